From an optimization exercise on the open Yosys and OpenROAD flow, aimed at small area, a short achievable clock period and few clock cycles; shortcuts taken in it are not production practice.
RTL that was checked went through simulation tests only; none was proved equivalent to the original.
Runs are listed by start time; runs that overlapped did not see each other's results, and the first one shown may already differ from the original design.
Some runs may be left out. An edit can pass the tests and still lose a function that they never use.
No functional check of the RTL was part of runs 1 to 6, 8, 16, 18, 19, 28, 32 and 33.
Power and IR drop assume default switching activity.

File: design.v
module rbsm_matcher #(
    parameter PAT_MAX = 8,     
    parameter N_SLOT  = 11     
) (
    input  wire        clk,
    input  wire        rst,           
    input  wire        pl_clr,        
    input  wire        pl_push,       
    input  wire [3:0]  pl_slot,
    input  wire [7:0]  pl_byte,
    input  wire        cmd_wait,
    input  wire        cmd_mok,
    input  wire        cmd_merr,
    input  wire        cmd_clr,
    input  wire [31:0] cmd_timeout,
    input  wire        ms_tick,
    input  wire        rx_valid,
    input  wire [7:0]  rx_byte,
    output wire        rx_ready,
    output wire        busy,
    output reg         done,
    output reg  [2:0]  outcome,
    output wire        urc_valid,
    output reg  [2:0]  urc_index,
    input  wire        urc_done
);
    localparam LW = $clog2(PAT_MAX + 1);
    localparam [1:0] S_IDLE    = 2'd0,
                     S_WAITING = 2'd1,
                     S_HANDLER = 2'd2;
    localparam [2:0] O_OK      = 3'd1,
                     O_ERROR   = 3'd2,
                     O_TIMEOUT = 3'd3,
                     O_MATCH1  = 3'd4;
    reg [1:0]  state;
    reg        mok, merr;
    reg [31:0] remain;
    reg [7:0]    pat [0:N_SLOT-1][0:PAT_MAX-1];
    reg [LW-1:0] len [0:N_SLOT-1];
    integer s;
    always @(posedge clk) begin
        if (rst) begin
            for (s = 0; s < N_SLOT; s = s + 1)
                len[s] <= {LW{1'b0}};
        end else if (pl_slot < N_SLOT) begin
            if (pl_clr) begin
                len[pl_slot] <= {LW{1'b0}};
            end else if (pl_push && len[pl_slot] < PAT_MAX) begin
                pat[pl_slot][len[pl_slot][LW-2:0]] <= pl_byte;
                len[pl_slot] <= len[pl_slot] + 1'b1;
            end
        end
    end
    reg [8*PAT_MAX-1:0] hist;
    reg [LW-1:0]        cnt;
    assign rx_ready  = (state == S_WAITING);
    assign busy      = (state != S_IDLE);
    assign urc_valid = (state == S_HANDLER);
    wire take = rx_valid && rx_ready;
    wire [8*PAT_MAX-1:0] cand     = {hist[8*PAT_MAX-9:0], rx_byte};
    wire [LW-1:0]        cand_cnt = (cnt == PAT_MAX) ? cnt : cnt + 1'b1;
    reg [8*PAT_MAX-1:0] cand_rev;
    integer k;
    always @(*) begin
        for (k = 0; k < PAT_MAX; k = k + 1)
            cand_rev[8*k +: 8] = cand[8*(PAT_MAX-1-k) +: 8];
    end
    reg [N_SLOT-1:0]    slot_hit;
    reg [8*PAT_MAX-1:0] window;
    reg                 eq;
    integer i, j;
    always @(*) begin
        for (i = 0; i < N_SLOT; i = i + 1) begin
            window = cand_rev >> (8 * (PAT_MAX - len[i]));
            eq = 1'b1;
            for (j = 0; j < PAT_MAX; j = j + 1)
                if (j < len[i] && window[8*j +: 8] != pat[i][j])
                    eq = 1'b0;
            slot_hit[i] = eq && (len[i] != 0) && (len[i] <= cand_cnt);
        end
    end
    wire hit_ok  = (cand_cnt >= 4) && (cand[31:0] == {"O", "K", 8'h0D, 8'h0A});
    wire hit_err = (cand_cnt >= 7) &&
                   (cand[55:0] == {"E", "R", "R", "O", "R", 8'h0D, 8'h0A});
    reg       arb_urc, arb_out;
    reg [2:0] arb_idx, arb_outcome;
    integer u;
    always @(*) begin
        arb_urc     = 1'b0;
        arb_out     = 1'b0;
        arb_idx     = 3'd0;
        arb_outcome = 3'd0;
        for (u = 7; u >= 0; u = u - 1)
            if (slot_hit[u]) begin
                arb_urc = 1'b1;
                arb_idx = u[2:0];
            end
        if (!arb_urc) begin
            if (slot_hit[8]) begin
                arb_out = 1'b1; arb_outcome = O_MATCH1;
            end else if (slot_hit[9]) begin
                arb_out = 1'b1; arb_outcome = O_MATCH1 + 3'd1;
            end else if (slot_hit[10]) begin
                arb_out = 1'b1; arb_outcome = O_MATCH1 + 3'd2;
            end else if (mok && hit_ok) begin
                arb_out = 1'b1; arb_outcome = O_OK;
            end else if (merr && hit_err) begin
                arb_out = 1'b1; arb_outcome = O_ERROR;
            end
        end
    end
    always @(posedge clk) begin
        if (rst) begin
            state     <= S_IDLE;
            mok       <= 1'b0;
            merr      <= 1'b0;
            remain    <= 32'd0;
            cnt       <= {LW{1'b0}};
            done      <= 1'b0;
            outcome   <= 3'd0;
            urc_index <= 3'd0;
        end else begin
            done <= 1'b0;
            if (ms_tick && state != S_IDLE && remain != 0)
                remain <= remain - 1'b1;
            case (state)
            S_IDLE: begin
                if (cmd_wait) begin
                    state  <= S_WAITING;
                    mok    <= cmd_mok;
                    merr   <= cmd_merr;
                    remain <= cmd_timeout;
                    if (cmd_clr)
                        cnt <= {LW{1'b0}};
                end
            end
            S_WAITING: begin
                if (take) begin
                    hist <= cand;
                    cnt  <= cand_cnt;
                    if (arb_urc) begin
                        state     <= S_HANDLER;
                        urc_index <= arb_idx;
                    end else if (arb_out) begin
                        state   <= S_IDLE;
                        done    <= 1'b1;
                        outcome <= arb_outcome;
                    end
                end else if (!rx_valid && remain == 0) begin
                    state   <= S_IDLE;
                    done    <= 1'b1;
                    outcome <= O_TIMEOUT;
                end
            end
            S_HANDLER: begin
                if (urc_done) begin
                    state <= S_WAITING;
                    cnt   <= {LW{1'b0}};    
                end
            end
            default: state <= S_IDLE;
            endcase
        end
    end
endmodule
File: run.sh
#!/bin/bash
# synth_recipe.tcl (not shown) runs the flow's synth.tcl, then flattens the netlist and writes it again
# the make line also repeats each setting of config.mk as NAME=value (left out here)
make -C /OpenROAD-flow-scripts/flow DESIGN_CONFIG=/design/flow/config.mk WORK_HOME=/design/flow/orfs CLKGATE_MAP_FILE= SYNTH_SCRIPT=/design/flow/synth_recipe.tcl finish
File: config.mk
export PLATFORM = sky130hd
export DESIGN_NAME = rbsm_matcher
export DESIGN_NICKNAME = rbsm_matcher
export VERILOG_FILES = /design/flow/design.v
export SDC_FILE = /design/flow/constraint.sdc
export NUM_CORES = 4
export LEC_CHECK = 0
export CAP_MARGIN = 20
export CORE_MARGIN = 2
export CORE_UTILIZATION = 30
export PLACE_DENSITY = 0.45
export SLEW_MARGIN = 20
File: constraint.sdc
create_clock -name core_clock -period 8.0 [get_ports {clk}]
set_input_delay 1.6000 -clock core_clock [delete_from_list [all_inputs] [get_ports {clk}]]
set_output_delay 1.6000 -clock core_clock [all_outputs]
set_load 0.01 [all_outputs]
==> flow_summary.yaml, run 1 <==
global_routing:
  grt_pass1_wl_mm: 456
  grt_pass1_vias: 57253
  grt_max_degree: 80
  grt_usage_pct: 28.6
  antenna_found_initial: 38
  grt-ovfl-total: 0
cts:
  post_cts_buffers: 0
  clock-root-buffer: "clkbuf_16"
  clock-sinks: 851
  ctsHoldBuffers: 0
  numCtsBuffers: 108
  cts_tree: "built"
  clk_latency_ps: 790
  ctsResizeCount: 0
  cts_buffer_depth: 3
  htreeDepth: 3
  path_clk_slew_ps: 70
sta:
  slew_viol_final: 0
  min_period_over_period_pct: 87.6
  rsz0062_at_grt: "no"
  setup_viol: 0
  fin_skew_ps: 59.1
  tns_ps: 0
  worst_pin_slew_ps: 1310
  timing.fmax_mhz: 143
  whs_ps: 495
  min_period_ps: 7010
  slew_headroom_pct: 12.9
  hold_viol_final: 0
floorplan:
  design.core.area_um2: 217000
  rows: 171
  die_h_um: 472
  ios: 73
  die_x_um: 472
  initial_core_util_pct: 30.2
  fp.dieArea_um2: 223000
synth:
  yosysSeqAreaShare_pct: 37.5
  synth_edf_count: 760
  yosys_most_used_dff: "edfxtp_1"
  yosys-top-cells-area: "edfxtp_1 (35%), mux2i_1 (7.7%), mux4_2 (6.1%), xnor2_1 (3.1%), dfxtp_1 (2.8%)"
  synth_area_leader_cell: "edfxtp_1"
  synth_cells: 6557
  syn_nets: 6696
  synth_compound_area_share_pct: 19.9
  synth_area_per_cell_um2: 10.0
  post_synth_fa_ha_maj_area_fraction_pct: 1.46
  synth_top_area_share_pct: 34.8
  synth_area_um2: 65600
  ys_ff_latch: 851
  synth_comb_area_leader: "compound AO/OA/AOI/OAI gates"
  synthXorXnorAreaFrac_pct: 5.88
  async_reset_ff_share_pct: 0
  yosys_warnings: 2
  synthMuxAreaShare_pct: 16.6
  yosys.area_share.simple_pct: 13.3
  synth_cell_types: 113
critical_path:
  cpMostUsedCell: "inv_1"
  cp-end-kind: "flip-flop"
  critical_path_required_ps: 8650
  ff2ff_setup_slack_ps: 990
  path_cells: "inv_1 -> ha_2 -> inv_1 -> a211oi_1 -> nor2_1 -> o2bb2a_1 -> xnor2_1 -> a2111oi_0 -> nand4_1 -> nor4b_1 -> o21bai_1 -> nand4bb_1 -> o31ai_2 -> mux2_4"
  critPathKind: "reg -> reg"
  worstReg2RegEnd: "state[0]$_SDFFE_PP0P_"
  r2r_start: "len[2][0]$_SDFFE_PP0P_"
  max_stage_delay_ps: 1180
  path_buf_inv: 2
  crit_fanout: 62
  cp_top_family: "compound AO/OA/AOI/OAI gates"
  reg2reg_depth: 14
  arrival_ps: 7660
  slowest_stage: "ha_2"
  startpoint_type: "flip-flop"
power_and_ir_drop:
  p_leak_nw: 22.5
  worst_ir_drop_vdd_mv: 0.168
  power.density_nw_per_um2: 164
hold_path:
  hold_path.class: "reg -> reg"
  hp-start: "cnt[3]$_SDFFE_PP0P_"
  hold-path-cell-count: 2
  min_to: "cnt[3]$_SDFFE_PP0P_"
layout:
  drive_gt1_share_pct: 13.7
  final_cell_count_no_fill: 9340
  nNetsFinal: 6491
  area_delta_synth_final_pct: 11.4
  mostFrequentLayoutCell: "edfxtp_1"
  most-common-layout-cells: "edfxtp_1 (760), mux2i_1 (505), nand2_1 (433), nor2_1 (418), o21ai_0 (281)"
drt:
  dr.pass1.iters: 9
  ant_nets: 0
  drc: 0
  drt_wl_total_mm: 332
  drtIter0Drc: 9411
  dr_total_vias: 61032
  vias_per_cell: 6.53
  post_drt_wl_per_cell_um: 35.6
flow_run:
  maxCapViolCount: 0
placement:
  placed_cells: 9096
  port_buffers: 72
  gp_congestion: 0.952
  post-dp-hpwl_mm: 212
outcome:
  outcome: "finished clean"
synthesized netlist by cell type, drive strengths merged, types with 22 or more instances:
| master | number |
|---|---|
| edfxtp | 760 |
| mux2i | 505 |
| nand2 | 435 |
| nor2 | 420 |
| clkbuf | 311 |
| buf | 308 |
| o21ai | 290 |
| a21oi | 271 |
| xnor2 | 230 |
| xor2 | 207 |
| inv | 203 |
| mux4 | 179 |
| o32ai | 169 |
| a211oi | 160 |
| mux2 | 160 |
| a31oi | 135 |
| o22ai | 116 |
| nand3 | 110 |
| nor3 | 107 |
| a22oi | 106 |
| dfxtp | 91 |
| nor4 | 83 |
| ha | 76 |
| nor3b | 70 |
| nor2b | 66 |
| nand2b | 60 |
| nand4 | 59 |
| nor4b | 56 |
| o22a | 54 |
| a32oi | 50 |
| o211ai | 38 |
| or3 | 38 |
| nand3b | 36 |
| o21a | 36 |
| a2111oi | 31 |
| a221oi | 31 |
| o31ai | 29 |
| or2 | 29 |
| a2bb2oi | 28 |
| and3 | 22 |
| or4 | 22 |
stage by stage:
| stage | utilization (%) | total power [mW] | worst slack, ps | cell area, µm² |
|---|---|---|---|---|
| floorplan | - | 6.00 | 3120 | 65600 |
| global placement | 31.9 | 6.81 | 1320 | 69300 |
| detailed placement | 31.9 | 6.83 | 1330 | 69300 |
| CTS | 33.6 | 12.0 | 1310 | 73000 |
| global route | 33.6 | 12.2 | 806 | 73000 |
| finish | 33.6 | 12.0 | 990 | 73100 |
power by group:
group          leakage, nW  switching, mW  internal [mW]  total [mW]
clock network         1.78           2.12           3.05        5.17
registers             7.59         0.0978           4.89        4.99
logic                 13.1           1.26          0.560        1.82
total                 22.5           3.48           8.50        12.0
flip-flops by register name, indices dropped and copies added, names as in the netlist, 2 cells and up:
register / cells
cnt: 4
hist: 56
len: 44
outcome: 3
pat: 704
remain: 32
state: 2
urc_index: 3
worst max-delay path by stage:
stage	startpoint	endpoint	slack, ps	cells past startpoint
6_report	len[2][0]$_SDFFE_PP0P_	state[0]$_SDFFE_PP0P_	990	14
5_1_grt	len[2][0]$_SDFFE_PP0P_	state[0]$_SDFFE_PP0P_	810	14
4_1_cts	len[2][0]$_SDFFE_PP0P_	state[0]$_SDFFE_PP0P_	1310	14
3_5_place_dp	len[2][0]$_SDFFE_PP0P_	state[0]$_SDFFE_PP0P_	1330	14
3_3_place_gp	len[2][0]$_SDFFE_PP0P_	state[0]$_SDFFE_PP0P_	1320	14
2_1_floorplan	rx_byte[7]	outcome[0]$_SDFFE_PP0P_	3120	14
logic make-up after synthesis:
group	after synthesis
AO/OA/AOI/OAI	1826
XOR/XNOR	437
adder cells (fa/ha/maj)	77
buffers and inverters	826
AND/OR/NAND/NOR	1696
multiplexers	844
flip-flops	851
routing by layer:
layer	global-route usage (%)	share of wire, %
met3	7.16	10
met1	37.0	40
met5	0.324	0.0033
met2	43.5	44
met4	15.9	6.1
cell type report:
type                    instances  area [µm²]
diodes                         45         113
clock buffers                 138        2990
clock inverters                61         691
fillers                     21900      144000
inverters                     207         777
multi-input cells            4880       37600
flip-flops and latches        851       24700
well taps                    2854        3570
repair buffers                304        2630
worst min-delay path: cells and delay by family (launching register included):
family | cells | cell delay, ps
and+or+nand+nor | 1 | 70
DFF | 1 | 330
AOI/OAI and AO/OA | 1 | 50
==> run 2: changes to the inputs <==
==> design.v (replaced) <==
module rbsm_matcher #(
    parameter PAT_MAX = 8,     
    parameter N_SLOT  = 11     
) (
    input  wire        clk,
    input  wire        rst,           
    input  wire        pl_clr,        
    input  wire        pl_push,       
    input  wire [3:0]  pl_slot,
    input  wire [7:0]  pl_byte,
    input  wire        cmd_wait,
    input  wire        cmd_mok,
    input  wire        cmd_merr,
    input  wire        cmd_clr,
    input  wire [31:0] cmd_timeout,
    input  wire        ms_tick,
    input  wire        rx_valid,
    input  wire [7:0]  rx_byte,
    output wire        rx_ready,
    output wire        busy,
    output reg         done,
    output reg  [2:0]  outcome,
    output wire        urc_valid,
    output reg  [2:0]  urc_index,
    input  wire        urc_done
);
    localparam LW = $clog2(PAT_MAX + 1);
    localparam HN = PAT_MAX - 1;           
    localparam [2:0] O_OK      = 3'd1,
                     O_ERROR   = 3'd2,
                     O_TIMEOUT = 3'd3,
                     O_MATCH1  = 3'd4;
    reg        busy_r, scan_r, urc_r;
    reg        mok, merr;
    reg [31:0] remain;
    assign busy      = busy_r;
    assign rx_ready  = scan_r;
    assign urc_valid = urc_r;
    wire take = rx_valid && scan_r;
    reg [8*PAT_MAX-1:0] pat [0:N_SLOT-1];
    reg [LW-1:0]        len [0:N_SLOT-1];
    integer s;
    always @(posedge clk) begin
        for (s = 0; s < N_SLOT; s = s + 1) begin
            if (rst || (pl_clr && pl_slot == s))
                len[s] <= {LW{1'b0}};
            else if (pl_push && pl_slot == s && len[s] != PAT_MAX)
                len[s] <= len[s] + 1'b1;
            if (pl_push && !pl_clr && pl_slot == s && len[s] != PAT_MAX)
                pat[s] <= {pat[s][8*PAT_MAX-9:0], pl_byte};
        end
    end
    reg [8*HN-1:0] hist;
    reg [2:0]      hcnt;
    reg [N_SLOT-1:0] pre;
    reg              ok_k;
    integer i, k;
    always @(*) begin
        for (i = 0; i < N_SLOT; i = i + 1) begin
            ok_k = (len[i] != 0) && (len[i] <= {1'b0, hcnt} + 1'b1);
            for (k = 1; k < PAT_MAX; k = k + 1)
                if (k < len[i] && hist[8*(k-1) +: 8] != pat[i][8*k +: 8])
                    ok_k = 1'b0;
            pre[i] = ok_k;
        end
    end
    wire pre_ok  = mok && (hcnt >= 3) &&
                   (hist[23:0] == {"O", "K", 8'h0D});
    wire pre_err = merr && (hcnt >= 6) &&
                   (hist[47:0] == {"E", "R", "R", "O", "R", 8'h0D});
    reg [N_SLOT-1:0] hit;
    integer j;
    always @(*) begin
        for (j = 0; j < N_SLOT; j = j + 1)
            hit[j] = pre[j] && (rx_byte == pat[j][7:0]);
    end
    wire hit_lf  = (rx_byte == 8'h0A) && (pre_ok || pre_err);
    wire       urc_any = |hit[7:0];
    wire       out_any = |hit[10:8] || hit_lf;
    reg  [2:0] arb_idx, arb_outcome;
    integer u;
    always @(*) begin
        arb_idx = 3'd0;
        for (u = 7; u >= 0; u = u - 1)
            if (hit[u]) arb_idx = u[2:0];
        if (hit[8])       arb_outcome = O_MATCH1;
        else if (hit[9])  arb_outcome = O_MATCH1 + 3'd1;
        else if (hit[10]) arb_outcome = O_MATCH1 + 3'd2;
        else if (pre_ok)  arb_outcome = O_OK;
        else              arb_outcome = O_ERROR;
    end
    wire remain_zero = (remain == 32'd0);
    wire finish = scan_r && (rx_valid ? (out_any && !urc_any) : remain_zero);
    always @(posedge clk) begin
        if (rst) begin
            busy_r <= 1'b0;
            scan_r <= 1'b0;
            urc_r  <= 1'b0;
            done   <= 1'b0;
            hcnt   <= 3'd0;
        end else begin
            done <= finish;
            if (!busy_r) begin
                busy_r <= cmd_wait;
                scan_r <= cmd_wait;
                if (cmd_wait && cmd_clr)
                    hcnt <= 3'd0;
            end else if (urc_r) begin
                if (urc_done) begin
                    urc_r  <= 1'b0;
                    scan_r <= 1'b1;
                    hcnt   <= 3'd0;    
                end
            end else begin
                if (take) begin
                    if (hcnt != HN)
                        hcnt <= hcnt + 1'b1;
                    if (urc_any) begin
                        scan_r <= 1'b0;
                        urc_r  <= 1'b1;
                    end
                end
                if (finish) begin
                    scan_r <= 1'b0;
                    busy_r <= 1'b0;
                end
            end
        end
    end
    always @(posedge clk) begin
        if (!busy_r && cmd_wait) begin
            mok    <= cmd_mok;
            merr   <= cmd_merr;
            remain <= cmd_timeout;
        end else if (busy_r && ms_tick && !remain_zero) begin
            remain <= remain - 1'b1;
        end
        if (take)
            hist <= {hist[8*HN-9:0], rx_byte};
        outcome <= rx_valid ? arb_outcome : O_TIMEOUT;
        if (scan_r)
            urc_index <= arb_idx;
    end
endmodule
==> run 2 against run 1 <==
  * Critical path type is now in -> reg
  * Synthesized cell count down 61%
  * Highest routed layer unchanged
  * Clock power down 18%
  * Largest cell class is now flip-flops and latches
  * Non-clock buffer count down 164
  * Critical path depth down 9
  * Global-route usage down 12 points
  * Core utilization up 1.1 points
  * Die area down 42%
  * Setup slack better by 2500 ps
  * First-iteration DRC count down 82%
==> flow_summary.yaml, run 2 <==
power_and_ir_drop:
  power.density_nw_per_um2: 219
  seqPwrFrac_pct: 51.8
  internal_power_mw: 7.48
  clkPwrFrac_pct: 44.4
  p_switching_mw: 2.04
  worst_ir_drop_vdd_mv: 0.150
  swShare_pct: 21.5
  combPwrFrac_pct: 3.8
  p_leak_nw: 13.6
  p_total_mw: 9.52
drt:
  ant_nets: 0
  dr.pass1.iters: 5
  drc: 0
  drtIter0Drc: 1672
  dr_total_vias: 20850
  drt_wl_total_mm: 105
  vias_per_cell: 4.70
  post_drt_wl_per_cell_um: 23.7
sta:
  slew_viol_final: 0
  fin_skew_ps: 36.6
  min_period_ps: 4560
  hold_viol_final: 0
  worst_pin_slew_ps: 1210
  whs_ps: 458
  rsz0062_at_grt: "no"
  slew_headroom_pct: 18.7
  setup_viol: 0
  timing.fmax_mhz: 219
  tns_ps: 0
  min_period_over_period_pct: 57.0
layout:
  seqCellArea_um2: 25000
  mostFrequentLayoutCell: "edfxtp_1"
  drive_gt1_share_pct: 9.01
  largest_register_ffs: 704
  most-common-layout-cells: "edfxtp_1 (797), xnor2_1 (451), xor2_1 (300), nand4_1 (116), nor2_1 (99)"
  nNetsFinal: 2833
  nFillCells: 11929
  multi_input_area_um2: 12100
  area_delta_synth_final_pct: 15.0
hold_path:
  hold_path.class: "reg -> reg"
  hold-path-cell-count: 0
placement:
  post-dp-hpwl_mm: 81.6
  port_buffers: 72
  gp_congestion: 0.872
global_routing:
  antenna_found_initial: 7
  use_met3_pct: 3.77
  grt_usage_pct: 16.1
  grt_pass1_wl_mm: 152
  met2_usage_pct: 25.3
  grt-ovfl-total: 0
  grt_pass1_vias: 21259
  grt_max_degree: 68
  top_usage_layer: "met2"
  grtUsageMet1_pct: 21.8
critical_path:
  arrival_ps: 4870
  critical_path_required_ps: 8310
  critPathKind: "in -> reg"
  reg2reg_depth: 11
  startpoint_type: "input port"
  crit_fanout: 33
  cp-end-kind: "flip-flop"
synth:
  synth_cell_types: 75
  yosys_most_used_dff: "edfxtp_1"
  synth_area_per_cell_um2: 14.8
  async_reset_ff_share_pct: 0
  synth_cells: 2564
  yosysMostFrequentCell: "edfxtp_1"
  yosysSeqAreaShare_pct: 66.1
  yosys_warnings: 3
  ys_ff_latch: 851
  synth_common_cells: "edfxtp_1 (797), xnor2_1 (451), xor2_1 (300)"
  synth_area_leader_cell: "edfxtp_1"
  yosys-top-cells-area: "edfxtp_1 (63%), xnor2_1 (10%), xor2_1 (6.9%), dfxtp_1 (2.9%), ha_1 (1.9%)"
  synth_area_um2: 37900
  syn_nets: 2685
  synth_edf_count: 797
  synth_top_area_share_pct: 63.2
cts:
  clock-root-buffer: "clkbuf_16"
  cts_tree: "built"
  clock-sinks: 851
  path_clk_slew_ps: 60
  numCtsBuffers: 91
  clk_latency_ps: 680
  post_cts_buffers: 0
  ctsHoldBuffers: 0
  htreeDepth: 3
  ctsResizeCount: 0
  cts_buffer_depth: 3
outcome:
  outcome: "finished clean"
flow_run:
  maxCapViolCount: 0
floorplan:
  die_h_um: 359
  design.core.area_um2: 125000
  initial_core_util_pct: 30.2
  die_x_um: 359
  rows: 130
  fp.dieArea_um2: 129000
  ios: 73
-- run 2: worst max-delay path: stages --
cell	delay [ps]
clkdlybuf4s50_1	590
nor2_1	750
o211ai_1	480
nor2_4	860
buf_4	540
-- run 2: final cells by class --
cell class              count  area share, %
inverters                  48          0.414
diodes                      1        0.00574
clock buffers             110           5.56
flip-flops and latches    851           57.4
clock inverters            56           1.32
multi-input cells        1580           27.7
well taps                1650           4.74
repair buffers            140           2.81
-- run 2: final timing paths --
check	start	to	slack [ps]
worst min-delay path	pat[3][12]$_DFFE_PP_	pat[3][20]$_DFFE_PP_	460
worst min register to register	pat[3][12]$_DFFE_PP_	pat[3][20]$_DFFE_PP_	460
worst max-delay path	pl_slot[0]	pat[4][45]$_DFFE_PP_	3440
worst max register to register	hcnt[2]$_SDFFE_PP0P_	urc_r$_SDFFE_PP0P_	3850
-- run 2: per-layer routing --
layer | part of all wire [%] | wire length (µm)
met4 | 2.9 | 3040
met2 | 45 | 47400
met3 | 7.2 | 7560
met5 | 0.035 | 37
met1 | 45 | 47000
-- run 2: stage by stage --
step | instances | area, µm² | utilization [%] | setup WS [ps]
final | 4436 | 43600 | 34.7 | 3440
after detailed placement | 4269 | 40600 | 32.3 | 2790
after CTS | 4435 | 43600 | 34.7 | 3500
after floorplan | 2564 | 37900 | - | 2450
after global placement | 4269 | 40600 | 32.3 | 2880
after global routing | 4435 | 43600 | 34.7 | 3320
-- run 2: cell families after synthesis --
kind of cell | after synthesis | share of synthesized area [%]
AO/OA/AOI/OAI | 229 | 4.11
XOR/XNOR | 760 | 17.8
AND/OR/NAND/NOR | 515 | 7.38
flip-flops | 851 | 66.1
buffers and inverters | 133 | 2.30
adder cells (fa/ha/maj) | 67 | 2.16
multiplexers | 9 | 0.241
-- run 2: power groups by stage --
stage | sequential (mW) | combinational, mW | clock (mW)
2_1_floorplan | 5.01 | 0.230 | 0
3_3_place_gp | 5.03 | 0.358 | 0
3_5_place_dp | 5.03 | 0.364 | 0
4_1_cts | 4.94 | 0.367 | 4.33
5_1_grt | 4.94 | 0.390 | 4.50
6_report | 4.93 | 0.360 | 4.23
==> run 3: changes to the inputs <==
--- a/design.v
+++ b/design.v
@@ -39,34 +39,43 @@
     wire take = rx_valid && scan_r;
     reg [8*PAT_MAX-1:0] pat [0:N_SLOT-1];
     reg [LW-1:0]        len [0:N_SLOT-1];
+    reg       ld_clr, ld_push;
+    reg [3:0] ld_slot;
+    reg [7:0] ld_byte;
+    always @(posedge clk) begin
+        ld_clr  <= pl_clr && !rst;
+        ld_push <= pl_push && !pl_clr && !rst;
+        ld_slot <= pl_slot;
+        ld_byte <= pl_byte;
+    end
     integer s;
     always @(posedge clk) begin
         for (s = 0; s < N_SLOT; s = s + 1) begin
-            if (rst || (pl_clr && pl_slot == s))
+            if (rst || (ld_clr && ld_slot == s))
                 len[s] <= {LW{1'b0}};
-            else if (pl_push && pl_slot == s && len[s] != PAT_MAX)
+            else if (ld_push && ld_slot == s && len[s] != PAT_MAX)
                 len[s] <= len[s] + 1'b1;
-            if (pl_push && !pl_clr && pl_slot == s && len[s] != PAT_MAX)
-                pat[s] <= {pat[s][8*PAT_MAX-9:0], pl_byte};
+            if (ld_push && ld_slot == s && len[s] != PAT_MAX)
+                pat[s] <= {pat[s][8*PAT_MAX-9:0], ld_byte};
         end
     end
     reg [8*HN-1:0] hist;
-    reg [2:0]      hcnt;
+    reg [HN-1:0]   hval;
     reg [N_SLOT-1:0] pre;
     reg              ok_k;
     integer i, k;
     always @(*) begin
         for (i = 0; i < N_SLOT; i = i + 1) begin
-            ok_k = (len[i] != 0) && (len[i] <= {1'b0, hcnt} + 1'b1);
+            ok_k = (len[i] != 0);
             for (k = 1; k < PAT_MAX; k = k + 1)
-                if (k < len[i] && hist[8*(k-1) +: 8] != pat[i][8*k +: 8])
+                if (k < len[i] && !(hval[k-1] && hist[8*(k-1) +: 8] == pat[i][8*k +: 8]))
                     ok_k = 1'b0;
             pre[i] = ok_k;
         end
     end
-    wire pre_ok  = mok && (hcnt >= 3) &&
+    wire pre_ok  = mok && hval[2] &&
                    (hist[23:0] == {"O", "K", 8'h0D});
-    wire pre_err = merr && (hcnt >= 6) &&
+    wire pre_err = merr && hval[5] &&
                    (hist[47:0] == {"E", "R", "R", "O", "R", 8'h0D});
     reg [N_SLOT-1:0] hit;
     integer j;
@@ -97,24 +106,23 @@
             scan_r <= 1'b0;
             urc_r  <= 1'b0;
             done   <= 1'b0;
-            hcnt   <= 3'd0;
+            hval   <= {HN{1'b0}};
         end else begin
             done <= finish;
             if (!busy_r) begin
                 busy_r <= cmd_wait;
                 scan_r <= cmd_wait;
                 if (cmd_wait && cmd_clr)
-                    hcnt <= 3'd0;
+                    hval <= {HN{1'b0}};
             end else if (urc_r) begin
                 if (urc_done) begin
                     urc_r  <= 1'b0;
                     scan_r <= 1'b1;
-                    hcnt   <= 3'd0;    
+                    hval   <= {HN{1'b0}};    
                 end
             end else begin
                 if (take) begin
-                    if (hcnt != HN)
-                        hcnt <= hcnt + 1'b1;
+                    hval <= {hval[HN-2:0], 1'b1};
                     if (urc_any) begin
                         scan_r <= 1'b0;
                         urc_r  <= 1'b1;
--- a/config.mk
+++ b/config.mk
@@ -9,4 +9,5 @@
 export CORE_MARGIN = 2
 export CORE_UTILIZATION = 30
 export PLACE_DENSITY = 0.45
+export SETUP_SLACK_MARGIN = 5
 export SLEW_MARGIN = 20
==> run 3 against run 2 <==
  * Hold slack gained 12 ps
  * Via count grew 2.2%
  * Sequential cell count grew 18
  * Largest cell class unchanged
  * Highest routed layer is now met4
  * Maximum frequency grew 45%
  * Clock-buffer cell count grew 2
  * Setup slack gained 1400 ps
  * Still clean
  * Power grew 2.3%
==> flow_summary.yaml, run 3 <==
outcome:
  outcome: "finished clean"
sta:
  setup_viol: 0
  fin_ws_ps: 4860
  hold_viol_final: 0
  worst_pin_slew_ps: 973
  min_period_over_period_pct: 39.2
  min_period_ps: 3140
  rsz0062_at_grt: "yes"
  fin_skew_ps: 17.8
  tns_ps: 0
  whs_ps: 471
  slew_headroom_pct: 35.1
  slew_viol_final: 0
  timing.fmax_mhz: 319
layout:
  most-common-layout-cells: "edfxtp_1 (797), xnor2_1 (498), xor2_1 (254), buf_4 (143), nand2_1 (107)"
  antenna_cells: 0
  mostFrequentLayoutCell: "edfxtp_1"
  area_delta_synth_final_pct: 20.8
  largest_register_ffs: 704
  nNetsFinal: 2880
  drive_gt1_share_pct: 16.0
  nFillCells: 11642
power_and_ir_drop:
  worst_ir_drop_vdd_mv: 0.132
  internal_power_mw: 7.63
  power.density_nw_per_um2: 215
  p_switching_mw: 2.11
  clkPwrFrac_pct: 44.7
  combPwrFrac_pct: 3.8
  seqPwrFrac_pct: 51.5
  swShare_pct: 21.6
  p_leak_nw: 14.2
synth:
  synth_cell_types: 82
  yosys-top-cells-area: "edfxtp_1 (64%), xnor2_1 (12%), xor2_1 (6.0%), dfxtp_1 (3.8%), nand4_1 (1.8%)"
  yosys_warnings: 3
  syn_nets: 2627
  yosysMostFrequentCell: "edfxtp_1"
  yosysSeqAreaShare_pct: 67.7
  async_reset_ff_share_pct: 0
  synth_area_um2: 37500
  synth_area_leader_cell: "edfxtp_1"
  synth_common_cells: "edfxtp_1 (797), xnor2_1 (507), xor2_1 (256)"
  synth_edf_count: 797
  synth_cells: 2540
  yosys_most_used_dff: "edfxtp_1"
  synth_top_area_share_pct: 63.9
  synth_area_per_cell_um2: 14.8
  ys_ff_latch: 869
cts:
  ctsHoldBuffers: 0
  path_clk_slew_ps: 60
  clock-sinks: 869
  numCtsBuffers: 94
  htreeDepth: 3
  clk_latency_ps: 670
  cts_tree: "built"
  cts_buffer_depth: 3
  clock-root-buffer: "clkbuf_16"
drt:
  dr.pass1.iters: 5
  highest_layer: "met4"
  drtIter0Drc: 1702
  dr_total_vias: 21307
  vias_per_cell: 4.72
  met2_length_mm: 48.1
  ant_nets: 0
  met3_length_mm: 7.04
  wl_met1_mm: 51.8
  drc: 0
  drt_wl_total_mm: 109
  post_drt_wl_per_cell_um: 24.3
global_routing:
  grt-ovfl-total: 0
  grt_pass1_vias: 21594
  antenna_found_initial: 3
  grt_max_degree: 69
  grt_usage_pct: 17.2
  grt_pass1_wl_mm: 158
critical_path:
  critical_path_required_ps: 8370
  crit_fanout: 8
  cp-end-kind: "flip-flop"
  critPathKind: "reg -> reg"
  arrival_ps: 3510
  startpoint_type: "flip-flop"
flow_run:
  maxCapViolCount: 0
floorplan:
  die_h_um: 357
  fp.dieArea_um2: 128000
  die_x_um: 357
  initial_core_util_pct: 30.3
  design.core.area_um2: 124000
  ios: 73
  rows: 129
placement:
  post-dp-hpwl_mm: 81.5
  gp_congestion: 0.858
  port_buffers: 72
  dp_slack_ps: 3240
hold_path:
  hold_path.class: "reg -> reg"
run 3: per-stage QoR:
step                      area (µm²)  utilization (%)  std cells  total power [mW]
after floorplan                37800                -       2540              5.30
after global placement         40600             32.8       4241              5.43
after detailed placement       40600             32.8       4241              5.44
after CTS                      44900             36.2       4490              9.84
after global routing           45300             36.6       4510              10.0
final                          45300             36.6       4510              9.74
run 3: kinds of logic (layout without fill, tap and decap cells):
family                     after synthesis  in the layout  synth area share (%)
DFF                                    869            869                  67.7
and+or+nand+nor                        554            554                  8.07
buffers and inverters                  139            472                  1.78
xor gates and xnor gates               764            764                  17.9
adders and majority gates               24             24                 0.801
muxes                                   11             11                 0.294
AOI/OAI and AO/OA                      179            179                  3.46
run 3: final timing paths:
path / startpoint / end / slack, ps / cells after the start
setup / recovery: hval[0]$_SDFFE_PP0P_ / urc_index[0]$_SDFFCE_PP0P_ / 4860 / 9
setup reg to reg: hval[0]$_SDFFE_PP0P_ / urc_index[0]$_SDFFCE_PP0P_ / 4860 / 9
hold reg to reg: pat[0][36]$_DFFE_PP_ / pat[0][44]$_DFFE_PP_ / 470 / 0
hold / removal: pat[0][36]$_DFFE_PP_ / pat[0][44]$_DFFE_PP_ / 470 / 0
run 3: what timing repair did:
action                                  CTS  global route
cloned                                    2             0
resized for setup                       147            45
hold endpoints to repair                  0             0
pin swaps                                36            32
setup buffers                            71            20
endpoints found under the setup margin   54            20
run 3: cell type report:
cell class                      count  area, µm²  share of cell area (%)
Sequential cell                   869      25400                    56.1
Tap cell                         1637       2050                    4.52
Inverter                           49        188                   0.415
Clock buffer                      112       2470                    5.46
Clock inverter                     64        617                    1.36
Timing Repair Buffer              247       2370                    5.23
Multi-Input combinational cell   1532      12200                    26.9
run 3: worst max-delay path, cell delays in order, from the launching register on:
cell	delay, ps
dfxtp_1	640
buf_4	290
nand2_1	70
o32ai_1	440
o2111ai_1	360
a211oi_4	360
and3b_1	240
o21ba_4	210
o2bb2ai_4	140
a32oi_1	80
run 3: layer usage:
| layer | vias up | global-route usage, % |
|---|---|---|
| met5 | - | 0 |
| met3 | 140 | 3.66 |
| met2 | 642 | 25.9 |
| met1 | 10723 | 24.9 |
| met4 | 0 | 4.36 |
| li1 | 9802 | - |
run 3: power groups by stage:
stage	Combinational (mW)	Sequential [mW]	Clock (mW)
after global routing	0.400	5.02	4.63
final	0.370	5.01	4.36
after global placement	0.309	5.12	0
after floorplan	0.206	5.09	0
after CTS	0.366	5.02	4.45
after detailed placement	0.313	5.13	0
==> run 4: changes to the inputs <==
--- a/config.mk
+++ b/config.mk
@@ -9,5 +9,5 @@
 export CORE_MARGIN = 2
 export CORE_UTILIZATION = 30
 export PLACE_DENSITY = 0.45
-export SETUP_SLACK_MARGIN = 5
+export SETUP_SLACK_MARGIN = 4
 export SLEW_MARGIN = 20
==> run 4 against run 3 <==
  * Still clean on timing, DRC and antenna
  * Maximum frequency down 19%
  * Hold slack is essentially flat
  * Sequential cell count did not move
  * Critical path depth increased by 2
  * Global-route usage is 0.77 points lower
==> flow_summary.yaml, run 4 <==
drt:
  drt_wl_total_mm: 105
  dr.pass1.iters: 5
  post_drt_wl_per_cell_um: 23.7
  ant_nets: 0
  vias_per_cell: 4.69
  drtIter0Drc: 2060
  dr_total_vias: 20684
  drc: 0
synth:
  async_reset_ff_share_pct: 0
  ys_ff_latch: 869
  synthMuxAreaShare_pct: 0.294
  yosys_warnings: 3
  yosysSeqAreaShare_pct: 67.7
  synth_common_cells: "edfxtp_1 (797), xnor2_1 (507), xor2_1 (256)"
  syn_nets: 2627
  yosysMostFrequentCell: "edfxtp_1"
  yosys_most_used_dff: "edfxtp_1"
  synth_area_per_cell_um2: 14.8
  synth_area_um2: 37500
  synth_cells: 2540
  synth_edf_count: 797
  synth_compound_area_share_pct: 3.46
  synth_cell_types: 82
  synth_top_area_share_pct: 63.9
  yosys.area_share.simple_pct: 8.07
  yosys-top-cells-area: "edfxtp_1 (64%), xnor2_1 (12%), xor2_1 (6.0%), dfxtp_1 (3.8%), nand4_1 (1.8%)"
  synthXorXnorAreaFrac_pct: 17.9
  synth_area_leader_cell: "edfxtp_1"
  post_synth_fa_ha_maj_area_fraction_pct: 0.801
  synth_comb_area_leader: "XOR/XNOR gates"
hold_path:
  hold_path.class: "reg -> reg"
  hp-start: "pat[3][34]$_DFFE_PP_"
global_routing:
  grt_max_degree: 70
  grt_pass1_wl_mm: 152
  grt_pass1_vias: 21100
  grt-ovfl-total: 0
  grt_usage_pct: 16.4
  antenna_found_initial: 1
cts:
  cts_tree: "built"
  clock-sinks: 869
  clock-root-buffer: "clkbuf_16"
  path_clk_slew_ps: 60
  numCtsBuffers: 93
  ctsHoldBuffers: 0
  clk_latency_ps: 660
  cts_buffer_depth: 3
  htreeDepth: 3
  post_cts_buffers: 0
sta:
  worst_pin_slew_ps: 1110
  setup_viol: 0
  min_period_over_period_pct: 48.3
  rsz0062_at_grt: "no"
  hold_viol_final: 0
  slew_viol_final: 0
  tns_ps: 0
  min_period_ps: 3870
  slew_headroom_pct: 25.2
  timing.fmax_mhz: 259
  fin_skew_ps: 30.1
placement:
  port_buffers: 72
  gp_congestion: 0.869
  placed_cells: 4239
  post-dp-hpwl_mm: 79.5
power_and_ir_drop:
  power.density_nw_per_um2: 219
  combPwrFrac_pct: 3.4
  worst_ir_drop_vdd_mv: 0.150
  seqPwrFrac_pct: 52.6
  internal_power_mw: 7.52
  p_switching_mw: 2.02
  p_total_mw: 9.54
  clkPwrFrac_pct: 44.1
  swShare_pct: 21.2
  p_leak_nw: 13.3
critical_path:
  cp-end-kind: "flip-flop"
  r2r_start: "hval[4]$_SDFFE_PP0P_"
  cp_top_family: "compound AO/OA/AOI/OAI gates"
  slowest_stage: "clkdlybuf4s50_1"
  path_buf_inv: 2
  cp-startpoint: "rx_byte[6]"
  crit_fanout: 13
  startpoint_type: "input port"
  path_cells: "clkdlybuf4s50_1 -> buf_4 -> xnor2_1 -> o311ai_0 -> nor4_1 -> nand4_1 -> a2111oi_2 -> nand3_1 -> a31oi_2 -> a2bb2oi_2 -> o32ai_1"
  critical_path_required_ps: 8520
  critPathKind: "in -> reg"
  arrival_ps: 4390
  max_stage_delay_ps: 480
layout:
  mostFrequentLayoutCell: "edfxtp_1"
  largest_register_ffs: 704
  drive_gt1_share_pct: 9.95
  nNetsFinal: 2787
  most-common-layout-cells: "edfxtp_1 (797), xnor2_1 (507), xor2_1 (256), nand2_1 (110), nand4_1 (105)"
  multi_input_area_um2: 11600
  seqCellArea_um2: 25400
  final_cell_count_no_fill: 4414
  nFillCells: 11755
  area_delta_synth_final_pct: 16.1
floorplan:
  initial_core_util_pct: 30.3
  design.core.area_um2: 124000
  fp.dieArea_um2: 128000
  die_x_um: 357
  die_h_um: 357
  ios: 73
  rows: 129
flow_run:
  maxCapViolCount: 0
outcome:
  outcome: "finished clean"
## run 4: layout make-up
class,count,share of cell area (%)
antenna,3,0.0173
clock buffer,116,5.69
clock inverter,53,1.09
inverter,49,0.423
multi-input combinational,1532,26.7
sequential,869,58.3
tap,1637,4.71
timing repair buffer,155,3.07
## run 4: timing repair
item / 4_1_cts / 5_1_grt
endpoints found under the hold margin: 0 / 0
endpoints found under the setup margin: 7 / 3
resized for setup: 5 / 5
## run 4: final timing paths
path                               end  slack [ps]  cells past startpoint
hold reg to reg   pat[3][42]$_DFFE_PP_         470                      0
setup reg to reg   scan_r$_SDFFE_PP0P_        4180                      8
hold / removal    pat[3][42]$_DFFE_PP_         470                      0
setup / recovery   scan_r$_SDFFE_PP0P_        4130                     11
## run 4: metrics by stage
step                      hold WS (ps)  worst slack, ps  area, µm²  util (%)
after global placement             459             3060      40500      32.7
after global routing               480             4000      43500      35.1
after CTS                          472             4080      43500      35.1
final                              470             4130      43500      35.1
after detailed placement           459             2970      40500      32.7
after floorplan                    447             3620      37600         -
## run 4: per-layer routing
metal	vias up	wire [µm]	global-route usage, %
met5	-	0	0
met1	10347	50700	24.1
met3	176	5380	2.47
li1	9598	-	-
met4	0	2910	5.47
met2	563	45600	24.6
## run 4: power groups by stage
stage | Clock (mW) | Combinational, mW | Sequential, mW
5_1_grt | 4.51 | 0.348 | 5.02
4_1_cts | 4.31 | 0.326 | 5.02
6_report | 4.21 | 0.320 | 5.01
3_5_place_dp | 0 | 0.325 | 5.11
3_3_place_gp | 0 | 0.319 | 5.11
2_1_floorplan | 0 | 0.201 | 5.09
## run 4: logic make-up after synthesis
family | count (synthesis)
buf+inv | 139
mux | 11
fa+ha+maj | 24
xor+xnor | 764
flops | 869
compound gates | 179
simple gates | 554
## run 4: worst reg2reg max path, cell delays in order (launching register included)
cell and delay [ps]:
dfxtp_1 940, nand2_1 140, nor3_1 790, nand4_1 530
a221oi_1 430, o211ai_1 200, a31oi_2 340, a2bb2oi_2 210
o32ai_1 110
==> run 5: changes to the inputs <==
--- a/config.mk
+++ b/config.mk
@@ -7,7 +7,7 @@
 export LEC_CHECK = 0
 export CAP_MARGIN = 20
 export CORE_MARGIN = 2
-export CORE_UTILIZATION = 30
-export PLACE_DENSITY = 0.45
-export SETUP_SLACK_MARGIN = 4
+export CORE_UTILIZATION = 55
+export PLACE_DENSITY = 0.65
+export SETUP_SLACK_MARGIN = 5
 export SLEW_MARGIN = 20
==> run 5 against run 4 <==
  * First-iteration DRC count grew 13%
  * Clock skew fell by 10 ps
  * Largest cell class unchanged
  * Critical path type is now reg -> reg
  * Largest power group unchanged
  * Sequential share of layout area is 0.084 points lower
  * Critical endpoint is now urc_r$_SDFFE_PP0P_
  * Still clean on timing, DRC and antenna
  * Highest routed layer unchanged
==> flow_summary.yaml, run 5 <==
sta:
  slew_headroom_pct: 33.7
  tns_ps: 0
  rsz0062_at_grt: "yes"
  timing.fmax_mhz: 313
  setup_viol: 0
  worst_pin_slew_ps: 994
  fin_skew_ps: 19.8
  min_period_ps: 3200
  slew_viol_final: 0
  hold_viol_final: 0
  min_period_over_period_pct: 40.0
synth:
  yosysSeqAreaShare_pct: 67.7
  synth_common_cells: "edfxtp_1 (797), xnor2_1 (507), xor2_1 (256)"
  yosys-top-cells-area: "edfxtp_1 (64%), xnor2_1 (12%), xor2_1 (6.0%), dfxtp_1 (3.8%), nand4_1 (1.8%)"
  synth_area_um2: 37500
  yosys_most_used_dff: "edfxtp_1"
  synth_area_per_cell_um2: 14.8
  yosys_warnings: 3
  synth_area_leader_cell: "edfxtp_1"
  yosysMostFrequentCell: "edfxtp_1"
  synth_top_area_share_pct: 63.9
  synth_cell_types: 82
  ys_ff_latch: 869
  synth_cells: 2540
  async_reset_ff_share_pct: 0
  syn_nets: 2627
  synth_edf_count: 797
drt:
  drt_wl_total_mm: 99.1
  drtIter0Drc: 2321
  ant_nets: 0
  dr_total_vias: 21625
  post_drt_wl_per_cell_um: 26.6
  dr.pass1.iters: 5
  vias_per_cell: 5.81
  drc: 0
layout:
  nNetsFinal: 2860
  most-common-layout-cells: "edfxtp_1 (797), xnor2_1 (504), xor2_1 (256), buf_4 (138), nand2_1 (107)"
  mostFrequentLayoutCell: "edfxtp_1"
  area_delta_synth_final_pct: 16.3
  largest_register_ffs: 704
  drive_gt1_share_pct: 14.6
floorplan:
  fp.dieArea_um2: 70200
  die_x_um: 265
  die_h_um: 265
  initial_core_util_pct: 55.7
  ios: 73
  rows: 95
  design.core.area_um2: 67300
placement:
  port_buffers: 72
  post-dp-hpwl_mm: 71.4
  gp_congestion: 0.928
cts:
  numCtsBuffers: 87
  cts_tree: "built"
  cts_buffer_depth: 3
  ctsHoldBuffers: 0
  clk_latency_ps: 640
  clock-root-buffer: "clkbuf_16"
  htreeDepth: 3
  path_clk_slew_ps: 60
  clock-sinks: 869
global_routing:
  grt_pass1_vias: 21392
  grt_max_degree: 69
  grt-ovfl-total: 0
  antenna_found_initial: 1
  grt_usage_pct: 28.3
  grt_pass1_wl_mm: 144
power_and_ir_drop:
  power.density_nw_per_um2: 213
  worst_ir_drop_vdd_mv: 0.194
  p_leak_nw: 13.9
  p_total_mw: 9.30
hold_path:
  min_to: "pat[0][61]$_DFFE_PP_"
  hold-path-cell-count: 0
  hp-start: "pat[0][53]$_DFFE_PP_"
  hold_path.class: "reg -> reg"
critical_path:
  critPathKind: "reg -> reg"
  cp-end-kind: "flip-flop"
  crit_fanout: 13
  r2r_start: "hist[16]$_DFFE_PP_"
  critical_path_required_ps: 8530
  arrival_ps: 3730
  ff2ff_setup_slack_ps: 4800
  worstReg2RegEnd: "urc_r$_SDFFE_PP0P_"
  cp-startpoint: "hist[16]$_DFFE_PP_"
  reg2reg_depth: 9
  startpoint_type: "flip-flop"
flow_run:
  maxCapViolCount: 0
outcome:
  outcome: "finished clean"
run 5: cell count changes in the layout (fill, tap and decap cells not counted), sizes merged:
cell,change
buf,+86
clkdlybuf4s50,-15
dlygate4sd2,+7
inv,-6
bufinv,-4
clkbuf,-3
clkdlybuf4s15,+2
clkinv,+2
clkinvlp,+2
diode,-2
nor2,+2
run 5: power by group:
group | switching, mW | internal (mW) | leakage, nW
Combinational | 0.189 | 0.159 | 4.69
Clock | 1.70 | 2.24 | 1.36
Sequential | 0.0607 | 4.96 | 7.80
run 5: repair_timing:
action	CTS	global route
setup endpoints to repair	96	45
gates resized for setup	94	34
setup buffers	59	47
gates cloned	1	1
pin swaps	16	23
run 5: layout make-up:
cell class | count | area, µm²
flip-flops and latches | 869 | 25400
fillers | 4813 | 23700
multi-input cells | 1534 | 12000
clock buffers | 116 | 2430
repair buffers | 232 | 2200
well taps | 873 | 1090
clock inverters | 47 | 330
inverters | 49 | 188
diodes | 1 | 2.50
run 5: worst max-delay path by stage:
stage | endpoint | slack, ps | cells after the start
after floorplan | len[5][3]$_SDFFE_PP0P_ | 4720 | 6
after global placement | urc_index[0]$_SDFFCE_PP0P_ | 3290 | 10
after detailed placement | urc_index[0]$_SDFFCE_PP0P_ | 3270 | 10
after CTS | urc_index[0]$_SDFFCE_PP0P_ | 4760 | 11
after global routing | urc_r$_SDFFE_PP0P_ | 4730 | 9
final | urc_r$_SDFFE_PP0P_ | 4800 | 9
run 5: logic make-up after synthesis:
logic type	share of synthesized area, %
AO/OA/AOI/OAI	3.46
XOR/XNOR	17.9
adder cells (fa/ha/maj)	0.801
buffers and inverters	1.78
flip-flops	67.7
multiplexers	0.294
AND/OR/NAND/NOR	8.07
run 5: metal layers:
metal / vias up / GRT usage (%) / part of all wire, %
met5: - / 0 / 0
met3: 159 / 6.00 / 7.5
met4: 0 / 8.52 / 2.7
li1: 9756 / - / -
met1: 10861 / 41.0 / 44
met2: 849 / 43.5 / 45
run 5: through the flow:
step                      worst slack (ps)  hold WS (ps)  std cells  util, %  area (µm²)
after global placement                3290           453       3448     58.6       39400
after floorplan                       4720           447       2540        -       37800
after global routing                  4730           469       3720     64.8       43600
final                                 4800           468       3721     64.8       43600
after CTS                             4760           465       3672     63.9       43000
after detailed placement              3270           455       3449     58.7       39500
run 5: worst max-delay path, stage by stage, from the launching register on:
cell,delay (ps)
edfxtp_1,890
xnor2_1,190
nand2_1,70
nor3_1,610
nand4_1,300
a2bb2oi_1,310
a21oi_2,160
a41oi_2,240
a21oi_2,90
a311oi_2,240
==> run 6: changes to the inputs <==
--- a/config.mk
+++ b/config.mk
@@ -5,6 +5,7 @@
 export SDC_FILE = /design/flow/constraint.sdc
 export NUM_CORES = 4
 export LEC_CHECK = 0
+export ABC_AREA = 1
 export CAP_MARGIN = 20
 export CORE_MARGIN = 2
 export CORE_UTILIZATION = 55
==> run 6 against run 5 <==
  * Critical path type is now reg -> out
  * Area after synthesis rose by 8.0%
  * Largest power group unchanged
  * Sequential share of layout area fell by 2.8 points
  * Largest cell class unchanged
  * Combinational power rose by about 10%
  * Power rose by 3.6%
  * Via count rose by 31%
==> flow_summary.yaml, run 6 <==
synth:
  synth_cells: 4061
  synth_cell_types: 44
  synth_common_cells: "nand2_1 (1106), edfxtp_1 (797), inv_1 (489)"
  synth_area_per_cell_um2: 9.97
  synth_edf_count: 797
  syn_nets: 4148
  yosysSeqAreaShare_pct: 62.7
  yosysMostFrequentCell: "nand2_1"
  yosys_warnings: 3
  yosys-top-cells-area: "edfxtp_1 (59%), nand2_1 (10%), inv_1 (4.5%), nor2_1 (3.8%), dfxtp_1 (3.6%)"
  synth_area_leader_cell: "edfxtp_1"
  yosys_most_used_dff: "edfxtp_1"
  async_reset_ff_share_pct: 0
  synth_area_um2: 40500
  ys_ff_latch: 869
  synth_top_area_share_pct: 59.1
flow_run:
  maxCapViolCount: 0
power_and_ir_drop:
  p_leak_nw: 17.8
  worst_ir_drop_vdd_mv: 0.197
  power.density_nw_per_um2: 210
floorplan:
  rows: 99
  fp.dieArea_um2: 75800
  ios: 73
  die_x_um: 275
  initial_core_util_pct: 55.5
  design.core.area_um2: 73000
  die_h_um: 275
critical_path:
  slowest_stage: "edfxtp_1"
  reg2reg_depth: 19
  arrival_ps: 1380
  max_stage_delay_ps: 530
  worstReg2RegEnd: "busy_r$_SDFF_PP0_"
  crit_end: "urc_index[0]"
  path_buf_inv: 1
  cp-end-kind: "output port"
  cp-startpoint: "urc_index[0]$_SDFFCE_PP0P_"
  critical_path_required_ps: 6400
  critPathKind: "reg -> out"
  startpoint_type: "flip-flop"
  r2r_start: "hist[22]$_DFFE_PP_"
  cp_top_family: "flip-flops"
  ff2ff_setup_slack_ps: 5080
  path_cells: "buf_2"
  cp_num_cells: 1
  crit_fanout: 2
sta:
  slew_headroom_pct: 32.0
  setup_viol: 0
  worst_pin_slew_ps: 1020
  whs_ps: 449
  min_period_over_period_pct: 37.2
  fin_skew_ps: 25.3
  hold_viol_final: 0
  rsz0062_at_grt: "yes"
  tns_ps: 0
  slew_viol_final: 0
  min_period_ps: 2980
  timing.fmax_mhz: 336
  fin_ws_ps: 5020
drt:
  vias_per_cell: 5.39
  dr.pass1.iters: 6
  dr_total_vias: 28371
  drc: 0
  post_drt_wl_per_cell_um: 21.3
  drtIter0Drc: 2903
  ant_nets: 0
  drt_wl_total_mm: 112
layout:
  final_cell_count_no_fill: 5264
  largest_register_ffs: 704
  nFillCells: 5871
  nNetsFinal: 4316
  drive_gt1_share_pct: 10.1
  finalInstanceArea_um2: 45800
  area_delta_synth_final_pct: 13.2
  mostFrequentLayoutCell: "nand2_1"
  most-common-layout-cells: "nand2_1 (1103), edfxtp_1 (797), inv_1 (461), nor2_1 (403), nand3_1 (227)"
cts:
  ctsHoldBuffers: 0
  path_clk_slew_ps: 60
  clock-sinks: 869
  numCtsBuffers: 89
  cts_tree: "built"
  htreeDepth: 3
  clock-root-buffer: "clkbuf_16"
  clk_latency_ps: 660
  cts_buffer_depth: 3
global_routing:
  grt_pass1_vias: 25821
  grt_usage_pct: 29.5
  antenna_found_initial: 1
  grt_max_degree: 68
  grt-ovfl-total: 0
  grt_pass1_wl_mm: 164
placement:
  gp_congestion: 0.968
  placed_cell_area_um2: 42100
  port_buffers: 72
  post-dp-hpwl_mm: 83.7
  placed_cells: 5016
  dp_slack_ps: 3430
hold_path:
  hold_path.class: "reg -> reg"
  hp-start: "pat[7][1]$_DFFE_PP_"
outcome:
  outcome: "finished clean"
-- run 6: cell types whose count changed in the layout (fill, tap and decap cells not counted), moves of 122 or more --
cell and delta:
nand2_1 +996, inv_1 +413, xnor2_1 -345, nand3_1 +173, xor2_1 -161, nor2_1 +335, o21ai_0 +122
-- run 6: logic make-up after synthesis --
group | count (synthesis) | synth area share [%]
AO/OA/AOI/OAI | 338 | 4.50
XOR/XNOR | 254 | 5.49
adder cells (fa/ha/maj) | 24 | 0.742
buffers and inverters | 623 | 6.48
flip-flops | 869 | 62.7
AND/OR/NAND/NOR | 1953 | 20.1
-- run 6: how the worst min path moves through the flow --
| stage | end | cells after the start | slack (ps) |
|---|---|---|---|
| 3_3_place_gp | pat[1][15]$_DFFE_PP_ | 0 | 430 |
| 4_1_cts | pat[7][9]$_DFFE_PP_ | 0 | 450 |
| 2_1_floorplan | hist[51]$_DFFE_PP_ | 0 | 420 |
| 3_5_place_dp | pat[7][9]$_DFFE_PP_ | 0 | 430 |
| 5_1_grt | pat[7][9]$_DFFE_PP_ | 0 | 460 |
| 6_report | pat[7][9]$_DFFE_PP_ | 0 | 450 |
-- run 6: layout make-up --
type | count | area [µm²] | area share, %
Antenna cell | 2 | 5.00 | 0.0109
Sequential cell | 869 | 25400 | 55.4
Timing Repair Buffer | 175 | 1530 | 3.33
Tap cell | 959 | 1200 | 2.62
Clock inverter | 55 | 582 | 1.27
Inverter | 521 | 2040 | 4.45
Timing Repair inverter | 3 | 22.5 | 0.0491
Multi-Input combinational cell | 2570 | 12700 | 27.6
Clock buffer | 110 | 2400 | 5.23
-- run 6: timing repair --
action	CTS	global route
setup buffers	19	58
pin swaps	1	16
endpoints found under the setup margin	105	54
resized for setup	79	61
gates cloned	2	2
-- run 6: metal layers --
layer / vias to the layer above / global-route usage [%] / wire [µm] / share of wire (%)
met4: 0 / 11.9 / 4590 / 4.1
met3: 254 / 4.45 / 8100 / 7.2
li1: 13671 / - / - / -
met5: - / 0 / 0 / 0
met2: 1218 / 47.1 / 51700 / 46
met1: 13228 / 41.0 / 47700 / 43
-- run 6: power by group --
| group | internal [mW] | switching, mW |
|---|---|---|
| Sequential | 4.96 | 0.0587 |
| Clock | 2.47 | 1.77 |
| Combinational | 0.143 | 0.241 |
-- run 6: per-stage QoR --
stage | power [mW] | utilization (%)
finish | 9.63 | 62.8
detailed placement | 5.46 | 57.6
floorplan | 5.33 | -
global route | 9.90 | 62.8
CTS | 9.66 | 62.0
global placement | 5.46 | 57.6
==> run 7: changes to the inputs <==
==> design.v (replaced) <==
module rbsm_matcher #(
    parameter PAT_MAX = 8,     
    parameter N_SLOT  = 11     
) (
    input  wire        clk,
    input  wire        rst,           
    input  wire        pl_clr,        
    input  wire        pl_push,       
    input  wire [3:0]  pl_slot,
    input  wire [7:0]  pl_byte,
    input  wire        cmd_wait,
    input  wire        cmd_mok,
    input  wire        cmd_merr,
    input  wire        cmd_clr,
    input  wire [31:0] cmd_timeout,
    input  wire        ms_tick,
    input  wire        rx_valid,
    input  wire [7:0]  rx_byte,
    output wire        rx_ready,
    output wire        busy,
    output reg         done,
    output reg  [2:0]  outcome,
    output wire        urc_valid,
    output reg  [2:0]  urc_index,
    input  wire        urc_done
);
    localparam LW = $clog2(PAT_MAX + 1);
    localparam HN = PAT_MAX - 1;           
    localparam [2:0] O_OK      = 3'd1,
                     O_ERROR   = 3'd2,
                     O_TIMEOUT = 3'd3,
                     O_MATCH1  = 3'd4;
    reg        busy_r, scan_r, urc_r, rep_r;
    reg        mok, merr;
    reg [31:0] remain;
    reg        dirty;                      
    assign busy      = busy_r;
    assign rx_ready  = scan_r;
    assign urc_valid = urc_r;
    wire take   = rx_valid && scan_r;
    wire accept = !busy_r && cmd_wait;
    reg [8*PAT_MAX-1:0] pat [0:N_SLOT-1];
    reg [LW-1:0]        len [0:N_SLOT-1];
    integer s;
    always @(posedge clk) begin
        for (s = 0; s < N_SLOT; s = s + 1) begin
            if (rst || (pl_clr && pl_slot == s))
                len[s] <= {LW{1'b0}};
            else if (pl_push && pl_slot == s && len[s] != PAT_MAX)
                len[s] <= len[s] + 1'b1;
            if (pl_push && !pl_clr && pl_slot == s && len[s] != PAT_MAX)
                pat[s] <= {pat[s][8*PAT_MAX-9:0], pl_byte};
        end
    end
    reg [8*HN-1:0] hist;
    reg [HN-1:0]   hval;
    reg [7:0]      rbyte;                  
    wire [7:0] nbyte = rep_r ? rbyte : rx_byte;
    wire clr_hist = (accept && cmd_clr) || (urc_r && urc_done);
    wire clr_pre  = clr_hist || (accept && dirty && !hval[0]);
    wire unshift  = accept && !cmd_clr && dirty && hval[0];
    reg [N_SLOT-1:0] pre, pre_n;
    reg              ok_k;
    integer i, k;
    always @(*) begin
        for (i = 0; i < N_SLOT; i = i + 1) begin
            ok_k = (nbyte == pat[i][15:8]);
            for (k = 2; k < PAT_MAX; k = k + 1)
                if (k < len[i] && !(hval[k-2] && hist[8*(k-2) +: 8] == pat[i][8*k +: 8]))
                    ok_k = 1'b0;
            pre_n[i] = (len[i] == 1) || (len[i] > 1 && ok_k);
        end
    end
    reg pre_ok, pre_err;
    wire pre_ok_n  = (nbyte == 8'h0D) && hval[1] && (hist[15:0] == {"O", "K"});
    wire pre_err_n = (nbyte == 8'h0D) && hval[4] &&
                     (hist[39:0] == {"E", "R", "R", "O", "R"});
    always @(posedge clk) begin
        if (rst) begin
            pre     <= {N_SLOT{1'b0}};
            pre_ok  <= 1'b0;
            pre_err <= 1'b0;
        end else if (clr_pre) begin
            for (i = 0; i < N_SLOT; i = i + 1)
                pre[i] <= (len[i] == 1);
            pre_ok  <= 1'b0;
            pre_err <= 1'b0;
        end else if (take || rep_r) begin
            pre     <= pre_n;
            pre_ok  <= pre_ok_n;
            pre_err <= pre_err_n;
        end
    end
    always @(posedge clk) begin
        if (rst || clr_hist)
            hval <= {HN{1'b0}};
        else if (unshift)
            hval <= {1'b0, hval[HN-1:1]};
        else if (take || rep_r)
            hval <= {hval[HN-2:0], 1'b1};
    end
    always @(posedge clk) begin
        if (unshift) begin
            hist  <= {hist[8*HN-1 -: 8], hist[8*HN-1:8]};
            rbyte <= hist[7:0];
        end else if (take || rep_r) begin
            hist  <= {hist[8*HN-9:0], nbyte};
        end
    end
    always @(posedge clk) begin
        if (rst || clr_pre || rep_r)
            dirty <= 1'b0;
        else if (pl_clr || pl_push)
            dirty <= 1'b1;
    end
    reg [N_SLOT-1:0] hit;
    integer j;
    always @(*) begin
        for (j = 0; j < N_SLOT; j = j + 1)
            hit[j] = pre[j] && (rx_byte == pat[j][7:0]);
    end
    wire lf     = (rx_byte == 8'h0A);
    wire hit_ok = mok && pre_ok && lf;
    wire hit_er = merr && pre_err && lf;
    wire       urc_any = |hit[7:0];
    wire       out_any = |hit[10:8] || hit_ok || hit_er;
    reg  [2:0] arb_idx, arb_outcome;
    integer u;
    always @(*) begin
        arb_idx = 3'd0;
        for (u = 7; u >= 0; u = u - 1)
            if (hit[u]) arb_idx = u[2:0];
        if (hit[8])       arb_outcome = O_MATCH1;
        else if (hit[9])  arb_outcome = O_MATCH1 + 3'd1;
        else if (hit[10]) arb_outcome = O_MATCH1 + 3'd2;
        else if (hit_ok)  arb_outcome = O_OK;
        else              arb_outcome = O_ERROR;
    end
    wire remain_zero = (remain == 32'd0);
    wire finish = scan_r && (rx_valid ? (out_any && !urc_any) : remain_zero);
    always @(posedge clk) begin
        if (rst) begin
            busy_r <= 1'b0;
            scan_r <= 1'b0;
            urc_r  <= 1'b0;
            rep_r  <= 1'b0;
            done   <= 1'b0;
        end else begin
            done  <= finish;
            rep_r <= unshift;
            if (!busy_r) begin
                busy_r <= cmd_wait;
                scan_r <= cmd_wait && !unshift;
            end else if (rep_r) begin
                scan_r <= 1'b1;
            end else if (urc_r) begin
                if (urc_done) begin
                    urc_r  <= 1'b0;
                    scan_r <= 1'b1;
                end
            end else begin
                if (take && urc_any) begin
                    scan_r <= 1'b0;
                    urc_r  <= 1'b1;
                end
                if (finish) begin
                    scan_r <= 1'b0;
                    busy_r <= 1'b0;
                end
            end
        end
    end
    always @(posedge clk) begin
        if (accept) begin
            mok    <= cmd_mok;
            merr   <= cmd_merr;
            remain <= cmd_timeout;
        end else if (busy_r && ms_tick && !remain_zero) begin
            remain <= remain - 1'b1;
        end
        outcome <= rx_valid ? arb_outcome : O_TIMEOUT;
        if (scan_r)
            urc_index <= arb_idx;
    end
endmodule
--- a/config.mk
+++ b/config.mk
@@ -5,10 +5,9 @@
 export SDC_FILE = /design/flow/constraint.sdc
 export NUM_CORES = 4
 export LEC_CHECK = 0
-export ABC_AREA = 1
 export CAP_MARGIN = 20
 export CORE_MARGIN = 2
-export CORE_UTILIZATION = 55
-export PLACE_DENSITY = 0.65
+export CORE_UTILIZATION = 30
+export PLACE_DENSITY = 0.45
 export SETUP_SLACK_MARGIN = 5
 export SLEW_MARGIN = 20
==> run 7 against run 6 <==
  * Combinational power increased by about 60%
  * Still clean on timing, DRC and antenna
  * Critical path type is now in -> reg
  * Area after synthesis fell by 4.2%
  * Die area up 74%
  * Highest routed layer is now met5
  * Final area is 3.4% higher
  * Routed wire length up 11%
  * Clock-buffer cell count increased by 14
  * Maximum frequency is 0.60% lower
  * Clock skew shrank 7.6 ps
==> flow_summary.yaml, run 7 <==
outcome:
  outcome: "finished clean"
sta:
  min_period_over_period_pct: 37.4
  slew_headroom_pct: 30.1
  hold_viol_final: 0
  slew_viol_final: 0
  tns_ps: 0
  setup_viol: 0
  whs_ps: 469
  min_period_ps: 3000
  fin_skew_ps: 17.6
  worst_pin_slew_ps: 1050
  timing.fmax_mhz: 334
  rsz0062_at_grt: "no"
cts:
  clk_latency_ps: 660
  clock-root-buffer: "clkbuf_16"
  ctsHoldBuffers: 0
  numCtsBuffers: 97
  cts_tree: "built"
  htreeDepth: 3
  path_clk_slew_ps: 60
  clock-sinks: 878
  cts_buffer_depth: 3
placement:
  gp_congestion: 0.870
  placed_cell_area_um2: 42000
  post-dp-hpwl_mm: 86.2
  port_buffers: 72
critical_path:
  ff2ff_setup_slack_ps: 5110
  cp-end-kind: "flip-flop"
  slowest_stage: "nor4_1"
  critical_path_required_ps: 8580
  arrival_ps: 3570
  critPathKind: "in -> reg"
  cp_top_family: "simple AND/OR/NAND/NOR gates"
  path_buf_inv: 1
  max_stage_delay_ps: 550
  crit_fanout: 8
  startpoint_type: "input port"
  path_cells: "clkdlybuf4s15_1 -> a21oi_4 -> or3_4 -> nor4_1 -> o2111ai_1 -> o22ai_1"
floorplan:
  design.core.area_um2: 128000
  die_x_um: 364
  fp.dieArea_um2: 132000
  rows: 131
  ios: 73
  initial_core_util_pct: 30.3
  die_h_um: 364
drt:
  vias_per_cell: 4.82
  drt_wl_total_mm: 125
  dr.pass1.iters: 5
  ant_nets: 0
  drtIter0Drc: 2277
  dr_total_vias: 23532
  drc: 0
  post_drt_wl_per_cell_um: 25.5
synth:
  synth_area_per_cell_um2: 13.7
  async_reset_ff_share_pct: 0
  yosys_most_used_dff: "edfxtp_1"
  synth_area_um2: 38800
  synth_common_cells: "edfxtp_1 (805), xnor2_1 (481), xor2_1 (281)"
  yosysSeqAreaShare_pct: 66.1
  synth_cells: 2835
  synth_edf_count: 805
  ys_ff_latch: 878
  yosysMostFrequentCell: "edfxtp_1"
  synth_top_area_share_pct: 62.3
  yosys_warnings: 3
  syn_nets: 2943
  synth_area_leader_cell: "edfxtp_1"
  synth_cell_types: 70
  yosys-top-cells-area: "edfxtp_1 (62%), xnor2_1 (11%), xor2_1 (6.3%), dfxtp_1 (3.8%), nand2_1 (2.4%)"
hold_path:
  hold_path.class: "reg -> reg"
global_routing:
  grt_usage_pct: 18.6
  antenna_found_initial: 6
  grt_max_degree: 65
  grt-ovfl-total: 0
  grt_pass1_wl_mm: 176
  grt_pass1_vias: 23293
power_and_ir_drop:
  p_leak_nw: 15.3
  worst_ir_drop_vdd_mv: 0.166
  power.density_nw_per_um2: 219
  p_total_mw: 10.4
layout:
  largest_register_ffs: 704
  nFillCells: 12095
  drive_gt1_share_pct: 15.4
  finalInstanceArea_um2: 47400
  area_delta_synth_final_pct: 22.2
  mostFrequentLayoutCell: "edfxtp_1"
  nNetsFinal: 3178
  seqCellArea_um2: 25600
  most-common-layout-cells: "edfxtp_1 (805), xnor2_1 (481), xor2_1 (280), nand2_1 (245), buf_4 (143)"
  multi_input_area_um2: 13200
flow_run:
  maxCapViolCount: 0
==> run 7: changes by cell type after synthesis, sizes merged, moves of 58 or more <==
cell	before	now
nand2	1111	250
inv	516	38
xnor2	159	481
nor2	419	124
xor2	95	281
nand3	228	61
o21ai	182	48
or2	73	11
clkbuf	19	77
nor4	6	64
==> run 7: kinds of logic after synthesis <==
kind of cell,share of synthesized area [%]
XOR/XNOR,17.2
flip-flops,66.1
multiplexers,0.400
adder cells (fa/ha/maj),1.45
buffers and inverters,1.99
AND/OR/NAND/NOR,9.73
AO/OA/AOI/OAI,3.15
==> run 7: final timing paths <==
path                              from              endpoint  cells after the start
hold / removal    pat[7][38]$_DFFE_PP_  pat[7][46]$_DFFE_PP_                      0
setup reg to reg   remain[0]$_DFFE_PP_  remain[11]$_DFFE_PP_                      9
setup / recovery              rx_valid   pre[9]$_SDFFE_PP0P_                      6
hold reg to reg   pat[7][38]$_DFFE_PP_  pat[7][46]$_DFFE_PP_                      0
==> run 7: layout make-up <==
class / count / share of cell area, %
Clock inverter: 54 / 1.52
Clock buffer: 124 / 5.47
Multi-Input combinational cell: 1778 / 27.8
Inverter: 39 / 0.319
Sequential cell: 878 / 54.1
Antenna cell: 2 / 0.0106
Tap cell: 1729 / 4.56
Timing Repair Buffer: 276 / 6.23
==> run 7: power by group <==
group	switching, mW	internal, mW
clock	1.85	2.84
sequential	0.0678	5.03
combinational	0.359	0.254
total	2.27	8.12
==> run 7: timing repair <==
action                                  in CTS  in global routing
gates cloned                                14                  3
setup buffers                               82                 27
resized for setup                          168                 45
pin swaps                                   24                 22
endpoints found under the setup margin     893                670
==> run 7: per-layer routing <==
layer	global-route usage, %	up-vias	wire length (µm)
li1	-	10669	-
met2	28.8	776	55900
met4	5.11	6	2900
met3	2.92	167	7400
met1	26.9	11914	58400
met5	0	-	33
==> run 7: through the flow <==
step,setup slack (ps),cells,utilization (%)
6_report,5000,4880,37.0
5_1_grt,5010,4879,37.0
4_1_cts,4950,4848,36.7
3_5_place_dp,2970,4574,32.8
3_3_place_gp,3000,4573,32.8
2_1_floorplan,3540,2835,-
Testbench counts for the RTL of run 7, summed over its fixed seeds: cycles 21,841.
==> run 8: changes to the inputs <==
==> design.v: back to that of run 3 <==
--- a/config.mk
+++ b/config.mk
@@ -7,7 +7,9 @@
 export LEC_CHECK = 0
 export CAP_MARGIN = 20
 export CORE_MARGIN = 2
-export CORE_UTILIZATION = 30
-export PLACE_DENSITY = 0.45
+export CORE_UTILIZATION = 40
+export CTS_CLUSTER_DIAMETER = 100
+export CTS_CLUSTER_SIZE = 24
+export PLACE_DENSITY = 0.55
 export SETUP_SLACK_MARGIN = 5
 export SLEW_MARGIN = 20
==> run 8 against run 7 <==
  * Still clean
  * Power shrank 25%
  * Die area shrank 27%
  * Sequential share of layout area grew 5.0 points
  * Routed wire length shrank 20%
  * Combinational power shrank about 40%
  * Hold slack lost 1.3 ps
  * Clock power shrank 48%
  * Final cell count shrank 17%
  * Final area shrank 9.4%
  * First-iteration DRC count shrank 10%
  * Largest cell class unchanged
  * Largest power group unchanged
  * Highest routed layer is now met4
==> flow_summary.yaml, run 8 <==
floorplan:
  die_h_um: 310
  fp.dieArea_um2: 96100
  die_x_um: 310
  design.core.area_um2: 93000
  initial_core_util_pct: 40.3
  rows: 112
  ios: 73
drt:
  vias_per_cell: 5.19
  post_drt_wl_per_cell_um: 24.7
  dr.pass1.iters: 5
  drt_wl_total_mm: 99.7
  drtIter0Drc: 2039
  drc: 0
  ant_nets: 0
  dr_total_vias: 20967
critical_path:
  crit_fanout: 13
  arrival_ps: 3690
  critical_path_required_ps: 8490
  cp-end-kind: "flip-flop"
  startpoint_type: "flip-flop"
  critPathKind: "reg -> reg"
cts:
  path_clk_slew_ps: 100
  clock-root-buffer: "clkbuf_16"
  clk_latency_ps: 620
  cts_buffer_depth: 3
  ctsHoldBuffers: 0
  cts_tree: "built"
  clock-sinks: 869
  htreeDepth: 2
  numCtsBuffers: 42
layout:
  final_core_util_pct: 46.2
  area_delta_synth_final_pct: 14.7
  seqCellArea_um2: 25400
  mostFrequentLayoutCell: "edfxtp_1"
  nFillCells: 8167
  multi_input_area_um2: 12100
  drive_gt1_share_pct: 13.3
  most-common-layout-cells: "edfxtp_1 (797), xnor2_1 (500), xor2_1 (253), buf_4 (150), nand2_1 (107)"
  largest_register_ffs: 704
  nNetsFinal: 2837
sta:
  rsz0062_at_grt: "yes"
  worst_pin_slew_ps: 976
  setup_viol: 0
  min_period_ps: 3210
  tns_ps: 0
  hold_viol_final: 0
  timing.fmax_mhz: 312
  whs_ps: 468
  fin_ws_ps: 4790
  slew_headroom_pct: 35.0
  fin_skew_ps: 33.5
  slew_viol_final: 0
  min_period_over_period_pct: 40.1
synth:
  yosys-top-cells-area: "edfxtp_1 (64%), xnor2_1 (12%), xor2_1 (6.0%), dfxtp_1 (3.8%), nand4_1 (1.8%)"
  synth_top_area_share_pct: 63.9
  yosysMostFrequentCell: "edfxtp_1"
  ys_ff_latch: 869
  synth_common_cells: "edfxtp_1 (797), xnor2_1 (507), xor2_1 (256)"
  syn_nets: 2627
  synth_area_per_cell_um2: 14.8
  synth_area_leader_cell: "edfxtp_1"
  yosysSeqAreaShare_pct: 67.7
  synth_edf_count: 797
  yosys_warnings: 3
  synth_area_um2: 37500
  synth_cells: 2540
  synth_cell_types: 82
  async_reset_ff_share_pct: 0
  yosys_most_used_dff: "edfxtp_1"
placement:
  dp_slack_ps: 3160
  post-dp-hpwl_mm: 72.7
  gp_congestion: 0.903
  port_buffers: 72
power_and_ir_drop:
  power.density_nw_per_um2: 182
  worst_ir_drop_vdd_mv: 0.182
  p_leak_nw: 13.3
global_routing:
  grt_pass1_vias: 20982
  antenna_found_initial: 4
  grt-ovfl-total: 0
  grt_usage_pct: 20.7
  grt_max_degree: 69
  grt_pass1_wl_mm: 144
outcome:
  outcome: "finished clean"
hold_path:
  hold_path.class: "reg -> reg"
flow_run:
  maxCapViolCount: 0
==> run 8: cell types whose count changed after synthesis, moves of 11 or more <==
cell | before | now
xor2_1 | 281 | 256
a21oi_1 | 49 | 23
inv_1 | 38 | 49
nand2_1 | 250 | 110
nor4_1 | 63 | 47
xnor2_1 | 481 | 507
ha_1 | 45 | 24
buf_2 | 17 | 53
clkbuf_1 | 77 | 19
nor2_1 | 123 | 74
buf_1 | 44 | 0
==> run 8: logic make-up (layout without fill, tap and decap cells) <==
group / after synthesis / count (layout) / share of synthesized area [%]
buf+inv: 139 / 381 / 1.78
compound gates: 179 / 179 / 3.46
simple gates: 554 / 555 / 8.07
xor+xnor: 764 / 764 / 17.9
other cells: 0 / 1 / 0
mux: 11 / 11 / 0.294
fa+ha+maj: 24 / 24 / 0.801
flops: 869 / 869 / 67.7
==> run 8: stage by stage <==
| step | cell area, µm² | power (mW) | std cells |
|---|---|---|---|
| after floorplan | 37800 | 5.30 | 2540 |
| after global placement | 40000 | 5.42 | 3845 |
| after detailed placement | 40100 | 5.43 | 3846 |
| after CTS | 42400 | 7.88 | 4004 |
| after global routing | 43000 | 8.07 | 4037 |
| final | 43000 | 7.82 | 4038 |
==> run 8: layout make-up <==
cell class | instances | share of cell area (%)
clock inverters | 2 | 0.0670
multi-input cells | 1533 | 28.2
flip-flops and latches | 869 | 59.1
inverters | 49 | 0.443
well taps | 1254 | 3.65
clock buffers | 75 | 2.81
diodes | 1 | 0.00582
repair buffers | 255 | 5.67
==> run 8: timing repair <==
action / 4_1_cts / 5_1_grt
hold endpoints to repair: 0 / 0
gates resized for setup: 134 / 58
pin swaps: 44 / 52
endpoints found under the setup margin: 98 / 21
setup buffers: 79 / 32
gates cloned: 2 / 1
==> run 8: power breakdown <==
part,internal [mW],switching (mW),leakage [nW],total [mW]
clock,1.04,1.40,0.588,2.44
sequential,4.95,0.0566,7.80,5.01
combinational,0.172,0.198,4.91,0.371
==> run 8: final timing paths <==
path	start	to	slack [ps]	depth (start not counted)
setup reg to reg	hist[7]$_DFFE_PP_	scan_r$_SDFFE_PP0P_	4790	10
setup / recovery	hist[7]$_DFFE_PP_	scan_r$_SDFFE_PP0P_	4790	10
hold reg to reg	pat[4][0]$_DFFE_PP_	pat[4][8]$_DFFE_PP_	470	0
hold / removal	pat[4][0]$_DFFE_PP_	pat[4][8]$_DFFE_PP_	470	0
==> run 8: critical path: stages (launching register included) <==
cell and delay [ps]:
edfxtp_1 380, buf_4 250, xnor2_1 220, nand3_1 120, nor3_1 580, nand4_1 410
o21ai_0 370, nand3_2 210, a31oi_4 210, a2bb2oi_2 210, o32ai_2 90
==> run 8: per-layer routing <==
| metal | global-route usage (%) | up-vias | wire length, µm |
|---|---|---|---|
| li1 | - | 9643 | - |
| met5 | 0 | - | 0 |
| met4 | 6.73 | 0 | 3160 |
| met1 | 29.8 | 10524 | 45600 |
| met2 | 32.3 | 637 | 45500 |
| met3 | 2.88 | 163 | 5430 |
==> run 9: changes to the inputs <==
==> design.v: back to that of run 7 <==
==> run 9 against run 8 <==
  * Die area increased by 3.5%
  * Final cell count increased by 6.7%
  * Via count increased by 8.2%
  * Maximum frequency increased by 5.2%
  * Synthesized cell count increased by 12%
  * Still clean on timing, DRC and antenna
  * Combinational power increased by 58%
  * Non-clock buffer count increased by 8
  * Clock power increased by 2%
==> flow_summary.yaml, run 9 <==
flow_run:
  maxCapViolCount: 0
synth:
  yosysMostFrequentCell: "edfxtp_1"
  yosys_most_used_dff: "edfxtp_1"
  synth_area_um2: 38800
  yosys_warnings: 3
  yosysSeqAreaShare_pct: 66.1
  yosys.area_share.simple_pct: 9.73
  synth_compound_area_share_pct: 3.15
  synth_cell_types: 70
  syn_nets: 2943
  post_synth_fa_ha_maj_area_fraction_pct: 1.45
  synth_area_per_cell_um2: 13.7
  synthXorXnorAreaFrac_pct: 17.2
  synthMuxAreaShare_pct: 0.400
  synth_area_leader_cell: "edfxtp_1"
  synth_cells: 2835
  ys_ff_latch: 878
  synth_edf_count: 805
  synth_top_area_share_pct: 62.3
  synth_comb_area_leader: "XOR/XNOR gates"
  synth_common_cells: "edfxtp_1 (805), xnor2_1 (481), xor2_1 (281)"
  yosys-top-cells-area: "edfxtp_1 (62%), xnor2_1 (11%), xor2_1 (6.3%), dfxtp_1 (3.8%), nand2_1 (2.4%)"
  async_reset_ff_share_pct: 0
floorplan:
  ios: 73
  initial_core_util_pct: 40.2
  design.core.area_um2: 96400
  rows: 114
  fp.dieArea_um2: 99500
  die_x_um: 315
  die_h_um: 315
power_and_ir_drop:
  seqPwrFrac_pct: 62.4
  internal_power_mw: 6.34
  worst_ir_drop_vdd_mv: 0.134
  p_switching_mw: 1.83
  power.density_nw_per_um2: 183
  combPwrFrac_pct: 7.2
  swShare_pct: 22.4
  clkPwrFrac_pct: 30.4
  p_total_mw: 8.16
  p_leak_nw: 14.2
hold_path:
  min_to: "rbyte[6]$_DFFE_PP_"
  hold_path.class: "reg -> reg"
  hp-start: "hist[6]$_DFFE_PP_"
  hold-path-cell-count: 0
placement:
  gp_congestion: 0.874
  port_buffers: 72
  post-dp-hpwl_mm: 75.8
  placed_cell_area_um2: 41400
  placed_cells: 4110
layout:
  final_cell_count_no_fill: 4308
  most-common-layout-cells: "edfxtp_1 (805), xnor2_1 (481), xor2_1 (278), nand2_1 (244), buf_4 (134)"
  final_core_util_pct: 46.2
  antenna_cells: 0
  finalInstanceArea_um2: 44600
  nFillCells: 8594
  nNetsFinal: 3107
  area_delta_synth_final_pct: 14.9
  mostFrequentLayoutCell: "edfxtp_1"
  drive_gt1_share_pct: 12.4
  largest_register_ffs: 704
global_routing:
  grt_max_degree: 65
  grt_pass1_wl_mm: 156
  grt_usage_pct: 21.5
  antenna_found_initial: 2
  grt_pass1_vias: 22355
  grt-ovfl-total: 0
drt:
  drc: 0
  drt_wl_total_mm: 109
  drtIter0Drc: 2436
  dr_total_vias: 22694
  vias_per_cell: 5.27
  dr.pass1.iters: 6
  ant_nets: 0
  post_drt_wl_per_cell_um: 25.2
critical_path:
  crit_fanout: 7
  cp-end-kind: "flip-flop"
  arrival_ps: 3580
  worstReg2RegEnd: "pre[0]$_SDFFE_PP0P_"
  ff2ff_setup_slack_ps: 5090
  startpoint_type: "input port"
  critical_path_required_ps: 8530
  reg2reg_depth: 7
  critPathKind: "in -> reg"
  r2r_start: "hval[0]$_SDFFE_PP0P_"
sta:
  worst_pin_slew_ps: 1070
  setup_viol: 0
  slew_viol_final: 0
  hold_viol_final: 0
  tns_ps: 0
  timing.fmax_mhz: 328
  fin_skew_ps: 33.2
  min_period_over_period_pct: 38.1
  rsz0062_at_grt: "yes"
  slew_headroom_pct: 28.7
  min_period_ps: 3050
cts:
  clk_latency_ps: 620
  cts_tree: "built"
  clock-root-buffer: "clkbuf_16"
  path_clk_slew_ps: 110
  numCtsBuffers: 42
  ctsHoldBuffers: 0
  htreeDepth: 2
  clock-sinks: 878
  cts_buffer_depth: 3
outcome:
  outcome: "finished clean"
run 9: cell types whose count changed after synthesis, sizes merged, moves of 21 or more:
cell    change
xor2       +24
a21oi      +25
nand2     +139
ha         +21
xnor2      -26
nor2       +50
clkbuf     +58
run 9: stage by stage:
stage	hold slack (ps)	setup WS [ps]
after floorplan	424	3540
after global placement	450	3150
after detailed placement	456	3060
after CTS	460	5000
after global routing	478	4910
final	461	4950
run 9: power groups by stage:
| stage | sequential, mW | combinational, mW | clock, mW |
|---|---|---|---|
| after global placement | 5.20 | 0.485 | 0 |
| final | 5.09 | 0.587 | 2.49 |
| after floorplan | 5.16 | 0.336 | 0 |
| after CTS | 5.09 | 0.565 | 2.54 |
| after global routing | 5.10 | 0.623 | 2.68 |
| after detailed placement | 5.20 | 0.492 | 0 |
run 9: layer usage:
layer / up-vias / global-route usage [%] / part of all wire [%]
li1: 10459 / - / -
met1: 11282 / 31.0 / 45
met2: 796 / 33.9 / 46
met3: 153 / 3.56 / 6.7
met4: 4 / 5.69 / 2.7
met5: - / 0 / 0.018
run 9: cell type report:
type / count / area (µm²) / area share, %
Sequential cell: 878 / 25600 / 57.5
Multi-Input combinational cell: 1775 / 13100 / 29.4
Timing Repair Buffer: 263 / 2850 / 6.40
Tap cell: 1276 / 1600 / 3.58
Clock buffer: 74 / 1190 / 2.68
Inverter: 39 / 146 / 0.328
Clock inverter: 3 / 47.5 / 0.107
run 9: kinds of logic after synthesis:
group	Yosys count
adders and majority gates	45
xor gates and xnor gates	762
muxes	14
and+or+nand+nor	761
AOI/OAI and AO/OA	188
buffers and inverters	187
DFF	878
run 9: worst max-delay path by stage:
stage | startpoint | endpoint | cells past startpoint
2_1_floorplan | pl_slot[2] | pat[7][0]$_DFFE_PP_ | 3
3_3_place_gp | rx_byte[3] | pre[8]$_SDFFE_PP0P_ | 8
3_5_place_dp | rx_byte[3] | pre[2]$_SDFFE_PP0P_ | 8
4_1_cts | urc_index[2]$_SDFFCE_PP0P_ | urc_index[2] | 1
5_1_grt | rx_byte[0] | scan_r$_SDFFE_PP0P_ | 10
6_report | rx_byte[0] | scan_r$_SDFFE_PP0P_ | 10
run 9: worst max-delay path: stages:
cell	delay [ps]
buf_2	110
buf_12	140
buf_12	140
buf_4	140
xnor2_1	120
nand4_1	130
nor3_4	60
or4_4	430
or3_4	400
a221oi_2	280
run 9: what timing repair did:
| action | 4_1_cts | 5_1_grt |
|---|---|---|
| pin swaps | 23 | 21 |
| setup buffers | 77 | 28 |
| gates resized for setup | 163 | 67 |
| endpoints found under the setup margin | 895 | 515 |
| cloned | 13 | 3 |
Testbench counts for the RTL of run 9, summed over its fixed seeds: cycles 21,841.
==> run 10: changes to the inputs <==
==> flow/run.sh (new file) <==
#!/bin/bash
set -euo pipefail
bash standard.sh SETUP_SLACK_MARGIN=5.4 RECOVER_POWER=100 finish > standard_flow.log 2>&1
==> standard.sh (new file) <==
#!/bin/bash
# synth_recipe.tcl (not shown) runs the flow's synth.tcl, then flattens the netlist and writes it again
# the make line also repeats each setting of config.mk as NAME=value (left out here)
make -C /OpenROAD-flow-scripts/flow DESIGN_CONFIG=/design/flow/config.mk WORK_HOME=/design/flow/orfs CLKGATE_MAP_FILE= SYNTH_SCRIPT=/design/flow/synth_recipe.tcl "${@:-finish}"
removed: run.sh
==> run 10 against run 9 <==
  * Core utilization grew 0.53 points
  * Routed wire length grew 3.5%
  * Sequential power is essentially flat
  * The layout now fails its checks (max-capacitance violations, max-slew violations)
  * Sequential cell count is the same
  * Critical path depth shrank 1
  * Maximum frequency shrank 38%
  * Sequential share of layout area shrank 0.66 points
  * Global-route usage grew 0.77 points
==> flow_summary.yaml, run 10 <==
outcome:
  outcome: "complete, but fails checks"
  so_faults: "max-capacitance violations, max-slew violations"
power_and_ir_drop:
  internal_power_mw: 6.32
  p_total_mw: 8.18
  p_leak_nw: 14.4
  seqPwrFrac_pct: 62.2
  clkPwrFrac_pct: 30.1
  swShare_pct: 22.7
  p_switching_mw: 1.86
  power.density_nw_per_um2: 181
  worst_ir_drop_vdd_mv: 0.163
  combPwrFrac_pct: 7.7
hold_path:
  hp-start: "pat[7][24]$_DFFE_PP_"
  hold_path.class: "reg -> reg"
synth:
  yosysSeqAreaShare_pct: 66.1
  synth_area_um2: 38800
  ys_ff_latch: 878
  synth_edf_count: 805
  syn_nets: 2943
  synth_area_leader_cell: "edfxtp_1"
  yosys_most_used_dff: "edfxtp_1"
  synth_cells: 2835
  yosys-top-cells-area: "edfxtp_1 (62%), xnor2_1 (11%), xor2_1 (6.3%), dfxtp_1 (3.8%), nand2_1 (2.4%)"
  yosys_warnings: 3
  async_reset_ff_share_pct: 0
  synth_cell_types: 70
  yosysMostFrequentCell: "edfxtp_1"
  synth_area_per_cell_um2: 13.7
  synth_top_area_share_pct: 62.3
  synth_common_cells: "edfxtp_1 (805), xnor2_1 (481), xor2_1 (281)"
cts:
  clock-root-buffer: "clkbuf_16"
  clock-sinks: 878
  path_clk_slew_ps: 100
  numCtsBuffers: 42
  clk_latency_ps: 630
  htreeDepth: 2
  cts_tree: "built"
  cts_buffer_depth: 3
sta:
  hold_viol_final: 0
  slew_headroom_pct: -39.0
  fin_skew_ps: 33.6
  min_period_over_period_pct: 61.4
  slew_viol_final: 298
  rsz0062_at_grt: "yes"
  tns_ps: 0
  worst_pin_slew_ps: 2080
  min_period_ps: 4920
  setup_viol: 0
  timing.fmax_mhz: 203
placement:
  port_buffers: 72
  placed_cell_area_um2: 41400
  post-dp-hpwl_mm: 76.1
  gp_congestion: 0.895
  placed_cells: 4114
critical_path:
  cp-end-kind: "flip-flop"
  r2r_start: "busy_r$_SDFF_PP0_"
  crit_end: "hist[50]$_DFFE_PP_"
  cp-startpoint: "cmd_wait"
  reg2reg_depth: 10
  arrival_ps: 5180
  startpoint_type: "input port"
  worstReg2RegEnd: "hist[50]$_DFFE_PP_"
  critPathKind: "in -> reg"
  critical_path_required_ps: 8260
  crit_fanout: 50
  ff2ff_setup_slack_ps: 3530
drt:
  dr.pass1.iters: 7
  dr_total_vias: 23388
  post_drt_wl_per_cell_um: 25.5
  drt_wl_total_mm: 112
  drc: 0
  drtIter0Drc: 2311
  vias_per_cell: 5.31
  ant_nets: 0
floorplan:
  design.core.area_um2: 96400
  initial_core_util_pct: 40.2
  rows: 114
  ios: 73
  die_h_um: 315
  fp.dieArea_um2: 99500
  die_x_um: 315
global_routing:
  antenna_found_initial: 3
  grt_pass1_wl_mm: 162
  grt_max_degree: 65
  grt-ovfl-total: 0
  grt_pass1_vias: 22837
  grt_usage_pct: 22.3
layout:
  final_core_util_pct: 46.7
  mostFrequentLayoutCell: "edfxtp_1"
  drive_gt1_share_pct: 13.4
  nNetsFinal: 3204
  most-common-layout-cells: "edfxtp_1 (805), xnor2_1 (469), xor2_1 (277), nand2_1 (244), buf_4 (146)"
  seqCellArea_um2: 25600
  finalInstanceArea_um2: 45100
  area_delta_synth_final_pct: 16.2
  multi_input_area_um2: 13200
  final_cell_count_no_fill: 4407
  largest_register_ffs: 704
  nFillCells: 8482
flow_run:
  maxCapViolCount: 9
[run 10: cell counts after synthesis]
Identical to the previous run, type by type.
[run 10: how the worst min path moves through the flow]
stage                                  to  slack, ps  cells after the start
floorplan              rbyte[0]$_DFFE_PP_        420                      0
finish               pat[7][32]$_DFFE_PP_        470                      0
global route         pat[1][62]$_DFFE_PP_        480                      0
detailed placement   pat[4][62]$_DFFE_PP_        460                      0
global placement    pat[10][13]$_DFFE_PP_        450                      0
CTS                  pat[7][32]$_DFFE_PP_        460                      0
[run 10: metrics by stage]
| step | hold WS [ps] | setup WS [ps] |
|---|---|---|
| floorplan | 424 | 3540 |
| global placement | 453 | 3210 |
| detailed placement | 455 | 3210 |
| CTS | 464 | 5010 |
| global route | 478 | 2820 |
| finish | 470 | 3080 |
[run 10: final cells by class]
cell class | instances | share of cell area [%]
timing repair buffer | 358 | 7.26
sequential | 878 | 56.9
inverter | 39 | 0.364
timing repair inverter | 2 | 0.0222
clock buffer | 74 | 2.62
multi-input combinational | 1775 | 29.2
tap | 1276 | 3.54
antenna | 1 | 0.00555
clock inverter | 4 | 0.0944
[run 10: power by group through the flow]
stage	clock, mW	sequential, mW	combinational, mW
detailed placement	0	5.20	0.500
global route	2.67	5.09	0.669
floorplan	0	5.16	0.335
finish	2.46	5.08	0.634
CTS	2.52	5.09	0.638
global placement	0	5.19	0.492
[run 10: what timing repair did]
item,in CTS,in global routing
gates resized for setup,354,85
gates cloned,28,6
hold buffers,0,0
setup buffers,134,46
setup endpoints to repair,961,429
pin swaps,62,71
[run 10: cells by family (layout without fill, tap and decap cells)]
logic type                 count (synthesis)  in the layout  share of synthesized area (%)
DFF                                      878            878                           66.1
buffers and inverters                    187            477                           1.99
and+or+nand+nor                          761            766                           9.73
muxes                                     14             14                          0.400
xor gates and xnor gates                 762            762                           17.2
adders and majority gates                 45             45                           1.45
AOI/OAI and AO/OA                        188            188                           3.15
other                                      0              1                              0
[run 10: worst max-delay path, stage by stage]
cell and delay (ps):
clkbuf_1 120, nand2b_1 180, clkbuf_1 490, inv_16 30, nand2_1 80, or3_1 170
buf_12 170, clkinvlp_2 1490, nor2_4 830
[run 10: metal layers]
metal  up-vias  part of all wire [%]  track usage [%]
li1      10653                     -                -
met1     11717                    45             32.0
met2       846                    46             35.0
met3       170                   6.5             3.81
met4         2                   2.5             6.06
met5         -                 0.012            0.852
==> run 11: changes to the inputs <==
==> flow/run.sh (replaced) <==
#!/bin/bash
set -euo pipefail
bash standard.sh SETUP_SLACK_MARGIN=5.4 finish > standard_flow.log 2>&1
==> run 11 against run 10 <==
  * Via count up 0.23%
  * Routed wire length down 0.18%
  * Clock power about the same
  * Highest routed layer unchanged
  * Critical endpoint is now scan_r$_SDFFE_PP0P_
  * Final area up 2.8%
  * Setup slack better by 1900 ps
  * Die area unchanged
  * The run now finishes clean
  * Combinational power up 7.4%
==> flow_summary.yaml, run 11 <==
synth:
  synth_common_cells: "edfxtp_1 (805), xnor2_1 (481), xor2_1 (281)"
  synth_area_um2: 38800
  synth_top_area_share_pct: 62.3
  yosys_warnings: 3
  yosysMostFrequentCell: "edfxtp_1"
  synth_edf_count: 805
  yosys-top-cells-area: "edfxtp_1 (62%), xnor2_1 (11%), xor2_1 (6.3%), dfxtp_1 (3.8%), nand2_1 (2.4%)"
  synth_area_leader_cell: "edfxtp_1"
  async_reset_ff_share_pct: 0
  synth_cell_types: 70
  yosysSeqAreaShare_pct: 66.1
  yosys_most_used_dff: "edfxtp_1"
  synth_area_per_cell_um2: 13.7
  ys_ff_latch: 878
  synth_cells: 2835
  syn_nets: 2943
floorplan:
  die_h_um: 315
  ios: 73
  die_x_um: 315
  initial_core_util_pct: 40.2
  design.core.area_um2: 96400
  fp.dieArea_um2: 99500
  rows: 114
sta:
  slew_headroom_pct: 35.2
  slew_viol_final: 0
  min_period_ps: 3060
  setup_viol: 0
  hold_viol_final: 0
  worst_pin_slew_ps: 972
  timing.fmax_mhz: 327
  min_period_over_period_pct: 38.2
  rsz0062_at_grt: "yes"
  whs_ps: 470
  tns_ps: 0
  fin_skew_ps: 30.3
cts:
  cts_buffer_depth: 3
  htreeDepth: 2
  ctsHoldBuffers: 0
  numCtsBuffers: 42
  clock-root-buffer: "clkbuf_16"
  path_clk_slew_ps: 100
  cts_tree: "built"
  clock-sinks: 878
  clk_latency_ps: 630
outcome:
  outcome: "finished clean"
layout:
  nFillCells: 8317
  nNetsFinal: 3204
  largest_register_ffs: 704
  mostFrequentLayoutCell: "edfxtp_1"
  drive_gt1_share_pct: 17.2
  most-common-layout-cells: "edfxtp_1 (805), xnor2_1 (468), xor2_1 (277), nand2_1 (239), buf_4 (174)"
  area_delta_synth_final_pct: 19.4
drt:
  drtIter0Drc: 2252
  dr_total_vias: 23441
  post_drt_wl_per_cell_um: 25.5
  drc: 0
  dr.pass1.iters: 7
  ant_nets: 0
  vias_per_cell: 5.32
  drt_wl_total_mm: 112
placement:
  port_buffers: 72
  post-dp-hpwl_mm: 76.1
  gp_congestion: 0.895
power_and_ir_drop:
  internal_power_mw: 6.36
  power.density_nw_per_um2: 178
  worst_ir_drop_vdd_mv: 0.163
  clkPwrFrac_pct: 30.0
  swShare_pct: 22.8
  combPwrFrac_pct: 8.3
  p_leak_nw: 15.0
  p_switching_mw: 1.87
  p_total_mw: 8.23
  seqPwrFrac_pct: 61.8
critical_path:
  path_buf_inv: 5
  path_cells: "buf_6 -> buf_12 -> buf_12 -> buf_6 -> buf_6 -> xnor2_2 -> nand4_1 -> nor4b_4 -> nand3_1 -> or3_4 -> a221oi_2"
  cp-end-kind: "flip-flop"
  max_stage_delay_ps: 360
  critPathKind: "in -> reg"
  arrival_ps: 3580
  critical_path_required_ps: 8520
  crit_fanout: 5
  startpoint_type: "input port"
  cpMostUsedCell: "buf_6"
  cp_top_family: "simple AND/OR/NAND/NOR gates"
  ff2ff_setup_slack_ps: 5190
  slowest_stage: "or3_4"
flow_run:
  maxCapViolCount: 0
global_routing:
  grt_pass1_vias: 22837
  grt_max_degree: 65
  grt-ovfl-total: 0
  grt_pass1_wl_mm: 162
  antenna_found_initial: 3
  grt_usage_pct: 22.3
hold_path:
  hold_path.class: "reg -> reg"
-- run 11: changes by cell type in the layout (fill, tap and decap cells not counted), sizes merged --
| cell | delta |
|---|---|
| buf | +77 |
| bufbuf | +1 |
| clkbuf | -76 |
| clkdlybuf4s25 | -2 |
| clkdlybuf4s50 | +10 |
| clkinv | +1 |
| clkinvlp | -3 |
| dlygate4sd3 | -10 |
| inv | +2 |
-- run 11: power groups by stage --
stage / clock network [mW] / registers, mW / logic (mW)
after global placement: 0 / 5.19 / 0.492
after global routing: 2.67 / 5.09 / 0.717
after CTS: 2.52 / 5.09 / 0.638
final: 2.46 / 5.08 / 0.681
after floorplan: 0 / 5.16 / 0.335
after detailed placement: 0 / 5.20 / 0.500
-- run 11: timing repair --
item,4_1_cts,5_1_grt
setup endpoints to repair,961,429
setup buffers,134,46
resized for setup,354,85
pin swaps,62,71
hold endpoints to repair,0,0
cloned,28,6
-- run 11: metal layers --
layer	track usage, %	routed length [µm]	vias up
li1	-	-	10660
met1	32.0	50800	11749
met2	35.0	51500	868
met3	3.81	7140	162
met4	6.06	2730	2
met5	0.852	13	-
-- run 11: cell type report --
| type | instances | area (µm²) | share of cell area, % |
|---|---|---|---|
| sequential | 878 | 25600 | 55.4 |
| timing repair buffer | 358 | 4200 | 9.07 |
| inverter | 39 | 175 | 0.378 |
| clock buffer | 74 | 1180 | 2.55 |
| tap | 1276 | 1600 | 3.45 |
| timing repair inverter | 2 | 17.5 | 0.0378 |
| multi-input combinational | 1775 | 13500 | 29.0 |
| clock inverter | 4 | 42.5 | 0.0918 |
| antenna | 1 | 2.50 | 0.00540 |
-- run 11: worst paths after layout --
check	from	end	cells after the start
min	pat[7][24]$_DFFE_PP_	pat[7][32]$_DFFE_PP_	0
min reg2reg	pat[7][24]$_DFFE_PP_	pat[7][32]$_DFFE_PP_	0
max	rx_byte[0]	scan_r$_SDFFE_PP0P_	11
max reg2reg	remain[0]$_DFFE_PP_	remain[8]$_DFFE_PP_	10
-- run 11: cell families (layout without fill, tap and decap cells) --
kind of cell | after synthesis | after routing | share of synthesized area, %
AND/OR/NAND/NOR | 761 | 766 | 9.73
buffers and inverters | 187 | 477 | 1.99
multiplexers | 14 | 14 | 0.400
adder cells (fa/ha/maj) | 45 | 45 | 1.45
AO/OA/AOI/OAI | 188 | 188 | 3.15
XOR/XNOR | 762 | 762 | 17.2
flip-flops | 878 | 878 | 66.1
other | 0 | 1 | 0
-- run 11: metrics by stage --
stage               area, µm²  setup WS, ps  utilization, %  cells
CTS                     45400          5010            47.1   4354
floorplan               39300          3540               -   2835
finish                  46300          4940            48.0   4407
global route            46300          4930            48.0   4406
global placement        41400          3210            43.0   4114
detailed placement      41400          3210            43.0   4114
==> run 12: changes to the inputs <==
==> run.sh (new file) <==
#!/bin/bash
# synth_recipe.tcl (not shown) runs the flow's synth.tcl, then flattens the netlist and writes it again
# the make line also repeats each setting of config.mk as NAME=value (left out here)
make -C /OpenROAD-flow-scripts/flow DESIGN_CONFIG=/design/flow/config.mk WORK_HOME=/design/flow/orfs CLKGATE_MAP_FILE= SYNTH_SCRIPT=/design/flow/synth_recipe.tcl finish
--- a/config.mk
+++ b/config.mk
@@ -5,11 +5,11 @@
 export SDC_FILE = /design/flow/constraint.sdc
 export NUM_CORES = 4
 export LEC_CHECK = 0
-export CAP_MARGIN = 20
+export CAP_MARGIN = 0
 export CORE_MARGIN = 2
 export CORE_UTILIZATION = 40
 export CTS_CLUSTER_DIAMETER = 100
 export CTS_CLUSTER_SIZE = 24
 export PLACE_DENSITY = 0.55
 export SETUP_SLACK_MARGIN = 5
-export SLEW_MARGIN = 20
+export SLEW_MARGIN = 0
removed: flow/run.sh
removed: standard.sh
==> run 12 against run 11 <==
  * Still clean
  * Die area unchanged
  * Clock power is essentially flat
  * Critical path type unchanged
  * Core utilization down 2.0 points
  * Global-route usage is 0.75 points lower
  * Non-clock buffer count shrank 108
  * Critical endpoint is now pat[9][33]$_DFFE_PP_
  * Power fell by 0.87%
  * Synthesized cell count did not move
==> flow_summary.yaml, run 12 <==
synth:
  synth_cells: 2835
  synth_comb_area_leader: "XOR/XNOR gates"
  synth_cell_types: 70
  yosysSeqAreaShare_pct: 66.1
  synth_area_leader_cell: "edfxtp_1"
  synth_area_um2: 38800
  synthXorXnorAreaFrac_pct: 17.2
  synth_compound_area_share_pct: 3.15
  yosysMostFrequentCell: "edfxtp_1"
  yosys-top-cells-area: "edfxtp_1 (62%), xnor2_1 (11%), xor2_1 (6.3%), dfxtp_1 (3.8%), nand2_1 (2.4%)"
  yosys_most_used_dff: "edfxtp_1"
  async_reset_ff_share_pct: 0
  yosys.area_share.simple_pct: 9.73
  syn_nets: 2943
  yosys_warnings: 3
  synth_common_cells: "edfxtp_1 (805), xnor2_1 (481), xor2_1 (281)"
  synth_top_area_share_pct: 62.3
  synth_area_per_cell_um2: 13.7
  post_synth_fa_ha_maj_area_fraction_pct: 1.45
  synth_edf_count: 805
  ys_ff_latch: 878
  synthMuxAreaShare_pct: 0.400
sta:
  worst_pin_slew_ps: 1210
  slew_viol_final: 0
  fin_skew_ps: 24.0
  slew_headroom_pct: 19.5
  tns_ps: 0
  min_period_over_period_pct: 37.9
  setup_viol: 0
  rsz0062_at_grt: "yes"
  whs_ps: 466
  min_period_ps: 3030
  hold_viol_final: 0
  timing.fmax_mhz: 330
floorplan:
  fp.dieArea_um2: 99500
  die_h_um: 315
  rows: 114
  die_x_um: 315
  design.core.area_um2: 96400
  initial_core_util_pct: 40.2
  ios: 73
drt:
  ant_nets: 0
  vias_per_cell: 5.31
  highest_layer: "met5"
  post_drt_wl_per_cell_um: 25.3
  drc: 0
  drt_wl_total_mm: 109
  met3_length_mm: 6.35
  drtIter0Drc: 2269
  wl_met1_mm: 49.6
  dr_total_vias: 22807
  met2_length_mm: 49.7
  dr.pass1.iters: 5
critical_path:
  cp-end-kind: "flip-flop"
  startpoint_type: "input port"
  slowest_stage: "clkdlybuf4s15_1"
  path_cells: "clkdlybuf4s15_1 -> nor2b_4 -> nand2_4 -> or2_4 -> nor2_4 -> bufbuf_16"
  ff2ff_setup_slack_ps: 5100
  max_stage_delay_ps: 420
  critPathKind: "in -> reg"
  critical_path_required_ps: 8320
  crit_fanout: 32
  arrival_ps: 3350
flow_run:
  maxCapViolCount: 0
global_routing:
  grt_pass1_wl_mm: 156
  antenna_found_initial: 5
  grt_usage_pct: 21.6
  grt_max_degree: 65
  grt_pass1_vias: 22377
  grt-ovfl-total: 0
layout:
  area_delta_synth_final_pct: 14.4
  finalInstanceArea_um2: 44400
  largest_register_ffs: 704
  nNetsFinal: 3093
  final_core_util_pct: 46.0
  drive_gt1_share_pct: 11.9
  mostFrequentLayoutCell: "edfxtp_1"
  most-common-layout-cells: "edfxtp_1 (805), xnor2_1 (478), xor2_1 (278), nand2_1 (244), buf_4 (127)"
power_and_ir_drop:
  power.density_nw_per_um2: 184
  p_leak_nw: 14.1
  p_total_mw: 8.16
  worst_ir_drop_vdd_mv: 0.154
cts:
  clock-sinks: 878
  clock-root-buffer: "clkbuf_16"
  clk_latency_ps: 620
  cts_buffer_depth: 3
  numCtsBuffers: 42
  path_clk_slew_ps: 100
  htreeDepth: 2
  cts_tree: "built"
outcome:
  outcome: "finished clean"
placement:
  port_buffers: 72
  placed_cell_area_um2: 41400
  post-dp-hpwl_mm: 75.9
  gp_congestion: 0.874
hold_path:
  hold_path.class: "reg -> reg"
run 12: cell types whose count changed in the layout (fill, tap and decap cells not counted), sizes merged, moves of 3 or more:
cell,previous run,this run
buf,303,179
dlygate4sd2,0,12
nand2,253,250
clkdlybuf4s15,1,4
inv,43,39
run 12: routing by layer:
layer  global-route usage [%]  vias up
met1                     31.2    11435
li1                         -    10413
met4                     5.67        2
met2                     34.3      808
met5                        0        -
met3                     2.81      149
run 12: critical path: cells and delay by family:
kind                   cells  cell delay [ps]
and+or+nand+nor            4              930
buffers and inverters      2              810
run 12: final cells by class:
| cell class | count | area (µm²) |
|---|---|---|
| tap | 1276 | 1600 |
| inverter | 39 | 146 |
| fill | 8579 | 52000 |
| clock inverter | 2 | 13.8 |
| clock buffer | 74 | 1230 |
| sequential | 878 | 25600 |
| multi-input combinational | 1774 | 13100 |
| antenna | 2 | 5.00 |
| timing repair buffer | 250 | 2670 |
run 12: worst paths after layout:
check,start,end,cells past startpoint
max,pl_slot[3],pat[9][33]$_DFFE_PP_,6
min,pat[3][2]$_DFFE_PP_,pat[3][10]$_DFFE_PP_,0
max reg2reg,remain[0]$_DFFE_PP_,remain[4]$_DFFE_PP_,9
min reg2reg,pat[3][2]$_DFFE_PP_,pat[3][10]$_DFFE_PP_,0
run 12: through the flow:
stage          cells  setup slack [ps]
2_1_floorplan   2835              3540
3_3_place_gp    4110              3150
3_5_place_dp    4110              3090
4_1_cts         4264              4990
5_1_grt         4293              4930
6_report        4295              4970
run 12: power breakdown:
| part | internal, mW | leakage, nW | total, mW | switching [mW] |
|---|---|---|---|---|
| Clock | 1.06 | 0.597 | 2.49 | 1.43 |
| Sequential | 5.02 | 7.88 | 5.09 | 0.0717 |
| Combinational | 0.246 | 5.63 | 0.574 | 0.327 |
run 12: cell families (layout without fill, tap and decap cells):
kind of cell,after synthesis,after routing
AO/OA/AOI/OAI,188,188
XOR/XNOR,762,762
adder cells (fa/ha/maj),45,45
buffers and inverters,187,365
flip-flops,878,878
multiplexers,14,14
other,0,2
AND/OR/NAND/NOR,761,765
run 12: timing repair:
action                                  CTS  global route
gates resized for setup                 166            47
pin swaps                                25            27
cloned                                   11             3
endpoints found under the setup margin  895           468
hold buffers                              0             0
setup buffers                            67            26
==> run 13: changes to the inputs <==
--- a/design.v
+++ b/design.v
@@ -41,15 +41,30 @@
     wire accept = !busy_r && cmd_wait;
     reg [8*PAT_MAX-1:0] pat [0:N_SLOT-1];
     reg [LW-1:0]        len [0:N_SLOT-1];
+    reg       ld_clr, ld_push;
+    reg [3:0] ld_slot;
+    reg [7:0] ld_byte;
+    always @(posedge clk) begin
+        ld_clr  <= pl_clr && !rst;
+        ld_push <= pl_push && !pl_clr && !rst;
+        ld_slot <= pl_slot;
+        ld_byte <= pl_byte;
+    end
+    reg [N_SLOT-1:0] len_is1;
     integer s;
+    always @(*) begin
+        for (s = 0; s < N_SLOT; s = s + 1)
+            len_is1[s] = ((ld_clr || ld_push) && ld_slot == s) ? (ld_push && len[s] == 0)
+                                                               : (len[s] == 1);
+    end
     always @(posedge clk) begin
         for (s = 0; s < N_SLOT; s = s + 1) begin
-            if (rst || (pl_clr && pl_slot == s))
+            if (rst || (ld_clr && ld_slot == s))
                 len[s] <= {LW{1'b0}};
-            else if (pl_push && pl_slot == s && len[s] != PAT_MAX)
+            else if (ld_push && ld_slot == s && len[s] != PAT_MAX)
                 len[s] <= len[s] + 1'b1;
-            if (pl_push && !pl_clr && pl_slot == s && len[s] != PAT_MAX)
-                pat[s] <= {pat[s][8*PAT_MAX-9:0], pl_byte};
+            if (ld_push && ld_slot == s && len[s] != PAT_MAX)
+                pat[s] <= {pat[s][8*PAT_MAX-9:0], ld_byte};
         end
     end
     reg [8*HN-1:0] hist;
@@ -76,19 +91,14 @@
     wire pre_err_n = (nbyte == 8'h0D) && hval[4] &&
                      (hist[39:0] == {"E", "R", "R", "O", "R"});
     always @(posedge clk) begin
-        if (rst) begin
-            pre     <= {N_SLOT{1'b0}};
-            pre_ok  <= 1'b0;
-            pre_err <= 1'b0;
-        end else if (clr_pre) begin
-            for (i = 0; i < N_SLOT; i = i + 1)
-                pre[i] <= (len[i] == 1);
-            pre_ok  <= 1'b0;
-            pre_err <= 1'b0;
-        end else if (take || rep_r) begin
+        if (take || rep_r) begin
             pre     <= pre_n;
             pre_ok  <= pre_ok_n;
             pre_err <= pre_err_n;
+        end else if (clr_pre) begin
+            pre     <= len_is1;
+            pre_ok  <= 1'b0;
+            pre_err <= 1'b0;
         end
     end
     always @(posedge clk) begin
@@ -108,10 +118,10 @@
         end
     end
     always @(posedge clk) begin
-        if (rst || clr_pre || rep_r)
+        if (rst || pl_clr || pl_push)
+            dirty <= 1'b1;
+        else if (clr_pre || rep_r)
             dirty <= 1'b0;
-        else if (pl_clr || pl_push)
-            dirty <= 1'b1;
     end
     reg [N_SLOT-1:0] hit;
     integer j;
==> run 13 against run 12 <==
  * Routed wire length grew 0.98%
  * First-iteration DRC count shrank 7.9%
  * Clock skew grew 13 ps
  * Power grew 0.97%
  * Combinational power shrank 9.9%
  * Synthesized cell count shrank 0.46%
  * Sequential cell count grew 14
  * Final area grew 0.46%
  * Largest power group unchanged
  * Area after synthesis grew 1.1%
  * Largest cell class unchanged
  * Non-clock buffer count shrank 2
==> flow_summary.yaml, run 13 <==
synth:
  yosys_most_used_dff: "edfxtp_1"
  synth_cell_types: 70
  ys_ff_latch: 892
  synth_area_leader_cell: "edfxtp_1"
  synth_top_area_share_pct: 62.6
  synth_common_cells: "edfxtp_1 (818), xnor2_1 (391), xor2_1 (372)"
  synth_edf_count: 818
  yosys-top-cells-area: "edfxtp_1 (63%), xnor2_1 (8.7%), xor2_1 (8.3%), dfxtp_1 (3.8%), nand2_1 (2.3%)"
  yosys_warnings: 3
  synth_area_per_cell_um2: 13.9
  syn_nets: 2930
  synth_area_um2: 39200
  async_reset_ff_share_pct: 0
  synth_cells: 2822
  yosysSeqAreaShare_pct: 66.4
  yosysMostFrequentCell: "edfxtp_1"
cts:
  clock-sinks: 892
  path_clk_slew_ps: 100
  htreeDepth: 2
  cts_buffer_depth: 3
  numCtsBuffers: 43
  clk_latency_ps: 630
  cts_tree: "built"
  clock-root-buffer: "clkbuf_16"
sta:
  hold_viol_final: 0
  worst_pin_slew_ps: 1170
  min_period_over_period_pct: 37.7
  min_period_ps: 3020
  fin_skew_ps: 37.0
  slew_headroom_pct: 21.3
  rsz0062_at_grt: "yes"
  setup_viol: 0
  slew_viol_final: 0
  timing.fmax_mhz: 332
  tns_ps: 0
floorplan:
  design.core.area_um2: 97000
  ios: 73
  die_h_um: 317
  initial_core_util_pct: 40.4
  rows: 114
  fp.dieArea_um2: 101000
  die_x_um: 317
layout:
  multi_input_area_um2: 13000
  most-common-layout-cells: "edfxtp_1 (818), xnor2_1 (389), xor2_1 (365), nand2_1 (236), buf_4 (133)"
  area_delta_synth_final_pct: 13.7
  seqCellArea_um2: 26100
  finalInstanceArea_um2: 44600
  mostFrequentLayoutCell: "edfxtp_1"
  nFillCells: 8568
  final_core_util_pct: 46.0
  drive_gt1_share_pct: 11.2
  nNetsFinal: 3081
  largest_register_ffs: 704
power_and_ir_drop:
  p_leak_nw: 14.3
  power.density_nw_per_um2: 185
  worst_ir_drop_vdd_mv: 0.150
outcome:
  outcome: "finished clean"
drt:
  dr.pass1.iters: 5
  drt_wl_total_mm: 110
  ant_nets: 0
  post_drt_wl_per_cell_um: 25.6
  drc: 0
  dr_total_vias: 23074
  vias_per_cell: 5.39
  drtIter0Drc: 2089
critical_path:
  startpoint_type: "flip-flop"
  critical_path_required_ps: 8500
  crit_fanout: 34
  arrival_ps: 3520
  cp-end-kind: "flip-flop"
  critPathKind: "reg -> reg"
global_routing:
  grt_max_degree: 69
  grt-ovfl-total: 0
  grt_pass1_vias: 22841
  grt_usage_pct: 21.6
  antenna_found_initial: 4
  grt_pass1_wl_mm: 158
placement:
  port_buffers: 72
  placed_cell_area_um2: 41700
  gp_congestion: 0.880
  post-dp-hpwl_mm: 75.7
flow_run:
  maxCapViolCount: 0
hold_path:
  hold_path.class: "reg -> reg"
## run 13: changes by cell type after synthesis, sizes merged, moves of 11 or more
| cell | before | now |
|---|---|---|
| edfxtp | 805 | 818 |
| nand2 | 250 | 237 |
| xnor2 | 481 | 391 |
| nand3 | 61 | 39 |
| a21oi | 49 | 32 |
| a31oi | 7 | 20 |
| and3 | 16 | 5 |
| nor4 | 64 | 78 |
| xor2 | 281 | 372 |
| or3 | 16 | 3 |
## run 13: worst max-delay path, cell delays in order, from the launching register on
cell and delay [ps]:
dfxtp_1 510, nand2b_1 350, nor3_1 990, o211a_4 620, nand4_1 180, xnor2_1 170
nor2_1 50
## run 13: report_power, final
group          internal [mW]  switching (mW)  total (mW)  leakage [nW]
logic                  0.229           0.288       0.517          5.71
clock network           1.10            1.44        2.55         0.609
registers               5.09          0.0778        5.17          8.01
total                   6.42            1.81        8.24          14.3
## run 13: repair_timing
action	CTS	global route
hold buffers	0	0
hold endpoints to repair	0	0
resized for setup	117	56
setup buffers	77	17
setup endpoints to repair	300	242
gates cloned	10	5
pin swaps	21	29
## run 13: path summary, 6_finish.rpt
kind,from,slack (ps),cells past startpoint,to
setup / recovery,ld_slot[3]$_DFF_P_,4980,6,len[8][3]$_SDFFE_PP0P_
hold / removal,pat[0][27]$_DFFE_PP_,460,0,pat[0][35]$_DFFE_PP_
setup reg to reg,ld_slot[3]$_DFF_P_,4980,6,len[8][3]$_SDFFE_PP0P_
hold reg to reg,pat[0][27]$_DFFE_PP_,460,0,pat[0][35]$_DFFE_PP_
## run 13: cells by family (layout without fill, tap and decap cells)
kind of cell | after synthesis | after routing | synth area share, %
xor+xnor | 763 | 763 | 17.0
buf+inv | 189 | 368 | 2.06
fa+ha+maj | 45 | 45 | 1.44
simple gates | 729 | 731 | 9.24
mux | 20 | 20 | 0.654
compound gates | 184 | 188 | 3.16
flops | 892 | 892 | 66.4
other cells | 0 | 1 | 0
## run 13: cell type report
class / count / share of cell area (%)
Clock buffer: 75 / 2.78
Timing Repair Buffer: 248 / 5.67
Multi-Input combinational cell: 1747 / 29.1
Tap cell: 1276 / 3.58
Antenna cell: 1 / 0.00561
Inverter: 41 / 0.348
Sequential cell: 892 / 58.5
Clock inverter: 4 / 0.115
## run 13: metrics by stage
stage | total power, mW | cells | hold slack [ps] | setup slack [ps]
finish | 8.24 | 4284 | 458 | 4980
detailed placement | 5.71 | 4095 | 442 | 3320
CTS | 8.27 | 4261 | 459 | 4810
global route | 8.47 | 4283 | 463 | 4900
global placement | 5.70 | 4095 | 434 | 3370
floorplan | 5.53 | 2822 | 424 | 4750
## run 13: per-layer routing
layer  wire, µm  GRT usage [%]
met3       6550           2.92
met2      49400           33.9
met1      50500           31.2
met5         15              0
met4       3440           6.81
Testbench counts for the RTL of run 13, summed over its fixed seeds: cycles 21,841.
==> run 14: changes to the inputs <==
--- a/config.mk
+++ b/config.mk
@@ -7,9 +7,9 @@
 export LEC_CHECK = 0
 export CAP_MARGIN = 0
 export CORE_MARGIN = 2
-export CORE_UTILIZATION = 40
-export CTS_CLUSTER_DIAMETER = 100
+export CORE_UTILIZATION = 60
+export CTS_CLUSTER_DIAMETER = 70
 export CTS_CLUSTER_SIZE = 24
-export PLACE_DENSITY = 0.55
+export PLACE_DENSITY = 0.7
 export SETUP_SLACK_MARGIN = 5
 export SLEW_MARGIN = 0
==> run 14 against run 13 <==
  * Clock-buffer cell count down 6
  * Final cell count fell by 9.9%
  * Setup slack improved by 3.8 ps
  * Routed wire length fell by 7.5%
  * Clock power up 8.2%
  * Clock skew down 1.6 ps
  * Via count rose by 1.6%
  * Critical endpoint is now scan_r$_SDFFE_PP0P_
  * Largest power group unchanged
==> flow_summary.yaml, run 14 <==
drt:
  post_drt_wl_per_cell_um: 26.3
  vias_per_cell: 6.07
  drc: 0
  dr.pass1.iters: 6
  ant_nets: 0
  drt_wl_total_mm: 102
  dr_total_vias: 23434
  drtIter0Drc: 2925
critical_path:
  max_stage_delay_ps: 270
  r2r_start: "ld_clr$_DFF_P_"
  critPathKind: "in -> reg"
  slowest_stage: "nand4_1"
  startpoint_type: "input port"
  cp_top_family: "simple AND/OR/NAND/NOR gates"
  arrival_ps: 3530
  path_cells: "buf_2 -> buf_12 -> buf_4 -> xor2_1 -> nor3_1 -> nand4_1 -> and2_4 -> nand4_1 -> buf_4 -> nor2_1 -> o31a_1"
  critical_path_required_ps: 8510
  crit_fanout: 4
  ff2ff_setup_slack_ps: 5040
  path_buf_inv: 4
  cp-end-kind: "flip-flop"
  worstReg2RegEnd: "pre[4]$_DFFE_PP_"
  reg2reg_depth: 7
global_routing:
  grt_pass1_wl_mm: 147
  grt_usage_pct: 30.1
  grt_pass1_vias: 22551
  grt-ovfl-total: 0
  grt_max_degree: 69
  antenna_found_initial: 1
sta:
  worst_pin_slew_ps: 1230
  rsz0062_at_grt: "yes"
  setup_viol: 0
  hold_viol_final: 0
  slew_headroom_pct: 18.2
  slew_viol_final: 0
  tns_ps: 0
  fin_skew_ps: 35.4
  min_period_ps: 3010
  timing.fmax_mhz: 332
  min_period_over_period_pct: 37.6
layout:
  mostFrequentLayoutCell: "edfxtp_1"
  area_delta_synth_final_pct: 12.8
  seqCellArea_um2: 26100
  antenna_cells: 0
  most-common-layout-cells: "edfxtp_1 (818), xnor2_1 (388), xor2_1 (371), nand2_1 (236), buf_4 (123)"
  nNetsFinal: 3075
  largest_register_ffs: 704
  multi_input_area_um2: 12800
  nFillCells: 4406
  drive_gt1_share_pct: 11.4
cts:
  path_clk_slew_ps: 100
  htreeDepth: 2
  cts_buffer_depth: 3
  numCtsBuffers: 48
  clock-sinks: 892
  ctsHoldBuffers: 0
  clk_latency_ps: 650
  cts_tree: "built"
  clock-root-buffer: "clkbuf_16"
floorplan:
  rows: 93
  ios: 73
  design.core.area_um2: 64600
  fp.dieArea_um2: 67400
  die_x_um: 260
  initial_core_util_pct: 60.7
  die_h_um: 260
placement:
  post-dp-hpwl_mm: 68.6
  gp_congestion: 0.916
  port_buffers: 72
flow_run:
  maxCapViolCount: 0
power_and_ir_drop:
  p_switching_mw: 1.88
  swShare_pct: 22.2
  p_total_mw: 8.44
  seqPwrFrac_pct: 61.4
  clkPwrFrac_pct: 32.7
  p_leak_nw: 14.5
  combPwrFrac_pct: 5.9
  power.density_nw_per_um2: 191
  internal_power_mw: 6.56
  worst_ir_drop_vdd_mv: 0.204
synth:
  yosysMostFrequentCell: "edfxtp_1"
  synth_cell_types: 70
  yosys_most_used_dff: "edfxtp_1"
  synth_edf_count: 818
  async_reset_ff_share_pct: 0
  synth_top_area_share_pct: 62.6
  yosys_warnings: 3
  synth_cells: 2822
  yosys-top-cells-area: "edfxtp_1 (63%), xnor2_1 (8.7%), xor2_1 (8.3%), dfxtp_1 (3.8%), nand2_1 (2.3%)"
  yosysSeqAreaShare_pct: 66.4
  synth_area_per_cell_um2: 13.9
  syn_nets: 2930
  ys_ff_latch: 892
  synth_area_um2: 39200
  synth_area_leader_cell: "edfxtp_1"
  synth_common_cells: "edfxtp_1 (818), xnor2_1 (391), xor2_1 (372)"
outcome:
  outcome: "finished clean"
hold_path:
  hold_path.class: "reg -> reg"
  min_to: "pat[5][21]$_DFFE_PP_"
  hp-start: "pat[5][13]$_DFFE_PP_"
  hold-path-cell-count: 0
-- run 14: worst max path at each step --
stage | startpoint | endpoint | depth (start not counted)
after detailed placement | cmd_wait | hist[14]$_DFFE_PP_ | 8
after global routing | rx_byte[1] | pre[6]$_DFFE_PP_ | 11
after global placement | cmd_wait | hist[13]$_DFFE_PP_ | 8
after CTS | cmd_wait | hval[1]$_SDFFE_PP0P_ | 6
after floorplan | cmd_wait | hval[1]$_SDFFE_PP0P_ | 6
final | rx_byte[7] | scan_r$_SDFFE_PP0P_ | 11
-- run 14: cells by family after synthesis --
kind of cell | synth area share [%]
fa+ha+maj | 1.44
flops | 66.4
xor+xnor | 17.0
simple gates | 9.24
mux | 0.654
compound gates | 3.16
buf+inv | 2.06
-- run 14: area by class of cell --
cell class | instances | share of cell area [%]
Clock buffer | 69 | 3.01
Clock inverter | 21 | 0.475
Inverter | 41 | 0.365
Multi-Input combinational cell | 1744 | 29.0
Sequential cell | 892 | 58.9
Tap cell | 855 | 2.42
Timing Repair Buffer | 240 | 5.78
-- run 14: per-stage QoR --
| step | hold slack, ps | instances | worst slack (ps) | cell area, µm² | utilization, % |
|---|---|---|---|---|---|
| 5_1_grt | 473 | 3862 | 4920 | 44200 | 68.5 |
| 6_report | 456 | 3862 | 4990 | 44200 | 68.5 |
| 2_1_floorplan | 424 | 2822 | 4750 | 39500 | - |
| 3_5_place_dp | 455 | 3669 | 3340 | 41100 | 63.6 |
| 3_3_place_gp | 450 | 3669 | 3440 | 41100 | 63.6 |
| 4_1_cts | 443 | 3830 | 5000 | 43700 | 67.7 |
-- run 14: power by group through the flow --
stage / clock network, mW / logic, mW / registers [mW]
floorplan: 0 / 0.296 / 5.23
global placement: 0 / 0.395 / 5.29
detailed placement: 0 / 0.404 / 5.29
CTS: 2.78 / 0.471 / 5.18
global route: 2.93 / 0.530 / 5.19
finish: 2.76 / 0.499 / 5.18
-- run 14: metal layers --
| metal | part of all wire [%] | track usage [%] | up-vias |
|---|---|---|---|
| li1 | - | - | 10417 |
| met1 | 42 | 43.8 | 11538 |
| met2 | 45 | 46.6 | 1267 |
| met3 | 9.2 | 4.94 | 212 |
| met4 | 3.5 | 10.2 | 0 |
| met5 | 0 | 0 | - |
-- run 14: worst register-to-register path, cell delays in order, from the launching register on --
cell and delay, ps:
dfxtp_1 1020, or2_1 600, and2_2 440, nand3_1 180, nand4_1 110, nor4_1 50
a32oi_1 220, o22ai_1 110
-- run 14: what timing repair did --
item,CTS,global route
hold endpoints to repair,0,0
gates resized for setup,106,47
cloned,9,4
pin swaps,21,22
endpoints found under the setup margin,214,136
setup buffers,62,28
==> run 15: changes to the inputs <==
==> config.mk (replaced) <==
export PLATFORM = sky130hd
export DESIGN_NAME = rbsm_matcher
export DESIGN_NICKNAME = rbsm_matcher
export VERILOG_FILES = /design/flow/design.v
export SDC_FILE = /design/flow/constraint.sdc
export NUM_CORES = 4
export LEC_CHECK = 0
export ABC_AREA = 1
export CAP_MARGIN = 0
export CORE_MARGIN = 2
export CORE_UTILIZATION = 50
export CTS_CLUSTER_DIAMETER = 80
export CTS_CLUSTER_SIZE = 24
export PLACE_DENSITY = 0.62
export SETUP_SLACK_MARGIN = 5
export SLEW_MARGIN = 0
==> run 15 against run 14 <==
  * First-iteration DRC count grew 11%
  * Sequential power is essentially flat
  * Hold slack got worse by 3.1 ps
  * Clock-buffer cell count grew 2
  * Critical path depth decreased by 1
  * Power grew 2.8%
  * Maximum frequency increased by 1.8%
==> flow_summary.yaml, run 15 <==
outcome:
  outcome: "finished clean"
sta:
  fin_skew_ps: 44.7
  slew_headroom_pct: 35.5
  slew_viol_final: 0
  timing.fmax_mhz: 338
  whs_ps: 453
  min_period_over_period_pct: 37.0
  tns_ps: 0
  rsz0062_at_grt: "yes"
  worst_pin_slew_ps: 965
  min_period_ps: 2960
  setup_viol: 0
  hold_viol_final: 0
layout:
  drive_gt1_share_pct: 9.86
  nNetsFinal: 3843
  final_core_util_pct: 56.0
  most-common-layout-cells: "edfxtp_1 (818), nand2_1 (645), inv_1 (315), nor2_1 (215), o21ai_0 (200)"
  nFillCells: 6893
  mostFrequentLayoutCell: "edfxtp_1"
  area_delta_synth_final_pct: 10.9
  largest_register_ffs: 704
critical_path:
  slowest_stage: "edfxtp_1"
  cp-startpoint: "hist[26]$_DFFE_PP_"
  arrival_ps: 3450
  cp_num_cells: 10
  cp_top_family: "compound AO/OA/AOI/OAI gates"
  crit_fanout: 14
  cpMostUsedCell: "o21ai_0"
  reg2reg_depth: 10
  path_cells: "inv_1 -> nand2_1 -> o21ai_0 -> a221oi_1 -> nand3_1 -> o21ai_0 -> o21ai_0 -> nor2_1 -> nand2_1 -> a21oi_1"
  ff2ff_setup_slack_ps: 5040
  path_buf_inv: 1
  critical_path_required_ps: 8490
  critPathKind: "reg -> reg"
  crit_end: "pre[0]$_DFFE_PP_"
  max_stage_delay_ps: 750
  worstReg2RegEnd: "pre[0]$_DFFE_PP_"
  startpoint_type: "flip-flop"
  r2r_start: "hist[26]$_DFFE_PP_"
  cp-end-kind: "flip-flop"
floorplan:
  ios: 73
  die_x_um: 290
  die_h_um: 290
  fp.dieArea_um2: 83800
  initial_core_util_pct: 50.5
  rows: 104
  design.core.area_um2: 80700
global_routing:
  grt_pass1_wl_mm: 170
  grt_usage_pct: 27.7
  grt_pass1_vias: 25400
  grt-ovfl-total: 0
  grt_max_degree: 69
  antenna_found_initial: 2
drt:
  ant_nets: 0
  drt_wl_total_mm: 117
  drtIter0Drc: 3255
  dr_total_vias: 27631
  post_drt_wl_per_cell_um: 24.2
  vias_per_cell: 5.71
  drc: 0
  dr.pass1.iters: 8
cts:
  clk_latency_ps: 640
  cts_buffer_depth: 3
  path_clk_slew_ps: 100
  clock-root-buffer: "clkbuf_16"
  htreeDepth: 2
  cts_tree: "built"
  numCtsBuffers: 48
  clock-sinks: 892
synth:
  synth_area_leader_cell: "edfxtp_1"
  synth_area_per_cell_um2: 11.2
  synth_edf_count: 818
  yosysMostFrequentCell: "edfxtp_1"
  yosysSeqAreaShare_pct: 63.9
  syn_nets: 3737
  yosys_most_used_dff: "edfxtp_1"
  synth_cells: 3629
  async_reset_ff_share_pct: 0
  synth_cell_types: 65
  synth_top_area_share_pct: 60.2
  yosys-top-cells-area: "edfxtp_1 (60%), nand2_1 (6.0%), dfxtp_1 (3.6%), xor2_1 (3.4%), xnor2_1 (3.3%)"
  synth_common_cells: "edfxtp_1 (818), nand2_1 (656), inv_1 (327)"
  yosys_warnings: 3
  ys_ff_latch: 892
  synth_area_um2: 40800
placement:
  gp_congestion: 0.901
  port_buffers: 72
  post-dp-hpwl_mm: 84.7
power_and_ir_drop:
  power.density_nw_per_um2: 192
  internal_power_mw: 6.67
  swShare_pct: 23.2
  p_leak_nw: 15.9
  seqPwrFrac_pct: 59.9
  combPwrFrac_pct: 6.1
  clkPwrFrac_pct: 34.0
  p_switching_mw: 2.01
  worst_ir_drop_vdd_mv: 0.151
hold_path:
  hold_path.class: "reg -> reg"
flow_run:
  maxCapViolCount: 0
==> run 15: cell count changes after synthesis, sizes merged, moves of 29 or more <==
cell    previous run  this run
a21oi             32       117
nand3             39       154
xor2             372       159
o21ai             47       223
nor4              78        30
inv               40       344
or2                3        81
nand2            237       662
a211oi             2        31
nor2             124       222
xnor2            391       153
o22ai              7        63
==> run 15: power by group through the flow <==
| stage | Clock [mW] | Sequential (mW) | Combinational (mW) |
|---|---|---|---|
| final | 2.95 | 5.20 | 0.533 |
| after global routing | 3.14 | 5.21 | 0.579 |
| after CTS | 2.99 | 5.20 | 0.515 |
| after detailed placement | 0 | 5.30 | 0.478 |
| after global placement | 0 | 5.30 | 0.471 |
| after floorplan | 0 | 5.24 | 0.341 |
==> run 15: cell type report <==
| class | instances | area (µm²) | share of cell area (%) |
|---|---|---|---|
| multi-input cells | 2264 | 13100 | 28.9 |
| flip-flops and latches | 892 | 26100 | 57.6 |
| clock inverters | 18 | 278 | 0.614 |
| inverters | 348 | 1380 | 3.06 |
| diodes | 2 | 5.00 | 0.0111 |
| well taps | 1060 | 1330 | 2.93 |
| clock buffers | 71 | 1370 | 3.03 |
| repair buffers | 179 | 1700 | 3.77 |
| repair inverters | 2 | 15.0 | 0.0332 |
==> run 15: worst reg2reg max path, cell delays in order, from the launching register on <==
cell	delay, ps
edfxtp_1	750
inv_1	490
nand2_1	140
o21ai_0	80
a221oi_1	300
nand3_1	140
o21ai_0	310
o21ai_0	250
nor2_1	160
nand2_1	70
a21oi_1	120
==> run 15: timing repair <==
action	in CTS	in global routing
cloned	8	3
pin swaps	23	6
resized for setup	99	39
setup endpoints to repair	228	77
setup buffers	40	23
hold buffers	0	0
==> run 15: worst min path at each step <==
stage	slack, ps	from	depth (start not counted)	endpoint
after floorplan	420	hist[42]$_DFFE_PP_	0	hist[50]$_DFFE_PP_
after global placement	430	pat[10][7]$_DFFE_PP_	0	pat[10][15]$_DFFE_PP_
after detailed placement	430	pat[7][5]$_DFFE_PP_	0	pat[7][13]$_DFFE_PP_
after CTS	450	pat[7][5]$_DFFE_PP_	0	pat[7][13]$_DFFE_PP_
after global routing	480	pat[0][5]$_DFFE_PP_	0	pat[0][13]$_DFFE_PP_
final	450	pat[7][5]$_DFFE_PP_	0	pat[7][13]$_DFFE_PP_
==> run 15: layer usage <==
metal	GRT usage, %	part of all wire, %	wire length [µm]	up-vias
li1	-	-	-	12900
met1	40.2	44	51200	13273
met2	43.3	45	52800	1246
met3	3.95	7.8	9140	210
met4	8.67	3.4	4010	2
met5	0	0.010	12	-
==> run 15: logic make-up after synthesis <==
family | Yosys count | synth area share, %
AOI/OAI and AO/OA | 558 | 8.40
xor gates and xnor gates | 312 | 6.70
adders and majority gates | 45 | 1.38
buffers and inverters | 478 | 4.93
DFF | 892 | 63.9
and+or+nand+nor | 1344 | 14.7
==> run 15: metrics by stage <==
stage | std cells | total power, mW | cell area (µm²) | setup WS (ps)
after floorplan | 3629 | 5.58 | 40900 | 4890
after global placement | 4671 | 5.78 | 42500 | 3230
after detailed placement | 4671 | 5.78 | 42500 | 3190
after CTS | 4808 | 8.71 | 44900 | 5000
after global routing | 4834 | 8.92 | 45200 | 4940
final | 4836 | 8.68 | 45200 | 5040
==> run 16: changes to the inputs <==
--- a/design.v
+++ b/design.v
@@ -30,7 +30,7 @@
                      O_ERROR   = 3'd2,
                      O_TIMEOUT = 3'd3,
                      O_MATCH1  = 3'd4;
-    reg        busy_r, scan_r, urc_r, rep_r;
+    reg        busy_r, scan_r, urc_r, uns_r, rep_r;
     reg        mok, merr;
     reg [31:0] remain;
     reg        dirty;                      
@@ -73,7 +73,8 @@
     wire [7:0] nbyte = rep_r ? rbyte : rx_byte;
     wire clr_hist = (accept && cmd_clr) || (urc_r && urc_done);
     wire clr_pre  = clr_hist || (accept && dirty && !hval[0]);
-    wire unshift  = accept && !cmd_clr && dirty && hval[0];
+    wire replay   = accept && !cmd_clr && dirty && hval[0];
+    wire unshift  = uns_r;
     reg [N_SLOT-1:0] pre, pre_n;
     reg              ok_k;
     integer i, k;
@@ -153,14 +154,18 @@
             busy_r <= 1'b0;
             scan_r <= 1'b0;
             urc_r  <= 1'b0;
+            uns_r  <= 1'b0;
             rep_r  <= 1'b0;
             done   <= 1'b0;
         end else begin
             done  <= finish;
-            rep_r <= unshift;
+            uns_r <= replay;
+            rep_r <= uns_r;
             if (!busy_r) begin
                 busy_r <= cmd_wait;
-                scan_r <= cmd_wait && !unshift;
+                scan_r <= cmd_wait && !replay;
+            end else if (uns_r) begin
+                scan_r <= 1'b0;
             end else if (rep_r) begin
                 scan_r <= 1'b1;
             end else if (urc_r) begin
--- a/config.mk
+++ b/config.mk
@@ -5,7 +5,6 @@
 export SDC_FILE = /design/flow/constraint.sdc
 export NUM_CORES = 4
 export LEC_CHECK = 0
-export ABC_AREA = 1
 export CAP_MARGIN = 0
 export CORE_MARGIN = 2
 export CORE_UTILIZATION = 50
==> run 16 against run 15 <==
  * Still clean on timing, DRC and antenna
  * Clock power fell by 9.5%
  * Area after synthesis shrank 3.6%
  * Combinational power is 16% lower
  * Synthesized cell count down 25%
  * Clock-buffer cell count increased by 1
  * First-iteration DRC count is 18% lower
  * Final cell count shrank 19%
  * Routed wire length is 8.5% lower
  * Largest cell class unchanged
  * Largest power group unchanged
  * Highest routed layer unchanged
==> flow_summary.yaml, run 16 <==
critical_path:
  path_cells: "buf_4 -> xnor2_1 -> nand4_1 -> nor4_1 -> nand4_1 -> o32ai_1 -> o21a_1"
  reg2reg_depth: 7
  slowest_stage: "edfxtp_1"
  critical_path_required_ps: 8500
  critPathKind: "reg -> reg"
  crit_fanout: 8
  r2r_start: "hist[4]$_DFFE_PP_"
  cp_top_family: "simple AND/OR/NAND/NOR gates"
  max_stage_delay_ps: 820
  ff2ff_setup_slack_ps: 4940
  worstReg2RegEnd: "pre[2]$_DFFE_PP_"
  startpoint_type: "flip-flop"
  cp-startpoint: "hist[4]$_DFFE_PP_"
  cp-end-kind: "flip-flop"
  arrival_ps: 3560
  path_buf_inv: 1
  cpMostUsedCell: "nand4_1"
global_routing:
  grtUsageMet1_pct: 38.1
  grt_max_degree: 69
  grt_usage_pct: 26.0
  use_met3_pct: 4.62
  top_usage_layer: "met2"
  grt-ovfl-total: 0
  met2_usage_pct: 39.9
  grt_pass1_vias: 22075
  grt_pass1_wl_mm: 154
  antenna_found_initial: 4
synth:
  ys_ff_latch: 893
  synth_area_um2: 39300
  synth_cells: 2730
  synth_cell_types: 79
  async_reset_ff_share_pct: 0
  yosys_warnings: 3
  synth_top_area_share_pct: 62.5
  synth_common_cells: "edfxtp_1 (818), xnor2_1 (471), xor2_1 (291)"
  yosysMostFrequentCell: "edfxtp_1"
  yosys_most_used_dff: "edfxtp_1"
  yosysSeqAreaShare_pct: 66.3
  syn_nets: 2838
  synth_area_per_cell_um2: 14.4
  synth_edf_count: 818
  yosys-top-cells-area: "edfxtp_1 (63%), xnor2_1 (10%), xor2_1 (6.5%), dfxtp_1 (3.8%), nand4_1 (1.7%)"
  synth_area_leader_cell: "edfxtp_1"
layout:
  area_delta_synth_final_pct: 12.3
  nFillCells: 6280
  most-common-layout-cells: "edfxtp_1 (818), xnor2_1 (469), xor2_1 (289), buf_4 (114), nor2_1 (107)"
  nNetsFinal: 2970
  drive_gt1_share_pct: 12.5
  final_core_util_pct: 56.9
  largest_register_ffs: 704
  mostFrequentLayoutCell: "edfxtp_1"
sta:
  slew_viol_final: 0
  timing.fmax_mhz: 326
  min_period_over_period_pct: 38.3
  rsz0062_at_grt: "yes"
  fin_skew_ps: 28.9
  slew_headroom_pct: 23.8
  whs_ps: 467
  setup_viol: 0
  hold_viol_final: 0
  min_period_ps: 3060
  worst_pin_slew_ps: 1140
  tns_ps: 0
drt:
  drt_wl_total_mm: 107
  ant_nets: 0
  vias_per_cell: 5.77
  dr_total_vias: 22732
  drtIter0Drc: 2682
  dr.pass1.iters: 7
  post_drt_wl_per_cell_um: 27.2
  drc: 0
hold_path:
  hold_path.class: "reg -> reg"
  hold-path-cell-count: 0
  hp-start: "pat[2][7]$_DFFE_PP_"
  min_to: "pat[2][15]$_DFFE_PP_"
placement:
  post-dp-hpwl_mm: 75.5
  port_buffers: 72
  gp_congestion: 0.940
power_and_ir_drop:
  p_leak_nw: 13.8
  worst_ir_drop_vdd_mv: 0.171
  power.density_nw_per_um2: 188
cts:
  clock-root-buffer: "clkbuf_16"
  cts_tree: "built"
  clock-sinks: 893
  cts_buffer_depth: 3
  numCtsBuffers: 46
  clk_latency_ps: 630
  path_clk_slew_ps: 100
  htreeDepth: 2
  ctsHoldBuffers: 0
floorplan:
  ios: 73
  initial_core_util_pct: 50.6
  die_x_um: 284
  die_h_um: 284
  fp.dieArea_um2: 80800
  design.core.area_um2: 77600
  rows: 102
flow_run:
  maxCapViolCount: 0
outcome:
  outcome: "finished clean"
==> run 16: cell count changes after synthesis, moves of 111 or more <==
cell     change
nand2_1    -551
nor2_1     -111
xnor2_1    +318
inv_1      -273
xor2_1     +132
o21ai_0    -164
==> run 16: worst max-delay path by stage <==
stage / to / slack (ps) / cells after the start
final: pre[2]$_DFFE_PP_ / 4940 / 7
after global routing: len[9][3]$_SDFFE_PP0P_ / 4860 / 6
after CTS: len[9][3]$_SDFFE_PP0P_ / 4940 / 6
after detailed placement: pre[3]$_DFFE_PP_ / 3670 / 9
after global placement: pre[3]$_DFFE_PP_ / 3770 / 9
after floorplan: pre[3]$_DFFE_PP_ / 4890 / 9
==> run 16: layout make-up <==
cell class | instances | area, µm² | share of cell area (%)
Antenna cell | 2 | 5.00 | 0.0113
Clock buffer | 72 | 1280 | 2.90
Clock inverter | 12 | 143 | 0.323
Inverter | 55 | 213 | 0.482
Multi-Input combinational cell | 1644 | 13000 | 29.4
Sequential cell | 893 | 26100 | 59.1
Tap cell | 1040 | 1300 | 2.95
Timing Repair Buffer | 222 | 2150 | 4.87
==> run 16: routing by layer <==
metal  up-vias  routed length [µm]
met4         4                3300
li1      10171                   -
met1     11425               47600
met5         -                  23
met3       184                8330
met2       948               47900
==> run 16: power breakdown <==
group | switching [mW] | internal (mW) | leakage [nW] | total, mW
Clock | 1.50 | 1.17 | 0.678 | 2.67
Sequential | 0.0829 | 5.09 | 8.02 | 5.18
Combinational | 0.242 | 0.206 | 5.12 | 0.447
Total | 1.82 | 6.47 | 13.8 | 8.29
==> run 16: cell families after synthesis <==
group | share of synthesized area (%)
xor+xnor | 17.0
mux | 1.87
flops | 66.3
simple gates | 7.90
compound gates | 3.32
fa+ha+maj | 1.43
buf+inv | 2.16
==> run 16: repair_timing <==
item / in CTS / in global routing
gates cloned: 2 / 5
resized for setup: 81 / 70
setup endpoints to repair: 135 / 210
setup buffers: 64 / 24
pin swaps: 27 / 38
==> run 16: metrics by stage <==
step / setup WS [ps] / cell area, µm² / total power, mW / std cells
2_1_floorplan: 4890 / 39600 / 5.51 / 2730
3_5_place_dp: 3670 / 41300 / 5.66 / 3759
3_3_place_gp: 3770 / 41300 / 5.65 / 3759
6_report: 4940 / 44100 / 8.29 / 3940
4_1_cts: 4940 / 43600 / 8.32 / 3909
5_1_grt: 4860 / 44100 / 8.53 / 3938
==> run 17: changes to the inputs <==
--- a/design.v
+++ b/design.v
@@ -30,7 +30,7 @@
                      O_ERROR   = 3'd2,
                      O_TIMEOUT = 3'd3,
                      O_MATCH1  = 3'd4;
-    reg        busy_r, scan_r, urc_r, uns_r, rep_r;
+    reg        busy_r, scan_r, urc_r, rep_r;
     reg        mok, merr;
     reg [31:0] remain;
     reg        dirty;                      
@@ -73,8 +73,7 @@
     wire [7:0] nbyte = rep_r ? rbyte : rx_byte;
     wire clr_hist = (accept && cmd_clr) || (urc_r && urc_done);
     wire clr_pre  = clr_hist || (accept && dirty && !hval[0]);
-    wire replay   = accept && !cmd_clr && dirty && hval[0];
-    wire unshift  = uns_r;
+    wire unshift  = accept && !cmd_clr && dirty && hval[0];
     reg [N_SLOT-1:0] pre, pre_n;
     reg              ok_k;
     integer i, k;
@@ -154,18 +153,14 @@
             busy_r <= 1'b0;
             scan_r <= 1'b0;
             urc_r  <= 1'b0;
-            uns_r  <= 1'b0;
             rep_r  <= 1'b0;
             done   <= 1'b0;
         end else begin
             done  <= finish;
-            uns_r <= replay;
-            rep_r <= uns_r;
+            rep_r <= unshift;
             if (!busy_r) begin
                 busy_r <= cmd_wait;
-                scan_r <= cmd_wait && !replay;
-            end else if (uns_r) begin
-                scan_r <= 1'b0;
+                scan_r <= cmd_wait && !unshift;
             end else if (rep_r) begin
                 scan_r <= 1'b1;
             end else if (urc_r) begin
==> run 17 against run 16 <==
  * Still clean on timing, DRC and antenna
  * Setup slack better by 57 ps
  * Final cell count is 1.8% higher
  * Clock skew is 1.6 ps lower
  * Sequential cell count is 1 lower
  * Synthesized cell count is 3.4% higher
  * Core utilization is 0.32 points lower
  * Sequential share of layout area is 0.28 points higher
  * Clock power hardly changed
  * Final area is 0.56% lower
  * Via count is 2.2% higher
  * Critical path type is now in -> reg
  * Largest cell class unchanged
==> flow_summary.yaml, run 17 <==
outcome:
  outcome: "finished clean"
cts:
  cts_tree: "built"
  clock-sinks: 892
  htreeDepth: 2
  path_clk_slew_ps: 90
  clk_latency_ps: 630
  clock-root-buffer: "clkbuf_16"
  cts_buffer_depth: 3
  numCtsBuffers: 46
synth:
  synth_area_leader_cell: "edfxtp_1"
  synth_top_area_share_pct: 62.6
  synth_common_cells: "edfxtp_1 (818), xnor2_1 (391), xor2_1 (372)"
  ys_ff_latch: 892
  synth_cell_types: 70
  synth_area_per_cell_um2: 13.9
  yosys_most_used_dff: "edfxtp_1"
  yosys-top-cells-area: "edfxtp_1 (63%), xnor2_1 (8.7%), xor2_1 (8.3%), dfxtp_1 (3.8%), nand2_1 (2.3%)"
  yosysMostFrequentCell: "edfxtp_1"
  syn_nets: 2930
  yosysSeqAreaShare_pct: 66.4
  async_reset_ff_share_pct: 0
  synth_area_um2: 39200
  synth_edf_count: 818
  synth_cells: 2822
  yosys_warnings: 3
drt:
  ant_nets: 0
  drc: 0
  dr.pass1.iters: 5
  vias_per_cell: 5.79
  post_drt_wl_per_cell_um: 26.6
  drtIter0Drc: 2554
  dr_total_vias: 23237
  drt_wl_total_mm: 107
critical_path:
  cp-end-kind: "flip-flop"
  critical_path_required_ps: 8370
  crit_fanout: 11
  critPathKind: "in -> reg"
  arrival_ps: 3380
  startpoint_type: "input port"
  ff2ff_setup_slack_ps: 5100
layout:
  most-common-layout-cells: "edfxtp_1 (818), xnor2_1 (389), xor2_1 (367), nand2_1 (235), nor2_1 (122)"
  mostFrequentLayoutCell: "edfxtp_1"
  finalInstanceArea_um2: 43900
  area_delta_synth_final_pct: 11.9
  drive_gt1_share_pct: 10.1
  antenna_cells: 0
  nNetsFinal: 3048
  largest_register_ffs: 704
global_routing:
  grt-ovfl-total: 0
  grt_pass1_wl_mm: 156
  grt_max_degree: 69
  grt_usage_pct: 26.2
  grt_pass1_vias: 22957
  antenna_found_initial: 1
floorplan:
  die_x_um: 284
  design.core.area_um2: 77600
  ios: 73
  fp.dieArea_um2: 80700
  die_h_um: 284
  rows: 102
  initial_core_util_pct: 50.5
sta:
  slew_viol_final: 0
  fin_skew_ps: 27.3
  slew_headroom_pct: 18.7
  worst_pin_slew_ps: 1220
  setup_viol: 0
  min_period_ps: 3010
  min_period_over_period_pct: 37.6
  rsz0062_at_grt: "yes"
  tns_ps: 0
  timing.fmax_mhz: 333
  hold_viol_final: 0
  whs_ps: 475
flow_run:
  maxCapViolCount: 0
power_and_ir_drop:
  p_leak_nw: 14.1
  worst_ir_drop_vdd_mv: 0.181
  power.density_nw_per_um2: 190
placement:
  gp_congestion: 0.938
  post-dp-hpwl_mm: 73.8
  placed_cell_area_um2: 41400
  port_buffers: 72
hold_path:
  hold_path.class: "reg -> reg"
==> run 17: cell types whose count changed after synthesis, moves of 15 or more <==
cell     before  now
nor4_1       92   77
nor3_1       57   78
nand2_1     105  237
nor2_1      108  123
mux2_2       32    0
xnor2_1     471  391
xor2_1      291  372
==> run 17: metal layers <==
metal  vias up  routed length, µm  GRT usage [%]
met5         -                  0              0
met4         0               2660           6.36
met3       158               8930           4.82
met2      1023              49100           41.8
met1     11699              46100           37.4
li1      10357                  -              -
==> run 17: worst paths after layout <==
| check | start | depth (start not counted) | to |
|---|---|---|---|
| max reg2reg | hist[6]$_DFFE_PP_ | 7 | pre[5]$_DFFE_PP_ |
| min | pat[6][44]$_DFFE_PP_ | 0 | pat[6][52]$_DFFE_PP_ |
| max | cmd_clr | 6 | hist[53]$_DFFE_PP_ |
| min reg2reg | pat[6][44]$_DFFE_PP_ | 0 | pat[6][52]$_DFFE_PP_ |
==> run 17: worst max-delay path, cell delays in order <==
cell,delay [ps]
clkdlybuf4s50_1,640
or3_4,560
buf_12,170
inv_6,150
buf_12,180
nor2_4,80
==> run 17: repair_timing <==
item | in CTS | in global routing
resized for setup | 92 | 37
pin swaps | 8 | 16
setup endpoints to repair | 259 | 91
setup buffers | 50 | 10
hold buffers | 0 | 0
gates cloned | 7 | 5
==> run 17: area by class of cell <==
class                   count  area [µm²]
clock buffers              65        1310
inverters                  41         159
well taps                1040        1300
flip-flops and latches    892       26100
multi-input cells        1747       12900
clock inverters            14         114
fillers                  6327       33700
repair buffers            212        2050
==> run 17: cells by family (layout without fill, tap and decap cells) <==
kind of cell	Yosys count	in the layout	share of synthesized area, %
flops	892	892	66.4
xor+xnor	763	763	17.0
simple gates	729	732	9.24
buf+inv	189	332	2.06
compound gates	184	187	3.16
fa+ha+maj	45	45	1.44
mux	20	20	0.654
==> run 17: per-stage QoR <==
| stage | std cells | power (mW) | utilization, % | setup WS (ps) |
|---|---|---|---|---|
| 3_5_place_dp | 3860 | 5.70 | 53.3 | 3190 |
| 6_report | 4011 | 8.32 | 56.5 | 4990 |
| 4_1_cts | 3996 | 8.35 | 56.2 | 4940 |
| 5_1_grt | 4011 | 8.56 | 56.5 | 4950 |
| 3_3_place_gp | 3860 | 5.69 | 53.3 | 3290 |
| 2_1_floorplan | 2822 | 5.53 | - | 4750 |
==> run 17: where the power goes <==
part           switching [mW]  leakage (nW)  total [mW]  internal, mW
Sequential             0.0740          8.01        5.17          5.09
Clock                    1.50         0.697        2.67          1.17
Combinational           0.273          5.43       0.479         0.205
Total                    1.85          14.1        8.32          6.47
Testbench counts for the RTL of run 17, summed over its fixed seeds: cycles 21,841.
==> run 18: changes to the inputs <==
--- a/design.v
+++ b/design.v
@@ -31,6 +31,7 @@
                      O_TIMEOUT = 3'd3,
                      O_MATCH1  = 3'd4;
     reg        busy_r, scan_r, urc_r, rep_r;
+    reg [2:0]  rcnt;
     reg        mok, merr;
     reg [31:0] remain;
     reg        dirty;                      
@@ -69,11 +70,11 @@
     end
     reg [8*HN-1:0] hist;
     reg [HN-1:0]   hval;
-    reg [7:0]      rbyte;                  
-    wire [7:0] nbyte = rep_r ? rbyte : rx_byte;
+    wire [7:0] nbyte = rep_r ? hist[8*HN-1 -: 8] : rx_byte;
     wire clr_hist = (accept && cmd_clr) || (urc_r && urc_done);
     wire clr_pre  = clr_hist || (accept && dirty && !hval[0]);
-    wire unshift  = accept && !cmd_clr && dirty && hval[0];
+    wire replay   = accept && !cmd_clr && dirty && hval[0];
+    wire rep_end  = rep_r && rcnt == HN - 1;
     reg [N_SLOT-1:0] pre, pre_n;
     reg              ok_k;
     integer i, k;
@@ -104,23 +105,23 @@
     always @(posedge clk) begin
         if (rst || clr_hist)
             hval <= {HN{1'b0}};
-        else if (unshift)
-            hval <= {1'b0, hval[HN-1:1]};
-        else if (take || rep_r)
+        else if (rep_r)
+            hval <= {hval[HN-2:0], hval[HN-1]};
+        else if (take)
             hval <= {hval[HN-2:0], 1'b1};
     end
     always @(posedge clk) begin
-        if (unshift) begin
-            hist  <= {hist[8*HN-1 -: 8], hist[8*HN-1:8]};
-            rbyte <= hist[7:0];
-        end else if (take || rep_r) begin
-            hist  <= {hist[8*HN-9:0], nbyte};
-        end
+        if (take || rep_r)
+            hist <= {hist[8*HN-9:0], nbyte};
+        if (replay)
+            rcnt <= 3'd0;
+        else if (rep_r)
+            rcnt <= rcnt + 1'b1;
     end
     always @(posedge clk) begin
         if (rst || pl_clr || pl_push)
             dirty <= 1'b1;
-        else if (clr_pre || rep_r)
+        else if (clr_pre || rep_end)
             dirty <= 1'b0;
     end
     reg [N_SLOT-1:0] hit;
@@ -157,12 +158,13 @@
             done   <= 1'b0;
         end else begin
             done  <= finish;
-            rep_r <= unshift;
             if (!busy_r) begin
                 busy_r <= cmd_wait;
-                scan_r <= cmd_wait && !unshift;
+                scan_r <= cmd_wait && !replay;
+                rep_r  <= replay;
             end else if (rep_r) begin
-                scan_r <= 1'b1;
+                scan_r <= rep_end;
+                rep_r  <= !rep_end;
             end else if (urc_r) begin
                 if (urc_done) begin
                     urc_r  <= 1'b0;
==> run 18 against run 17 <==
  * Via count shrank 6.5%
  * Sequential cell count shrank 5
  * Combinational power shrank 15%
  * Final area shrank 2.0%
  * Sequential share of layout area grew 0.81 points
  * Global-route usage shrank 1.1 points
  * Sequential power shrank 1%
  * Hold slack lost 6.3 ps
  * Critical endpoint is now pre[0]$_DFFE_PP_
  * Highest routed layer unchanged
==> flow_summary.yaml, run 18 <==
floorplan:
  design.core.area_um2: 75900
  die_h_um: 281
  rows: 101
  initial_core_util_pct: 50.4
  fp.dieArea_um2: 78800
  ios: 73
  die_x_um: 281
global_routing:
  grt_pass1_vias: 21255
  grt_pass1_wl_mm: 144
  antenna_found_initial: 1
  grt_usage_pct: 25.1
  grt_max_degree: 69
  grt-ovfl-total: 0
sta:
  whs_ps: 469
  rsz0062_at_grt: "yes"
  min_period_ps: 3220
  fin_skew_ps: 19.6
  worst_pin_slew_ps: 1240
  hold_viol_final: 0
  tns_ps: 0
  min_period_over_period_pct: 40.3
  setup_viol: 0
  slew_headroom_pct: 16.8
  slew_viol_final: 0
  timing.fmax_mhz: 310
hold_path:
  hold-path-cell-count: 2
  hold_path.class: "reg -> reg"
critical_path:
  reg2reg_depth: 3
  cp-end-kind: "flip-flop"
  startpoint_type: "input port"
  crit_fanout: 4
  arrival_ps: 3680
  critPathKind: "in -> reg"
  critical_path_required_ps: 8460
cts:
  numCtsBuffers: 44
  cts_buffer_depth: 3
  clock-root-buffer: "clkbuf_16"
  htreeDepth: 2
  cts_tree: "built"
  clk_latency_ps: 610
  path_clk_slew_ps: 100
  clock-sinks: 887
layout:
  largest_register_ffs: 704
  mostFrequentLayoutCell: "edfxtp_1"
  most-common-layout-cells: "edfxtp_1 (810), xnor2_1 (431), xor2_1 (328), nand2_1 (136), buf_4 (116)"
  nNetsFinal: 2935
  area_delta_synth_final_pct: 12.2
  drive_gt1_share_pct: 9.92
  antenna_cells: 0
  final_cell_count_no_fill: 3882
synth:
  ys_ff_latch: 887
  synth_top_area_share_pct: 63.5
  async_reset_ff_share_pct: 0
  synth_area_leader_cell: "edfxtp_1"
  synth_area_um2: 38300
  syn_nets: 2770
  yosysMostFrequentCell: "edfxtp_1"
  synth_area_per_cell_um2: 14.4
  yosysSeqAreaShare_pct: 67.5
  synth_edf_count: 810
  yosys_most_used_dff: "edfxtp_1"
  synth_cell_types: 68
  yosys-top-cells-area: "edfxtp_1 (64%), xnor2_1 (9.9%), xor2_1 (7.6%), dfxtp_1 (4.0%), nand4_1 (1.8%)"
  synth_cells: 2660
  synth_common_cells: "edfxtp_1 (810), xnor2_1 (433), xor2_1 (331)"
  yosys_warnings: 3
drt:
  post_drt_wl_per_cell_um: 25.4
  drtIter0Drc: 2168
  drc: 0
  dr_total_vias: 21720
  ant_nets: 0
  vias_per_cell: 5.60
  dr.pass1.iters: 7
  drt_wl_total_mm: 98.5
power_and_ir_drop:
  worst_ir_drop_vdd_mv: 0.195
  p_leak_nw: 13.5
  power.density_nw_per_um2: 188
placement:
  port_buffers: 72
  placed_cells: 3736
  post-dp-hpwl_mm: 71.3
  gp_congestion: 0.901
outcome:
  outcome: "finished clean"
flow_run:
  maxCapViolCount: 0
## run 18: cell count changes after synthesis, moves of 8 or more
cell,delta
xor2_1,-41
xnor2_1,+42
buf_1,+11
nor2_1,-11
edfxtp_1,-8
clkbuf_1,-36
inv_1,+18
buf_4,-12
a21o_1,-10
nand2_1,-101
## run 18: metrics by stage
step / util [%] / setup slack (ps) / power, mW / cell area [µm²]
floorplan: - / 4700 / 5.44 / 38700
global placement: 53.5 / 3390 / 5.57 / 40600
detailed placement: 53.5 / 3330 / 5.58 / 40600
CTS: 56.1 / 4780 / 8.09 / 42600
global route: 56.6 / 4670 / 8.30 / 43000
finish: 56.6 / 4780 / 8.06 / 43000
## run 18: layout make-up
cell class                 instances  area [µm²]
fill                            6032       33000
sequential                       887       25900
multi-input combinational       1612       12200
timing repair buffer             220        2070
tap                             1030        1290
clock buffer                      64        1220
inverter                          60         229
clock inverter                     9        82.6
## run 18: path summary, 6_finish.rpt
path | startpoint | endpoint | slack [ps]
hold / removal | hval[6]$_SDFFE_PP0N_ | hval[6]$_SDFFE_PP0N_ | 470
setup / recovery | rx_byte[4] | pre[0]$_DFFE_PP_ | 4780
setup reg to reg | ld_slot[0]$_DFF_P_ | pat[1][1]$_DFFE_PP_ | 4910
hold reg to reg | hval[6]$_SDFFE_PP0N_ | hval[6]$_SDFFE_PP0N_ | 470
## run 18: power breakdown
part	internal (mW)	switching (mW)	total, mW
logic	0.182	0.227	0.409
clock network	1.11	1.43	2.54
registers	5.05	0.0635	5.12
total	6.35	1.72	8.06
## run 18: critical path, stage by stage
cell,delay [ps]
buf_6,100
buf_12,120
mux2i_4,170
buf_6,120
buf_6,90
buf_4,100
buf_6,110
xor2_1,170
nand4_1,180
or4_1,480
nor4_2,160
a22o_1,150
nor2b_1,120
## run 18: repair_timing
item / CTS / global route
hold endpoints to repair: 0 / 0
setup buffers: 49 / 21
gates resized for setup: 103 / 46
hold buffers: 0 / 0
pin swaps: 25 / 26
gates cloned: 1 / 2
setup endpoints to repair: 142 / 174
## run 18: metal layers
metal	track usage, %	vias up	routed length, µm
li1	-	9941	-
met1	36.6	10834	44100
met2	39.0	786	45000
met3	4.23	159	6500
met4	7.23	0	2840
met5	0	-	0
## run 18: cells by family (layout without fill, tap and decap cells)
family	after synthesis	in the layout	synth area share, %
AO/OA/AOI/OAI	169	171	2.97
XOR/XNOR	764	764	17.5
adder cells (fa/ha/maj)	47	47	1.54
buffers and inverters	163	353	1.68
flip-flops	887	887	67.5
multiplexers	20	20	0.663
AND/OR/NAND/NOR	610	610	8.16
==> run 19: changes to the inputs <==
--- a/config.mk
+++ b/config.mk
@@ -7,9 +7,9 @@
 export LEC_CHECK = 0
 export CAP_MARGIN = 0
 export CORE_MARGIN = 2
-export CORE_UTILIZATION = 50
+export CORE_UTILIZATION = 45
 export CTS_CLUSTER_DIAMETER = 80
-export CTS_CLUSTER_SIZE = 24
-export PLACE_DENSITY = 0.62
+export CTS_CLUSTER_SIZE = 26
+export PLACE_DENSITY = 0.6
 export SETUP_SLACK_MARGIN = 5
 export SLEW_MARGIN = 0
==> run 19 against run 18 <==
  * Routed wire length grew 3.2%
  * Area after synthesis did not move
  * Sequential power hardly changed
  * Clock-buffer cell count grew 1
  * Critical path type is now reg -> reg
  * Maximum frequency grew 5.5%
  * Power up 0.44%
  * Synthesized cell count is the same
  * Register-to-register slack improved by 40 ps
  * Global-route usage is 1.8 points lower
  * Setup slack better by 170 ps
  * Still clean on timing, DRC and antenna
  * Largest cell class unchanged
  * Hold slack worse by 2.0 ps
  * Clock skew rose by 4.9 ps
==> flow_summary.yaml, run 19 <==
sta:
  tns_ps: 0
  slew_viol_final: 0
  hold_viol_final: 0
  min_period_ps: 3050
  timing.fmax_mhz: 328
  setup_viol: 0
  min_period_over_period_pct: 38.1
  fin_ws_ps: 4950
  whs_ps: 467
  worst_pin_slew_ps: 1110
  slew_headroom_pct: 25.5
  fin_skew_ps: 24.4
  rsz0062_at_grt: "yes"
synth:
  yosys-top-cells-area: "edfxtp_1 (64%), xnor2_1 (9.9%), xor2_1 (7.6%), dfxtp_1 (4.0%), nand4_1 (1.8%)"
  yosys_most_used_dff: "edfxtp_1"
  synth_edf_count: 810
  synth_cell_types: 68
  synth_common_cells: "edfxtp_1 (810), xnor2_1 (433), xor2_1 (331)"
  synth_compound_area_share_pct: 2.97
  ys_ff_latch: 887
  yosysSeqAreaShare_pct: 67.5
  async_reset_ff_share_pct: 0
  synth_top_area_share_pct: 63.5
  yosysMostFrequentCell: "edfxtp_1"
  synthMuxAreaShare_pct: 0.663
  synth_cells: 2660
  synth_area_leader_cell: "edfxtp_1"
  synth_area_um2: 38300
  yosys_warnings: 3
  syn_nets: 2770
  synth_area_per_cell_um2: 14.4
  yosys.area_share.simple_pct: 8.16
  synthXorXnorAreaFrac_pct: 17.5
  synth_comb_area_leader: "XOR/XNOR gates"
  post_synth_fa_ha_maj_area_fraction_pct: 1.54
power_and_ir_drop:
  swShare_pct: 21.6
  internal_power_mw: 6.35
  seqPwrFrac_pct: 63.2
  worst_ir_drop_vdd_mv: 0.171
  clkPwrFrac_pct: 31.6
  p_leak_nw: 13.6
  p_switching_mw: 1.75
  combPwrFrac_pct: 5.2
  power.density_nw_per_um2: 187
critical_path:
  startpoint_type: "flip-flop"
  cp-end-kind: "flip-flop"
  critPathKind: "reg -> reg"
  critical_path_required_ps: 8500
  crit_fanout: 12
  arrival_ps: 3550
placement:
  gp_congestion: 0.890
  post-dp-hpwl_mm: 73.0
  dp_slack_ps: 3260
  port_buffers: 72
drt:
  post_drt_wl_per_cell_um: 25.4
  dr_total_vias: 21952
  ant_nets: 0
  drc: 0
  vias_per_cell: 5.48
  drtIter0Drc: 2333
  drt_wl_total_mm: 102
  dr.pass1.iters: 7
global_routing:
  grt_pass1_wl_mm: 148
  grt_pass1_vias: 21695
  grt_max_degree: 69
  grt_usage_pct: 23.3
  grt-ovfl-total: 0
  antenna_found_initial: 5
outcome:
  outcome: "finished clean"
hold_path:
  hold_path.class: "reg -> reg"
cts:
  htreeDepth: 2
  clock-root-buffer: "clkbuf_16"
  cts_buffer_depth: 3
  cts_tree: "built"
  clk_latency_ps: 630
  clock-sinks: 887
  numCtsBuffers: 42
  path_clk_slew_ps: 100
  ctsHoldBuffers: 0
layout:
  drive_gt1_share_pct: 10.2
  seqCellArea_um2: 25900
  nFillCells: 6916
  most-common-layout-cells: "edfxtp_1 (810), xnor2_1 (433), xor2_1 (330), nand2_1 (135), buf_4 (130)"
  nNetsFinal: 2948
  area_delta_synth_final_pct: 13.1
  final_core_util_pct: 51.6
  mostFrequentLayoutCell: "edfxtp_1"
  multi_input_area_um2: 12200
  largest_register_ffs: 704
floorplan:
  design.core.area_um2: 84000
  initial_core_util_pct: 45.6
  die_h_um: 296
  fp.dieArea_um2: 87500
  ios: 73
  rows: 106
  die_x_um: 296
flow_run:
  maxCapViolCount: 0
[run 19: cell types whose count changed in the layout (fill, tap and decap cells not counted), moves of 3 or more]
| cell | previous run | this run |
|---|---|---|
| buf_12 | 13 | 19 |
| buf_4 | 116 | 130 |
| buf_8 | 3 | 0 |
| buf_6 | 19 | 11 |
| bufbuf_16 | 1 | 4 |
| inv_6 | 1 | 4 |
[run 19: cell type report]
type | instances | area share, %
sequential | 887 | 59.7
multi-input combinational | 1612 | 28.0
timing repair buffer | 235 | 5.35
tap | 1134 | 3.27
clock buffer | 65 | 2.75
inverter | 60 | 0.540
clock inverter | 13 | 0.329
antenna | 1 | 0.00578
[run 19: worst paths after layout]
path	from	to	slack, ps	depth (start not counted)
worst max-delay path	hist[42]$_DFFE_PN_	pre[4]$_DFFE_PP_	4950	6
worst min-delay path	hval[6]$_SDFFE_PP0N_	hval[6]$_SDFFE_PP0N_	470	2
worst max register to register	hist[42]$_DFFE_PN_	pre[4]$_DFFE_PP_	4950	6
worst min register to register	hval[6]$_SDFFE_PP0N_	hval[6]$_SDFFE_PP0N_	470	2
[run 19: cells by family (layout without fill, tap and decap cells)]
| group | Yosys count | in the layout |
|---|---|---|
| AOI/OAI and AO/OA | 169 | 171 |
| other | 0 | 1 |
| adders and majority gates | 47 | 47 |
| buffers and inverters | 163 | 373 |
| and+or+nand+nor | 610 | 610 |
| DFF | 887 | 887 |
| muxes | 20 | 20 |
| xor gates and xnor gates | 764 | 764 |
[run 19: repair_timing]
item / CTS / global route
resized for setup: 100 / 34
setup endpoints to repair: 186 / 90
cloned: 5 / 2
setup buffers: 64 / 23
pin swaps: 13 / 8
[run 19: power by group through the flow]
stage | combinational, mW | clock, mW | sequential (mW)
5_1_grt | 0.454 | 2.76 | 5.13
3_3_place_gp | 0.343 | 0 | 5.23
3_5_place_dp | 0.350 | 0 | 5.23
6_report | 0.421 | 2.56 | 5.12
2_1_floorplan | 0.242 | 0 | 5.20
4_1_cts | 0.407 | 2.61 | 5.12
[run 19: routing by layer]
metal  GRT usage (%)  vias up  share of wire [%]
met1            33.1    10979                 44
met3            4.17      149                7.2
li1                -     9992                  -
met4            6.87        6                2.7
met2            36.8      826                 46
met5               0        -              0.033
[run 19: worst max-delay path, stage by stage (launching register included)]
cell	delay (ps)
edfxtp_1	980
xnor2_1	220
nand4_1	120
nor4_1	700
a41oi_1	340
o31a_1	360
o21ba_4	220
[run 19: metrics by stage]
stage / instance area, µm² / total power, mW / cells
finish: 43300 / 8.10 / 4007
global route: 43300 / 8.35 / 4006
CTS: 43000 / 8.14 / 3981
detailed placement: 40700 / 5.58 / 3834
global placement: 40700 / 5.57 / 3834
floorplan: 38700 / 5.44 / 2660
==> run 20: changes to the inputs <==
--- a/design.v
+++ b/design.v
@@ -75,16 +75,18 @@
     wire clr_pre  = clr_hist || (accept && dirty && !hval[0]);
     wire replay   = accept && !cmd_clr && dirty && hval[0];
     wire rep_end  = rep_r && rcnt == HN - 1;
-    reg [N_SLOT-1:0] pre, pre_n;
+    reg [N_SLOT-1:0] pre_a, pre_r, pre_a_n, pre_r_n;
+    wire [N_SLOT-1:0] pre = pre_a & pre_r;
     reg              ok_k;
     integer i, k;
     always @(*) begin
         for (i = 0; i < N_SLOT; i = i + 1) begin
-            ok_k = (nbyte == pat[i][15:8]);
+            pre_a_n[i] = (len[i] == 1) || (nbyte == pat[i][15:8]);
+            ok_k = (len[i] != 0);
             for (k = 2; k < PAT_MAX; k = k + 1)
                 if (k < len[i] && !(hval[k-2] && hist[8*(k-2) +: 8] == pat[i][8*k +: 8]))
                     ok_k = 1'b0;
-            pre_n[i] = (len[i] == 1) || (len[i] > 1 && ok_k);
+            pre_r_n[i] = ok_k;
         end
     end
     reg pre_ok, pre_err;
@@ -93,11 +95,13 @@
                      (hist[39:0] == {"E", "R", "R", "O", "R"});
     always @(posedge clk) begin
         if (take || rep_r) begin
-            pre     <= pre_n;
+            pre_a   <= pre_a_n;
+            pre_r   <= pre_r_n;
             pre_ok  <= pre_ok_n;
             pre_err <= pre_err_n;
         end else if (clr_pre) begin
-            pre     <= len_is1;
+            pre_a   <= {N_SLOT{1'b1}};
+            pre_r   <= len_is1;
             pre_ok  <= 1'b0;
             pre_err <= 1'b0;
         end
--- a/config.mk
+++ b/config.mk
@@ -7,9 +7,9 @@
 export LEC_CHECK = 0
 export CAP_MARGIN = 0
 export CORE_MARGIN = 2
-export CORE_UTILIZATION = 45
+export CORE_UTILIZATION = 50
 export CTS_CLUSTER_DIAMETER = 80
-export CTS_CLUSTER_SIZE = 26
-export PLACE_DENSITY = 0.6
+export CTS_CLUSTER_SIZE = 24
+export PLACE_DENSITY = 0.62
 export SETUP_SLACK_MARGIN = 5
 export SLEW_MARGIN = 0
==> run 20 against run 19 <==
  * Hold slack lost 5.1 ps
  * Sequential power increased by 2%
  * Via count fell by 1.7%
  * Clock skew fell by 1.1 ps
  * First-iteration DRC count decreased by 1.9%
  * Maximum frequency grew 1.4%
  * Power rose by 3.2%
  * Combinational power down 4%
  * Sequential cell count rose by 11
  * Setup slack improved by 43 ps
==> flow_summary.yaml, run 20 <==
outcome:
  outcome: "finished clean"
layout:
  area_delta_synth_final_pct: 10.6
  drive_gt1_share_pct: 7.37
  seqCellArea_um2: 26200
  most-common-layout-cells: "edfxtp_1 (821), xor2_1 (445), xnor2_1 (320), nand2_1 (118), nand4_1 (111)"
  nFillCells: 6221
  largest_register_ffs: 704
  mostFrequentLayoutCell: "edfxtp_1"
  nNetsFinal: 2860
  antenna_cells: 0
  multi_input_area_um2: 12000
  final_cell_count_no_fill: 3826
  final_core_util_pct: 56.0
  finalInstanceArea_um2: 42600
cts:
  clock-root-buffer: "clkbuf_16"
  clk_latency_ps: 620
  clock-sinks: 898
  path_clk_slew_ps: 90
  cts_tree: "built"
  numCtsBuffers: 47
  cts_buffer_depth: 3
  htreeDepth: 2
  ctsHoldBuffers: 0
hold_path:
  hold_path.class: "reg -> reg"
  hp-start: "hval[6]$_SDFFE_PP0N_"
sta:
  min_period_ps: 3010
  min_period_over_period_pct: 37.6
  hold_viol_final: 0
  rsz0062_at_grt: "yes"
  worst_pin_slew_ps: 1130
  tns_ps: 0
  whs_ps: 462
  slew_headroom_pct: 24.4
  slew_viol_final: 0
  fin_ws_ps: 4990
  fin_skew_ps: 23.3
  setup_viol: 0
  timing.fmax_mhz: 332
synth:
  synth_edf_count: 821
  async_reset_ff_share_pct: 0
  synth_area_per_cell_um2: 14.5
  yosys-top-cells-area: "edfxtp_1 (64%), xor2_1 (10%), xnor2_1 (7.3%), dfxtp_1 (4.0%), nand4_1 (1.8%)"
  yosys_most_used_dff: "edfxtp_1"
  yosysSeqAreaShare_pct: 68.1
  synth_top_area_share_pct: 64.1
  yosysMostFrequentCell: "edfxtp_1"
  yosys_warnings: 3
  ys_ff_latch: 898
  synth_area_leader_cell: "edfxtp_1"
  synth_common_cells: "edfxtp_1 (821), xor2_1 (445), xnor2_1 (320)"
  syn_nets: 2759
  synth_cells: 2660
  synth_area_um2: 38500
  synth_cell_types: 67
global_routing:
  met2_usage_pct: 37.6
  grt_pass1_vias: 21105
  grt_max_degree: 69
  antenna_found_initial: 3
  use_met3_pct: 3.82
  grtUsageMet1_pct: 36.7
  grt-ovfl-total: 0
  grt_pass1_wl_mm: 141
  grt_usage_pct: 24.5
  top_usage_layer: "met2"
critical_path:
  cp-end-kind: "flip-flop"
  arrival_ps: 3460
  critical_path_required_ps: 8450
  reg2reg_depth: 5
  ff2ff_setup_slack_ps: 5180
  crit_end: "pre_err$_SDFFCE_PP0P_"
  crit_fanout: 27
  cp-startpoint: "rx_valid"
  startpoint_type: "input port"
  critPathKind: "in -> reg"
  r2r_start: "hist[26]$_DFFE_PN_"
  worstReg2RegEnd: "pre_r[5]$_DFFE_PP_"
placement:
  placed_cells: 3714
  post-dp-hpwl_mm: 69.3
  dp_slack_ps: 3100
  gp_congestion: 0.925
  placed_cell_area_um2: 40700
  port_buffers: 72
drt:
  vias_per_cell: 5.64
  dr.pass1.iters: 7
  drtIter0Drc: 2288
  drc: 0
  post_drt_wl_per_cell_um: 25.3
  ant_nets: 0
  drt_wl_total_mm: 96.7
  dr_total_vias: 21570
power_and_ir_drop:
  p_leak_nw: 13.5
  worst_ir_drop_vdd_mv: 0.173
  p_total_mw: 8.36
  power.density_nw_per_um2: 196
floorplan:
  ios: 73
  die_h_um: 281
  rows: 101
  initial_core_util_pct: 50.6
  design.core.area_um2: 76100
  die_x_um: 281
  fp.dieArea_um2: 79200
flow_run:
  maxCapViolCount: 0
==> run 20: area by class of cell <==
type	instances	area share [%]
clock inverters	20	0.464
repair buffers	150	3.18
flip-flops and latches	898	61.6
multi-input cells	1611	28.3
well taps	1030	3.03
clock buffers	64	3.04
inverters	53	0.467
==> run 20: worst min path at each step <==
stage                            to  slack, ps  cells past startpoint
2_1_floorplan    hist[11]$_DFFE_PN_        420                      0
3_3_place_gp   hval[6]$_SDFFE_PP0N_        450                      2
3_5_place_dp   hval[6]$_SDFFE_PP0N_        450                      2
4_1_cts        hval[6]$_SDFFE_PP0N_        470                      2
5_1_grt        pat[10][9]$_DFFE_PP_        480                      0
6_report       hval[6]$_SDFFE_PP0N_        460                      2
==> run 20: what timing repair did <==
item / 4_1_cts / 5_1_grt
cloned: 4 / 0
setup buffers: 7 / 17
pin swaps: 1 / 2
gates resized for setup: 60 / 21
endpoints found under the setup margin: 166 / 57
==> run 20: worst max-delay path, cell delays in order <==
cell	delay [ps]
clkbuf_2	210
a21oi_2	80
buf_4	260
inv_2	270
nand4_1	260
nor4_1	270
nand4_1	210
nor4_1	290
==> run 20: metal layers <==
| metal | vias up | wire length [µm] |
|---|---|---|
| met3 | 127 | 6660 |
| met2 | 758 | 43500 |
| met1 | 10832 | 44100 |
| met4 | 0 | 2460 |
| li1 | 9853 | - |
| met5 | - | 0 |
==> run 20: power breakdown <==
group	total [mW]	switching, mW	internal, mW
clock	2.73	1.50	1.23
sequential	5.23	0.0896	5.14
combinational	0.404	0.236	0.168
==> run 20: cell families after synthesis <==
group                      count (synthesis)  share of synthesized area (%)
DFF                                      898                           68.1
xor gates and xnor gates                 765                           17.4
and+or+nand+nor                          595                           8.08
AOI/OAI and AO/OA                        194                           3.19
buffers and inverters                    153                           1.56
adders and majority gates                 36                           1.17
muxes                                     19                          0.494
Testbench counts for the RTL of run 20, summed over its fixed seeds: cycles 21,841.
==> run 21: changes to the inputs <==
--- a/config.mk
+++ b/config.mk
@@ -7,9 +7,9 @@
 export LEC_CHECK = 0
 export CAP_MARGIN = 0
 export CORE_MARGIN = 2
-export CORE_UTILIZATION = 50
+export CORE_UTILIZATION = 45
 export CTS_CLUSTER_DIAMETER = 80
-export CTS_CLUSTER_SIZE = 24
-export PLACE_DENSITY = 0.62
+export CTS_CLUSTER_SIZE = 26
+export PLACE_DENSITY = 0.6
 export SETUP_SLACK_MARGIN = 5
 export SLEW_MARGIN = 0
==> run 21 against run 20 <==
  * Routed wire length increased by 2.7%
  * Core utilization decreased by 5.6 points
  * Synthesized cell count unchanged
  * Register-to-register slack got worse by 30 ps
  * Sequential share of layout area decreased by 0.34 points
  * Via count about the same
  * Critical path depth increased by 1
  * Clock-buffer cell count decreased by 1
  * Final cell count increased by 3.1%
  * Hold slack improved by 7.7 ps
  * Setup slack improved by 56 ps
==> flow_summary.yaml, run 21 <==
outcome:
  outcome: "finished clean"
drt:
  drt_wl_total_mm: 99.3
  highest_layer: "met4"
  post_drt_wl_per_cell_um: 25.2
  vias_per_cell: 5.47
  met3_length_mm: 5.56
  dr_total_vias: 21586
  ant_nets: 0
  met2_length_mm: 45.5
  dr.pass1.iters: 5
  drtIter0Drc: 2200
  wl_met1_mm: 46.0
  drc: 0
power_and_ir_drop:
  worst_ir_drop_vdd_mv: 0.141
  clkPwrFrac_pct: 32.0
  seqPwrFrac_pct: 63.0
  power.density_nw_per_um2: 194
  internal_power_mw: 6.47
  p_leak_nw: 13.6
  p_switching_mw: 1.83
  swShare_pct: 22.1
  combPwrFrac_pct: 5.0
placement:
  placed_cells: 3834
  port_buffers: 72
  gp_congestion: 0.915
  post-dp-hpwl_mm: 70.3
sta:
  rsz0062_at_grt: "no"
  hold_viol_final: 0
  slew_viol_final: 0
  fin_skew_ps: 24.0
  tns_ps: 0
  timing.fmax_mhz: 339
  slew_headroom_pct: 27.8
  worst_pin_slew_ps: 1080
  setup_viol: 0
  min_period_ps: 2950
  min_period_over_period_pct: 36.9
cts:
  htreeDepth: 2
  numCtsBuffers: 44
  ctsHoldBuffers: 0
  clock-sinks: 898
  path_clk_slew_ps: 100
  cts_tree: "built"
  cts_buffer_depth: 3
  clk_latency_ps: 620
  clock-root-buffer: "clkbuf_16"
synth:
  yosys-top-cells-area: "edfxtp_1 (64%), xor2_1 (10%), xnor2_1 (7.3%), dfxtp_1 (4.0%), nand4_1 (1.8%)"
  ys_ff_latch: 898
  async_reset_ff_share_pct: 0
  yosys_warnings: 3
  yosysSeqAreaShare_pct: 68.1
  synth_area_per_cell_um2: 14.5
  synth_area_um2: 38500
  yosys_most_used_dff: "edfxtp_1"
  synth_cells: 2660
  synth_edf_count: 821
  synth_top_area_share_pct: 64.1
  synth_common_cells: "edfxtp_1 (821), xor2_1 (445), xnor2_1 (320)"
  synth_area_leader_cell: "edfxtp_1"
  synth_cell_types: 67
  yosysMostFrequentCell: "edfxtp_1"
  syn_nets: 2759
critical_path:
  startpoint_type: "input port"
  ff2ff_setup_slack_ps: 5150
  cp_top_family: "simple AND/OR/NAND/NOR gates"
  slowest_stage: "nor3_4"
  path_cells: "clkdlybuf4s15_2 -> bufbuf_16 -> xnor2_1 -> and3_1 -> nand3_1 -> nand2b_1 -> nor3_4 -> nor3b_2 -> o21a_1"
  path_buf_inv: 2
  critPathKind: "in -> reg"
  critical_path_required_ps: 8560
  crit_fanout: 5
  max_stage_delay_ps: 420
  arrival_ps: 3510
  cp-end-kind: "flip-flop"
floorplan:
  ios: 73
  rows: 107
  design.core.area_um2: 85000
  fp.dieArea_um2: 87900
  die_x_um: 296
  die_h_um: 296
  initial_core_util_pct: 45.3
layout:
  largest_register_ffs: 704
  final_cell_count_no_fill: 3944
  antenna_cells: 0
  area_delta_synth_final_pct: 11.3
  drive_gt1_share_pct: 7.86
  seqCellArea_um2: 26200
  most-common-layout-cells: "edfxtp_1 (821), xor2_1 (445), xnor2_1 (319), nand2_1 (118), nand4_1 (111)"
  nFillCells: 7066
  mostFrequentLayoutCell: "edfxtp_1"
  multi_input_area_um2: 12100
  nNetsFinal: 2865
global_routing:
  antenna_found_initial: 5
  grt_usage_pct: 22.7
  grt_pass1_wl_mm: 145
  grt_max_degree: 69
  grt_pass1_vias: 21224
  grt-ovfl-total: 0
flow_run:
  maxCapViolCount: 0
hold_path:
  hold_path.class: "reg -> reg"
[run 21: stage by stage]
stage / setup slack [ps] / hold slack [ps] / total power, mW / area, µm² / utilization (%)
after floorplan: 4450 / 424 / 5.55 / 38800 / -
after global placement: 3100 / 451 / 5.72 / 40900 / 48.1
after detailed placement: 3050 / 455 / 5.73 / 40900 / 48.1
after CTS: 4880 / 477 / 8.35 / 42600 / 50.2
after global routing: 4990 / 482 / 8.54 / 42800 / 50.4
final: 5050 / 469 / 8.29 / 42800 / 50.4
[run 21: worst paths after layout]
path,startpoint,cells past startpoint,to
max,rx_byte[4],9,scan_r$_SDFFE_PP0P_
min,pat[2][31]$_DFFE_PP_,0,pat[2][39]$_DFFE_PP_
max reg2reg,hist[2]$_DFFE_PN_,7,pre_r[1]$_DFFE_PP_
min reg2reg,pat[2][31]$_DFFE_PP_,0,pat[2][39]$_DFFE_PP_
[run 21: repair_timing]
action	in CTS	in global routing
pin swaps	1	10
gates resized for setup	72	25
setup buffers	8	15
endpoints found under the setup margin	220	50
cloned	7	0
[run 21: power by group through the flow]
stage	combinational (mW)	sequential, mW	clock (mW)
after floorplan	0.266	5.28	0
after global placement	0.377	5.34	0
final	0.413	5.23	2.65
after CTS	0.408	5.23	2.71
after detailed placement	0.389	5.34	0
after global routing	0.446	5.24	2.86
[run 21: cell type report]
class | instances | share of cell area, %
Clock buffer | 63 | 2.91
Timing Repair Buffer | 156 | 3.45
Inverter | 53 | 0.482
Tap cell | 1144 | 3.34
Multi-Input combinational cell | 1613 | 28.2
Clock inverter | 17 | 0.389
Sequential cell | 898 | 61.2
[run 21: routing by layer]
layer  up-vias  global-route usage, %
li1       9874                      -
met1     10872                   33.7
met2       700                   35.5
met3       140                   2.95
met4         0                   5.90
met5         -                      0
[run 21: cells by family (layout without fill, tap and decap cells)]
logic type | Yosys count | in the layout | share of synthesized area [%]
compound gates | 194 | 198 | 3.19
fa+ha+maj | 36 | 36 | 1.17
xor+xnor | 765 | 765 | 17.4
simple gates | 595 | 595 | 8.08
buf+inv | 153 | 289 | 1.56
mux | 19 | 19 | 0.494
flops | 898 | 898 | 68.1
[run 21: worst register-to-register path: stages, from the launching register on]
cell	delay (ps)
edfxtp_1	960
xor2_1	170
nor4_1	290
nand4_1	310
nor3_1	300
o21ai_0	150
a2111oi_0	400
a21o_1	140
==> run 22: changes to the inputs <==
==> flow/run.sh (new file) <==
#!/bin/bash
set -euo pipefail
bash standard.sh SETUP_SLACK_MARGIN=5.3 finish > standard_flow.log 2>&1
==> standard.sh (new file) <==
#!/bin/bash
# synth_recipe.tcl (not shown) runs the flow's synth.tcl, then flattens the netlist and writes it again
# the make line also repeats each setting of config.mk as NAME=value (left out here)
make -C /OpenROAD-flow-scripts/flow DESIGN_CONFIG=/design/flow/config.mk WORK_HOME=/design/flow/orfs CLKGATE_MAP_FILE= SYNTH_SCRIPT=/design/flow/synth_recipe.tcl "${@:-finish}"
removed: run.sh
==> run 22 against run 21 <==
  * Global-route usage hardly changed
  * Sequential share of layout area is 1.5 points lower
  * Critical path type is now reg -> out
  * Synthesized cell count stayed put
  * Sequential power hardly changed
  * Power is 2.0% higher
  * First-iteration DRC count is 3.9% higher
  * Non-clock buffer count is 62 higher
  * Area after synthesis stayed put
==> flow_summary.yaml, run 22 <==
outcome:
  outcome: "finished clean"
critical_path:
  path_cells: "buf_6"
  startpoint_type: "flip-flop"
  cp-end-kind: "output port"
  r2r_start: "remain[2]$_DFFE_PP_"
  crit_fanout: 1
  arrival_ps: 1200
  critical_path_required_ps: 6400
  slowest_stage: "edfxtp_1"
  cp-startpoint: "urc_index[2]$_SDFFCE_PP0P_"
  max_stage_delay_ps: 430
  cp_top_family: "flip-flops"
  critPathKind: "reg -> out"
  path_buf_inv: 1
drt:
  drc: 0
  drtIter0Drc: 2286
  dr_total_vias: 21979
  post_drt_wl_per_cell_um: 24.9
  ant_nets: 0
  dr.pass1.iters: 8
  drt_wl_total_mm: 100
  vias_per_cell: 5.48
synth:
  synth_edf_count: 821
  yosysSeqAreaShare_pct: 68.1
  yosys_most_used_dff: "edfxtp_1"
  synth_area_leader_cell: "edfxtp_1"
  synth_area_per_cell_um2: 14.5
  synth_cell_types: 67
  syn_nets: 2759
  synth_top_area_share_pct: 64.1
  async_reset_ff_share_pct: 0
  ys_ff_latch: 898
  synth_cells: 2660
  synth_area_um2: 38500
  synth_common_cells: "edfxtp_1 (821), xor2_1 (445), xnor2_1 (320)"
  yosysMostFrequentCell: "edfxtp_1"
  yosys-top-cells-area: "edfxtp_1 (64%), xor2_1 (10%), xnor2_1 (7.3%), dfxtp_1 (4.0%), nand4_1 (1.8%)"
  yosys_warnings: 3
sta:
  timing.fmax_mhz: 358
  slew_headroom_pct: 31.2
  hold_viol_final: 0
  min_period_ps: 2800
  min_period_over_period_pct: 35.0
  fin_ws_ps: 5200
  setup_viol: 0
  slew_viol_final: 0
  tns_ps: 0
  fin_skew_ps: 30.2
  worst_pin_slew_ps: 1030
  rsz0062_at_grt: "yes"
power_and_ir_drop:
  p_switching_mw: 1.90
  worst_ir_drop_vdd_mv: 0.144
  clkPwrFrac_pct: 33.0
  swShare_pct: 22.4
  power.density_nw_per_um2: 193
  combPwrFrac_pct: 5.4
  internal_power_mw: 6.57
  seqPwrFrac_pct: 61.6
  p_leak_nw: 14.0
floorplan:
  fp.dieArea_um2: 87900
  rows: 107
  initial_core_util_pct: 45.3
  ios: 73
  die_h_um: 296
  design.core.area_um2: 85000
  die_x_um: 296
cts:
  numCtsBuffers: 46
  clock-root-buffer: "clkbuf_16"
  ctsHoldBuffers: 0
  clock-sinks: 898
  htreeDepth: 2
  clk_latency_ps: 630
  cts_tree: "built"
  path_clk_slew_ps: 100
  cts_buffer_depth: 3
layout:
  final_core_util_pct: 51.6
  nFillCells: 7005
  nNetsFinal: 2930
  antenna_cells: 0
  area_delta_synth_final_pct: 14.0
  mostFrequentLayoutCell: "edfxtp_1"
  most-common-layout-cells: "edfxtp_1 (821), xor2_1 (444), xnor2_1 (316), nand2_1 (118), buf_4 (115)"
  largest_register_ffs: 704
  drive_gt1_share_pct: 11.6
global_routing:
  grt_pass1_wl_mm: 145
  antenna_found_initial: 0
  grt_max_degree: 69
  grt_usage_pct: 22.7
  grt-ovfl-total: 0
  grt_pass1_vias: 21052
placement:
  gp_congestion: 0.878
  port_buffers: 72
  dp_slack_ps: 3320
  post-dp-hpwl_mm: 70.5
hold_path:
  hold_path.class: "reg -> reg"
  hp-start: "pat[2][52]$_DFFE_PP_"
flow_run:
  maxCapViolCount: 0
## run 22: cell count changes in the layout (fill, tap and decap cells not counted), moves of 7 or more
cell	delta
nor3_2	+11
buf_4	+44
o21ai_0	-12
o21ai_1	+12
buf_6	+19
dlygate4sd2_1	-7
buf_12	+13
nor3_1	-12
## run 22: per-layer routing
metal | global-route usage, % | share of wire [%]
met1 | 34.4 | 46
met2 | 34.9 | 45
met3 | 2.85 | 6.1
met4 | 5.41 | 2.4
met5 | 0 | 0
## run 22: worst paths after layout
path,endpoint,slack [ps],cells after the start
setup / recovery,urc_index[2],5200,1
hold / removal,pat[2][60]$_DFFE_PP_,460,0
setup reg to reg,remain[21]$_DFFE_PP_,5280,7
hold reg to reg,pat[2][60]$_DFFE_PP_,460,0
## run 22: logic make-up after synthesis
group / Yosys count / share of synthesized area, %
AND/OR/NAND/NOR: 595 / 8.08
buffers and inverters: 153 / 1.56
flip-flops: 898 / 68.1
multiplexers: 19 / 0.494
adder cells (fa/ha/maj): 36 / 1.17
XOR/XNOR: 765 / 17.4
AO/OA/AOI/OAI: 194 / 3.19
## run 22: power by group through the flow
stage | Combinational [mW] | Sequential [mW] | Clock, mW
2_1_floorplan | 0.276 | 5.28 | 0
3_3_place_gp | 0.378 | 5.34 | 0
3_5_place_dp | 0.389 | 5.34 | 0
4_1_cts | 0.426 | 5.23 | 2.84
5_1_grt | 0.496 | 5.22 | 3.00
6_report | 0.457 | 5.22 | 2.79
## run 22: timing repair
item,in CTS,in global routing
gates cloned,4,2
resized for setup,152,52
setup buffers,40,54
pin swaps,11,19
endpoints found under the setup margin,515,232
## run 22: stage by stage
| stage | std cells | power, mW | area [µm²] | hold WS [ps] |
|---|---|---|---|---|
| final | 4008 | 8.46 | 43900 | 465 |
| after detailed placement | 3827 | 5.73 | 41000 | 454 |
| after floorplan | 2660 | 5.56 | 39000 | 424 |
| after global placement | 3827 | 5.72 | 41000 | 452 |
| after CTS | 3952 | 8.49 | 43100 | 473 |
| after global routing | 4008 | 8.72 | 43900 | 480 |
## run 22: layout make-up
| cell class | instances | area, µm² | share of cell area, % |
|---|---|---|---|
| Multi-Input combinational cell | 1613 | 12400 | 28.2 |
| Timing Repair inverter | 1 | 11.3 | 0.0257 |
| Clock inverter | 21 | 294 | 0.670 |
| Sequential cell | 898 | 26200 | 59.7 |
| Inverter | 53 | 225 | 0.513 |
| Tap cell | 1144 | 1430 | 3.26 |
| Clock buffer | 60 | 1220 | 2.79 |
| Timing Repair Buffer | 218 | 2120 | 4.83 |
==> run 23: changes to the inputs <==
==> flow/run.sh (replaced) <==
#!/bin/bash
set -euo pipefail
bash standard.sh SETUP_SLACK_MARGIN=5.5 finish > standard_flow.log 2>&1
==> run 23 against run 22 <==
  * Critical path depth stayed put
  * Sequential cell count stayed put
  * Core utilization is 1.4 points higher
  * Maximum frequency is 0.58% lower
  * Clock power hardly changed
  * Global-route usage is 0.55 points higher
  * Combinational power is 16% higher
  * Final area is 2.8% higher
  * Critical path type unchanged
  * Largest cell class unchanged
  * Largest power group unchanged
==> flow_summary.yaml, run 23 <==
global_routing:
  grt_max_degree: 69
  grt_pass1_wl_mm: 149
  grt_usage_pct: 23.2
  grt-ovfl-total: 0
  grt_pass1_vias: 21776
  antenna_found_initial: 2
synth:
  synth_area_um2: 38500
  synth_top_area_share_pct: 64.1
  yosysMostFrequentCell: "edfxtp_1"
  yosysSeqAreaShare_pct: 68.1
  synth_cells: 2660
  async_reset_ff_share_pct: 0
  post_synth_fa_ha_maj_area_fraction_pct: 1.17
  synthMuxAreaShare_pct: 0.494
  yosys_most_used_dff: "edfxtp_1"
  synth_area_per_cell_um2: 14.5
  yosys_warnings: 3
  synth_area_leader_cell: "edfxtp_1"
  yosys-top-cells-area: "edfxtp_1 (64%), xor2_1 (10%), xnor2_1 (7.3%), dfxtp_1 (4.0%), nand4_1 (1.8%)"
  synth_comb_area_leader: "XOR/XNOR gates"
  synth_common_cells: "edfxtp_1 (821), xor2_1 (445), xnor2_1 (320)"
  syn_nets: 2759
  synthXorXnorAreaFrac_pct: 17.4
  yosys.area_share.simple_pct: 8.08
  ys_ff_latch: 898
  synth_edf_count: 821
  synth_compound_area_share_pct: 3.19
  synth_cell_types: 67
critical_path:
  critPathKind: "reg -> out"
  path_buf_inv: 1
  reg2reg_depth: 7
  critical_path_required_ps: 6400
  max_stage_delay_ps: 430
  cp_top_family: "flip-flops"
  crit_fanout: 1
  cp-end-kind: "output port"
  arrival_ps: 1210
  slowest_stage: "edfxtp_1"
  cp_num_cells: 1
  path_cells: "buf_6"
  startpoint_type: "flip-flop"
drt:
  vias_per_cell: 5.41
  post_drt_wl_per_cell_um: 25.0
  dr.pass1.iters: 5
  drt_wl_total_mm: 102
  drtIter0Drc: 2221
  drc: 0
  dr_total_vias: 22112
  ant_nets: 0
power_and_ir_drop:
  worst_ir_drop_vdd_mv: 0.137
  p_total_mw: 8.56
  power.density_nw_per_um2: 190
  p_leak_nw: 14.7
placement:
  placed_cells: 3825
  gp_congestion: 0.895
  post-dp-hpwl_mm: 70.4
  dp_slack_ps: 3340
  port_buffers: 72
  placed_cell_area_um2: 41200
cts:
  clock-root-buffer: "clkbuf_16"
  numCtsBuffers: 46
  clock-sinks: 898
  cts_buffer_depth: 3
  ctsHoldBuffers: 0
  cts_tree: "built"
  htreeDepth: 2
  path_clk_slew_ps: 100
  clk_latency_ps: 630
sta:
  tns_ps: 0
  min_period_over_period_pct: 35.2
  slew_viol_final: 0
  hold_viol_final: 0
  timing.fmax_mhz: 355
  fin_ws_ps: 5190
  rsz0062_at_grt: "yes"
  fin_skew_ps: 30.0
  setup_viol: 0
  slew_headroom_pct: 34.6
  min_period_ps: 2810
  whs_ps: 469
  worst_pin_slew_ps: 980
hold_path:
  hold_path.class: "reg -> reg"
  hold-path-cell-count: 0
floorplan:
  design.core.area_um2: 85000
  die_h_um: 296
  fp.dieArea_um2: 87900
  ios: 73
  die_x_um: 296
  initial_core_util_pct: 45.3
  rows: 107
layout:
  area_delta_synth_final_pct: 17.2
  finalInstanceArea_um2: 45100
  antenna_cells: 0
  nFillCells: 6912
  nNetsFinal: 3007
  final_cell_count_no_fill: 4085
  drive_gt1_share_pct: 15.8
  final_core_util_pct: 53.1
  mostFrequentLayoutCell: "edfxtp_1"
  most-common-layout-cells: "edfxtp_1 (821), xor2_1 (442), xnor2_1 (313), buf_4 (173), nand4_1 (111)"
  largest_register_ffs: 704
outcome:
  outcome: "finished clean"
flow_run:
  maxCapViolCount: 0
[run 23: cell counts after synthesis]
No cell type changed its count.
[run 23: repair_timing]
action | in CTS | in global routing
gates cloned | 10 | 3
pin swaps | 28 | 35
endpoints found under the setup margin | 354 | 116
gates resized for setup | 183 | 88
setup buffers | 118 | 48
[run 23: power breakdown]
group	internal (mW)	switching (mW)	total, mW
Combinational	0.237	0.293	0.531
Clock	1.27	1.54	2.81
Sequential	5.14	0.0760	5.21
Total	6.64	1.91	8.56
[run 23: path summary, 6_finish.rpt]
path / start / end / slack (ps)
worst max register to register: remain[3]$_DFFE_PP_ / remain[21]$_DFFE_PP_ / 5400
worst min-delay path: pat[3][7]$_DFFE_PP_ / pat[3][15]$_DFFE_PP_ / 470
worst min register to register: pat[3][7]$_DFFE_PP_ / pat[3][15]$_DFFE_PP_ / 470
worst max-delay path: urc_index[0]$_SDFFCE_PP0P_ / urc_index[0] / 5190
[run 23: cells by family after synthesis]
group	Yosys count
multiplexers	19
AO/OA/AOI/OAI	194
XOR/XNOR	765
adder cells (fa/ha/maj)	36
buffers and inverters	153
AND/OR/NAND/NOR	595
flip-flops	898
[run 23: layer usage]
layer | routed length (µm) | GRT usage, %
met3 | 5850 | 3.28
met1 | 47300 | 34.3
met4 | 2490 | 6.07
met2 | 46600 | 36.2
met5 | 0 | 0
[run 23: final cells by class]
class,instances,area [µm²],share of cell area (%)
repair buffers,295,2970,6.59
well taps,1144,1430,3.17
clock inverters,22,317,0.702
inverters,53,215,0.477
flip-flops and latches,898,26200,58.1
multi-input cells,1613,12700,28.2
clock buffers,59,1230,2.73
repair inverters,1,8.76,0.0194
==> run 24: changes to the inputs <==
==> flow/run.sh (replaced) <==
#!/bin/bash
set -euo pipefail
bash standard.sh SETUP_SLACK_MARGIN=5.8 finish > standard_flow.log 2>&1
==> run 24 against run 23 <==
  * Core utilization is 1.9 points higher
  * Still clean on timing, DRC and antenna
  * Largest cell class unchanged
  * Setup slack gained 27 ps
  * Combinational power is 16% higher
  * Register-to-register slack got worse by 50 ps
  * First-iteration DRC count rose by 14%
  * Sequential cell count unchanged
  * Sequential share of layout area is 2.0 points lower
  * Area after synthesis is the same
  * Highest routed layer is now met5
  * Routed wire length grew 3.5%
  * Largest power group unchanged
  * Hold slack worse by 15 ps
  * Clock-buffer cell count grew 4
==> flow_summary.yaml, run 24 <==
sta:
  min_period_over_period_pct: 34.8
  fin_skew_ps: 41.8
  rsz0062_at_grt: "yes"
  setup_viol: 0
  worst_pin_slew_ps: 825
  whs_ps: 454
  tns_ps: 0
  slew_headroom_pct: 44.9
  slew_viol_final: 0
  min_period_ps: 2790
  fin_ws_ps: 5210
  hold_viol_final: 0
  timing.fmax_mhz: 359
drt:
  vias_per_cell: 5.46
  ant_nets: 0
  dr.pass1.iters: 6
  dr_total_vias: 22651
  post_drt_wl_per_cell_um: 25.5
  drt_wl_total_mm: 106
  drc: 0
  drtIter0Drc: 2525
critical_path:
  critical_path_required_ps: 6400
  startpoint_type: "flip-flop"
  path_buf_inv: 1
  reg2reg_depth: 6
  ff2ff_setup_slack_ps: 5350
  max_stage_delay_ps: 420
  cp_num_cells: 1
  arrival_ps: 1190
  critPathKind: "reg -> out"
  cp-end-kind: "output port"
  crit_fanout: 1
  cp_top_family: "flip-flops"
  slowest_stage: "edfxtp_1"
  path_cells: "buf_6"
layout:
  most-common-layout-cells: "edfxtp_1 (821), xor2_1 (429), xnor2_1 (305), buf_4 (170), nand4_1 (111)"
  drive_gt1_share_pct: 20.6
  largest_register_ffs: 704
  mostFrequentLayoutCell: "edfxtp_1"
  antenna_cells: 0
  final_cell_count_no_fill: 4146
  final_core_util_pct: 54.9
  nNetsFinal: 3067
  area_delta_synth_final_pct: 21.4
global_routing:
  grt_usage_pct: 23.9
  grt_max_degree: 69
  grtUsageMet1_pct: 35.0
  met2_usage_pct: 38.5
  grt_pass1_vias: 22085
  use_met3_pct: 2.44
  grt-ovfl-total: 0
  antenna_found_initial: 2
  top_usage_layer: "met2"
  grt_pass1_wl_mm: 152
floorplan:
  initial_core_util_pct: 45.3
  die_x_um: 296
  rows: 107
  design.core.area_um2: 85000
  die_h_um: 296
  fp.dieArea_um2: 87900
  ios: 73
placement:
  gp_congestion: 0.889
  port_buffers: 72
  post-dp-hpwl_mm: 70.7
  placed_cells: 3825
  dp_slack_ps: 3270
synth:
  synth_area_leader_cell: "edfxtp_1"
  synth_cell_types: 67
  yosys_most_used_dff: "edfxtp_1"
  synth_top_area_share_pct: 64.1
  synth_area_per_cell_um2: 14.5
  synth_common_cells: "edfxtp_1 (821), xor2_1 (445), xnor2_1 (320)"
  synth_cells: 2660
  yosysMostFrequentCell: "edfxtp_1"
  yosysSeqAreaShare_pct: 68.1
  async_reset_ff_share_pct: 0
  ys_ff_latch: 898
  synth_edf_count: 821
  yosys_warnings: 3
  synth_area_um2: 38500
  syn_nets: 2759
  yosys-top-cells-area: "edfxtp_1 (64%), xor2_1 (10%), xnor2_1 (7.3%), dfxtp_1 (4.0%), nand4_1 (1.8%)"
cts:
  clock-root-buffer: "clkbuf_16"
  clock-sinks: 898
  path_clk_slew_ps: 110
  numCtsBuffers: 45
  cts_buffer_depth: 3
  cts_tree: "built"
  clk_latency_ps: 630
  htreeDepth: 2
power_and_ir_drop:
  power.density_nw_per_um2: 182
  swShare_pct: 22.6
  worst_ir_drop_vdd_mv: 0.127
  p_switching_mw: 1.92
  internal_power_mw: 6.59
  seqPwrFrac_pct: 61.2
  clkPwrFrac_pct: 31.5
  combPwrFrac_pct: 7.2
  p_leak_nw: 15.3
hold_path:
  hold_path.class: "reg -> reg"
  hold-path-cell-count: 0
outcome:
  outcome: "finished clean"
flow_run:
  maxCapViolCount: 0
[run 24: routing by layer]
| metal | share of wire [%] | vias to the layer above |
|---|---|---|
| li1 | - | 10271 |
| met1 | 45 | 11472 |
| met2 | 47 | 766 |
| met3 | 5.6 | 138 |
| met4 | 2.5 | 4 |
| met5 | 0.026 | - |
[run 24: power groups by stage]
stage / registers (mW) / clock network, mW / logic [mW]
3_5_place_dp: 5.35 / 0 / 0.390
5_1_grt: 5.22 / 2.88 / 0.654
2_1_floorplan: 5.29 / 0 / 0.288
4_1_cts: 5.21 / 2.74 / 0.576
3_3_place_gp: 5.35 / 0 / 0.380
6_report: 5.21 / 2.69 / 0.617
[run 24: stage by stage]
step	total power [mW]	cell area, µm²
floorplan	5.57	39400
global placement	5.73	41200
detailed placement	5.74	41200
CTS	8.52	45600
global route	8.75	46700
finish	8.51	46700
[run 24: cells by family (layout without fill, tap and decap cells)]
family	count (synthesis)	count (layout)	share of synthesized area (%)
XOR/XNOR	765	765	17.4
multiplexers	19	19	0.494
adder cells (fa/ha/maj)	36	36	1.17
AO/OA/AOI/OAI	194	197	3.19
AND/OR/NAND/NOR	595	595	8.08
flip-flops	898	898	68.1
buffers and inverters	153	492	1.56
[run 24: what timing repair did]
action / in CTS / in global routing
endpoints found under the setup margin: 604 / 241
gates cloned: 19 / 1
pin swaps: 69 / 105
hold buffers: 0 / 0
setup buffers: 177 / 43
gates resized for setup: 333 / 174
[run 24: path summary, 6_finish.rpt]
check,start,end
hold reg to reg,pat[6][29]$_DFFE_PP_,pat[6][37]$_DFFE_PP_
setup / recovery,urc_index[0]$_SDFFCE_PP0P_,urc_index[0]
setup reg to reg,remain[26]$_DFFE_PP_,remain[3]$_DFFE_PP_
hold / removal,pat[6][29]$_DFFE_PP_,pat[6][37]$_DFFE_PP_
[run 24: cell type report]
type	instances	area (µm²)
clock buffers	63	1240
clock inverters	18	186
fillers	6727	38300
inverters	53	216
multi-input cells	1612	13300
flip-flops and latches	898	26200
well taps	1144	1430
repair buffers	357	4040
repair inverters	1	8.76
==> run 25: changes to the inputs <==
--- a/design.v
+++ b/design.v
@@ -152,6 +152,28 @@
         else              arb_outcome = O_ERROR;
     end
     wire remain_zero = (remain == 32'd0);
+    wire [7:0]  gz;                        
+    wire [7:0]  gz_below;                  
+    wire [31:0] z_below;                   
+    genvar g, b;
+    generate
+        for (g = 0; g < 8; g = g + 1) begin : grp
+            assign gz[g] = ~|remain[4*g +: 4];
+            if (g == 0) begin : g0
+                assign gz_below[g] = 1'b1;
+            end else begin : gn
+                assign gz_below[g] = &gz[g-1:0];
+            end
+            for (b = 0; b < 4; b = b + 1) begin : bit_
+                if (b == 0) begin : b0
+                    assign z_below[4*g+b] = gz_below[g];
+                end else begin : bn
+                    assign z_below[4*g+b] = gz_below[g] & ~|remain[4*g +: b];
+                end
+            end
+        end
+    endgenerate
+    wire [31:0] remain_dec = remain ^ z_below;
     wire finish = scan_r && (rx_valid ? (out_any && !urc_any) : remain_zero);
     always @(posedge clk) begin
         if (rst) begin
@@ -192,10 +214,9 @@
             merr   <= cmd_merr;
             remain <= cmd_timeout;
         end else if (busy_r && ms_tick && !remain_zero) begin
-            remain <= remain - 1'b1;
+            remain <= remain_dec;
         end
         outcome <= rx_valid ? arb_outcome : O_TIMEOUT;
-        if (scan_r)
-            urc_index <= arb_idx;
+        urc_index <= ({3{scan_r}} & arb_idx) | ({3{!scan_r}} & urc_index);
     end
 endmodule
==> flow/run.sh (replaced) <==
#!/bin/bash
set -euo pipefail
bash standard.sh SETUP_SLACK_MARGIN=5.15 finish > standard_flow.log 2>&1
==> run 25 against run 24 <==
  * Still clean on timing, DRC and antenna
  * Global-route usage down 1.5 points
  * Sequential share of layout area up 4.9 points
  * Clock-buffer cell count up 4
  * Synthesized cell count up 0.26%
  * Core utilization down 4.4 points
  * Largest cell class unchanged
  * Largest power group unchanged
  * Highest routed layer is now met4
==> flow_summary.yaml, run 25 <==
cts:
  clock-root-buffer: "clkbuf_16"
  numCtsBuffers: 43
  cts_tree: "built"
  cts_buffer_depth: 3
  ctsHoldBuffers: 0
  path_clk_slew_ps: 100
  clk_latency_ps: 620
  htreeDepth: 2
  clock-sinks: 898
synth:
  synth_edf_count: 821
  syn_nets: 2774
  ys_ff_latch: 898
  async_reset_ff_share_pct: 0
  synth_top_area_share_pct: 64.0
  yosys_warnings: 3
  synthXorXnorAreaFrac_pct: 17.3
  synthMuxAreaShare_pct: 0.494
  synth_area_per_cell_um2: 14.4
  yosysSeqAreaShare_pct: 68.0
  yosys-top-cells-area: "edfxtp_1 (64%), xor2_1 (9.5%), xnor2_1 (7.8%), dfxtp_1 (4.0%), nand4_1 (1.8%)"
  synth_area_um2: 38500
  synth_compound_area_share_pct: 3.09
  synth_cells: 2667
  synth_comb_area_leader: "XOR/XNOR gates"
  yosysMostFrequentCell: "edfxtp_1"
  post_synth_fa_ha_maj_area_fraction_pct: 1.43
  synth_area_leader_cell: "edfxtp_1"
  synth_common_cells: "edfxtp_1 (821), xor2_1 (418), xnor2_1 (341)"
  yosys_most_used_dff: "edfxtp_1"
  synth_cell_types: 60
  yosys.area_share.simple_pct: 7.92
placement:
  placed_cells: 3851
  port_buffers: 72
  gp_congestion: 0.887
  post-dp-hpwl_mm: 71.1
  placed_cell_area_um2: 41100
  dp_slack_ps: 3550
drt:
  post_drt_wl_per_cell_um: 24.8
  dr_total_vias: 21588
  drtIter0Drc: 1980
  drt_wl_total_mm: 98.0
  dr.pass1.iters: 8
  ant_nets: 0
  vias_per_cell: 5.45
  drc: 0
sta:
  slew_headroom_pct: 29.7
  worst_pin_slew_ps: 1050
  whs_ps: 462
  rsz0062_at_grt: "yes"
  fin_skew_ps: 27.7
  hold_viol_final: 0
  setup_viol: 0
  slew_viol_final: 0
  timing.fmax_mhz: 354
  tns_ps: 0
  min_period_ps: 2820
  min_period_over_period_pct: 35.3
  fin_ws_ps: 5180
layout:
  nFillCells: 7193
  antenna_cells: 0
  finalInstanceArea_um2: 43000
  nNetsFinal: 2892
  drive_gt1_share_pct: 8.48
  most-common-layout-cells: "edfxtp_1 (821), xor2_1 (418), xnor2_1 (336), nand2_1 (112), nor2_1 (112)"
  largest_register_ffs: 704
  final_cell_count_no_fill: 3961
  mostFrequentLayoutCell: "edfxtp_1"
  area_delta_synth_final_pct: 11.6
  final_core_util_pct: 50.5
hold_path:
  hold-path-cell-count: 0
  min_to: "hist[20]$_DFFE_PN_"
  hp-start: "hist[12]$_DFFE_PN_"
  hold_path.class: "reg -> reg"
power_and_ir_drop:
  power.density_nw_per_um2: 193
  p_total_mw: 8.31
  worst_ir_drop_vdd_mv: 0.181
  p_leak_nw: 13.6
global_routing:
  grt_pass1_vias: 21213
  grt_usage_pct: 22.4
  grt_max_degree: 69
  grt_pass1_wl_mm: 144
  grt-ovfl-total: 0
  antenna_found_initial: 4
floorplan:
  fp.dieArea_um2: 87900
  ios: 73
  rows: 107
  die_x_um: 296
  die_h_um: 296
  initial_core_util_pct: 45.3
  design.core.area_um2: 85000
critical_path:
  startpoint_type: "input port"
  ff2ff_setup_slack_ps: 5230
  worstReg2RegEnd: "pre_r[3]$_DFFE_PP_"
  reg2reg_depth: 7
  r2r_start: "hist[47]$_DFFE_PN_"
  cp-end-kind: "flip-flop"
  arrival_ps: 3330
  critPathKind: "in -> reg"
  crit_fanout: 30
  critical_path_required_ps: 8510
flow_run:
  maxCapViolCount: 0
outcome:
  outcome: "finished clean"
## run 25: cell types whose count changed after synthesis, sizes merged, moves of 10 or more
| cell | previous run | this run |
|---|---|---|
| a21oi | 35 | 47 |
| xor2 | 445 | 418 |
| o21ai | 61 | 50 |
| and3 | 14 | 4 |
| nor3 | 64 | 86 |
| buf | 57 | 67 |
| xnor2 | 320 | 341 |
| inv | 52 | 62 |
## run 25: how the worst max path moves through the flow
| stage | cells after the start | from | slack [ps] | endpoint |
|---|---|---|---|---|
| after global placement | 8 | rx_byte[6] | 3590 | scan_r$_SDFFE_PP0P_ |
| after detailed placement | 8 | rx_byte[6] | 3550 | scan_r$_SDFFE_PP0P_ |
| after CTS | 6 | cmd_wait | 5000 | scan_r$_SDFFE_PP0P_ |
| after global routing | 8 | hist[42]$_DFFE_PN_ | 4990 | pre_r[3]$_DFFE_PP_ |
| after floorplan | 4 | cmd_wait | 4430 | pre_a[0]$_SDFFCE_PP1P_ |
| final | 6 | cmd_wait | 5180 | scan_r$_SDFFE_PP0P_ |
## run 25: layout make-up
| cell class | count | area (µm²) | share of cell area [%] |
|---|---|---|---|
| well taps | 1144 | 1430 | 3.33 |
| multi-input cells | 1604 | 12100 | 28.3 |
| flip-flops and latches | 898 | 26200 | 61.0 |
| inverters | 62 | 238 | 0.553 |
| repair buffers | 176 | 1600 | 3.73 |
| clock inverters | 10 | 118 | 0.274 |
| clock buffers | 67 | 1220 | 2.84 |
## run 25: what timing repair did
item,CTS,global route
cloned,3,1
setup buffers,20,9
gates resized for setup,100,24
endpoints found under the setup margin,444,123
pin swaps,2,2
## run 25: power breakdown
| group | switching (mW) | internal [mW] |
|---|---|---|
| clock network | 1.48 | 1.09 |
| registers | 0.0691 | 5.15 |
| logic | 0.319 | 0.209 |
| total | 1.86 | 6.44 |
## run 25: per-layer routing
| metal | track usage (%) | wire length [µm] |
|---|---|---|
| met5 | 0 | 0 |
| met4 | 5.37 | 2500 |
| met3 | 2.58 | 5190 |
| met2 | 35.4 | 45200 |
| met1 | 33.1 | 45200 |
## run 25: logic make-up (layout without fill, tap and decap cells)
kind of cell | Yosys count | count (layout)
flops | 898 | 898
xor+xnor | 759 | 759
simple gates | 591 | 591
compound gates | 188 | 191
buf+inv | 168 | 315
fa+ha+maj | 44 | 44
mux | 19 | 19
## run 25: critical path: stages
cell             delay [ps]
clkdlybuf4s50_1         540
nand2b_4                250
nor3_2                  390
o21ai_0                 160
and2_0                  180
a31o_2                  210
Testbench counts for the RTL of run 25, summed over its fixed seeds: cycles 21,841.
==> run 26: changes to the inputs <==
==> flow/run.sh (replaced) <==
#!/bin/bash
set -euo pipefail
bash standard.sh SETUP_SLACK_MARGIN=5.3 finish > standard_flow.log 2>&1
==> run 26 against run 25 <==
  * Critical endpoint is now urc_index[1]
  * Non-clock buffer count up 32
  * Largest cell class unchanged
  * Maximum frequency rose by 1.1%
  * Highest routed layer unchanged
  * Die area did not move
  * Clock-buffer cell count down 4
  * Core utilization rose by 0.91 points
==> flow_summary.yaml, run 26 <==
floorplan:
  fp.dieArea_um2: 87900
  die_h_um: 296
  rows: 107
  die_x_um: 296
  ios: 73
  initial_core_util_pct: 45.3
  design.core.area_um2: 85000
cts:
  htreeDepth: 2
  numCtsBuffers: 44
  clock-root-buffer: "clkbuf_16"
  clk_latency_ps: 630
  ctsHoldBuffers: 0
  path_clk_slew_ps: 100
  cts_tree: "built"
  cts_buffer_depth: 3
  clock-sinks: 898
flow_run:
  maxCapViolCount: 0
synth:
  synth_cells: 2667
  async_reset_ff_share_pct: 0
  yosys_warnings: 3
  yosys-top-cells-area: "edfxtp_1 (64%), xor2_1 (9.5%), xnor2_1 (7.8%), dfxtp_1 (4.0%), nand4_1 (1.8%)"
  yosys_most_used_dff: "edfxtp_1"
  yosysSeqAreaShare_pct: 68.0
  syn_nets: 2774
  synth_area_per_cell_um2: 14.4
  synth_area_leader_cell: "edfxtp_1"
  synth_common_cells: "edfxtp_1 (821), xor2_1 (418), xnor2_1 (341)"
  synth_area_um2: 38500
  yosysMostFrequentCell: "edfxtp_1"
  synth_cell_types: 60
  synth_edf_count: 821
  synth_top_area_share_pct: 64.0
  ys_ff_latch: 898
sta:
  fin_skew_ps: 39.1
  rsz0062_at_grt: "yes"
  timing.fmax_mhz: 358
  setup_viol: 0
  fin_ws_ps: 5210
  worst_pin_slew_ps: 969
  min_period_over_period_pct: 34.9
  slew_headroom_pct: 35.2
  hold_viol_final: 0
  min_period_ps: 2790
  slew_viol_final: 0
  tns_ps: 0
critical_path:
  cp-end-kind: "output port"
  arrival_ps: 1190
  startpoint_type: "flip-flop"
  slowest_stage: "edfxtp_1"
  path_buf_inv: 1
  reg2reg_depth: 6
  critPathKind: "reg -> out"
  cp_top_family: "flip-flops"
  max_stage_delay_ps: 430
  critical_path_required_ps: 6400
  cp_num_cells: 1
  crit_fanout: 1
  path_cells: "buf_6"
layout:
  largest_register_ffs: 704
  mostFrequentLayoutCell: "edfxtp_1"
  drive_gt1_share_pct: 11.6
  antenna_cells: 0
  most-common-layout-cells: "edfxtp_1 (821), xor2_1 (418), xnor2_1 (323), buf_4 (126), nor2_1 (112)"
  area_delta_synth_final_pct: 13.6
  nNetsFinal: 2931
global_routing:
  grt-ovfl-total: 0
  grt_usage_pct: 22.6
  grt_pass1_vias: 21463
  grt_pass1_wl_mm: 145
  grt_max_degree: 69
  antenna_found_initial: 3
drt:
  drtIter0Drc: 2034
  dr.pass1.iters: 5
  drt_wl_total_mm: 98.5
  post_drt_wl_per_cell_um: 24.6
  drc: 0
  dr_total_vias: 21635
  vias_per_cell: 5.41
  ant_nets: 0
placement:
  port_buffers: 72
  post-dp-hpwl_mm: 71.0
  gp_congestion: 0.915
  dp_slack_ps: 3530
power_and_ir_drop:
  p_leak_nw: 14.0
  worst_ir_drop_vdd_mv: 0.168
  power.density_nw_per_um2: 191
hold_path:
  hold_path.class: "reg -> reg"
  hold-path-cell-count: 2
outcome:
  outcome: "finished clean"
[run 26: worst paths after layout]
kind | end | startpoint | slack (ps)
setup / recovery | urc_index[1] | flip-flop | 5210
setup reg to reg | remain[7]$_DFFE_PP_ | remain[17]$_DFFE_PP_ | 5390
hold / removal | hval[6]$_SDFFE_PP0N_ | hval[6]$_SDFFE_PP0N_ | 460
hold reg to reg | hval[6]$_SDFFE_PP0N_ | hval[6]$_SDFFE_PP0N_ | 460
[run 26: per-layer routing]
metal	vias to the layer above	track usage [%]	wire, µm
li1	10003	-	-
met1	10738	32.8	44700
met2	745	35.7	45200
met3	149	3.15	5930
met4	0	5.78	2650
met5	-	0	0
[run 26: cell families after synthesis]
family / share of synthesized area [%]
AO/OA/AOI/OAI: 3.09
XOR/XNOR: 17.3
adder cells (fa/ha/maj): 1.43
buffers and inverters: 1.75
flip-flops: 68.0
multiplexers: 0.494
AND/OR/NAND/NOR: 7.92
[run 26: worst register-to-register path, stage by stage, from the launching register on]
cell and delay, ps:
edfxtp_1 420, or3_4 410, or4_1 410, or3_4 460, nor4_4 230, buf_4 210, o21ai_4 180
[run 26: timing repair]
action                                  CTS  global route
endpoints found under the setup margin  484           216
setup buffers                            32            28
pin swaps                                 9            20
resized for setup                       157            46
gates cloned                             11             0
[run 26: report_power, final]
group	internal [mW]	leakage, nW	switching, mW
registers	5.15	8.06	0.0696
clock network	1.10	0.654	1.48
logic	0.231	5.33	0.333
total	6.47	14.0	1.89
[run 26: layout make-up]
cell class / count / area (µm²)
Clock buffer: 63 / 1200
Clock inverter: 15 / 164
Fill cell: 7035 / 41300
Inverter: 62 / 241
Multi-Input combinational cell: 1608 / 12600
Sequential cell: 898 / 26200
Tap cell: 1144 / 1430
Timing Repair Buffer: 208 / 1890
Timing Repair inverter: 2 / 12.5
[run 26: metrics by stage]
stage               cells  utilization (%)  total power [mW]  hold WS, ps  cell area [µm²]
finish               4000             51.4              8.36          464            43700
global route         4000             51.4              8.64          485            43700
CTS                  3972             50.9              8.41          466            43300
detailed placement   3851             48.5              5.83          452            41300
global placement     3851             48.5              5.82          443            41300
floorplan            2667                -              5.64          424            39300
==> run 27: changes to the inputs <==
--- a/design.v
+++ b/design.v
@@ -152,28 +152,6 @@
         else              arb_outcome = O_ERROR;
     end
     wire remain_zero = (remain == 32'd0);
-    wire [7:0]  gz;                        
-    wire [7:0]  gz_below;                  
-    wire [31:0] z_below;                   
-    genvar g, b;
-    generate
-        for (g = 0; g < 8; g = g + 1) begin : grp
-            assign gz[g] = ~|remain[4*g +: 4];
-            if (g == 0) begin : g0
-                assign gz_below[g] = 1'b1;
-            end else begin : gn
-                assign gz_below[g] = &gz[g-1:0];
-            end
-            for (b = 0; b < 4; b = b + 1) begin : bit_
-                if (b == 0) begin : b0
-                    assign z_below[4*g+b] = gz_below[g];
-                end else begin : bn
-                    assign z_below[4*g+b] = gz_below[g] & ~|remain[4*g +: b];
-                end
-            end
-        end
-    endgenerate
-    wire [31:0] remain_dec = remain ^ z_below;
     wire finish = scan_r && (rx_valid ? (out_any && !urc_any) : remain_zero);
     always @(posedge clk) begin
         if (rst) begin
@@ -214,9 +192,10 @@
             merr   <= cmd_merr;
             remain <= cmd_timeout;
         end else if (busy_r && ms_tick && !remain_zero) begin
-            remain <= remain_dec;
+            remain <= remain - 1'b1;
         end
         outcome <= rx_valid ? arb_outcome : O_TIMEOUT;
-        urc_index <= ({3{scan_r}} & arb_idx) | ({3{!scan_r}} & urc_index);
+        if (scan_r)
+            urc_index <= arb_idx;
     end
 endmodule
--- a/config.mk
+++ b/config.mk
@@ -7,9 +7,9 @@
 export LEC_CHECK = 0
 export CAP_MARGIN = 0
 export CORE_MARGIN = 2
-export CORE_UTILIZATION = 45
+export CORE_UTILIZATION = 50
 export CTS_CLUSTER_DIAMETER = 80
-export CTS_CLUSTER_SIZE = 26
-export PLACE_DENSITY = 0.6
+export CTS_CLUSTER_SIZE = 24
+export PLACE_DENSITY = 0.62
 export SETUP_SLACK_MARGIN = 5
 export SLEW_MARGIN = 0
==> run 27 against run 26 <==
  * Still clean on timing, DRC and antenna
  * Final cell count shrank 2.0%
  * Sequential power barely moved
  * Sequential share of layout area fell by 0.31 points
  * Combinational power down 16%
  * Hold slack better by 5.1 ps
  * Via count grew 2.8%
  * Largest power group unchanged
==> flow_summary.yaml, run 27 <==
drt:
  ant_nets: 0
  post_drt_wl_per_cell_um: 25.7
  drtIter0Drc: 2330
  dr_total_vias: 22236
  drt_wl_total_mm: 101
  drc: 0
  dr.pass1.iters: 5
  vias_per_cell: 5.67
floorplan:
  initial_core_util_pct: 50.6
  fp.dieArea_um2: 79200
  ios: 73
  design.core.area_um2: 76100
  rows: 101
  die_h_um: 281
  die_x_um: 281
critical_path:
  cp_num_cells: 1
  crit_end: "urc_index[0]"
  path_cells: "buf_2"
  critPathKind: "reg -> out"
  critical_path_required_ps: 6400
  cp_top_family: "flip-flops"
  max_stage_delay_ps: 420
  crit_fanout: 1
  ff2ff_setup_slack_ps: 5370
  startpoint_type: "flip-flop"
  r2r_start: "remain[3]$_DFFE_PP_"
  cp-end-kind: "output port"
  cp-startpoint: "urc_index[0]$_SDFFCE_PP0P_"
  path_buf_inv: 1
  worstReg2RegEnd: "remain[21]$_DFFE_PP_"
  reg2reg_depth: 7
  slowest_stage: "edfxtp_1"
  arrival_ps: 1210
synth:
  ys_ff_latch: 898
  synth_area_per_cell_um2: 14.5
  synth_top_area_share_pct: 64.1
  yosys_most_used_dff: "edfxtp_1"
  yosys_warnings: 3
  yosys-top-cells-area: "edfxtp_1 (64%), xor2_1 (10%), xnor2_1 (7.3%), dfxtp_1 (4.0%), nand4_1 (1.8%)"
  syn_nets: 2759
  yosysSeqAreaShare_pct: 68.1
  synth_edf_count: 821
  synth_cells: 2660
  async_reset_ff_share_pct: 0
  synth_area_leader_cell: "edfxtp_1"
  yosysMostFrequentCell: "edfxtp_1"
  synth_common_cells: "edfxtp_1 (821), xor2_1 (445), xnor2_1 (320)"
  synth_area_um2: 38500
  synth_cell_types: 67
global_routing:
  grt_pass1_wl_mm: 147
  grt_pass1_vias: 21544
  grt-ovfl-total: 0
  grt_max_degree: 69
  antenna_found_initial: 1
  grt_usage_pct: 25.7
power_and_ir_drop:
  combPwrFrac_pct: 5.6
  internal_power_mw: 6.61
  seqPwrFrac_pct: 61.3
  swShare_pct: 22.3
  clkPwrFrac_pct: 33.1
  worst_ir_drop_vdd_mv: 0.153
  p_switching_mw: 1.89
  p_leak_nw: 14.2
  power.density_nw_per_um2: 193
cts:
  cts_buffer_depth: 3
  path_clk_slew_ps: 100
  clock-sinks: 898
  clk_latency_ps: 640
  cts_tree: "built"
  htreeDepth: 2
  ctsHoldBuffers: 0
  clock-root-buffer: "clkbuf_16"
  numCtsBuffers: 48
sta:
  min_period_over_period_pct: 35.1
  min_period_ps: 2810
  slew_viol_final: 0
  timing.fmax_mhz: 356
  fin_skew_ps: 27.2
  slew_headroom_pct: 37.5
  tns_ps: 0
  rsz0062_at_grt: "yes"
  setup_viol: 0
  worst_pin_slew_ps: 925
  hold_viol_final: 0
flow_run:
  maxCapViolCount: 0
layout:
  largest_register_ffs: 704
  most-common-layout-cells: "edfxtp_1 (821), xor2_1 (445), xnor2_1 (318), buf_4 (134), nand2_1 (118)"
  final_cell_count_no_fill: 3921
  area_delta_synth_final_pct: 14.2
  drive_gt1_share_pct: 12.0
  nNetsFinal: 2958
  antenna_cells: 0
  mostFrequentLayoutCell: "edfxtp_1"
outcome:
  outcome: "finished clean"
placement:
  placed_cells: 3719
  port_buffers: 72
  post-dp-hpwl_mm: 70.2
  gp_congestion: 0.892
hold_path:
  hold_path.class: "reg -> reg"
run 27: power by group through the flow:
stage / Combinational [mW] / Sequential [mW] / Clock (mW)
after floorplan: 0.276 / 5.28 / 0
after global placement: 0.384 / 5.34 / 0
after detailed placement: 0.394 / 5.34 / 0
after CTS: 0.455 / 5.21 / 2.86
after global routing: 0.509 / 5.22 / 3.02
final: 0.474 / 5.21 / 2.82
run 27: logic make-up after synthesis:
group	after synthesis	share of synthesized area [%]
AND/OR/NAND/NOR	595	8.08
buffers and inverters	153	1.56
AO/OA/AOI/OAI	194	3.19
XOR/XNOR	765	17.4
multiplexers	19	0.494
flip-flops	898	68.1
adder cells (fa/ha/maj)	36	1.17
run 27: final cells by class:
class | count | area (µm²)
fill | 5981 | 32100
timing repair buffer | 243 | 2390
inverter | 53 | 225
multi-input combinational | 1615 | 12300
sequential | 898 | 26200
clock inverter | 19 | 262
clock buffer | 63 | 1280
tap | 1030 | 1290
run 27: repair_timing:
action | in CTS | in global routing
cloned | 7 | 0
endpoints found under the setup margin | 544 | 197
gates resized for setup | 139 | 36
pin swaps | 6 | 9
setup buffers | 78 | 35
run 27: routing by layer:
layer	vias to the layer above	track usage [%]	part of all wire [%]
met5	-	0	0
met1	11194	38.4	45
met2	832	38.8	45
met4	0	7.08	2.5
met3	145	4.65	7.6
li1	10065	-	-
run 27: worst min path at each step:
| stage | from | end | depth (start not counted) |
|---|---|---|---|
| 3_5_place_dp | pat[6][5]$_DFFE_PP_ | pat[6][13]$_DFFE_PP_ | 0 |
| 6_report | pat[2][26]$_DFFE_PP_ | pat[2][34]$_DFFE_PP_ | 0 |
| 3_3_place_gp | pat[2][42]$_DFFE_PP_ | pat[2][50]$_DFFE_PP_ | 0 |
| 5_1_grt | pat[0][46]$_DFFE_PP_ | pat[0][54]$_DFFE_PP_ | 0 |
| 4_1_cts | pat[2][26]$_DFFE_PP_ | pat[2][34]$_DFFE_PP_ | 0 |
| 2_1_floorplan | hist[3]$_DFFE_PN_ | hist[11]$_DFFE_PN_ | 0 |
run 27: stage by stage:
step / cell area, µm² / hold slack [ps] / setup slack (ps) / utilization [%] / power, mW
after floorplan: 39000 / 424 / 4450 / - / 5.56
after global placement: 40900 / 451 / 3520 / 53.7 / 5.72
after detailed placement: 40900 / 455 / 3460 / 53.7 / 5.73
after CTS: 43500 / 470 / 5150 / 57.2 / 8.53
after global routing: 44000 / 485 / 5150 / 57.8 / 8.75
final: 44000 / 469 / 5190 / 57.8 / 8.50
Testbench counts for the RTL of run 27, summed over its fixed seeds: cycles 21,841.
==> run 28: changes to the inputs <==
--- a/design.v
+++ b/design.v
@@ -35,6 +35,7 @@
     reg        mok, merr;
     reg [31:0] remain;
     reg        dirty;                      
+    reg [2:0]  urc_hold;
     assign busy      = busy_r;
     assign rx_ready  = scan_r;
     assign urc_valid = urc_r;
@@ -195,7 +196,8 @@
             remain <= remain - 1'b1;
         end
         outcome <= rx_valid ? arb_outcome : O_TIMEOUT;
-        if (scan_r)
-            urc_index <= arb_idx;
+        if (take)
+            urc_hold <= arb_idx;
+        urc_index <= scan_r ? arb_idx : urc_hold;
     end
 endmodule
--- a/config.mk
+++ b/config.mk
@@ -7,9 +7,9 @@
 export LEC_CHECK = 0
 export CAP_MARGIN = 0
 export CORE_MARGIN = 2
-export CORE_UTILIZATION = 50
+export CORE_UTILIZATION = 45
 export CTS_CLUSTER_DIAMETER = 80
-export CTS_CLUSTER_SIZE = 24
-export PLACE_DENSITY = 0.62
+export CTS_CLUSTER_SIZE = 26
+export PLACE_DENSITY = 0.6
 export SETUP_SLACK_MARGIN = 5
 export SLEW_MARGIN = 0
==> run 28 against run 27 <==
  * Still clean on timing, DRC and antenna
  * Clock skew rose by 2.7 ps
  * Combinational power is 6.1% lower
  * Clock power decreased by 5%
  * Register-to-register slack got worse by 80 ps
  * Maximum frequency down 2.2%
  * Power fell by 1.9%
  * First-iteration DRC count down 4.7%
  * Die area increased by 12%
  * Non-clock buffer count is 32 lower
  * Global-route usage fell by 3.0 points
  * Hold slack better by 1.4 ps
  * Setup slack worse by 64 ps
  * Largest cell class unchanged
==> flow_summary.yaml, run 28 <==
outcome:
  outcome: "finished clean"
critical_path:
  path_cells: "buf_16 -> xnor2_2 -> and3_4 -> and3_4 -> or4_4 -> or4b_4 -> a21oi_2"
  path_buf_inv: 1
  reg2reg_depth: 6
  worstReg2RegEnd: "remain[23]$_DFFE_PP_"
  slowest_stage: "or4_4"
  ff2ff_setup_slack_ps: 5290
  cp_top_family: "simple AND/OR/NAND/NOR gates"
  r2r_start: "remain[5]$_DFFE_PP_"
  startpoint_type: "input port"
  cp-end-kind: "flip-flop"
  crit_fanout: 13
  critical_path_required_ps: 8560
  arrival_ps: 3430
  max_stage_delay_ps: 540
  critPathKind: "in -> reg"
  cpMostUsedCell: "and3_4"
flow_run:
  maxCapViolCount: 0
sta:
  worst_pin_slew_ps: 1060
  tns_ps: 0
  fin_skew_ps: 29.9
  timing.fmax_mhz: 348
  slew_viol_final: 0
  min_period_over_period_pct: 35.9
  whs_ps: 470
  min_period_ps: 2880
  slew_headroom_pct: 29.3
  hold_viol_final: 0
  rsz0062_at_grt: "yes"
  setup_viol: 0
cts:
  cts_buffer_depth: 3
  numCtsBuffers: 44
  clock-sinks: 901
  clk_latency_ps: 630
  htreeDepth: 2
  clock-root-buffer: "clkbuf_16"
  path_clk_slew_ps: 100
  cts_tree: "built"
synth:
  synth_top_area_share_pct: 63.7
  yosys_warnings: 3
  syn_nets: 2768
  synth_common_cells: "edfxtp_1 (821), xor2_1 (437), xnor2_1 (329)"
  yosysMostFrequentCell: "edfxtp_1"
  yosys-top-cells-area: "edfxtp_1 (64%), xor2_1 (9.9%), xnor2_1 (7.5%), dfxtp_1 (4.1%), nand4_1 (1.7%)"
  async_reset_ff_share_pct: 0
  synth_area_per_cell_um2: 14.5
  yosysSeqAreaShare_pct: 67.9
  synth_cells: 2669
  synth_area_leader_cell: "edfxtp_1"
  synth_cell_types: 69
  yosys_most_used_dff: "edfxtp_1"
  synth_edf_count: 821
  ys_ff_latch: 901
  synth_area_um2: 38700
floorplan:
  design.core.area_um2: 85100
  die_x_um: 297
  rows: 107
  die_h_um: 297
  initial_core_util_pct: 45.4
  fp.dieArea_um2: 88300
  ios: 73
placement:
  port_buffers: 72
  gp_congestion: 0.887
  placed_cell_area_um2: 41500
  post-dp-hpwl_mm: 70.9
  placed_cells: 3854
layout:
  nFillCells: 7070
  largest_register_ffs: 704
  drive_gt1_share_pct: 11.8
  area_delta_synth_final_pct: 14.2
  final_cell_count_no_fill: 4008
  finalInstanceArea_um2: 44200
  most-common-layout-cells: "edfxtp_1 (821), xor2_1 (434), xnor2_1 (325), buf_4 (115), nand2_1 (112)"
  mostFrequentLayoutCell: "edfxtp_1"
  nNetsFinal: 2930
  final_core_util_pct: 51.9
  antenna_cells: 0
global_routing:
  grt-ovfl-total: 0
  antenna_found_initial: 3
  grt_usage_pct: 22.7
  grt_pass1_wl_mm: 149
  grt_max_degree: 69
  grt_pass1_vias: 21807
drt:
  dr.pass1.iters: 5
  drt_wl_total_mm: 102
  dr_total_vias: 22152
  drtIter0Drc: 2221
  ant_nets: 0
  drc: 0
  post_drt_wl_per_cell_um: 25.5
  vias_per_cell: 5.53
hold_path:
  hold_path.class: "reg -> reg"
  min_to: "pat[4][58]$_DFFE_PP_"
  hp-start: "pat[4][50]$_DFFE_PP_"
  hold-path-cell-count: 0
power_and_ir_drop:
  worst_ir_drop_vdd_mv: 0.173
  power.density_nw_per_um2: 189
  p_leak_nw: 14.1
[run 28: changes by cell type after synthesis, sizes merged, moves of 8 or more]
cell,delta
a21oi,-9
nor4bb,+8
nor4,-9
nand4,-8
xnor2,+9
nor2,-8
xor2,-8
[run 28: final cells by class]
type	count	area (µm²)	share of cell area (%)
clock inverters	15	186	0.422
multi-input cells	1613	12700	28.8
clock buffers	64	1250	2.83
inverters	60	249	0.564
flip-flops and latches	901	26300	59.5
repair buffers	211	2060	4.66
well taps	1144	1430	3.24
[run 28: layer usage]
| layer | vias up | global-route usage (%) | part of all wire, % |
|---|---|---|---|
| met2 | 814 | 36.0 | 46 |
| li1 | 10044 | - | - |
| met5 | - | 0 | 0.013 |
| met3 | 130 | 3.48 | 6.7 |
| met1 | 11162 | 33.1 | 45 |
| met4 | 2 | 4.93 | 2.1 |
[run 28: how the worst max path moves through the flow]
stage | from | to | slack (ps) | cells after the start
CTS | rx_byte[7] | done$_SDFF_PP0_ | 5110 | 9
global route | rx_byte[7] | done$_SDFF_PP0_ | 5120 | 11
global placement | rx_valid | pre_r[5]$_DFFE_PP_ | 3090 | 9
floorplan | rx_byte[5] | done$_SDFF_PP0_ | 4660 | 8
detailed placement | rx_valid | pre_r[5]$_DFFE_PP_ | 3040 | 9
finish | rx_byte[4] | done$_SDFF_PP0_ | 5120 | 7
[run 28: report_power, final]
group	switching, mW	internal, mW
logic	0.253	0.192
registers	0.0692	5.14
clock network	1.49	1.19
[run 28: timing repair]
action                                  4_1_cts  5_1_grt
endpoints found under the setup margin      415      185
resized for setup                           186       32
gates cloned                                 10        1
pin swaps                                    28       19
hold buffers                                  0        0
setup buffers                                44       20
[run 28: kinds of logic after synthesis]
family | Yosys count | share of synthesized area (%)
compound gates | 196 | 3.37
xor+xnor | 766 | 17.3
fa+ha+maj | 36 | 1.16
buf+inv | 163 | 1.63
flops | 901 | 67.9
mux | 23 | 0.605
simple gates | 584 | 8.00
[run 28: per-stage QoR]
step	total power, mW	setup WS [ps]
global placement	5.69	3090
detailed placement	5.70	3040
CTS	8.39	5110
global route	8.58	5120
finish	8.34	5120
floorplan	5.55	4660
[run 28: worst reg2reg max path, cell delays in order (launching register included)]
cell	delay [ps]
edfxtp_1	410
or4_4	560
or4_4	510
or3_4	360
or4_4	430
xor2_2	160
o21ai_2	60
==> run 29: changes to the inputs <==
--- a/design.v
+++ b/design.v
@@ -35,7 +35,6 @@
     reg        mok, merr;
     reg [31:0] remain;
     reg        dirty;                      
-    reg [2:0]  urc_hold;
     assign busy      = busy_r;
     assign rx_ready  = scan_r;
     assign urc_valid = urc_r;
@@ -153,6 +152,28 @@
         else              arb_outcome = O_ERROR;
     end
     wire remain_zero = (remain == 32'd0);
+    wire [7:0]  gz;                        
+    wire [7:0]  gz_below;                  
+    wire [31:0] z_below;                   
+    genvar g, b;
+    generate
+        for (g = 0; g < 8; g = g + 1) begin : grp
+            assign gz[g] = ~|remain[4*g +: 4];
+            if (g == 0) begin : g0
+                assign gz_below[g] = 1'b1;
+            end else begin : gn
+                assign gz_below[g] = &gz[g-1:0];
+            end
+            for (b = 0; b < 4; b = b + 1) begin : bit_
+                if (b == 0) begin : b0
+                    assign z_below[4*g+b] = gz_below[g];
+                end else begin : bn
+                    assign z_below[4*g+b] = gz_below[g] & ~|remain[4*g +: b];
+                end
+            end
+        end
+    endgenerate
+    wire [31:0] remain_dec = remain ^ z_below;
     wire finish = scan_r && (rx_valid ? (out_any && !urc_any) : remain_zero);
     always @(posedge clk) begin
         if (rst) begin
@@ -193,11 +214,9 @@
             merr   <= cmd_merr;
             remain <= cmd_timeout;
         end else if (busy_r && ms_tick && !remain_zero) begin
-            remain <= remain - 1'b1;
+            remain <= remain_dec;
         end
         outcome <= rx_valid ? arb_outcome : O_TIMEOUT;
-        if (take)
-            urc_hold <= arb_idx;
-        urc_index <= scan_r ? arb_idx : urc_hold;
+        urc_index <= ({3{scan_r}} & arb_idx) | ({3{!scan_r}} & urc_index);
     end
 endmodule
==> flow/run.sh (replaced) <==
#!/bin/bash
set -euo pipefail
bash standard.sh SETUP_SLACK_MARGIN=5.4 finish > standard_flow.log 2>&1
==> run 29 against run 28 <==
  * Power up 1.1%
  * Maximum frequency increased by 1.5%
  * Critical path depth is 6 lower
  * Combinational power grew 27%
  * Sequential cell count fell by 3
  * Register-to-register slack better by 210 ps
  * Sequential power hardly changed
  * Synthesized cell count is essentially flat
  * Final area decreased by 1.1%
  * Sequential share of layout area up 0.50 points
  * Final cell count down 0.65%
  * Routed wire length shrank 2.3%
  * Critical path type is now reg -> out
==> flow_summary.yaml, run 29 <==
cts:
  clock-root-buffer: "clkbuf_16"
  clock-sinks: 898
  path_clk_slew_ps: 100
  numCtsBuffers: 44
  cts_buffer_depth: 3
  clk_latency_ps: 630
  htreeDepth: 2
  ctsHoldBuffers: 0
  cts_tree: "built"
outcome:
  outcome: "finished clean"
sta:
  setup_viol: 0
  rsz0062_at_grt: "yes"
  min_period_over_period_pct: 35.4
  slew_viol_final: 0
  timing.fmax_mhz: 353
  slew_headroom_pct: 29.8
  hold_viol_final: 0
  tns_ps: 0
  worst_pin_slew_ps: 1050
  fin_ws_ps: 5170
  fin_skew_ps: 28.7
  whs_ps: 470
  min_period_ps: 2830
layout:
  largest_register_ffs: 704
  nNetsFinal: 2914
  mostFrequentLayoutCell: "edfxtp_1"
  area_delta_synth_final_pct: 13.4
  drive_gt1_share_pct: 11.3
  finalInstanceArea_um2: 43700
  most-common-layout-cells: "edfxtp_1 (821), xor2_1 (418), xnor2_1 (326), nand4_1 (111), nand2_1 (110)"
  final_core_util_pct: 51.4
  final_cell_count_no_fill: 3982
  antenna_cells: 0
  nFillCells: 7063
critical_path:
  path_buf_inv: 1
  cp-end-kind: "output port"
  reg2reg_depth: 8
  path_cells: "buf_6"
  worstReg2RegEnd: "pre_r[0]$_DFFE_PP_"
  cp_top_family: "flip-flops"
  max_stage_delay_ps: 450
  arrival_ps: 1230
  crit_fanout: 1
  critPathKind: "reg -> out"
  cp_num_cells: 1
  startpoint_type: "flip-flop"
  r2r_start: "hist[31]$_DFFE_PN_"
  critical_path_required_ps: 6400
  ff2ff_setup_slack_ps: 5500
  slowest_stage: "edfxtp_1"
synth:
  synth_common_cells: "edfxtp_1 (821), xor2_1 (418), xnor2_1 (341)"
  yosys-top-cells-area: "edfxtp_1 (64%), xor2_1 (9.5%), xnor2_1 (7.8%), dfxtp_1 (4.0%), nand4_1 (1.8%)"
  synth_cells: 2667
  synth_top_area_share_pct: 64.0
  synth_area_um2: 38500
  yosysMostFrequentCell: "edfxtp_1"
  async_reset_ff_share_pct: 0
  synth_edf_count: 821
  synth_area_leader_cell: "edfxtp_1"
  synth_area_per_cell_um2: 14.4
  synth_cell_types: 60
  yosysSeqAreaShare_pct: 68.0
  yosys_warnings: 3
  yosys_most_used_dff: "edfxtp_1"
  syn_nets: 2774
  ys_ff_latch: 898
global_routing:
  grt_max_degree: 69
  grt_usage_pct: 22.8
  grt_pass1_vias: 21369
  grt_pass1_wl_mm: 146
  antenna_found_initial: 6
  grt-ovfl-total: 0
floorplan:
  fp.dieArea_um2: 87900
  ios: 73
  die_h_um: 296
  design.core.area_um2: 85000
  die_x_um: 296
  initial_core_util_pct: 45.3
  rows: 107
power_and_ir_drop:
  p_leak_nw: 13.9
  power.density_nw_per_um2: 193
  p_total_mw: 8.43
  worst_ir_drop_vdd_mv: 0.173
placement:
  placed_cells: 3847
  gp_congestion: 0.940
  placed_cell_area_um2: 41300
  post-dp-hpwl_mm: 71.4
  port_buffers: 72
  dp_slack_ps: 3520
drt:
  met2_length_mm: 45.6
  drtIter0Drc: 2337
  post_drt_wl_per_cell_um: 25.0
  highest_layer: "met4"
  ant_nets: 0
  met3_length_mm: 5.70
  wl_met1_mm: 46.3
  dr_total_vias: 21699
  dr.pass1.iters: 5
  drt_wl_total_mm: 99.7
  drc: 0
  vias_per_cell: 5.45
hold_path:
  hp-start: "pat[0][38]$_DFFE_PP_"
  hold_path.class: "reg -> reg"
  min_to: "pat[0][46]$_DFFE_PP_"
  hold-path-cell-count: 0
flow_run:
  maxCapViolCount: 0
## run 29: changes by cell type after synthesis, moves of 9 or more
cell,delta
nor2_1,+9
xor2_1,-19
a21oi_1,+21
o32ai_1,-10
xnor2_1,+12
nor3_1,+20
## run 29: worst register-to-register path: stages (launching register included)
cell,delay [ps]
edfxtp_1,440
buf_4,250
xnor2_1,210
nand3_1,120
nor3_2,440
nand4_1,360
o21ai_0,250
nand3_1,120
a21oi_1,180
## run 29: layout make-up
class	instances	area, µm²	share of cell area (%)
well taps	1144	1430	3.28
clock buffers	62	1200	2.75
repair buffers	189	1850	4.24
flip-flops and latches	898	26200	60.0
clock inverters	15	198	0.453
inverters	62	241	0.553
repair inverters	4	27.5	0.0630
multi-input cells	1608	12500	28.6
## run 29: worst max-delay path by stage
stage	startpoint	endpoint	slack (ps)
after detailed placement	rx_byte[1]	scan_r$_SDFFE_PP0P_	3520
after global placement	rx_byte[1]	scan_r$_SDFFE_PP0P_	3500
final	flip-flop	urc_index[0]	5170
after floorplan	cmd_wait	pre_a[0]$_SDFFCE_PP1P_	4430
after global routing	flip-flop	urc_index[0]	5130
after CTS	flip-flop	urc_index[0]	5140
## run 29: power breakdown
part	internal [mW]	switching, mW
combinational	0.235	0.328
clock	1.15	1.49
sequential	5.15	0.0753
## run 29: cell families (layout without fill, tap and decap cells)
kind of cell | count (synthesis) | in the layout | synth area share (%)
adders and majority gates | 44 | 44 | 1.43
AOI/OAI and AO/OA | 188 | 194 | 3.09
muxes | 19 | 19 | 0.494
xor gates and xnor gates | 759 | 759 | 17.3
and+or+nand+nor | 591 | 592 | 7.92
buffers and inverters | 168 | 332 | 1.75
DFF | 898 | 898 | 68.0
## run 29: timing repair
| action | CTS | global route |
|---|---|---|
| setup buffers | 17 | 28 |
| setup endpoints to repair | 394 | 145 |
| gates resized for setup | 166 | 31 |
| pin swaps | 5 | 13 |
| cloned | 12 | 1 |
## run 29: layer usage
layer	vias to the layer above	global-route usage (%)
li1	9945	-
met3	138	3.00
met2	685	35.6
met5	-	0
met4	0	5.33
met1	10931	33.9
Testbench counts for the RTL of run 29, summed over its fixed seeds: cycles 21,841.
==> run 30: changes to the inputs <==
==> flow/run.sh (replaced) <==
#!/bin/bash
set -euo pipefail
bash standard.sh SETUP_SLACK_MARGIN=5.3 finish > standard_flow.log 2>&1
--- a/config.mk
+++ b/config.mk
@@ -9,7 +9,7 @@
 export CORE_MARGIN = 2
 export CORE_UTILIZATION = 45
 export CTS_CLUSTER_DIAMETER = 80
-export CTS_CLUSTER_SIZE = 26
+export CTS_CLUSTER_SIZE = 24
 export PLACE_DENSITY = 0.6
 export SETUP_SLACK_MARGIN = 5
 export SLEW_MARGIN = 0
==> run 30 against run 29 <==
  * Still clean on timing, DRC and antenna
  * Sequential cell count unchanged
  * Hold slack got worse by 6.6 ps
  * Maximum frequency increased by 1.5%
  * Final cell count increased by 0.50%
  * Combinational power about the same
  * Synthesized cell count unchanged
  * Critical path type unchanged
  * Largest cell class unchanged
==> flow_summary.yaml, run 30 <==
layout:
  drive_gt1_share_pct: 11.1
  largest_register_ffs: 704
  most-common-layout-cells: "edfxtp_1 (821), xor2_1 (418), xnor2_1 (324), buf_4 (120), nor2_1 (112)"
  area_delta_synth_final_pct: 13.4
  nNetsFinal: 2931
  mostFrequentLayoutCell: "edfxtp_1"
  nFillCells: 7059
critical_path:
  cp-end-kind: "output port"
  slowest_stage: "edfxtp_1"
  arrival_ps: 1190
  critPathKind: "reg -> out"
  path_cells: "buf_6"
  cp_top_family: "flip-flops"
  critical_path_required_ps: 6400
  crit_fanout: 1
  startpoint_type: "flip-flop"
  max_stage_delay_ps: 430
  path_buf_inv: 1
synth:
  yosysSeqAreaShare_pct: 68.0
  synth_top_area_share_pct: 64.0
  synth_area_leader_cell: "edfxtp_1"
  synth_area_per_cell_um2: 14.4
  yosysMostFrequentCell: "edfxtp_1"
  synth_area_um2: 38500
  synth_cells: 2667
  async_reset_ff_share_pct: 0
  synth_cell_types: 60
  syn_nets: 2774
  yosys_most_used_dff: "edfxtp_1"
  yosys-top-cells-area: "edfxtp_1 (64%), xor2_1 (9.5%), xnor2_1 (7.8%), dfxtp_1 (4.0%), nand4_1 (1.8%)"
  synth_common_cells: "edfxtp_1 (821), xor2_1 (418), xnor2_1 (341)"
  yosys_warnings: 3
  ys_ff_latch: 898
  synth_edf_count: 821
sta:
  min_period_over_period_pct: 34.9
  rsz0062_at_grt: "yes"
  slew_headroom_pct: 35.6
  tns_ps: 0
  slew_viol_final: 0
  worst_pin_slew_ps: 964
  timing.fmax_mhz: 358
  fin_skew_ps: 27.1
  hold_viol_final: 0
  min_period_ps: 2790
  setup_viol: 0
  fin_ws_ps: 5210
global_routing:
  met2_usage_pct: 35.8
  grt-ovfl-total: 0
  antenna_found_initial: 2
  use_met3_pct: 2.73
  grt_max_degree: 69
  grt_usage_pct: 22.6
  top_usage_layer: "met2"
  grt_pass1_wl_mm: 145
  grtUsageMet1_pct: 33.1
  grt_pass1_vias: 21418
power_and_ir_drop:
  power.density_nw_per_um2: 190
  p_leak_nw: 14.0
  worst_ir_drop_vdd_mv: 0.155
placement:
  post-dp-hpwl_mm: 71.0
  port_buffers: 72
  dp_slack_ps: 3530
  gp_congestion: 0.915
cts:
  htreeDepth: 2
  numCtsBuffers: 44
  cts_buffer_depth: 3
  clk_latency_ps: 620
  cts_tree: "built"
  clock-sinks: 898
  path_clk_slew_ps: 90
  clock-root-buffer: "clkbuf_16"
  ctsHoldBuffers: 0
drt:
  ant_nets: 0
  post_drt_wl_per_cell_um: 24.6
  dr_total_vias: 21601
  drt_wl_total_mm: 98.5
  dr.pass1.iters: 5
  drc: 0
  drtIter0Drc: 1995
  vias_per_cell: 5.40
floorplan:
  die_h_um: 296
  design.core.area_um2: 85000
  rows: 107
  initial_core_util_pct: 45.3
  die_x_um: 296
  ios: 73
  fp.dieArea_um2: 87900
flow_run:
  maxCapViolCount: 0
hold_path:
  hold_path.class: "reg -> reg"
outcome:
  outcome: "finished clean"
==> run 30: changes by cell type in the layout (fill, tap and decap cells not counted), moves of 5 or more <==
cell | previous run | this run
nor2_1 | 107 | 112
buf_8 | 8 | 0
nor3_4 | 1 | 6
nor4_2 | 10 | 5
buf_4 | 96 | 120
nand3_1 | 46 | 41
clkbuf_1 | 16 | 27
nor3_2 | 16 | 11
==> run 30: final timing paths <==
check / cells past startpoint / to / from / slack [ps]
setup reg to reg: 8 / len[3][3]$_SDFFE_PP0P_ / ld_slot[1]$_DFF_P_ / 5370
setup / recovery: 1 / urc_index[1] / flip-flop / 5210
hold / removal: 2 / hval[6]$_SDFFE_PP0N_ / hval[6]$_SDFFE_PP0N_ / 460
hold reg to reg: 2 / hval[6]$_SDFFE_PP0N_ / hval[6]$_SDFFE_PP0N_ / 460
==> run 30: routing by layer <==
metal	wire, µm	vias to the layer above	part of all wire, %
met4	2630	0	2.7
met2	44900	711	46
met5	0	-	0
li1	-	9987	-
met1	45300	10760	46
met3	5630	143	5.7
==> run 30: logic make-up after synthesis <==
logic type               after synthesis  synth area share, %
adder cells (fa/ha/maj)               44                 1.43
flip-flops                           898                 68.0
buffers and inverters                168                 1.75
multiplexers                          19                0.494
AO/OA/AOI/OAI                        188                 3.09
AND/OR/NAND/NOR                      591                 7.92
XOR/XNOR                             759                 17.3
==> run 30: what timing repair did <==
| item | CTS | global route |
|---|---|---|
| endpoints found under the setup margin | 484 | 135 |
| pin swaps | 13 | 18 |
| cloned | 11 | 0 |
| gates resized for setup | 165 | 36 |
| setup buffers | 43 | 17 |
==> run 30: layout make-up <==
cell class	instances	area (µm²)	share of cell area [%]
sequential	898	26200	60.0
antenna	1	2.50	0.00573
timing repair inverter	2	12.5	0.0287
inverter	62	241	0.553
multi-input combinational	1608	12500	28.7
timing repair buffer	208	1930	4.41
tap	1144	1430	3.28
clock inverter	6	45.0	0.103
clock buffer	73	1240	2.84
==> run 30: stage by stage <==
stage / hold slack, ps / power (mW) / cell area [µm²] / utilization (%) / instances
floorplan: 424 / 5.64 / 39300 / - / 2667
global placement: 443 / 5.82 / 41300 / 48.5 / 3851
detailed placement: 452 / 5.83 / 41300 / 48.5 / 3851
CTS: 465 / 8.34 / 43300 / 51.0 / 3984
global route: 484 / 8.56 / 43700 / 51.4 / 4001
finish: 464 / 8.29 / 43700 / 51.4 / 4002
==> run 30: report_power, final <==
part	leakage [nW]	internal, mW	total [mW]	switching [mW]
Sequential	8.06	5.15	5.22	0.0691
Clock	0.612	1.08	2.51	1.43
Combinational	5.30	0.233	0.566	0.333
Total	14.0	6.46	8.29	1.83
==> run 31: changes to the inputs <==
--- a/config.mk
+++ b/config.mk
@@ -7,9 +7,9 @@
 export LEC_CHECK = 0
 export CAP_MARGIN = 0
 export CORE_MARGIN = 2
-export CORE_UTILIZATION = 45
+export CORE_UTILIZATION = 40
 export CTS_CLUSTER_DIAMETER = 80
-export CTS_CLUSTER_SIZE = 24
-export PLACE_DENSITY = 0.6
+export CTS_CLUSTER_SIZE = 26
+export PLACE_DENSITY = 0.55
 export SETUP_SLACK_MARGIN = 5
 export SLEW_MARGIN = 0
==> run 31 against run 30 <==
  * Power grew 2.3%
  * Setup slack lost 4.7 ps
  * Critical path depth is the same
  * Via count is the same
  * Sequential cell count is the same
  * Still clean on timing, DRC and antenna
  * Clock skew shrank 1.1 ps
  * Combinational power shrank 0.9%
  * Critical endpoint unchanged
  * Core utilization shrank 5.3 points
==> flow_summary.yaml, run 31 <==
synth:
  synth_cells: 2667
  synth_top_area_share_pct: 64.0
  synth_area_per_cell_um2: 14.4
  synth_area_leader_cell: "edfxtp_1"
  ys_ff_latch: 898
  synth_area_um2: 38500
  yosys_most_used_dff: "edfxtp_1"
  async_reset_ff_share_pct: 0
  yosys-top-cells-area: "edfxtp_1 (64%), xor2_1 (9.5%), xnor2_1 (7.8%), dfxtp_1 (4.0%), nand4_1 (1.8%)"
  synth_common_cells: "edfxtp_1 (821), xor2_1 (418), xnor2_1 (341)"
  yosysMostFrequentCell: "edfxtp_1"
  yosys_warnings: 3
  syn_nets: 2774
  yosysSeqAreaShare_pct: 68.0
  synth_cell_types: 60
  synth_edf_count: 821
layout:
  nNetsFinal: 2923
  largest_register_ffs: 704
  drive_gt1_share_pct: 11.0
  antenna_cells: 0
  mostFrequentLayoutCell: "edfxtp_1"
  area_delta_synth_final_pct: 13.8
  nFillCells: 8258
  multi_input_area_um2: 12500
  most-common-layout-cells: "edfxtp_1 (821), xor2_1 (417), xnor2_1 (326), nor2_1 (112), buf_4 (112)"
  seqCellArea_um2: 26200
sta:
  hold_viol_final: 0
  setup_viol: 0
  min_period_over_period_pct: 34.9
  tns_ps: 0
  worst_pin_slew_ps: 984
  min_period_ps: 2800
  slew_headroom_pct: 34.2
  fin_skew_ps: 26.0
  rsz0062_at_grt: "yes"
  timing.fmax_mhz: 358
  slew_viol_final: 0
global_routing:
  grt_pass1_wl_mm: 148
  grt_usage_pct: 20.4
  grt_pass1_vias: 21572
  grt_max_degree: 69
  antenna_found_initial: 0
  grt-ovfl-total: 0
drt:
  dr_total_vias: 21601
  dr.pass1.iters: 6
  post_drt_wl_per_cell_um: 24.7
  drt_wl_total_mm: 101
  drc: 0
  ant_nets: 0
  vias_per_cell: 5.25
  drtIter0Drc: 1885
cts:
  clk_latency_ps: 630
  clock-sinks: 898
  htreeDepth: 2
  path_clk_slew_ps: 110
  cts_tree: "built"
  numCtsBuffers: 45
  clock-root-buffer: "clkbuf_16"
  cts_buffer_depth: 3
critical_path:
  critical_path_required_ps: 6400
  crit_fanout: 1
  cp_top_family: "flip-flops"
  path_buf_inv: 1
  cp-end-kind: "output port"
  startpoint_type: "flip-flop"
  critPathKind: "reg -> out"
  slowest_stage: "edfxtp_1"
  arrival_ps: 1200
  path_cells: "buf_2"
  max_stage_delay_ps: 410
placement:
  gp_congestion: 0.886
  post-dp-hpwl_mm: 72.9
  port_buffers: 72
floorplan:
  rows: 113
  initial_core_util_pct: 40.5
  fp.dieArea_um2: 98700
  ios: 73
  die_h_um: 314
  die_x_um: 314
  design.core.area_um2: 95200
power_and_ir_drop:
  p_total_mw: 8.49
  power.density_nw_per_um2: 194
  p_leak_nw: 14.0
  worst_ir_drop_vdd_mv: 0.150
outcome:
  outcome: "finished clean"
flow_run:
  maxCapViolCount: 0
hold_path:
  hold_path.class: "reg -> reg"
run 31: changes by cell type in the layout (fill, tap and decap cells not counted), moves of 4 or more:
cell and change:
nand3_2 -4, clkbuf_1 -12, buf_6 -8, inv_6 +6, buf_4 -8, nand3_1 +5
run 31: what timing repair did:
item	CTS	global route
pin swaps	8	16
cloned	13	1
endpoints found under the setup margin	510	227
resized for setup	144	39
hold buffers	0	0
setup buffers	32	18
endpoints found under the hold margin	0	0
run 31: where the power goes:
| group | switching (mW) | internal, mW | total [mW] | leakage, nW |
|---|---|---|---|---|
| clock network | 1.53 | 1.18 | 2.70 | 0.707 |
| registers | 0.0744 | 5.15 | 5.22 | 8.06 |
| logic | 0.329 | 0.231 | 0.561 | 5.21 |
run 31: path summary, 6_finish.rpt:
path,endpoint,slack [ps],depth (start not counted),from
worst min-delay path,hval[6]$_SDFFE_PP0N_,460,2,hval[6]$_SDFFE_PP0N_
worst min register to register,hval[6]$_SDFFE_PP0N_,460,2,hval[6]$_SDFFE_PP0N_
worst max register to register,pre_r[1]$_DFFE_PP_,5370,7,hist[44]$_DFFE_PN_
worst max-delay path,urc_index[1],5200,1,flip-flop
run 31: per-stage QoR:
stage	hold slack, ps	cell area (µm²)	setup WS (ps)	cells	utilization (%)
6_report	464	43800	5200	4117	46.1
4_1_cts	467	43500	5160	4098	45.7
3_3_place_gp	439	41400	3440	3970	43.5
3_5_place_dp	447	41400	3430	3970	43.5
5_1_grt	489	43800	5150	4117	46.1
2_1_floorplan	424	39300	4430	2667	-
run 31: final cells by class:
class	instances	area share, %
Inverter	62	0.551
Multi-Input combinational cell	1609	28.4
Timing Repair inverter	3	0.0514
Clock inverter	20	0.471
Sequential cell	898	59.8
Tap cell	1265	3.61
Clock buffer	63	2.84
Timing Repair Buffer	197	4.24
run 31: worst min-delay path, cell delays in order (launching register included):
cell and delay, ps:
dfxtp_1 330, nand2_1 50, a21oi_1 50
run 31: cells by family after synthesis:
family | count (synthesis) | synth area share, %
adders and majority gates | 44 | 1.43
buffers and inverters | 168 | 1.75
xor gates and xnor gates | 759 | 17.3
muxes | 19 | 0.494
AOI/OAI and AO/OA | 188 | 3.09
and+or+nand+nor | 591 | 7.92
DFF | 898 | 68.0
run 31: routing by layer:
metal	global-route usage, %	vias to the layer above	wire length [µm]
li1	-	9965	-
met1	30.2	10888	48400
met2	32.0	605	46300
met3	2.58	143	4650
met4	4.90	0	2190
met5	0	-	0
==> run 32: changes to the inputs <==
--- a/design.v
+++ b/design.v
@@ -35,6 +35,7 @@
     reg        mok, merr;
     reg [31:0] remain;
     reg        dirty;                      
+    reg [2:0]  urc_hold;
     assign busy      = busy_r;
     assign rx_ready  = scan_r;
     assign urc_valid = urc_r;
@@ -217,6 +218,8 @@
             remain <= remain_dec;
         end
         outcome <= rx_valid ? arb_outcome : O_TIMEOUT;
-        urc_index <= ({3{scan_r}} & arb_idx) | ({3{!scan_r}} & urc_index);
+        if (take)
+            urc_hold <= arb_idx;
+        urc_index <= scan_r ? arb_idx : urc_hold;
     end
 endmodule
--- a/config.mk
+++ b/config.mk
@@ -7,9 +7,9 @@
 export LEC_CHECK = 0
 export CAP_MARGIN = 0
 export CORE_MARGIN = 2
-export CORE_UTILIZATION = 40
+export CORE_UTILIZATION = 45
 export CTS_CLUSTER_DIAMETER = 80
-export CTS_CLUSTER_SIZE = 26
-export PLACE_DENSITY = 0.55
+export CTS_CLUSTER_SIZE = 24
+export PLACE_DENSITY = 0.6
 export SETUP_SLACK_MARGIN = 5
 export SLEW_MARGIN = 0
==> run 32 against run 31 <==
  * Combinational power fell by 8.2%
  * Clock-buffer cell count up 8
  * Routed wire length is 0.60% lower
  * Hold slack improved by 4.2 ps
  * Setup slack got worse by 110 ps
  * Final cell count down 2.7%
  * Via count up 1.9%
  * Sequential cell count rose by 3
  * Global-route usage up 2.0 points
  * First-iteration DRC count grew 22%
  * Critical path type is now in -> reg
  * Highest routed layer unchanged
==> flow_summary.yaml, run 32 <==
critical_path:
  max_stage_delay_ps: 930
  slowest_stage: "nor3_1"
  startpoint_type: "input port"
  crit_fanout: 20
  path_buf_inv: 2
  cp-end-kind: "flip-flop"
  path_cells: "clkdlybuf4s50_1 -> buf_4 -> nor3_1 -> nand2_1"
  cp_top_family: "simple AND/OR/NAND/NOR gates"
  critPathKind: "in -> reg"
  arrival_ps: 3390
  critical_path_required_ps: 8480
placement:
  placed_cells: 3863
  dp_slack_ps: 3420
  gp_congestion: 0.892
  port_buffers: 72
  post-dp-hpwl_mm: 72.2
sta:
  hold_viol_final: 0
  fin_ws_ps: 5090
  tns_ps: 0
  slew_viol_final: 0
  setup_viol: 0
  worst_pin_slew_ps: 1150
  fin_skew_ps: 28.7
  min_period_over_period_pct: 36.4
  slew_headroom_pct: 23.1
  timing.fmax_mhz: 344
  rsz0062_at_grt: "yes"
  min_period_ps: 2910
synth:
  yosysMostFrequentCell: "edfxtp_1"
  synth_top_area_share_pct: 63.5
  synth_cells: 2672
  yosysSeqAreaShare_pct: 67.6
  synth_area_leader_cell: "edfxtp_1"
  synth_area_um2: 38800
  synth_area_per_cell_um2: 14.5
  synth_edf_count: 821
  async_reset_ff_share_pct: 0
  syn_nets: 2779
  ys_ff_latch: 901
  synth_cell_types: 75
  synth_common_cells: "edfxtp_1 (821), xor2_1 (513), xnor2_1 (245)"
  yosys_most_used_dff: "edfxtp_1"
  yosys-top-cells-area: "edfxtp_1 (64%), xor2_1 (12%), xnor2_1 (5.5%), dfxtp_1 (4.1%), nand4_1 (1.7%)"
  yosys_warnings: 3
global_routing:
  grt-ovfl-total: 0
  grt_pass1_wl_mm: 148
  antenna_found_initial: 1
  grt_pass1_vias: 21535
  grt_max_degree: 69
  grt_usage_pct: 22.4
power_and_ir_drop:
  p_leak_nw: 14.3
  p_switching_mw: 1.89
  seqPwrFrac_pct: 61.6
  swShare_pct: 22.2
  worst_ir_drop_vdd_mv: 0.140
  power.density_nw_per_um2: 194
  internal_power_mw: 6.61
  clkPwrFrac_pct: 32.3
  combPwrFrac_pct: 6.1
hold_path:
  hold_path.class: "reg -> reg"
drt:
  drt_wl_total_mm: 101
  vias_per_cell: 5.50
  drtIter0Drc: 2299
  ant_nets: 0
  dr_total_vias: 22009
  post_drt_wl_per_cell_um: 25.2
  dr.pass1.iters: 6
  drc: 0
cts:
  path_clk_slew_ps: 90
  clock-root-buffer: "clkbuf_16"
  clock-sinks: 901
  clk_latency_ps: 640
  cts_buffer_depth: 3
  htreeDepth: 2
  numCtsBuffers: 47
  cts_tree: "built"
floorplan:
  die_h_um: 298
  fp.dieArea_um2: 88600
  rows: 107
  die_x_um: 298
  initial_core_util_pct: 45.5
  design.core.area_um2: 85300
  ios: 73
flow_run:
  maxCapViolCount: 0
layout:
  most-common-layout-cells: "edfxtp_1 (821), xor2_1 (513), xnor2_1 (245), buf_4 (110), nand2_1 (105)"
  final_cell_count_no_fill: 4004
  area_delta_synth_final_pct: 12.6
  nNetsFinal: 2929
  drive_gt1_share_pct: 10.6
  nFillCells: 7125
  mostFrequentLayoutCell: "edfxtp_1"
  largest_register_ffs: 704
  antenna_cells: 0
outcome:
  outcome: "finished clean"
run 32: cell types whose count changed in the layout (fill, tap and decap cells not counted), sizes merged, moves of 7 or more:
cell / before / now
clkbuf: 64 / 73
nand4: 111 / 103
xnor2: 341 / 245
o21ai: 51 / 58
nor3: 86 / 73
o32ai: 0 / 9
nor2: 112 / 101
and3: 4 / 14
nand2: 112 / 105
a21oi: 47 / 35
xor2: 418 / 513
run 32: cell type report:
class	instances	area (µm²)	area share (%)
inverters	69	273	0.624
repair buffers	193	1800	4.12
well taps	1144	1430	3.27
flip-flops and latches	901	26300	60.1
clock buffers	71	1360	3.11
clock inverters	16	150	0.343
multi-input cells	1610	12400	28.4
run 32: worst reg2reg max path: stages, from the launching register on:
cell and delay (ps):
edfxtp_1 960, xnor2_1 200, nand2_1 70, nor3_1 690, a41oi_1 210, o32ai_1 160
a21o_1 210
run 32: power groups by stage:
stage	clock network [mW]	registers [mW]	logic, mW
floorplan	0	5.31	0.321
global placement	0	5.35	0.460
detailed placement	0	5.35	0.472
CTS	2.81	5.24	0.507
global route	2.96	5.24	0.553
finish	2.75	5.24	0.515
run 32: path summary, 6_finish.rpt:
| kind | startpoint | to | slack [ps] | cells past startpoint |
|---|---|---|---|---|
| max | rst | dirty$_SDFFE_PP1P_ | 5090 | 4 |
| min | urc_hold[0]$_DFFE_PP_ | urc_index[0]$_DFF_P_ | 470 | 2 |
| max reg2reg | hist[47]$_DFFE_PN_ | pre_r[4]$_DFFE_PP_ | 5350 | 6 |
| min reg2reg | urc_hold[0]$_DFFE_PP_ | urc_index[0]$_DFF_P_ | 470 | 2 |
run 32: cells by family after synthesis:
logic type / synth area share (%)
compound gates: 3.36
buf+inv: 1.83
xor+xnor: 17.1
flops: 67.6
mux: 0.548
fa+ha+maj: 1.42
simple gates: 8.10
run 32: repair_timing:
action                     4_1_cts  5_1_grt
gates resized for setup        142       18
hold buffers                     0        0
pin swaps                        8        9
setup endpoints to repair      390       92
cloned                           9        0
setup buffers                   28       17
run 32: layer usage:
metal | track usage [%] | wire length [µm] | vias to the layer above
li1 | - | - | 10034
met1 | 33.0 | 46600 | 11149
met2 | 35.6 | 46500 | 705
met3 | 2.81 | 5590 | 121
met4 | 5.27 | 2220 | 0
met5 | 0 | 0 | -
run 32: metrics by stage:
stage / hold slack, ps / util, % / power [mW] / instance area, µm²
after detailed placement: 454 / 48.6 / 5.82 / 41400
after global placement: 436 / 48.6 / 5.81 / 41400
final: 469 / 51.3 / 8.50 / 43700
after CTS: 474 / 51.0 / 8.55 / 43500
after global routing: 480 / 51.3 / 8.76 / 43700
after floorplan: 421 / - / 5.63 / 39300
==> run 33: changes to the inputs <==
--- a/config.mk
+++ b/config.mk
@@ -7,9 +7,9 @@
 export LEC_CHECK = 0
 export CAP_MARGIN = 0
 export CORE_MARGIN = 2
-export CORE_UTILIZATION = 45
+export CORE_UTILIZATION = 40
 export CTS_CLUSTER_DIAMETER = 80
-export CTS_CLUSTER_SIZE = 24
-export PLACE_DENSITY = 0.6
+export CTS_CLUSTER_SIZE = 26
+export PLACE_DENSITY = 0.55
 export SETUP_SLACK_MARGIN = 5
 export SLEW_MARGIN = 0
==> run 33 against run 32 <==
  * Critical path depth is 4 higher
  * Non-clock buffer count increased by 27
  * Power grew 1.2%
  * First-iteration DRC count down 4.0%
  * Final area is 1.2% higher
  * Clock-buffer cell count decreased by 10
  * Global-route usage is 0.95 points lower
  * Core utilization down 5.4 points
  * Hold slack about the same
  * Synthesized cell count unchanged
  * Largest power group unchanged
==> flow_summary.yaml, run 33 <==
outcome:
  outcome: "finished clean"
sta:
  fin_ws_ps: 5210
  rsz0062_at_grt: "yes"
  worst_pin_slew_ps: 1190
  min_period_ps: 2790
  hold_viol_final: 0
  min_period_over_period_pct: 34.9
  fin_skew_ps: 28.4
  setup_viol: 0
  timing.fmax_mhz: 358
  slew_viol_final: 0
  slew_headroom_pct: 20.5
  tns_ps: 0
synth:
  syn_nets: 2779
  synth_cells: 2672
  synth_area_um2: 38800
  synth_area_per_cell_um2: 14.5
  yosys_most_used_dff: "edfxtp_1"
  synth_top_area_share_pct: 63.5
  async_reset_ff_share_pct: 0
  yosysMostFrequentCell: "edfxtp_1"
  synth_edf_count: 821
  ys_ff_latch: 901
  synth_comb_area_leader: "XOR/XNOR gates"
  synth_cell_types: 75
  synthXorXnorAreaFrac_pct: 17.1
  yosysSeqAreaShare_pct: 67.6
  synth_common_cells: "edfxtp_1 (821), xor2_1 (513), xnor2_1 (245)"
  yosys.area_share.simple_pct: 8.10
  post_synth_fa_ha_maj_area_fraction_pct: 1.42
  synth_compound_area_share_pct: 3.36
  synthMuxAreaShare_pct: 0.548
  yosys_warnings: 3
  yosys-top-cells-area: "edfxtp_1 (64%), xor2_1 (12%), xnor2_1 (5.5%), dfxtp_1 (4.1%), nand4_1 (1.7%)"
  synth_area_leader_cell: "edfxtp_1"
drt:
  drc: 0
  dr.pass1.iters: 6
  drtIter0Drc: 2207
  post_drt_wl_per_cell_um: 25.7
  vias_per_cell: 5.36
  drt_wl_total_mm: 107
  dr_total_vias: 22339
  ant_nets: 0
critical_path:
  critical_path_required_ps: 8560
  cpMostUsedCell: "buf_12"
  slowest_stage: "or4b_4"
  path_buf_inv: 2
  critPathKind: "in -> reg"
  max_stage_delay_ps: 600
  ff2ff_setup_slack_ps: 5390
  path_cells: "buf_12 -> buf_12 -> xnor2_4 -> nand4_1 -> nor3_4 -> nand4b_1 -> or4b_4 -> a211oi_2"
  startpoint_type: "input port"
  reg2reg_depth: 7
  worstReg2RegEnd: "pre_r[1]$_DFFE_PP_"
  cp_top_family: "simple AND/OR/NAND/NOR gates"
  cp-end-kind: "flip-flop"
  crit_fanout: 7
  arrival_ps: 3350
  r2r_start: "hist[25]$_DFFE_PN_"
global_routing:
  antenna_found_initial: 7
  grt_pass1_wl_mm: 156
  grt-ovfl-total: 0
  grt_usage_pct: 21.5
  grt_pass1_vias: 21968
  grt_max_degree: 69
layout:
  mostFrequentLayoutCell: "edfxtp_1"
  largest_register_ffs: 704
  nFillCells: 8463
  nNetsFinal: 2961
  final_core_util_pct: 45.9
  most-common-layout-cells: "edfxtp_1 (821), xor2_1 (511), xnor2_1 (244), buf_4 (129), nand2_1 (105)"
  drive_gt1_share_pct: 11.8
  area_delta_synth_final_pct: 14.0
power_and_ir_drop:
  combPwrFrac_pct: 6.3
  clkPwrFrac_pct: 32.9
  p_switching_mw: 2.02
  power.density_nw_per_um2: 194
  worst_ir_drop_vdd_mv: 0.146
  internal_power_mw: 6.58
  seqPwrFrac_pct: 60.8
  p_leak_nw: 14.4
  swShare_pct: 23.5
  p_total_mw: 8.60
cts:
  htreeDepth: 2
  path_clk_slew_ps: 110
  clock-root-buffer: "clkbuf_16"
  clk_latency_ps: 650
  cts_buffer_depth: 3
  ctsHoldBuffers: 0
  clock-sinks: 901
  cts_tree: "built"
  numCtsBuffers: 48
floorplan:
  die_h_um: 316
  die_x_um: 316
  fp.dieArea_um2: 99500
  ios: 73
  initial_core_util_pct: 40.3
  design.core.area_um2: 96400
  rows: 114
hold_path:
  hp-start: "pat[5][22]$_DFFE_PP_"
  hold-path-cell-count: 0
  min_to: "pat[5][30]$_DFFE_PP_"
  hold_path.class: "reg -> reg"
placement:
  gp_congestion: 0.889
  port_buffers: 72
  post-dp-hpwl_mm: 75.0
  dp_slack_ps: 3270
flow_run:
  maxCapViolCount: 0
-- run 33: cell counts after synthesis --
No cell type changed its count.
-- run 33: through the flow --
step                      instances  hold WS, ps  cell area (µm²)
final                          4167          468            44200
after global routing           4165          481            44200
after CTS                      4116          470            43700
after detailed placement       3992          452            41600
after global placement         3992          441            41600
after floorplan                2672          421            39300
-- run 33: cell type report --
cell class	instances	area (µm²)	share of cell area [%]
clock buffers	61	1280	2.90
well taps	1276	1600	3.61
diodes	2	5.00	0.0113
clock inverters	24	264	0.597
flip-flops and latches	901	26300	59.4
repair buffers	220	2020	4.56
multi-input cells	1613	12500	28.3
repair inverters	1	8.76	0.0198
inverters	69	272	0.614
-- run 33: worst max path at each step --
| stage | from | endpoint | slack [ps] | cells after the start |
|---|---|---|---|---|
| floorplan | cmd_wait | pre_a[0]$_SDFFCE_PP1P_ | 4450 | 4 |
| global placement | rx_valid | pre_r[1]$_DFFE_PP_ | 3330 | 7 |
| detailed placement | rx_valid | pre_r[1]$_DFFE_PP_ | 3270 | 7 |
| CTS | busy_r$_SDFF_PP0_ | busy | 5220 | 1 |
| global route | busy_r$_SDFF_PP0_ | busy | 5220 | 1 |
| finish | rx_byte[6] | done$_SDFF_PP0_ | 5210 | 8 |
-- run 33: kinds of logic after synthesis --
logic type               Yosys count
buffers and inverters            168
AO/OA/AOI/OAI                    198
AND/OR/NAND/NOR                  582
flip-flops                       901
multiplexers                      21
XOR/XNOR                         758
adder cells (fa/ha/maj)           44
-- run 33: power groups by stage --
stage	sequential, mW	clock [mW]	combinational (mW)
global route	5.24	3.05	0.580
global placement	5.35	0	0.471
CTS	5.24	2.91	0.511
finish	5.23	2.83	0.538
detailed placement	5.35	0	0.481
floorplan	5.31	0	0.321
-- run 33: worst reg2reg max path: stages (launching register included) --
cell      delay, ps
edfxtp_1        610
buf_4           310
xor2_1          190
nor4_1          270
nand4_1         340
nor3_2          430
o21ai_0         130
o21ai_0         180
-- run 33: layer usage --
| metal | up-vias | GRT usage (%) | wire length, µm |
|---|---|---|---|
| met1 | 11253 | 31.8 | 49600 |
| li1 | 10119 | - | - |
| met3 | 173 | 2.86 | 6250 |
| met4 | 0 | 5.78 | 3050 |
| met5 | - | 0 | 0 |
| met2 | 794 | 33.4 | 48100 |
-- run 33: timing repair --
action	CTS	global route
setup buffers	27	49
pin swaps	14	11
gates cloned	12	0
gates resized for setup	156	28
endpoints found under the setup margin	586	91

[re-timing with driven ports]
Ports are ideal in the flow. The routed layouts listed here were re-timed in OpenROAD. Step 1, drivers: a clkbuf_16 drives clk and a buf_2 each remaining input, both assumed. Step 2 adds t to the input delays and takes it off the output delays; t is the mean of the earliest and latest rising clock arrival at the registers after step 1. Input paths then give back, and output paths get back, about the clock's delay inside the block. Three values: ideal ports, drivers, drivers and shift; two values: the first two.
run	shift t [ns]	setup slack, ns	clock arrival spread, ns
run 1	0.857	0.990 / 0.990 / 0.990	0.059 / 0.059
run 2	0.724	3.442 / 3.471 / 2.747	0.037 / 0.036
run 3	0.731	4.861 / 4.861 / 4.190	0.020 / 0.020
run 4	0.701	4.134 / 4.164 / 3.463	0.030 / 0.030
run 5	0.688	4.801 / 4.801 / 4.192	0.025 / 0.024
run 6	0.711	5.023 / 4.956 / 4.417	0.028 / 0.028
run 7	0.724	5.005 / 4.963 / 4.307	0.020 / 0.020
run 8	0.664	4.793 / 4.793 / 4.170	0.036 / 0.036
run 9	0.675	4.953 / 4.973 / 4.326	0.041 / 0.041
run 10	0.684	3.085 / 3.133 / 2.448	0.036 / 0.037
run 11	0.684	4.942 / 4.977 / 4.293	0.031 / 0.032
run 12	0.678	4.968 / 5.006 / 4.328	0.027 / 0.027
run 13	0.678	4.984 / 4.984 / 4.386	0.039 / 0.039
run 14	0.693	4.988 / 5.003 / 4.331	0.038 / 0.038
run 15	0.694	5.043 / 4.995 / 4.405	0.045 / 0.045
run 16	0.682	4.936 / 4.936 / 4.396	0.031 / 0.030
run 17	0.691	4.993 / 5.010 / 4.348	0.029 / 0.029
run 18	0.665	4.779 / 4.807 / 4.142	0.021 / 0.021
run 19	0.679	4.948 / 4.948 / 4.349	0.027 / 0.027
run 20	0.677	4.991 / 5.008 / 4.353	0.028 / 0.027
run 21	0.672	5.047 / 4.993 / 4.399	0.024 / 0.024
run 22	0.684	5.203 / 5.134 / 4.662	0.036 / 0.037
run 23	0.688	5.187 / 5.118 / 4.698	0.035 / 0.035
run 24	0.667	5.214 / 5.152 / 4.669	0.043 / 0.043
run 25	0.673	5.177 / 5.113 / 4.542	0.027 / 0.028
run 26	0.674	5.209 / 5.143 / 4.670	0.041 / 0.041
run 27	0.690	5.188 / 5.120 / 4.591	0.032 / 0.032
run 28	0.678	5.124 / 5.128 / 4.450	0.030 / 0.030
run 29	0.680	5.168 / 5.102 / 4.774	0.031 / 0.031
run 30	0.676	5.210 / 5.145 / 4.663	0.029 / 0.030
run 31	0.680	5.205 / 5.145 / 4.681	0.028 / 0.027
run 32	0.689	5.090 / 5.135 / 4.447	0.029 / 0.029
run 33	0.704	5.206 / 5.195 / 4.524	0.031 / 0.030
The setup slack of run 7, which loses most, moves by -0.042 ns with the drivers and by -0.698 ns with both steps.
